What follows belongs to an exercise in optimizing a design on an open flow for small area, a short achievable clock period and few clock cycles; a production flow would make more cautious choices.
In this exercise RTL edits were held to simulation tests only and were not proved equivalent to the original.
Order is by start time. A run may have started before the one above it ended, and the first run may already hold edits.
Not every run is shown, and edits may drop behaviour that the tests do not exercise.
Power figures rest on the tool's default switching activity, not on a simulated workload.

$ cat flow/config.mk
export PLATFORM = sky130hd
export DESIGN_NAME = aec_dec
export DESIGN_NICKNAME = aec_dec
export VERILOG_FILES = /design/flow/design.v
export SDC_FILE = /design/flow/constraint.sdc
export NUM_CORES = 4
export LEC_CHECK = 0
export CAP_MARGIN = 20
export CORE_MARGIN = 2
export CORE_UTILIZATION = 40
export SLEW_MARGIN = 20
$ cat flow/constraint.sdc
create_clock -name core_clock -period 10.0 [get_ports {clk}]
set_input_delay 2.0000 -clock core_clock [delete_from_list [all_inputs] [get_ports {clk}]]
set_output_delay 2.0000 -clock core_clock [all_outputs]
set_load 0.01 [all_outputs]
$ cat flow/design.v
module aec_dec (
    input  wire        clk,
    input  wire        rst,           
    input  wire        start,         
    input  wire        preset_sel,    
    input  wire [15:0] in_len,        
    input  wire [19:0] in_bits,       
    input  wire [15:0] out_cap,       
    output wire [15:0] in_addr,
    input  wire [7:0]  in_rdata,
    output wire [15:0] out_raddr,
    input  wire [7:0]  out_rdata,
    output reg         out_we,
    output reg  [15:0] out_waddr,
    output reg  [7:0]  out_wdata,
    output reg         busy,
    output reg         done,
    output reg         complete,
    output reg  [2:0]  stop_reason,
    output reg  [15:0] out_len,
    output reg  [19:0] out_bits
);
    localparam [1:0] CS_ALPHA = 2'd0, CS_NUM = 2'd1, CS_DELTA = 2'd2;
    localparam [2:0] H_ALPHA = 3'd0, H_SYM = 3'd1, H_NUM = 3'd2,
                     H_DICT = 3'd3, H_DELTA = 3'd4;
    localparam [2:0] SR_TERM = 3'd1, SR_TRUNC = 3'd2, SR_RSVD = 3'd3,
                     SR_BADREF = 3'd4, SR_FULL = 3'd5, SR_MAGIC = 3'd6;
    localparam [5:0]
        S_IDLE     = 6'd0,
        S_MAGIC    = 6'd1,
        S_TOK      = 6'd2,
        S_RDV      = 6'd3,    
        S_RDH      = 6'd4,    
        S_STEP     = 6'd5,    
        S_FIELD    = 6'd6,    
        S_CNT1     = 6'd7,    
        S_CNT2     = 6'd8,    
        S_DLT1     = 6'd9,    
        S_DLT2     = 6'd10,   
        S_DLT3     = 6'd11,   
        S_ZR       = 6'd12,   
        S_EMITQ    = 6'd13,   
        S_COMMIT   = 6'd14,   
        D_TOKV     = 6'd15,
        D_H_A      = 6'd16,
        D_H_N      = 6'd17,
        D_H_D      = 6'd18,
        D_SHIFTV   = 6'd19,
        D_CAPSH    = 6'd20,
        D_SYMV     = 6'd21,
        D_NUMV     = 6'd22,
        D_NUMCODE  = 6'd23,
        D_NIBSEL   = 6'd24,
        D_TMPL_T   = 6'd25,
        D_TMPL_REM = 6'd26,
        S_TMPL_CH  = 6'd27,
        D_TMPL_PH  = 6'd28,
        D_HEXN     = 6'd29,
        D_HEXNIB   = 6'd30,
        S_HYPH     = 6'd31,
        D_BINN     = 6'd32,
        D_BINB     = 6'd33,
        D_DICT_M   = 6'd34,
        D_DICT_D   = 6'd35,
        D_RPT      = 6'd36,
        S_CP_RD    = 6'd37,
        S_CP_WR    = 6'd38,
        D_UNI1     = 6'd39,
        D_DLT      = 6'd40,
        D_DSPEC    = 6'd41,
        D_DASCII   = 6'd42,
        S_AFTER_H_A = 6'd43;  
    function [5:0] vlookup;
        input [7:0] code;
        input [3:0] len;
        begin
            vlookup = 6'd0;
            case (len)
            4'd2: if (code[1:0] == 2'b00) vlookup = {1'b1, 5'd0};
            4'd3: case (code[2:0])
                    3'b010: vlookup = {1'b1, 5'd1};
                    3'b011: vlookup = {1'b1, 5'd2};
                    default: ;
                  endcase
            4'd4: case (code[3:0])
                    4'b1000: vlookup = {1'b1, 5'd3};
                    4'b1001: vlookup = {1'b1, 5'd4};
                    4'b1010: vlookup = {1'b1, 5'd5};
                    4'b1011: vlookup = {1'b1, 5'd6};
                    4'b1100: vlookup = {1'b1, 5'd7};
                    default: ;
                  endcase
            4'd5: case (code[4:0])
                    5'b11010: vlookup = {1'b1, 5'd8};
                    5'b11011: vlookup = {1'b1, 5'd9};
                    default: ;
                  endcase
            4'd6: case (code[5:0])
                    6'b111000: vlookup = {1'b1, 5'd10};
                    6'b111001: vlookup = {1'b1, 5'd11};
                    6'b111010: vlookup = {1'b1, 5'd12};
                    default: ;
                  endcase
            4'd7: case (code[6:0])
                    7'b1110110: vlookup = {1'b1, 5'd13};
                    7'b1110111: vlookup = {1'b1, 5'd14};
                    7'b1111000: vlookup = {1'b1, 5'd15};
                    7'b1111001: vlookup = {1'b1, 5'd16};
                    7'b1111010: vlookup = {1'b1, 5'd17};
                    default: ;
                  endcase
            4'd8: case (code[7:0])
                    8'b11110110: vlookup = {1'b1, 5'd18};
                    8'b11110111: vlookup = {1'b1, 5'd19};
                    default: if (code[7:3] == 5'b11111)
                                 vlookup = {1'b1, 5'd20 + {2'b00, code[2:0]}};
                  endcase
            default: ;
            endcase
        end
    endfunction
    function [7:0] alpha_char;    
        input [4:0] i;
        begin
            case (i)
            5'd1:  alpha_char = 8'h20;
            5'd2:  alpha_char = "e";  5'd3:  alpha_char = "t";
            5'd4:  alpha_char = "a";  5'd5:  alpha_char = "o";
            5'd6:  alpha_char = "i";  5'd7:  alpha_char = "n";
            5'd8:  alpha_char = "s";  5'd9:  alpha_char = "r";
            5'd10: alpha_char = "l";  5'd11: alpha_char = "c";
            5'd12: alpha_char = "d";  5'd13: alpha_char = "h";
            5'd14: alpha_char = "u";  5'd15: alpha_char = "p";
            5'd16: alpha_char = "m";  5'd17: alpha_char = "b";
            5'd18: alpha_char = "g";  5'd19: alpha_char = "w";
            5'd20: alpha_char = "f";  5'd21: alpha_char = "y";
            5'd22: alpha_char = "v";  5'd23: alpha_char = "k";
            5'd24: alpha_char = "q";  5'd25: alpha_char = "j";
            5'd26: alpha_char = "x";  5'd27: alpha_char = "z";
            default: alpha_char = 8'h00;
            endcase
        end
    endfunction
    function [7:0] sym_char;      
        input [4:0] i;
        begin
            case (i)
            5'd0:  sym_char = 8'h22;  5'd1:  sym_char = 8'h7B;
            5'd2:  sym_char = 8'h7D;  5'd3:  sym_char = 8'h5F;
            5'd4:  sym_char = 8'h3C;  5'd5:  sym_char = 8'h3E;
            5'd6:  sym_char = 8'h3A;  5'd7:  sym_char = 8'h0A;
            5'd9:  sym_char = 8'h5B;  5'd10: sym_char = 8'h5D;
            5'd11: sym_char = 8'h5C;  5'd12: sym_char = 8'h3B;
            5'd13: sym_char = 8'h27;  5'd14: sym_char = 8'h09;
            5'd15: sym_char = 8'h40;  5'd16: sym_char = 8'h2A;
            5'd17: sym_char = 8'h26;  5'd18: sym_char = 8'h3F;
            5'd19: sym_char = 8'h21;  5'd20: sym_char = 8'h5E;
            5'd21: sym_char = 8'h7C;  5'd22: sym_char = 8'h0D;
            5'd23: sym_char = 8'h7E;  5'd24: sym_char = 8'h60;
            default: sym_char = 8'h00;
            endcase
        end
    endfunction
    function [7:0] num_char;      
        input [4:0] i;
        begin
            case (i)
            5'd1:  num_char = 8'h2C;  5'd2:  num_char = 8'h2E;
            5'd3:  num_char = 8'h30;  5'd4:  num_char = 8'h31;
            5'd5:  num_char = 8'h39;  5'd6:  num_char = 8'h32;
            5'd7:  num_char = 8'h35;  5'd8:  num_char = 8'h2D;
            5'd9:  num_char = 8'h2F;  5'd10: num_char = 8'h33;
            5'd11: num_char = 8'h34;  5'd12: num_char = 8'h36;
            5'd13: num_char = 8'h37;  5'd14: num_char = 8'h38;
            5'd15: num_char = 8'h28;  5'd16: num_char = 8'h29;
            5'd17: num_char = 8'h20;  5'd18: num_char = 8'h3D;
            5'd19: num_char = 8'h2B;  5'd20: num_char = 8'h24;
            5'd21: num_char = 8'h25;  5'd22: num_char = 8'h23;
            default: num_char = 8'h00;
            endcase
        end
    endfunction
    function [34:0] freq_seq;
        input [2:0] k;
        begin
            case (k)
            3'd0: freq_seq = {3'd4, 32'h223A2022};
            3'd1: freq_seq = {3'd3, 32'h223A2000};
            3'd2: freq_seq = {3'd2, 32'h3C2F0000};
            3'd3: freq_seq = {3'd2, 32'h3D220000};
            3'd4: freq_seq = {3'd3, 32'h223A2200};
            default: freq_seq = {3'd3, 32'h3A2F2F00};
            endcase
        end
    endfunction
    function [4:0] tmpl_len;
        input [2:0] t;
        begin
            case (t)
            3'd0: tmpl_len = 5'd24;
            3'd1: tmpl_len = 5'd10;
            3'd2: tmpl_len = 5'd14;
            3'd3: tmpl_len = 5'd8;
            default: tmpl_len = 5'd0;
            endcase
        end
    endfunction
    function [7:0] tmpl_char;
        input [2:0] t;
        input [4:0] k;
        reg [191:0] s;
        begin
            case (t)
            3'd0: s = "tfff-of-tfTtf:rf:rf.fffZ";
            3'd1: s = {"tfff-of-tf", 112'd0};
            3'd2: s = {"(fff) fff-ffff", 80'd0};
            default: s = {"tf:rf:rf", 128'd0};
            endcase
            tmpl_char = s[191 - 8*k -: 8];
        end
    endfunction
    function [2:0] ph_width;
        input [7:0] c;
        begin
            case (c)
            "f", "F": ph_width = 3'd4;
            "r":      ph_width = 3'd3;
            "t":      ph_width = 3'd2;
            "o":      ph_width = 3'd1;
            default:  ph_width = 3'd0;
            endcase
        end
    endfunction
    function [7:0] hex_char;
        input [3:0] v;
        input       upper;
        begin
            if (v < 4'd10)  hex_char = 8'h30 + {4'd0, v};
            else if (upper) hex_char = 8'h37 + {4'd0, v};
            else            hex_char = 8'h57 + {4'd0, v};
        end
    endfunction
    function [4:0] cnt_width;
        input [2:0] b;
        begin
            case (b)
            3'd0: cnt_width = 5'd2;  3'd1: cnt_width = 5'd4;
            3'd2: cnt_width = 5'd7;  3'd3: cnt_width = 5'd11;
            default: cnt_width = 5'd16;
            endcase
        end
    endfunction
    function [16:0] cnt_base;
        input [2:0] b;
        begin
            case (b)
            3'd0: cnt_base = 17'd0;    3'd1: cnt_base = 17'd4;
            3'd2: cnt_base = 17'd20;   3'd3: cnt_base = 17'd148;
            default: cnt_base = 17'd2196;
            endcase
        end
    endfunction
    function [4:0] dlt_width;
        input [2:0] b;
        begin
            case (b)
            3'd0: dlt_width = 5'd6;   3'd1: dlt_width = 5'd12;
            3'd2: dlt_width = 5'd14;  3'd3: dlt_width = 5'd16;
            default: dlt_width = 5'd21;
            endcase
        end
    endfunction
    function [21:0] dlt_base;
        input [2:0] b;
        begin
            case (b)
            3'd0: dlt_base = 22'd0;      3'd1: dlt_base = 22'd64;
            3'd2: dlt_base = 22'd4160;   3'd3: dlt_base = 22'd20544;
            default: dlt_base = 22'd86080;
            endcase
        end
    endfunction
    function [34:0] utf8;
        input [20:0] cp;
        begin
            if (cp < 21'h80)
                utf8 = {3'd1, cp[7:0], 24'd0};
            else if (cp < 21'h800)
                utf8 = {3'd2, 3'b110, cp[10:6], 2'b10, cp[5:0], 16'd0};
            else if (cp < 21'h10000)
                utf8 = {3'd3, 4'b1110, cp[15:12], 2'b10, cp[11:6], 2'b10, cp[5:0], 8'd0};
            else
                utf8 = {3'd4, 5'b11110, cp[20:18], 2'b10, cp[17:12], 2'b10, cp[11:6],
                        2'b10, cp[5:0]};
        end
    endfunction
    reg [5:0]  st, ret, cret;
    reg        preset;             
    reg [19:0] dec_bits;
    reg [15:0] cap;
    reg [19:0] bit_off;
    reg [19:0] tok;
    reg [15:0] olen;               
    reg [17:0] wcnt;               
    reg [1:0]  cs;                 
    reg        all_upper;
    reg [20:0] prev_cp;
    reg [7:0]  vbits;
    reg [3:0]  vlen;
    reg [4:0]  vidx;
    reg [2:0]  hidx;
    reg [2:0]  stp;
    reg [2:0]  slim;
    reg [21:0] acc;
    reg [4:0]  fcnt;
    reg        dspecial;
    reg        dsign;
    reg [21:0] dmag;
    reg [2:0]  zr_cnt;
    reg [31:0] ebuf;
    reg [2:0]  elen;
    reg        hex_upper;
    reg        is_guid;
    reg [4:0]  gi;
    reg [16:0] n_r;
    reg [16:0] mlen;
    reg [15:0] src;
    reg        rpt;
    reg [2:0]  tsel;
    reg [4:0]  tk;
    reg [4:0]  tj;
    reg [7:0]  tph;
    wire avail = (bit_off < dec_bits);
    wire cbit  = in_rdata[~bit_off[2:0]];
    wire reads_bit = (st == S_MAGIC) || (st == S_RDV) || (st == S_RDH) ||
                     (st == S_STEP)  || (st == S_FIELD) || (st == S_ZR);
    wire consume   = reads_bit && avail && !((st == S_ZR) && cbit);
    wire rewind    = (st == S_ZR) && (!avail || cbit);
    wire [19:0] next_off = (st == S_IDLE) ? 20'd0 :
                           rewind         ? tok + 20'd2 :
                                            bit_off + {19'd0, consume};
    assign in_addr   = next_off[18:3];
    assign out_raddr = src;
    wire [17:0] wpos     = {2'b00, olen} + wcnt;
    wire        wfits    = (wpos < {2'b00, cap});
    always @(posedge clk) begin : seq
        reg        e_en;
        reg [7:0]  e_b;
        reg        x_en;
        reg [2:0]  x_reason;
        reg        x_comp;
        reg [19:0] x_bits;
        reg [5:0]  vl;
        reg [7:0]  nv;
        reg [3:0]  nl;
        reg [22:0] cp;
        reg [16:0] dd;
        reg [34:0] fs;
        reg [4:0]  kq;
        e_en = 1'b0;  e_b = 8'd0;
        x_en = 1'b0;  x_reason = 3'd0;  x_comp = 1'b0;  x_bits = tok;
        out_we <= 1'b0;
        if (reads_bit && !avail && st != S_ZR) begin
            x_en = 1'b1; x_reason = SR_TRUNC;
        end else begin
            if (consume) bit_off <= bit_off + 20'd1;
            case (st)
            S_IDLE: begin
                if (start) begin
                    preset      <= preset_sel;
                    dec_bits    <= (in_bits < {1'b0, in_len, 3'b000}) ? in_bits
                                                                     : {1'b0, in_len, 3'b000};
                    cap         <= out_cap;
                    bit_off     <= 20'd0;
                    tok         <= 20'd0;
                    olen        <= 16'd0;
                    wcnt        <= 18'd0;
                    cs          <= CS_ALPHA;
                    all_upper   <= 1'b0;
                    prev_cp     <= 21'd0;
                    busy        <= 1'b1;
                    done        <= 1'b0;
                    complete    <= 1'b0;
                    stop_reason <= 3'd0;
                    out_len     <= 16'd0;
                    out_bits    <= 20'd0;
                    st          <= S_MAGIC;
                end
            end
            S_MAGIC: begin
                if (!cbit) begin
                    x_en = 1'b1; x_reason = SR_MAGIC;
                end else
                    st <= S_TOK;
            end
            S_TOK: begin
                tok  <= bit_off;
                wcnt <= 18'd0;
                if (cs == CS_DELTA) begin
                    st <= S_STEP; slim <= 3'd5; stp <= 3'd0;
                    ret <= S_DLT1; cret <= D_DLT;
                end else begin
                    st <= S_RDV; vbits <= 8'd0; vlen <= 4'd0; ret <= D_TOKV;
                end
            end
            S_RDV: begin
                nv = {vbits[6:0], cbit};
                nl = vlen + 4'd1;
                vl = vlookup(nv, nl);
                vbits <= nv;
                vlen  <= nl;
                if (vl[5]) begin
                    vidx <= vl[4:0];
                    st   <= ret;
                end
            end
            S_RDH: begin
                nv = {vbits[6:0], cbit};
                nl = vlen + 4'd1;
                vbits <= nv;
                vlen  <= nl;
                if (nl == 4'd2) begin
                    case (nv[1:0])
                    2'b00: begin hidx <= H_ALPHA; st <= ret; end
                    2'b01: begin hidx <= H_SYM;   st <= ret; end
                    2'b10: begin hidx <= H_NUM;   st <= ret; end
                    default: ;
                    endcase
                end else if (nl == 4'd3) begin
                    hidx <= nv[0] ? H_DELTA : H_DICT;
                    st   <= ret;
                end
            end
            S_STEP: begin
                if (!cbit)
                    st <= ret;
                else begin
                    stp <= stp + 3'd1;
                    if (stp + 3'd1 == slim) st <= ret;
                end
            end
            S_FIELD: begin
                acc  <= {acc[20:0], cbit};
                fcnt <= fcnt - 5'd1;
                if (fcnt == 5'd1) st <= ret;
            end
            S_CNT1: begin
                st <= S_FIELD; acc <= 22'd0; fcnt <= cnt_width(stp); ret <= S_CNT2;
            end
            S_CNT2: begin
                acc <= acc + {5'd0, cnt_base(stp)};
                st  <= cret;
            end
            S_DLT1: begin
                if (stp == 3'd5) begin
                    dspecial <= 1'b1;
                    st       <= cret;
                end else begin
                    dspecial <= 1'b0;
                    st <= S_FIELD; acc <= 22'd0; fcnt <= 5'd1; ret <= S_DLT2;
                end
            end
            S_DLT2: begin
                dsign <= acc[0];
                st <= S_FIELD; acc <= 22'd0; fcnt <= dlt_width(stp); ret <= S_DLT3;
            end
            S_DLT3: begin
                dmag <= acc + dlt_base(stp);
                st   <= cret;
            end
            S_ZR: begin
                if (!avail || cbit) begin
                    bit_off <= tok + 20'd2;
                    st      <= S_AFTER_H_A;
                end else if (zr_cnt == 3'd1) begin
                    x_en = 1'b1; x_reason = SR_TERM; x_comp = 1'b1; x_bits = bit_off + 20'd1;
                end else
                    zr_cnt <= zr_cnt - 3'd1;
            end
            S_EMITQ: begin
                e_en = 1'b1; e_b = ebuf[31:24];
                ebuf <= {ebuf[23:0], 8'd0};
                elen <= elen - 3'd1;
                if (elen == 3'd1) st <= S_COMMIT;
            end
            S_COMMIT: begin
                if (wpos > {2'b00, cap}) begin
                    x_en = 1'b1; x_reason = SR_FULL;
                end else begin
                    olen <= wpos[15:0];
                    st   <= S_TOK;
                end
            end
            D_TOKV: begin
                if (cs == CS_ALPHA) begin
                    if (vidx != 5'd0) begin
                        e_en = 1'b1;
                        e_b  = (vidx != 5'd1 && all_upper) ? alpha_char(vidx) - 8'h20
                                                           : alpha_char(vidx);
                        st   <= S_COMMIT;
                    end else if (preset) begin
                        st <= S_ZR; zr_cnt <= all_upper ? 3'd2 : 3'd4;
                    end else begin
                        st <= S_RDH; vbits <= 8'd0; vlen <= 4'd0; ret <= D_H_A;
                    end
                end else begin
                    if (vidx != 5'd0)
                        st <= D_NUMCODE;
                    else begin
                        st <= S_RDH; vbits <= 8'd0; vlen <= 4'd0; ret <= D_H_N;
                    end
                end
            end
            S_AFTER_H_A: begin
                if (all_upper) begin
                    all_upper <= 1'b0;                      
                    st <= S_COMMIT;
                end else begin
                    st <= S_RDV; vbits <= 8'd0; vlen <= 4'd0; ret <= D_SHIFTV;
                end
            end
            D_H_A: begin
                if (hidx == H_ALPHA) begin
                    if (all_upper) begin
                        all_upper <= 1'b0;                  
                        st <= S_COMMIT;
                    end else begin
                        st <= S_RDV; vbits <= 8'd0; vlen <= 4'd0; ret <= D_SHIFTV;
                    end
                end else
                    st <= D_H_D;                            
            end
            D_H_N: begin
                if (hidx == H_ALPHA) begin
                    cs <= CS_ALPHA;                         
                    st <= S_COMMIT;
                end else
                    st <= D_H_D;
            end
            D_H_D: begin
                case (hidx)
                H_ALPHA: begin cs <= CS_ALPHA; st <= S_COMMIT; end
                H_SYM:   begin st <= S_RDV; vbits <= 8'd0; vlen <= 4'd0; ret <= D_SYMV; end
                H_NUM:   begin st <= S_RDV; vbits <= 8'd0; vlen <= 4'd0; ret <= D_NUMV; end
                H_DICT:  begin st <= S_STEP; slim <= 3'd4; stp <= 3'd0;
                               ret <= S_CNT1; cret <= D_DICT_M; end
                default: begin
                    if (cs == CS_DELTA) begin
                        x_en = 1'b1; x_reason = SR_RSVD;
                    end else begin
                        st <= S_STEP; slim <= 3'd5; stp <= 3'd0;
                        ret <= S_DLT1; cret <= D_UNI1;
                    end
                end
                endcase
            end
            D_SHIFTV: begin
                if (vidx >= 5'd2) begin
                    e_en = 1'b1; e_b = alpha_char(vidx) - 8'h20;
                    st <= S_COMMIT;
                end else if (vidx == 5'd1) begin
                    cs <= CS_DELTA;                         
                    st <= S_COMMIT;
                end else if (preset) begin
                    all_upper <= 1'b1;                      
                    st <= S_COMMIT;
                end else begin
                    st <= S_RDH; vbits <= 8'd0; vlen <= 4'd0; ret <= D_CAPSH;
                end
            end
            D_CAPSH: begin
                if (hidx == H_ALPHA) begin
                    all_upper <= 1'b1;                      
                    st <= S_COMMIT;
                end else begin
                    x_en = 1'b1; x_reason = SR_RSVD;
                end
            end
            D_SYMV: begin
                if (vidx == 5'd8) begin
                    ebuf <= 32'h0D0A0000; elen <= 3'd2; st <= S_EMITQ;
                end else if (vidx >= 5'd25) begin
                    kq = vidx - 5'd25;
                    fs = freq_seq(kq[2:0]);
                    ebuf <= fs[31:0]; elen <= fs[34:32]; st <= S_EMITQ;
                end else begin
                    e_en = 1'b1; e_b = sym_char(vidx);
                    st <= S_COMMIT;
                end
            end
            D_NUMV: begin
                if (vidx == 5'd0) begin
                    st <= S_STEP; slim <= 3'd5; stp <= 3'd0; ret <= D_NIBSEL;
                end else
                    st <= D_NUMCODE;
            end
            D_NUMCODE: begin
                if (vidx <= 5'd22) begin
                    e_en = 1'b1; e_b = num_char(vidx);
                    if (num_char(vidx) >= 8'h30 && num_char(vidx) <= 8'h39)
                        cs <= CS_NUM;
                    st <= S_COMMIT;
                end else if (vidx <= 5'd25) begin
                    kq = vidx - 5'd20;
                    fs = freq_seq(kq[2:0]);
                    ebuf <= fs[31:0]; elen <= fs[34:32]; st <= S_EMITQ;
                end else if (vidx == 5'd26) begin
                    st <= S_STEP; slim <= 3'd4; stp <= 3'd0; ret <= S_CNT1; cret <= D_RPT;
                end else begin
                    x_en = 1'b1; x_reason = SR_TERM; x_comp = 1'b1; x_bits = bit_off;
                end
            end
            D_NIBSEL: begin
                case (stp)
                3'd0: begin
                    st <= S_STEP; slim <= 3'd4; stp <= 3'd0; ret <= D_TMPL_T;
                end
                3'd1, 3'd3: begin
                    hex_upper <= (stp == 3'd3); is_guid <= 1'b0;
                    st <= S_STEP; slim <= 3'd4; stp <= 3'd0; ret <= S_CNT1; cret <= D_HEXN;
                end
                3'd2, 3'd4: begin
                    hex_upper <= (stp == 3'd4); is_guid <= 1'b1; gi <= 5'd0;
                    st <= S_FIELD; acc <= 22'd0; fcnt <= 5'd4; ret <= D_HEXNIB;
                end
                default: begin
                    st <= S_STEP; slim <= 3'd4; stp <= 3'd0; ret <= S_CNT1; cret <= D_BINN;
                end
                endcase
            end
            D_TMPL_T: begin
                tsel <= stp;
                st <= S_STEP; slim <= 3'd4; stp <= 3'd0; ret <= S_CNT1; cret <= D_TMPL_REM;
            end
            D_TMPL_REM: begin
                if (tmpl_len(tsel) == 5'd0 || acc > {17'd0, tmpl_len(tsel)}) begin
                    x_en = 1'b1; x_reason = SR_RSVD;
                end else if (acc[4:0] == tmpl_len(tsel)) begin
                    st <= S_COMMIT;                         
                end else begin
                    tj <= tmpl_len(tsel) - acc[4:0];
                    tk <= 5'd0;
                    st <= S_TMPL_CH;
                end
            end
            S_TMPL_CH: begin
                tph <= tmpl_char(tsel, tk);
                if (ph_width(tmpl_char(tsel, tk)) == 3'd0) begin
                    e_en = 1'b1; e_b = tmpl_char(tsel, tk);
                    tk <= tk + 5'd1;
                    if (tk + 5'd1 == tj) st <= S_COMMIT;
                end else begin
                    st <= S_FIELD; acc <= 22'd0;
                    fcnt <= {2'b00, ph_width(tmpl_char(tsel, tk))};
                    ret <= D_TMPL_PH;
                end
            end
            D_TMPL_PH: begin
                e_en = 1'b1;
                if (tph == "f")      e_b = hex_char(acc[3:0], 1'b0);
                else if (tph == "F") e_b = hex_char(acc[3:0], 1'b1);
                else                 e_b = 8'h30 + {5'd0, acc[2:0]};
                tk <= tk + 5'd1;
                st <= (tk + 5'd1 == tj) ? S_COMMIT : S_TMPL_CH;
            end
            D_HEXN: begin
                n_r <= acc[16:0];
                if (acc[16:0] == 17'd0)
                    st <= S_COMMIT;
                else begin
                    st <= S_FIELD; acc <= 22'd0; fcnt <= 5'd4; ret <= D_HEXNIB;
                end
            end
            D_HEXNIB: begin
                e_en = 1'b1; e_b = hex_char(acc[3:0], hex_upper);
                if (is_guid) begin
                    gi <= gi + 5'd1;
                    if (gi == 5'd31)
                        st <= S_COMMIT;
                    else if (gi == 5'd7 || gi == 5'd11 || gi == 5'd15 || gi == 5'd19)
                        st <= S_HYPH;
                    else begin
                        st <= S_FIELD; acc <= 22'd0; fcnt <= 5'd4; ret <= D_HEXNIB;
                    end
                end else begin
                    n_r <= n_r - 17'd1;
                    if (n_r == 17'd1)
                        st <= S_COMMIT;
                    else begin
                        st <= S_FIELD; acc <= 22'd0; fcnt <= 5'd4; ret <= D_HEXNIB;
                    end
                end
            end
            S_HYPH: begin
                e_en = 1'b1; e_b = 8'h2D;
                st <= S_FIELD; acc <= 22'd0; fcnt <= 5'd4; ret <= D_HEXNIB;
            end
            D_BINN: begin
                n_r <= acc[16:0];
                if (acc[16:0] == 17'd0)
                    st <= S_COMMIT;
                else begin
                    st <= S_FIELD; acc <= 22'd0; fcnt <= 5'd8; ret <= D_BINB;
                end
            end
            D_BINB: begin
                e_en = 1'b1; e_b = acc[7:0];
                n_r <= n_r - 17'd1;
                if (n_r == 17'd1)
                    st <= S_COMMIT;
                else begin
                    st <= S_FIELD; acc <= 22'd0; fcnt <= 5'd8; ret <= D_BINB;
                end
            end
            D_DICT_M: begin
                mlen <= acc[16:0] + 17'd5;
                st <= S_STEP; slim <= 3'd4; stp <= 3'd0; ret <= S_CNT1; cret <= D_DICT_D;
            end
            D_DICT_D: begin
                dd = acc[16:0] + 17'd5;
                if (dd > {1'b0, olen} || mlen > dd) begin
                    x_en = 1'b1; x_reason = SR_BADREF;
                end else if ({1'b0, olen} + {1'b0, mlen} > {2'b00, cap}) begin
                    x_en = 1'b1; x_reason = SR_FULL;
                end else begin
                    src <= olen - dd[15:0];
                    n_r <= mlen;
                    rpt <= 1'b0;
                    st  <= S_CP_RD;
                end
            end
            D_RPT: begin
                if (olen == 16'd0) begin
                    x_en = 1'b1; x_reason = SR_BADREF;
                end else if ({2'b00, olen} + {1'b0, acc[16:0]} + 18'd4 > {2'b00, cap}) begin
                    x_en = 1'b1; x_reason = SR_FULL;
                end else begin
                    src <= olen - 16'd1;
                    n_r <= acc[16:0] + 17'd4;
                    rpt <= 1'b1;
                    st  <= S_CP_RD;
                end
            end
            S_CP_RD: st <= S_CP_WR;         
            S_CP_WR: begin
                e_en = 1'b1; e_b = out_rdata;
                if (!rpt) src <= src + 16'd1;
                n_r <= n_r - 17'd1;
                st  <= (n_r == 17'd1) ? S_COMMIT : S_CP_RD;
            end
            D_UNI1: begin
                if (dspecial || (dsign && dmag != 22'd0) || dmag > 22'h1FFFFF) begin
                    x_en = 1'b1; x_reason = SR_RSVD;
                end else begin
                    prev_cp <= dmag[20:0];
                    fs = utf8(dmag[20:0]);
                    ebuf <= fs[31:0]; elen <= fs[34:32]; st <= S_EMITQ;
                end
            end
            D_DLT: begin
                if (dspecial) begin
                    st <= S_FIELD; acc <= 22'd0; fcnt <= 5'd2; ret <= D_DSPEC;
                end else begin
                    cp = dsign ? {2'b00, prev_cp} - {1'b0, dmag} : {2'b00, prev_cp} + {1'b0, dmag};
                    if ((dsign && dmag > {1'b0, prev_cp}) || (!dsign && cp > 23'h1FFFFF)) begin
                        x_en = 1'b1; x_reason = SR_RSVD;
                    end else begin
                        prev_cp <= cp[20:0];
                        fs = utf8(cp[20:0]);
                        ebuf <= fs[31:0]; elen <= fs[34:32]; st <= S_EMITQ;
                    end
                end
            end
            D_DSPEC: begin
                case (acc[1:0])
                2'b01: begin st <= S_FIELD; acc <= 22'd0; fcnt <= 5'd2; ret <= D_DASCII; end
                2'b10: begin x_en = 1'b1; x_reason = SR_TERM; x_comp = 1'b1; x_bits = bit_off; end
                2'b11: begin x_en = 1'b1; x_reason = SR_RSVD; end
                default: begin
                    if (preset) begin
                        cs <= CS_ALPHA;                     
                        st <= S_COMMIT;
                    end else begin
                        st <= S_RDH; vbits <= 8'd0; vlen <= 4'd0; ret <= D_H_D;
                    end
                end
                endcase
            end
            D_DASCII: begin
                e_en = 1'b1;
                case (acc[1:0])
                2'd0: e_b = 8'h20;
                2'd1: e_b = 8'h2C;
                2'd2: e_b = 8'h2E;
                default: e_b = 8'h0A;
                endcase
                st <= S_COMMIT;
            end
            default: st <= S_IDLE;
            endcase
        end
        if (e_en) begin
            if (wfits) begin
                out_we    <= 1'b1;
                out_waddr <= wpos[15:0];
                out_wdata <= e_b;
            end
            wcnt <= wcnt + 18'd1;
        end
        if (x_en) begin
            busy        <= 1'b0;
            done        <= 1'b1;
            complete    <= x_comp;
            stop_reason <= x_reason;
            out_len     <= olen;
            out_bits    <= (x_reason == SR_MAGIC) ? 20'd0 : x_bits;
            st          <= S_IDLE;
        end
        if (rst) begin
            st          <= S_IDLE;
            busy        <= 1'b0;
            done        <= 1'b0;
            complete    <= 1'b0;
            stop_reason <= 3'd0;
            out_len     <= 16'd0;
            out_bits    <= 20'd0;
            out_we      <= 1'b0;
        end
    end
endmodule
$ cat flow/run.sh
#!/bin/bash
# synth_recipe.tcl (not shown) runs the flow's synth.tcl, then flattens the netlist and writes it again
# the make line also repeats each setting of config.mk as NAME=value (left out here)
make -C /OpenROAD-flow-scripts/flow DESIGN_CONFIG=/design/flow/config.mk WORK_HOME=/design/flow/orfs CLKGATE_MAP_FILE= SYNTH_SCRIPT=/design/flow/synth_recipe.tcl finish
==> results of run 1 <==
## cell type report
type                            instances  share of cell area, %
Sequential cell                       427                   29.8
Tap cell                             1165                   3.58
Inverter                              238                   2.20
Clock inverter                         29                  0.529
Clock buffer                           68                   3.81
Timing Repair Buffer                  254                   5.73
Multi-Input combinational cell       3303                   54.3
## critical path: cells and delay by family
kind	cells	cell delay (ns)
simple gates	7	1.33
xor+xnor	1	0.16
mux	2	0.64
fa+ha+maj	1	0.16
compound gates	2	0.63
buf+inv	5	1.57
## flip-flops by register name, indices dropped and copies added, names as in the netlist, 8 cells and up, named ones only
register	count
acc	22
bit_off	20
cap	16
dec_bits	20
dmag	22
ebuf	29
mlen	17
n_r	17
olen	16
out_bits	20
out_len	16
out_waddr	16
out_wdata	8
prev_cp	21
src	16
tok	20
wcnt	18
## final timing paths
path,from,end,cells past startpoint
worst max register to register,olen[2]$_SDFFCE_PN0P_,n_r[10]$_DFFE_PP_,20
worst max-delay path,in_rdata[5],in_addr[15],18
worst min register to register,out_len[10]$_SDFFE_PP0P_,out_len[10]$_SDFFE_PP0P_,2
worst min-delay path,out_len[10]$_SDFFE_PP0P_,out_len[10]$_SDFFE_PP0P_,2
## power by group through the flow
stage                     registers, mW  clock network, mW  logic, mW
after floorplan                    2.79                  0       3.97
after global placement             3.04                  0       5.40
after detailed placement           3.04                  0       5.46
after CTS                          3.01               2.00       5.49
after global routing               3.06               2.06       6.10
final                              3.02               1.96       5.58
## synth_stat cells (20+ instances only)
| library cell | number |
|---|---|
| a211oi_1 | 44 |
| a21o_1 | 70 |
| a21oi_1 | 299 |
| a221oi_1 | 38 |
| a22oi_1 | 22 |
| a31oi_1 | 63 |
| and2_1 | 34 |
| and3_1 | 67 |
| buf_2 | 38 |
| clkbuf_1 | 163 |
| dfxtp_1 | 69 |
| edfxtp_1 | 358 |
| ha_1 | 313 |
| inv_1 | 230 |
| mux2_2 | 25 |
| mux2i_1 | 38 |
| nand2_1 | 413 |
| nand2b_1 | 42 |
| nand3_1 | 133 |
| nand4_1 | 53 |
| nor2_1 | 410 |
| nor2b_1 | 46 |
| nor3_1 | 122 |
| nor4_1 | 48 |
| o211ai_1 | 36 |
| o21a_1 | 23 |
| o21ai_0 | 223 |
| o21ai_1 | 20 |
| o22ai_1 | 82 |
| o31ai_1 | 27 |
| or3_1 | 25 |
| xnor2_1 | 143 |
| xor2_1 | 87 |
## through the flow
step	power [mW]	instance area (um^2)
3_3_place_gp	8.44	38900
3_5_place_dp	8.50	38900
6_report	10.6	40700
4_1_cts	10.5	40700
5_1_grt	11.2	40700
2_1_floorplan	6.75	36000
## logic make-up after synthesis
family / after synthesis / synth area share [%]
mux: 67 / 2.07
fa+ha+maj: 320 / 11.3
compound gates: 1204 / 22.5
flops: 427 / 33.7
xor+xnor: 232 / 5.69
simple gates: 1479 / 19.6
other cells: 1 / 0.0104
buf+inv: 465 / 5.09
## cells in the final DEF, fill, tap and decap left out, types with 23 or more instances in the layout
master	n
nor4_1	44
edfxtp_1	358
a211oi_1	44
and2_1	34
a221oi_1	38
o22ai_1	82
o21a_1	23
mux2i_1	37
ha_1	313
a21o_1	70
nand2_1	413
buf_4	84
a21oi_1	299
nand3_1	133
o21ai_0	223
clkdlybuf4s50_1	170
nor2b_1	46
xnor2_1	143
xor2_1	87
or3_1	25
nor2_1	404
nand4_1	53
a31oi_1	62
clkbuf_16	59
o31ai_1	26
and3_1	67
nor3_1	117
mux2_2	25
dfxtp_1	68
inv_1	229
o211ai_1	36
nand2b_1	42
## per-layer routing
layer / part of all wire, % / vias to the layer above
li1: - / 15800
met3: 7.5 / 265
met5: 0.025 / -
met2: 46 / 1603
met4: 3.9 / 4
met1: 43 / 16100
==> key figures, run 1 <==
Status
  • Status: finished clean

Layout
  • Area of the multi-input gates: 0.0221 mm^2
  • Non-filler cells, final: 5484
  • Synth-to-Final Area Change: 13.2%
  • # diodes: 0
  • Filler cell count: 8729
  • # nets final: 4668
  • Final Util: 45.8%
  • Share of cells above drive strength 1: 6.95%
  • Register Area: 0.0121 mm^2

Floorplanning
  • Num ports: 171
  • Die ar.: 0.0923 mm^2
  • Core ar.: 0.0888 mm^2
  • DIE WIDTH: 304 um
  • Die Span Y: 304 um
  • Cell row count: 109
  • Starting Density: 40.5%

Routing
  • Vias: 33700
  • DRC errors left: 0
  • Drt wl/cell: 23.1 um
  • ANT nets after route: 0
  • WL final: 127000 um
  • Drt first pass iters: 6
  • First DRT Iteration DRCs: 3966
  • DR vias/cell: 6.15

Timing
  • Setup TNS Final: 0 ns
  • Setup Skew: 0.0219 ns
  • Worst-Margin Slew: 1.13 ns
  • Fmax achieved: 0.118 GHz
  • Min cycle time layout: 8.51 ns
  • Final Hold Fails: 0
  • Max Slew Vio Count: 0
  • Slew margin rel.: 24.3%
  • Part of the cycle the worst path needs: 85.1%
  • Setup-failing EPs final: 0
  • Setup slack after layout: 1.49 ns
  • RSZ-0062 raised after global routing: no
  • Hold WS: 0.463 ns

Synth
  • Mapped Area: 0.0360 mm^2
  • Post-Syn Nets: 4587
  • Yosys warns: 1
  • Sequential area share after synthesis: 33.7%
  • Mapped Cells: 4195
  • Post-synth cell types: 120
  • Syn_area_per_cell: 8.57 um^2
  • Synth async-reset ratio: 0%
  • Synth Flop Type: edfxtp_1
  • Area leader, netlist: edfxtp_1
  • Yosys top cell area share: 29.9%
  • Post-synth EDFFs: 358
  • Flip-flop and latch count after synthesis: 427
  • Synth area leaders: edfxtp_1, ha_1, nand2_1

Global routing
  • Largest net degree at the start of global routing: 45
  • GRT Util Overall: 26.4%
  • Met2 track demand over resource: 42.8%
  • GRT met3 Usage: 3.38%
  • Vias in the first global route: 31500
  • Antenna violations before repair: 2
  • First-pass GRT wire length: 193000 um
  • GRT busiest layer: met2
  • Met1 usage: 36.0%
  • Total congestion overflow: 0

Placement
  • Gpl congestion: 0.996
  • Post-DP HPWL: 95100 um
  • Placed Cells: 5387
  • Buffers on Ports: 170
  • Dpl ws: 1.53 ns

Clock network
  • Bufs on Longest Clock Path: 3
  • Num CTS Buffers: 52
  • TritonCTS Sinks: 427
  • Reg clk slew, reported paths: 0.06 ns
  • CTS root buffer: clkbuf_16
  • Clock latency (worst-skew pair): 0.62 ns
  • Htree depth: 2
  • CTS tree: done
  • CTS Hold Bufs: 0
  • Post_cts resized: 0
  • Post-CTS setup buffer count: 0

Power and ir drop
  • Pwr dens: 260 mW/mm^2
  • Clk pwr share: 18.6%
  • Comb pwr share: 52.8%
  • Internal: 5.76 mW
  • Leak: 15.9 nW
  • Switch Pwr: 4.80 mW
  • Seq pwr share: 28.6%
  • Max IR drop VDD: 0.000141 V
  • Net Sw Frac: 45.5%

Setup path
  • CP cell instances: clkdlybuf4s50_1, mux4_2, mux2i_4, buf_4, inv_2, a211o_1, inv_1, ha_1, and3_1, nand2_1, nor2_1, nand3_1, nor2_1, nand3_1, xnor2_1, a21oi_1, nor2_1, clkdlybuf4s50_1
  • Worst Path Max Fanout: 18
  • WP data required: 8.00 ns
  • Most frequent CP cell: nor2_1
  • Critical path class: input port to output pin
  • Crit end category: output pin
  • Max incr delay on CP: 0.56 ns
  • Critical Path AT: 6.51 ns
  • Slowest-stage cell, CP: clkdlybuf4s50_1
  • Startpoint class of the critical path: input port
  • Flop2flop setup slack: 3.68 ns

Hold path
  • Min-Delay Path Class: register to register

Run
  • Max-cap viol count: 0
Testbench counts, summed over its fixed seeds: cycles 456,559.
==> inputs of run 2 (changes only) <==
==> flow/design.v (replaced) <==
module aec_dec (
    input  wire        clk,
    input  wire        rst,           
    input  wire        start,         
    input  wire        preset_sel,    
    input  wire [15:0] in_len,        
    input  wire [19:0] in_bits,       
    input  wire [15:0] out_cap,       
    output wire [15:0] in_addr,
    input  wire [7:0]  in_rdata,
    output wire [15:0] out_raddr,
    input  wire [7:0]  out_rdata,
    output reg         out_we,
    output reg  [15:0] out_waddr,
    output reg  [7:0]  out_wdata,
    output reg         busy,
    output reg         done,
    output wire        complete,
    output reg  [2:0]  stop_reason,
    output wire [15:0] out_len,
    output wire [19:0] out_bits
);
    localparam [1:0] CS_ALPHA = 2'd0, CS_NUM = 2'd1, CS_DELTA = 2'd2;
    localparam [2:0] SR_TERM = 3'd1, SR_TRUNC = 3'd2, SR_RSVD = 3'd3,
                     SR_BADREF = 3'd4, SR_FULL = 3'd5, SR_MAGIC = 3'd6;
    localparam [4:0]
        M_IDLE   = 5'd0,
        M_MAGIC  = 5'd1,
        M_TOK    = 5'd2,    
        M_SYMV   = 5'd3,    
        M_NUMV   = 5'd4,    
        M_P1SH   = 5'd5,    
        M_NIBSEL = 5'd6,    
        M_TSEL   = 5'd7,    
        M_CNT    = 5'd8,    
        M_DCHK   = 5'd9,    
        M_COPY   = 5'd10,   
        M_NIB    = 5'd11,   
        M_HYPH   = 5'd12,   
        M_BYTE   = 5'd13,   
        M_TCHK   = 5'd14,   
        M_TCH    = 5'd15,   
        M_UNI    = 5'd16,   
        M_DLT2   = 5'd17,   
        M_UTF    = 5'd18,   
        M_SEQ    = 5'd19,   
        M_FIN    = 5'd20,   
        M_DF     = 5'd21;   
    localparam [2:0] P_DM = 3'd0, P_DD = 3'd1, P_RPT = 3'd2, P_HEX = 3'd3,
                     P_BIN = 3'd4, P_TREM = 3'd5;
    function [8:0] vdec;
        input [7:0] c;
        begin
            casez (c)
            8'b00??????: vdec = {5'd0,  4'd2};
            8'b010?????: vdec = {5'd1,  4'd3};
            8'b011?????: vdec = {5'd2,  4'd3};
            8'b1000????: vdec = {5'd3,  4'd4};
            8'b1001????: vdec = {5'd4,  4'd4};
            8'b1010????: vdec = {5'd5,  4'd4};
            8'b1011????: vdec = {5'd6,  4'd4};
            8'b1100????: vdec = {5'd7,  4'd4};
            8'b11010???: vdec = {5'd8,  4'd5};
            8'b11011???: vdec = {5'd9,  4'd5};
            8'b111000??: vdec = {5'd10, 4'd6};
            8'b111001??: vdec = {5'd11, 4'd6};
            8'b111010??: vdec = {5'd12, 4'd6};
            8'b1110110?: vdec = {5'd13, 4'd7};
            8'b1110111?: vdec = {5'd14, 4'd7};
            8'b1111000?: vdec = {5'd15, 4'd7};
            8'b1111001?: vdec = {5'd16, 4'd7};
            8'b1111010?: vdec = {5'd17, 4'd7};
            8'b11110110: vdec = {5'd18, 4'd8};
            8'b11110111: vdec = {5'd19, 4'd8};
            default:     vdec = {5'd20 + {2'b00, c[2:0]}, 4'd8};    
            endcase
        end
    endfunction
    function [7:0] alpha_char;    
        input [4:0] i;
        begin
            case (i)
            5'd1:  alpha_char = 8'h20;
            5'd2:  alpha_char = "e";  5'd3:  alpha_char = "t";
            5'd4:  alpha_char = "a";  5'd5:  alpha_char = "o";
            5'd6:  alpha_char = "i";  5'd7:  alpha_char = "n";
            5'd8:  alpha_char = "s";  5'd9:  alpha_char = "r";
            5'd10: alpha_char = "l";  5'd11: alpha_char = "c";
            5'd12: alpha_char = "d";  5'd13: alpha_char = "h";
            5'd14: alpha_char = "u";  5'd15: alpha_char = "p";
            5'd16: alpha_char = "m";  5'd17: alpha_char = "b";
            5'd18: alpha_char = "g";  5'd19: alpha_char = "w";
            5'd20: alpha_char = "f";  5'd21: alpha_char = "y";
            5'd22: alpha_char = "v";  5'd23: alpha_char = "k";
            5'd24: alpha_char = "q";  5'd25: alpha_char = "j";
            5'd26: alpha_char = "x";  5'd27: alpha_char = "z";
            default: alpha_char = 8'h00;
            endcase
        end
    endfunction
    function [7:0] sym_char;      
        input [4:0] i;
        begin
            case (i)
            5'd0:  sym_char = 8'h22;  5'd1:  sym_char = 8'h7B;
            5'd2:  sym_char = 8'h7D;  5'd3:  sym_char = 8'h5F;
            5'd4:  sym_char = 8'h3C;  5'd5:  sym_char = 8'h3E;
            5'd6:  sym_char = 8'h3A;  5'd7:  sym_char = 8'h0A;
            5'd8:  sym_char = 8'h0D;
            5'd9:  sym_char = 8'h5B;  5'd10: sym_char = 8'h5D;
            5'd11: sym_char = 8'h5C;  5'd12: sym_char = 8'h3B;
            5'd13: sym_char = 8'h27;  5'd14: sym_char = 8'h09;
            5'd15: sym_char = 8'h40;  5'd16: sym_char = 8'h2A;
            5'd17: sym_char = 8'h26;  5'd18: sym_char = 8'h3F;
            5'd19: sym_char = 8'h21;  5'd20: sym_char = 8'h5E;
            5'd21: sym_char = 8'h7C;  5'd22: sym_char = 8'h0D;
            5'd23: sym_char = 8'h7E;  5'd24: sym_char = 8'h60;
            5'd25: sym_char = 8'h22;  5'd26: sym_char = 8'h22;
            default: sym_char = 8'h3C;
            endcase
        end
    endfunction
    function [7:0] num_char;      
        input [4:0] i;
        begin
            case (i)
            5'd1:  num_char = 8'h2C;  5'd2:  num_char = 8'h2E;
            5'd3:  num_char = 8'h30;  5'd4:  num_char = 8'h31;
            5'd5:  num_char = 8'h39;  5'd6:  num_char = 8'h32;
            5'd7:  num_char = 8'h35;  5'd8:  num_char = 8'h2D;
            5'd9:  num_char = 8'h2F;  5'd10: num_char = 8'h33;
            5'd11: num_char = 8'h34;  5'd12: num_char = 8'h36;
            5'd13: num_char = 8'h37;  5'd14: num_char = 8'h38;
            5'd15: num_char = 8'h28;  5'd16: num_char = 8'h29;
            5'd17: num_char = 8'h20;  5'd18: num_char = 8'h3D;
            5'd19: num_char = 8'h2B;  5'd20: num_char = 8'h24;
            5'd21: num_char = 8'h25;  5'd22: num_char = 8'h23;
            5'd23: num_char = 8'h3D;  5'd24: num_char = 8'h22;
            5'd25: num_char = 8'h3A;
            default: num_char = 8'h00;
            endcase
        end
    endfunction
    function is_digit;
        input [4:0] i;
        begin
            case (i)
            5'd3, 5'd4, 5'd5, 5'd6, 5'd7, 5'd10, 5'd11, 5'd12, 5'd13, 5'd14: is_digit = 1'b1;
            default: is_digit = 1'b0;
            endcase
        end
    endfunction
    function [7:0] seq_byte;
        input [2:0] s;
        input [1:0] j;
        begin
            case ({s, j})
            {3'd0, 2'd1}: seq_byte = 8'h3A;  {3'd0, 2'd2}: seq_byte = 8'h20;
            {3'd0, 2'd3}: seq_byte = 8'h22;
            {3'd1, 2'd1}: seq_byte = 8'h3A;  {3'd1, 2'd2}: seq_byte = 8'h20;
            {3'd2, 2'd1}: seq_byte = 8'h2F;
            {3'd3, 2'd1}: seq_byte = 8'h22;
            {3'd4, 2'd1}: seq_byte = 8'h3A;  {3'd4, 2'd2}: seq_byte = 8'h22;
            {3'd5, 2'd1}: seq_byte = 8'h2F;  {3'd5, 2'd2}: seq_byte = 8'h2F;
            default:      seq_byte = 8'h0A;
            endcase
        end
    endfunction
    function [1:0] seq_last;
        input [2:0] s;
        begin
            case (s)
            3'd0: seq_last = 2'd3;
            3'd1, 3'd4, 3'd5: seq_last = 2'd2;
            default: seq_last = 2'd1;
            endcase
        end
    endfunction
    function [4:0] tmpl_len;
        input [2:0] t;
        begin
            case (t)
            3'd0: tmpl_len = 5'd24;
            3'd1: tmpl_len = 5'd10;
            3'd2: tmpl_len = 5'd14;
            3'd3: tmpl_len = 5'd8;
            default: tmpl_len = 5'd0;
            endcase
        end
    endfunction
    function [7:0] tmpl_char;
        input [2:0] t;
        input [4:0] k;
        reg [191:0] s;
        begin
            case (t)
            3'd0: s = "tfff-of-tfTtf:rf:rf.fffZ";
            3'd1: s = {"tfff-of-tf", 112'd0};
            3'd2: s = {"(fff) fff-ffff", 80'd0};
            default: s = {"tf:rf:rf", 128'd0};
            endcase
            tmpl_char = s[191 - 8*k -: 8];
        end
    endfunction
    function [2:0] ph_width;
        input [7:0] c;
        begin
            case (c)
            "f", "F": ph_width = 3'd4;
            "r":      ph_width = 3'd3;
            "t":      ph_width = 3'd2;
            "o":      ph_width = 3'd1;
            default:  ph_width = 3'd0;
            endcase
        end
    endfunction
    function [7:0] hex_char;
        input [3:0] v;
        input       upper;
        begin
            if (v < 4'd10)  hex_char = 8'h30 + {4'd0, v};
            else if (upper) hex_char = 8'h37 + {4'd0, v};
            else            hex_char = 8'h57 + {4'd0, v};
        end
    endfunction
    reg [4:0]  mode;
    reg        preset;
    reg [1:0]  cs;
    reg        all_upper;
    reg [20:0] prev_cp;
    reg [31:0] W;           
    reg [5:0]  wv;          
    reg [19:0] rb;          
    reg [15:0] fa;          
    reg        pend;        
    reg [19:0] pos;         
    reg [19:0] tok;         
    reg [15:0] olen;        
    reg [16:0] wp;          
    reg [2:0]  cpur;        
    reg [21:0] acc;         
    reg [15:0] src;         
    reg        mbig;        
    reg        rpt;
    reg        cv;          
    reg        dsign;
    reg        uni;
    reg [1:0]  ei;
    reg [2:0]  sq;
    reg [1:0]  si;
    reg        hex_upper;
    reg        is_guid;
    reg [2:0]  tsel;
    reg [4:0]  tk;
    assign in_addr   = fa;
    assign out_raddr = src;
    assign out_len   = olen;
    assign out_bits  = tok;
    assign complete  = (stop_reason == SR_TERM);
    wire        eos   = (rb == 20'd0);
    wire [16:0] capx  = {1'b0, cap};
    reg  [15:0] cap;
    wire        wfits = (wp < capx);
    wire [8:0] V0 = vdec(W[31:24]);
    wire [8:0] V1 = vdec(W[27:20]);
    wire [4:0] v0i = V0[8:4];
    wire [3:0] v0l = V0[3:0];
    wire [4:0] v1i = V1[8:4];
    wire [3:0] v1l = V1[3:0];
    reg  [2:0]  cs_s;
    reg  [15:0] cs_f;
    reg  [4:0]  cs_n;
    always @* begin
        casez (W[31:28])
        4'b0???: begin cs_s = 3'd0; cs_f = {14'd0, W[30:29]}; cs_n = 5'd3;  end
        4'b10??: begin cs_s = 3'd1; cs_f = {12'd0, W[29:26]}; cs_n = 5'd6;  end
        4'b110?: begin cs_s = 3'd2; cs_f = {9'd0,  W[28:22]}; cs_n = 5'd10; end
        4'b1110: begin cs_s = 3'd3; cs_f = {5'd0,  W[27:17]}; cs_n = 5'd15; end
        default: begin cs_s = 3'd4; cs_f = W[27:12];          cs_n = 5'd20; end
        endcase
    end
    reg [16:0] cs_base;
    always @* begin
        case ({cpur == P_DM || cpur == P_DD, cpur == P_RPT, cs_s})
        {2'b10, 3'd0}: cs_base = 17'd5;
        {2'b10, 3'd1}: cs_base = 17'd9;
        {2'b10, 3'd2}: cs_base = 17'd25;
        {2'b10, 3'd3}: cs_base = 17'd153;
        {2'b10, 3'd4}: cs_base = 17'd2201;
        {2'b01, 3'd0}: cs_base = 17'd4;
        {2'b01, 3'd1}: cs_base = 17'd8;
        {2'b01, 3'd2}: cs_base = 17'd24;
        {2'b01, 3'd3}: cs_base = 17'd152;
        {2'b01, 3'd4}: cs_base = 17'd2200;
        {2'b00, 3'd1}: cs_base = 17'd4;
        {2'b00, 3'd2}: cs_base = 17'd20;
        {2'b00, 3'd3}: cs_base = 17'd148;
        {2'b00, 3'd4}: cs_base = 17'd2196;
        default:       cs_base = 17'd0;
        endcase
    end
    wire [16:0] cs_val  = {1'b0, cs_f} + cs_base;
    wire        cs_zero = (cs_s == 3'd0) && (W[30:29] == 2'b00);
    reg  [2:0]  ds_s;
    reg         ds_sign;
    reg  [20:0] ds_f;
    reg  [21:0] ds_base;
    reg  [4:0]  ds_n;
    always @* begin
        casez (W[31:27])
        5'b0????: begin ds_s = 3'd0; ds_sign = W[30]; ds_f = {15'd0, W[29:24]}; ds_base = 22'd0;     ds_n = 5'd8;  end
        5'b10???: begin ds_s = 3'd1; ds_sign = W[29]; ds_f = {9'd0,  W[28:17]}; ds_base = 22'd64;    ds_n = 5'd15; end
        5'b110??: begin ds_s = 3'd2; ds_sign = W[28]; ds_f = {7'd0,  W[27:14]}; ds_base = 22'd4160;  ds_n = 5'd18; end
        5'b1110?: begin ds_s = 3'd3; ds_sign = W[27]; ds_f = {5'd0,  W[26:11]}; ds_base = 22'd20544; ds_n = 5'd21; end
        5'b11110: begin ds_s = 3'd4; ds_sign = W[26]; ds_f = 21'd0;             ds_base = 22'd0;     ds_n = 5'd6;  end
        default:  begin ds_s = 3'd5; ds_sign = 1'b0;  ds_f = 21'd0;             ds_base = 22'd0;     ds_n = 5'd5;  end
        endcase
    end
    wire [21:0] ds_mag = {1'b0, ds_f} + ds_base;
    wire [20:0] cp_base = uni ? 21'd0 : prev_cp;
    wire [22:0] cp_sum  = {2'b00, cp_base} + {1'b0, acc};
    wire [22:0] cp_dif  = {2'b00, cp_base} - {1'b0, acc};
    wire        cp_bad  = dsign ? cp_dif[22] : (cp_sum > 23'h1FFFFF);
    wire [20:0] cp      = dsign ? cp_dif[20:0] : cp_sum[20:0];
    wire [7:0] tch = tmpl_char(tsel, tk);
    wire [2:0] tpw = ph_width(tch);
    always @(posedge clk) begin : seq
        reg        e_en;
        reg [7:0]  e_b;
        reg        x_en;
        reg [2:0]  x_reason;
        reg        c_en;         
        reg [5:0]  need;         
        reg [5:0]  k;            
        reg        rd;           
        reg        zr;
        reg [3:0]  ab;
        reg [31:0] wt;
        reg        take;
        reg [2:0]  z;
        e_en = 1'b0;  e_b = 8'd0;
        x_en = 1'b0;  x_reason = 3'd0;
        c_en = 1'b0;
        need = 6'd0;  k = 6'd0;  rd = 1'b0;
        case (mode)
        M_TOK: begin
            rd = 1'b1;
            if (cs == CS_DELTA) begin
                if (ds_s != 3'd5) need = {1'b0, ds_n};
                else case (W[26:25])
                    2'b01: need = 6'd9;
                    2'b00: need = preset ? 6'd7 : (W[24:23] == 2'b11) ? 6'd10 : 6'd9;
                    default: need = 6'd7;
                endcase
            end else if (v0i != 5'd0) begin
                need = {2'b00, v0l};
            end else if (preset) begin
                need = eos ? 6'd2 : (all_upper ? 6'd4 : 6'd6);
            end else begin
                casez (W[29:27])
                3'b00?: need = (cs == CS_NUM || all_upper) ? 6'd4 :
                               (v1i >= 5'd2) ? 6'd4 + {2'b00, v1l} :
                               (v1i == 5'd1) ? 6'd7 :
                               (W[25:24] == 2'b11) ? 6'd9 : 6'd8;
                3'b01?: need = 6'd4 + {2'b00, v1l};
                3'b10?: need = (v1i == 5'd0) ? 6'd6 : 6'd4 + {2'b00, v1l};
                default: need = 6'd5;
                endcase
            end
        end
        M_SYMV, M_NUMV, M_P1SH: begin rd = 1'b1; need = {2'b00, v0l}; end
        M_NIBSEL: begin
            rd = 1'b1;
            casez (W[31:27])
            5'b0????: need = 6'd1;
            5'b10???: need = 6'd2;
            5'b110??: need = 6'd3;
            5'b1110?: need = 6'd4;
            default:  need = 6'd5;
            endcase
        end
        M_TSEL: begin
            rd = 1'b1;
            casez (W[31:28])
            4'b0???: need = 6'd1;
            4'b10??: need = 6'd2;
            4'b110?: need = 6'd3;
            default: need = 6'd4;
            endcase
        end
        M_CNT:  begin rd = 1'b1; need = {1'b0, cs_n}; end
        M_UNI:  begin rd = 1'b1; need = {1'b0, ds_n}; end
        M_NIB:  begin rd = 1'b1; need = 6'd4; end
        M_DF:   begin rd = 1'b1; need = 6'd21; end
        M_BYTE: begin rd = 1'b1; need = 6'd8; end
        M_TCH:  begin rd = 1'b1; need = {3'b000, tpw}; end
        default: ;
        endcase
        if (mode == M_TOK)
            tok <= pos;
        if (rd && (need > wv)) begin
            if (eos) begin
                x_en = 1'b1; x_reason = SR_TRUNC;
            end
        end else begin
            case (mode)
            M_IDLE: begin
                if (start) begin
                    preset      <= preset_sel;
                    rb          <= (in_bits < {1'b0, in_len, 3'b000}) ? in_bits
                                                                     : {1'b0, in_len, 3'b000};
                    cap         <= out_cap;
                    pos         <= 20'd0;
                    tok         <= 20'd0;
                    olen        <= 16'd0;
                    wp          <= 17'd0;
                    cs          <= CS_ALPHA;
                    all_upper   <= 1'b0;
                    prev_cp     <= 21'd0;
                    busy        <= 1'b1;
                    done        <= 1'b0;
                    stop_reason <= 3'd0;
                    mode        <= M_MAGIC;
                end
            end
            M_MAGIC: begin
                if (eos) begin
                    x_en = 1'b1; x_reason = SR_TRUNC;
                end else if (!in_rdata[7]) begin
                    x_en = 1'b1; x_reason = SR_MAGIC;
                end else begin
                    k = 6'd1;
                    mode <= M_TOK;
                end
            end
            M_TOK: begin
                if (cs == CS_DELTA) begin
                    if (ds_s != 3'd5) begin
                        k = {1'b0, ds_n};
                        acc <= ds_mag; dsign <= ds_sign; uni <= 1'b0;
                        mode <= (ds_s == 3'd4) ? M_DF : M_DLT2;
                    end else begin
                        case (W[26:25])
                        2'b01: begin
                            k = 6'd9;
                            e_en = 1'b1;
                            case (W[24:23])
                            2'd0: e_b = 8'h20;
                            2'd1: e_b = 8'h2C;
                            2'd2: e_b = 8'h2E;
                            default: e_b = 8'h0A;
                            endcase
                            c_en = 1'b1;
                        end
                        2'b10: begin k = 6'd7; mode <= M_FIN; end           
                        2'b11: begin x_en = 1'b1; x_reason = SR_RSVD; end
                        default: begin
                            if (preset) begin
                                k = 6'd7; cs <= CS_ALPHA; c_en = 1'b1;      
                            end else begin
                                casez (W[24:22])
                                3'b00?: begin k = 6'd9; cs <= CS_ALPHA; c_en = 1'b1; end
                                3'b01?: begin k = 6'd9; mode <= M_SYMV; end
                                3'b10?: begin k = 6'd9; mode <= M_NUMV; end
                                3'b110: begin k = 6'd10; cpur <= P_DM; mode <= M_CNT; end
                                default: begin x_en = 1'b1; x_reason = SR_RSVD; end
                                endcase
                            end
                        end
                        endcase
                    end
                end else if (v0i != 5'd0) begin
                    k = {2'b00, v0l};
                    if (cs == CS_ALPHA) begin
                        e_en = 1'b1;
                        e_b  = (v0i != 5'd1 && all_upper) ? alpha_char(v0i) - 8'h20
                                                          : alpha_char(v0i);
                        c_en = 1'b1;
                    end else begin
                        if (v0i <= 5'd25) begin
                            e_en = 1'b1; e_b = num_char(v0i);
                        end
                        if (v0i <= 5'd22) begin
                            if (is_digit(v0i)) cs <= CS_NUM;
                            c_en = 1'b1;
                        end else if (v0i <= 5'd25) begin
                            sq <= v0i[2:0] - 3'd4; si <= 2'd1; mode <= M_SEQ;
                        end else if (v0i == 5'd26) begin
                            cpur <= P_RPT; mode <= M_CNT;
                        end else
                            mode <= M_FIN;                                  
                    end
                end else if (preset) begin
                    z = all_upper ? 3'd2 : 3'd4;
                    zr = !W[29] && (wv > 6'd2) && !W[28] && (wv > 6'd3) &&
                         (all_upper || (!W[27] && (wv > 6'd4) && !W[26] && (wv > 6'd5)));
                    if (zr) begin
                        k = {3'b000, z} + 6'd2; mode <= M_FIN;
                    end else if (all_upper) begin
                        k = 6'd2; all_upper <= 1'b0; c_en = 1'b1;          
                    end else begin
                        k = 6'd2; mode <= M_P1SH;
                    end
                end else begin
                    casez (W[29:27])
                    3'b00?: begin
                        if (cs == CS_NUM) begin
                            k = 6'd4; cs <= CS_ALPHA; c_en = 1'b1;         
                        end else if (all_upper) begin
                            k = 6'd4; all_upper <= 1'b0; c_en = 1'b1;      
                        end else if (v1i >= 5'd2) begin
                            k = 6'd4 + {2'b00, v1l};
                            e_en = 1'b1; e_b = alpha_char(v1i) - 8'h20;
                            c_en = 1'b1;
                        end else if (v1i == 5'd1) begin
                            k = 6'd7; cs <= CS_DELTA; c_en = 1'b1;         
                        end else if (W[25:24] == 2'b00) begin
                            k = 6'd8; all_upper <= 1'b1; c_en = 1'b1;      
                        end else begin
                            x_en = 1'b1; x_reason = SR_RSVD;
                        end
                    end
                    3'b01?: begin
                        k = 6'd4 + {2'b00, v1l};
                        e_en = 1'b1; e_b = sym_char(v1i);
                        if (v1i == 5'd8) begin
                            sq <= 3'd6; si <= 2'd1; mode <= M_SEQ;
                        end else if (v1i >= 5'd25) begin
                            sq <= v1i[2:0] - 3'd1; si <= 2'd1; mode <= M_SEQ;
                        end else
                            c_en = 1'b1;
                    end
                    3'b10?: begin
                        if (v1i == 5'd0) begin
                            k = 6'd6; mode <= M_NIBSEL;
                        end else begin
                            k = 6'd4 + {2'b00, v1l};
                            if (v1i <= 5'd25) begin
                                e_en = 1'b1; e_b = num_char(v1i);
                            end
                            if (v1i <= 5'd22) begin
                                if (is_digit(v1i)) cs <= CS_NUM;
                                c_en = 1'b1;
                            end else if (v1i <= 5'd25) begin
                                sq <= v1i[2:0] - 3'd4; si <= 2'd1; mode <= M_SEQ;
                            end else if (v1i == 5'd26) begin
                                cpur <= P_RPT; mode <= M_CNT;
                            end else
                                mode <= M_FIN;                              
                        end
                    end
                    3'b110: begin k = 6'd5; cpur <= P_DM; mode <= M_CNT; end
                    default: begin k = 6'd5; mode <= M_UNI; end
                    endcase
                end
            end
            M_P1SH: begin
                k = {2'b00, v0l};
                c_en = 1'b1;
                if (v0i >= 5'd2) begin
                    e_en = 1'b1; e_b = alpha_char(v0i) - 8'h20;
                end else if (v0i == 5'd1)
                    cs <= CS_DELTA;                                         
                else
                    all_upper <= 1'b1;                                      
            end
            M_SYMV: begin
                k = {2'b00, v0l};
                e_en = 1'b1; e_b = sym_char(v0i);
                if (v0i == 5'd8) begin
                    sq <= 3'd6; si <= 2'd1; mode <= M_SEQ;
                end else if (v0i >= 5'd25) begin
                    sq <= v0i[2:0] - 3'd1; si <= 2'd1; mode <= M_SEQ;
                end else
                    c_en = 1'b1;
            end
            M_NUMV: begin
                k = {2'b00, v0l};
                if (v0i == 5'd0)
                    mode <= M_NIBSEL;
                else begin
                    if (v0i <= 5'd25) begin
                        e_en = 1'b1; e_b = num_char(v0i);
                    end
                    if (v0i <= 5'd22) begin
                        if (is_digit(v0i)) cs <= CS_NUM;
                        c_en = 1'b1;
                    end else if (v0i <= 5'd25) begin
                        sq <= v0i[2:0] - 3'd4; si <= 2'd1; mode <= M_SEQ;
                    end else if (v0i == 5'd26) begin
                        cpur <= P_RPT; mode <= M_CNT;
                    end else
                        mode <= M_FIN;                                      
                end
            end
            M_NIBSEL: begin
                k = need;
                case (need)
                6'd1: mode <= M_TSEL;
                6'd2, 6'd4: begin
                    hex_upper <= (need == 6'd4); cpur <= P_HEX; mode <= M_CNT;
                end
                6'd3: begin
                    hex_upper <= 1'b0; is_guid <= 1'b1; tk <= 5'd0; mode <= M_NIB;
                end
                default: begin
                    if (W[27]) begin cpur <= P_BIN; mode <= M_CNT; end
                    else begin hex_upper <= 1'b1; is_guid <= 1'b1; tk <= 5'd0; mode <= M_NIB; end
                end
                endcase
            end
            M_TSEL: begin
                k = need;
                tsel <= (need == 6'd4 && W[28]) ? 3'd4 : need[2:0] - 3'd1;
                cpur <= P_TREM; mode <= M_CNT;
            end
            M_CNT: begin
                k = {1'b0, cs_n};
                case (cpur)
                P_DM: begin
                    src <= cs_val[15:0]; mbig <= cs_val[16];
                    cpur <= P_DD;
                end
                P_DD: begin
                    acc <= {5'd0, cs_val}; mode <= M_DCHK;
                end
                P_RPT: begin
                    if (olen == 16'd0) begin
                        x_en = 1'b1; x_reason = SR_BADREF;
                    end else begin
                        src <= olen - 16'd1; acc <= {5'd0, cs_val};
                        rpt <= 1'b1; cv <= 1'b0; mode <= M_COPY;
                    end
                end
                P_HEX: begin
                    acc <= {5'd0, cs_val}; is_guid <= 1'b0;
                    if (cs_zero) c_en = 1'b1; else mode <= M_NIB;
                end
                P_BIN: begin
                    acc <= {5'd0, cs_val};
                    if (cs_zero) c_en = 1'b1; else mode <= M_BYTE;
                end
                default: begin
                    acc <= {5'd0, cs_val}; mode <= M_TCHK;
                end
                endcase
            end
            M_DCHK: begin
                if (mbig || acc[16:0] > {1'b0, olen} || {1'b0, src} > acc[16:0]) begin
                    x_en = 1'b1; x_reason = SR_BADREF;
                end else begin
                    src <= olen - acc[15:0];
                    acc <= {6'd0, src};
                    rpt <= 1'b0; cv <= 1'b0; mode <= M_COPY;
                end
            end
            M_COPY: begin
                if (!rpt) src <= src + 16'd1;
                cv <= 1'b1;
                if (cv) begin
                    e_en = 1'b1; e_b = out_rdata;
                    acc <= acc - 22'd1;
                    if (acc[16:0] == 17'd1) c_en = 1'b1;
                end
            end
            M_NIB: begin
                k = 6'd4;
                e_en = 1'b1; e_b = hex_char(W[31:28], hex_upper);
                if (is_guid) begin
                    tk <= tk + 5'd1;
                    if (tk == 5'd31)
                        c_en = 1'b1;
                    else if (tk == 5'd7 || tk == 5'd11 || tk == 5'd15 || tk == 5'd19)
                        mode <= M_HYPH;
                end else begin
                    acc <= acc - 22'd1;
                    if (acc[16:0] == 17'd1) c_en = 1'b1;
                end
            end
            M_HYPH: begin
                e_en = 1'b1; e_b = 8'h2D; mode <= M_NIB;
            end
            M_BYTE: begin
                k = 6'd8;
                e_en = 1'b1; e_b = W[31:24];
                acc <= acc - 22'd1;
                if (acc[16:0] == 17'd1) c_en = 1'b1;
            end
            M_TCHK: begin
                if (tmpl_len(tsel) == 5'd0 || acc[16:0] > {12'd0, tmpl_len(tsel)}) begin
                    x_en = 1'b1; x_reason = SR_RSVD;
                end else if (acc[4:0] == tmpl_len(tsel))
                    c_en = 1'b1;
                else begin
                    acc <= {17'd0, tmpl_len(tsel) - acc[4:0]};
                    tk <= 5'd0;
                    mode <= M_TCH;
                end
            end
            M_TCH: begin
                k = {3'b000, tpw};
                e_en = 1'b1;
                if (tpw == 3'd0)       e_b = tch;
                else if (tch == "f")   e_b = hex_char(W[31:28], 1'b0);
                else if (tch == "F")   e_b = hex_char(W[31:28], 1'b1);
                else if (tpw == 3'd3)  e_b = {5'b00110, W[31:29]};
                else if (tpw == 3'd2)  e_b = {6'b001100, W[31:30]};
                else                   e_b = {7'b0011000, W[31]};
                tk <= tk + 5'd1;
                acc <= acc - 22'd1;
                if (acc[4:0] == 5'd1) c_en = 1'b1;
            end
            M_UNI: begin
                if (ds_s == 3'd5) begin
                    x_en = 1'b1; x_reason = SR_RSVD;
                end else begin
                    k = {1'b0, ds_n};
                    acc <= ds_mag; dsign <= ds_sign; uni <= 1'b1;
                    mode <= (ds_s == 3'd4) ? M_DF : M_DLT2;
                end
            end
            M_DF: begin
                k = 6'd21;
                acc <= {1'b0, W[31:11]} + 22'd86080;
                mode <= M_DLT2;
            end
            M_DLT2: begin
                if (cp_bad) begin
                    x_en = 1'b1; x_reason = SR_RSVD;
                end else begin
                    prev_cp <= cp;
                    e_en = 1'b1;
                    if (cp < 21'h80) begin
                        e_b = {1'b0, cp[6:0]}; c_en = 1'b1;
                    end else if (cp < 21'h800) begin
                        e_b = {3'b110, cp[10:6]}; ei <= 2'd0; mode <= M_UTF;
                    end else if (cp < 21'h10000) begin
                        e_b = {4'b1110, cp[15:12]}; ei <= 2'd1; mode <= M_UTF;
                    end else begin
                        e_b = {5'b11110, cp[20:18]}; ei <= 2'd2; mode <= M_UTF;
                    end
                end
            end
            M_UTF: begin
                e_en = 1'b1;
                case (ei)
                2'd0:    e_b = {2'b10, prev_cp[5:0]};
                2'd1:    e_b = {2'b10, prev_cp[11:6]};
                default: e_b = {2'b10, prev_cp[17:12]};
                endcase
                ei <= ei - 2'd1;
                if (ei == 2'd0) c_en = 1'b1;
            end
            M_SEQ: begin
                e_en = 1'b1; e_b = seq_byte(sq, si);
                si <= si + 2'd1;
                if (si == seq_last(sq)) c_en = 1'b1;
            end
            M_FIN: begin
                x_en = 1'b1; x_reason = SR_TERM;
            end
            default: mode <= M_IDLE;
            endcase
        end
        if (c_en) begin
            if (e_en && !wfits) begin
                x_en = 1'b1; x_reason = SR_FULL;
            end else begin
                olen <= wp[15:0] + {15'd0, e_en};
                mode <= M_TOK;
            end
        end
        out_we <= e_en && wfits && !x_en;
        if (e_en) begin
            out_waddr <= wp[15:0];
            out_wdata <= e_b;
            if (!wp[16]) wp <= wp + 17'd1;
        end
        ab = !pend ? 4'd0 : (rb[19:3] != 17'd0) ? 4'd8 : {1'b0, rb[2:0]};
        wt = W;
        if (ab != 4'd0) wt = W | ({in_rdata, 24'd0} >> wv);
        take = (wv + (pend ? 6'd8 : 6'd0)) <= 6'd24;
        if (mode == M_IDLE) begin
            W    <= 32'd0;
            wv   <= 6'd0;
            fa   <= start ? 16'd1 : 16'd0;
            pend <= start;
        end else begin
            W    <= wt << k;
            wv   <= wv + {2'b00, ab} - k;
            rb   <= rb - {16'd0, ab};
            pos  <= pos + {14'd0, k};
            fa   <= fa + {15'd0, take};
            pend <= take;
        end
        if (x_en) begin
            busy        <= 1'b0;
            done        <= 1'b1;
            stop_reason <= x_reason;
            if (x_reason == SR_TERM) tok <= pos;
            mode        <= M_IDLE;
            fa          <= 16'd0;
        end
        if (rst) begin
            mode        <= M_IDLE;
            busy        <= 1'b0;
            done        <= 1'b0;
            stop_reason <= 3'd0;
            olen        <= 16'd0;
            tok         <= 20'd0;
            out_we      <= 1'b0;
            fa          <= 16'd0;
            pend        <= 1'b0;
            W           <= 32'd0;
            wv          <= 6'd0;
        end
    end
endmodule
==> key figures, run 2 <==
Routing
  • First DRT Iteration DRCs: 4406
  • Vias: 33000
  • Drt first pass iters: 10
  • DR vias/cell: 6.48
  • Drt wl/cell: 26.4 um
  • WL final: 134000 um
  • DRC errors left: 0
  • ANT nets after route: 0

Global routing
  • Largest net degree at the start of global routing: 49
  • First-pass GRT wire length: 200000 um
  • Total congestion overflow: 0
  • Vias in the first global route: 30700
  • Antenna violations before repair: 5
  • GRT Util Overall: 33.2%

Setup path
  • Max incr delay on CP: 0.59 ns
  • WP data required: 10.31 ns
  • Startpoint class of the critical path: register
  • Most frequent CP cell: ha_1
  • Slowest-stage cell, CP: dfxtp_1
  • Critical path class: register to register
  • WP buf/inv: 4
  • Crit end category: register
  • Top Family by Delay on Critical Path: compound AO/OA/AOI/OAI gates
  • Critical Path AT: 9.57 ns
  • Worst Path Max Fanout: 20

Timing
  • Fmax achieved: 0.108 GHz
  • Max Slew Vio Count: 0
  • Part of the cycle the worst path needs: 92.6%
  • Setup Skew: 0.0298 ns
  • Setup TNS Final: 0 ns
  • Final Hold Fails: 0
  • Worst-Margin Slew: 1.09 ns
  • Setup-failing EPs final: 0
  • Min cycle time layout: 9.26 ns
  • RSZ-0062 raised after global routing: no
  • Slew margin rel.: 26.5%

Synth
  • Syn_area_per_cell: 7.67 um^2
  • Commonest cells in the netlist: nor2_1, nand2_1, a21oi_1
  • Flip-flop and latch count after synthesis: 287
  • Post-synth EDFFs: 168
  • Synth async-reset ratio: 0%
  • Yosys top cell area share: 16.5%
  • Post-synth cell types: 118
  • Synth Flop Type: edfxtp_1
  • Yosys warns: 1
  • Mapped Area: 0.0306 mm^2
  • Post-Syn Nets: 4306
  • Sequential area share after synthesis: 24.3%
  • Area leader, netlist: edfxtp_1
  • Synth area leaders: edfxtp_1, ha_1, dfxtp_1
  • Mapped Cells: 3988
  • Cell with the most instances after synthesis: nor2_1

Status
  • Status: finished clean

Clock network
  • Bufs on Longest Clock Path: 3
  • Num CTS Buffers: 37
  • TritonCTS Sinks: 287
  • Clock latency (worst-skew pair): 0.60 ns
  • Reg clk slew, reported paths: 0.06 ns
  • Post-CTS setup buffer count: 0
  • Htree depth: 2
  • CTS root buffer: clkbuf_16
  • CTS tree: done

Layout
  • Synth-to-Final Area Change: 13.7%
  • Most flops, register: W
  • Most frequent cells in the layout: nor2_1, nand2_1, a21oi_1, o21ai_0, ha_1
  • Leading registers by flop count: W x32, acc x22, prev_cp x21
  • Final Util: 45.9%
  • Largest register FFs: 32
  • # nets final: 4395
  • Leading cell type in the layout, fill and taps excluded: nor2_1
  • Non-filler cells, final: 5086
  • Share of cells above drive strength 1: 6.99%

Power and ir drop
  • Pwr dens: 227 mW/mm^2
  • Tot Pwr: 7.90 mW
  • Max IR drop VDD: 0.000123 V
  • Leak: 13.3 nW

Floorplanning
  • Die ar.: 0.0787 mm^2
  • Num ports: 171
  • Core ar.: 0.0758 mm^2
  • Cell row count: 101
  • Die Span Y: 281 um
  • Starting Density: 40.4%
  • DIE WIDTH: 281 um

Placement
  • Gpl congestion: 1.03
  • Post-DP HPWL: 103000 um
  • Buffers on Ports: 170
  • Placed Cells: 5016

Run
  • Max-cap viol count: 0

Hold path
  • Min-Delay Path Class: register to register
-- run 2: metal layers --
metal	global-route usage (%)	vias to the layer above	wire (um)	part of all wire (%)
li1	-	14900	-	-
met1	44.9	15600	55700	41
met2	51.0	1964	58400	43
met3	6.57	408	13400	9.9
met4	14.5	6	6850	5.1
met5	0	-	38	0.028
-- run 2: layout make-up --
type | instances | area (um^2)
clock buffers | 43 | 1020
clock inverters | 25 | 282
repair buffers | 281 | 2530
fillers | 7659 | 41000
flip-flops and latches | 287 | 7430
inverters | 203 | 762
well taps | 978 | 1220
multi-input cells | 3267 | 21500
diodes | 2 | 5.00
-- run 2: power by group --
group | leakage (nW) | internal, mW | switching (mW)
clock | 0.636 | 0.828 | 0.617
sequential | 2.57 | 1.62 | 0.336
combinational | 10.1 | 1.49 | 3.01
-- run 2: what timing repair did --
item | 4_1_cts | 5_1_grt
setup endpoints to repair | 0 | 14
hold buffers | 0 | 0
hold endpoints to repair | 0 | 0
resized for setup | 0 | 6
-- run 2: final timing paths --
check                                  startpoint  slack [ns]  cells past startpoint                     to
worst max-delay path             W[26]$_SDFF_PP0_        0.74                     34  pos[19]$_SDFFCE_PP0P_
worst max register to register   W[26]$_SDFF_PP0_        0.74                     34  pos[19]$_SDFFCE_PP0P_
worst min-delay path            busy$_SDFFE_PP0P_        0.48                      2      busy$_SDFFE_PP0P_
worst min register to register  busy$_SDFFE_PP0P_        0.48                      2      busy$_SDFFE_PP0P_
-- run 2: worst register-to-register path, delay by kind of cell, from the launching register on --
| family | cells | cell delay [ns] |
|---|---|---|
| AO/OA/AOI/OAI | 12 | 2.93 |
| XOR/XNOR | 1 | 0.15 |
| adder cells (fa/ha/maj) | 4 | 1.43 |
| buffers and inverters | 4 | 1.09 |
| flip-flops | 1 | 0.59 |
| multiplexers | 1 | 0.41 |
| AND/OR/NAND/NOR | 12 | 2.36 |
-- run 2: kinds of logic (layout without fill, tap and decap cells) --
group	Yosys count	in the layout	share of synthesized area, %
AND/OR/NAND/NOR	1406	1406	21.8
AO/OA/AOI/OAI	1303	1303	28.4
buffers and inverters	434	552	5.65
flip-flops	287	287	24.3
adder cells (fa/ha/maj)	246	246	10.3
XOR/XNOR	192	192	5.58
multiplexers	120	120	4.01
other	0	2	0
-- run 2: per-stage QoR --
stage / hold slack (ns) / instance area [um^2] / setup slack (ns)
global route: 0.509 / 34800 / 0.113
CTS: 0.481 / 34800 / 0.308
finish: 0.477 / 34800 / 0.740
floorplan: 0.435 / 30600 / 0.194
detailed placement: 0.465 / 33500 / 0.395
global placement: 0.465 / 33500 / 0.525
Testbench counts for the RTL of run 2, summed over its fixed seeds: cycles 79,231.
==> inputs of run 3 (changes only) <==
--- a/flow/design.v
+++ b/flow/design.v
@@ -12,5 +12,5 @@
     input  wire [7:0]  out_rdata,
     output reg         out_we,
-    output reg  [15:0] out_waddr,
+    output wire [15:0] out_waddr,
     output reg  [7:0]  out_wdata,
     output reg         busy,
@@ -73,5 +73,71 @@
             8'b11110110: vdec = {5'd18, 4'd8};
             8'b11110111: vdec = {5'd19, 4'd8};
-            default:     vdec = {5'd20 + {2'b00, c[2:0]}, 4'd8};    
+            8'b11111000: vdec = {5'd20, 4'd8};
+            8'b11111001: vdec = {5'd21, 4'd8};
+            8'b11111010: vdec = {5'd22, 4'd8};
+            8'b11111011: vdec = {5'd23, 4'd8};
+            8'b11111100: vdec = {5'd24, 4'd8};
+            8'b11111101: vdec = {5'd25, 4'd8};
+            8'b11111110: vdec = {5'd26, 4'd8};
+            default:     vdec = {5'd27, 4'd8};
+            endcase
+        end
+    endfunction
+    function [5:0] vlen4;
+        input [7:0] c;
+        begin
+            casez (c)
+            8'b00??????: vlen4 = 6'd6;
+            8'b01??????: vlen4 = 6'd7;
+            8'b10??????: vlen4 = 6'd8;
+            8'b1100????: vlen4 = 6'd8;
+            8'b1101????: vlen4 = 6'd9;
+            8'b11100???: vlen4 = 6'd10;
+            8'b111010??: vlen4 = 6'd10;
+            8'b111011??: vlen4 = 6'd11;
+            8'b111100??: vlen4 = 6'd11;
+            8'b1111010?: vlen4 = 6'd11;
+            default:     vlen4 = 6'd12;
+            endcase
+        end
+    endfunction
+    function le22;
+        input [4:0] i;
+        begin
+            case (i)
+            5'd23, 5'd24, 5'd25, 5'd26, 5'd27, 5'd28, 5'd29, 5'd30, 5'd31: le22 = 1'b0;
+            default: le22 = 1'b1;
+            endcase
+        end
+    endfunction
+    function is_fq;               
+        input [4:0] i;
+        begin
+            is_fq = (i == 5'd23) || (i == 5'd24) || (i == 5'd25);
+        end
+    endfunction
+    function [2:0] num_sq;        
+        input [4:0] i;
+        begin
+            case (i[1:0])
+            2'b11:   num_sq = 3'd3;    
+            2'b00:   num_sq = 3'd4;    
+            default: num_sq = 3'd5;    
+            endcase
+        end
+    endfunction
+    function is_sfq;              
+        input [4:0] i;
+        begin
+            is_sfq = (i == 5'd25) || (i == 5'd26) || (i == 5'd27);
+        end
+    endfunction
+    function [2:0] sym_sq;        
+        input [4:0] i;
+        begin
+            case (i[1:0])
+            2'b01:   sym_sq = 3'd0;    
+            2'b10:   sym_sq = 3'd1;    
+            default: sym_sq = 3'd2;    
             endcase
         end
@@ -219,7 +285,23 @@
         input       upper;
         begin
-            if (v < 4'd10)  hex_char = 8'h30 + {4'd0, v};
-            else if (upper) hex_char = 8'h37 + {4'd0, v};
-            else            hex_char = 8'h57 + {4'd0, v};
+            case (v)
+            4'd0: hex_char = 8'h30;  4'd1: hex_char = 8'h31;
+            4'd2: hex_char = 8'h32;  4'd3: hex_char = 8'h33;
+            4'd4: hex_char = 8'h34;  4'd5: hex_char = 8'h35;
+            4'd6: hex_char = 8'h36;  4'd7: hex_char = 8'h37;
+            4'd8: hex_char = 8'h38;  4'd9: hex_char = 8'h39;
+            4'd10: hex_char = {2'b01, ~upper, 5'h01};
+            4'd11: hex_char = {2'b01, ~upper, 5'h02};
+            4'd12: hex_char = {2'b01, ~upper, 5'h03};
+            4'd13: hex_char = {2'b01, ~upper, 5'h04};
+            4'd14: hex_char = {2'b01, ~upper, 5'h05};
+            default: hex_char = {2'b01, ~upper, 5'h06};
+            endcase
+        end
+    endfunction
+    function [7:0] upcase;        
+        input [7:0] c;
+        begin
+            upcase = {c[7:6], 1'b0, c[4:0]};
         end
     endfunction
@@ -234,10 +316,14 @@
     reg [15:0] fa;          
     reg        pend;        
-    reg [19:0] pos;         
+    reg [19:0] pos_r;       
+    reg [5:0]  kq;          
     reg [19:0] tok;         
     reg [15:0] olen;        
-    reg [16:0] wp;          
+    reg [15:0] wp;          
+    reg [15:0] room;        
+    reg        cpend;       
     reg [2:0]  cpur;        
     reg [21:0] acc;         
+    reg [2:0]  dstep;       
     reg [15:0] src;         
     reg        mbig;        
@@ -253,13 +339,20 @@
     reg [2:0]  tsel;
     reg [4:0]  tk;
+    reg [7:0]  tch;         
+    wire [19:0] pos = pos_r + {14'd0, kq};    
     assign in_addr   = fa;
     assign out_raddr = src;
     assign out_len   = olen;
+    assign out_waddr = wp;
     assign out_bits  = tok;
     assign complete  = (stop_reason == SR_TERM);
-    wire        eos   = (rb == 20'd0);
-    wire [16:0] capx  = {1'b0, cap};
-    reg  [15:0] cap;
-    wire        wfits = (wp < capx);
+    wire eos   = (rb == 20'd0);
+    wire wfits = (room != 16'd0);
+    reg [32:0] wth;
+    integer ti;
+    always @* begin
+        for (ti = 0; ti <= 32; ti = ti + 1)
+            wth[ti] = (wv >= ti);
+    end
     wire [8:0] V0 = vdec(W[31:24]);
     wire [8:0] V1 = vdec(W[27:20]);
@@ -267,5 +360,8 @@
     wire [3:0] v0l = V0[3:0];
     wire [4:0] v1i = V1[8:4];
-    wire [3:0] v1l = V1[3:0];
+    wire [5:0] v1l4 = vlen4(W[27:20]);
+    wire       v0z = (W[31:30] == 2'b00);
+    wire       v1z = (W[27:26] == 2'b00);
+    wire       v1one = (W[27:25] == 3'b010);
     reg  [2:0]  cs_s;
     reg  [15:0] cs_f;
@@ -301,27 +397,36 @@
     end
     wire [16:0] cs_val  = {1'b0, cs_f} + cs_base;
-    wire        cs_zero = (cs_s == 3'd0) && (W[30:29] == 2'b00);
+    wire        cs_zero = (W[31:29] == 3'b000);
     reg  [2:0]  ds_s;
     reg         ds_sign;
     reg  [20:0] ds_f;
-    reg  [21:0] ds_base;
     reg  [4:0]  ds_n;
     always @* begin
         casez (W[31:27])
-        5'b0????: begin ds_s = 3'd0; ds_sign = W[30]; ds_f = {15'd0, W[29:24]}; ds_base = 22'd0;     ds_n = 5'd8;  end
-        5'b10???: begin ds_s = 3'd1; ds_sign = W[29]; ds_f = {9'd0,  W[28:17]}; ds_base = 22'd64;    ds_n = 5'd15; end
-        5'b110??: begin ds_s = 3'd2; ds_sign = W[28]; ds_f = {7'd0,  W[27:14]}; ds_base = 22'd4160;  ds_n = 5'd18; end
-        5'b1110?: begin ds_s = 3'd3; ds_sign = W[27]; ds_f = {5'd0,  W[26:11]}; ds_base = 22'd20544; ds_n = 5'd21; end
-        5'b11110: begin ds_s = 3'd4; ds_sign = W[26]; ds_f = 21'd0;             ds_base = 22'd0;     ds_n = 5'd6;  end
-        default:  begin ds_s = 3'd5; ds_sign = 1'b0;  ds_f = 21'd0;             ds_base = 22'd0;     ds_n = 5'd5;  end
+        5'b0????: begin ds_s = 3'd0; ds_sign = W[30]; ds_f = {15'd0, W[29:24]}; ds_n = 5'd8;  end
+        5'b10???: begin ds_s = 3'd1; ds_sign = W[29]; ds_f = {9'd0,  W[28:17]}; ds_n = 5'd15; end
+        5'b110??: begin ds_s = 3'd2; ds_sign = W[28]; ds_f = {7'd0,  W[27:14]}; ds_n = 5'd18; end
+        5'b1110?: begin ds_s = 3'd3; ds_sign = W[27]; ds_f = {5'd0,  W[26:11]}; ds_n = 5'd21; end
+        5'b11110: begin ds_s = 3'd4; ds_sign = W[26]; ds_f = 21'd0;             ds_n = 5'd6;  end
+        default:  begin ds_s = 3'd5; ds_sign = 1'b0;  ds_f = 21'd0;             ds_n = 5'd5;  end
+        endcase
+    end
+    reg [21:0] d_base;
+    always @* begin
+        case (dstep)
+        3'd1: d_base = 22'd64;
+        3'd2: d_base = 22'd4160;
+        3'd3: d_base = 22'd20544;
+        3'd4: d_base = 22'd86080;
+        default: d_base = 22'd0;
         endcase
     end
-    wire [21:0] ds_mag = {1'b0, ds_f} + ds_base;
     wire [20:0] cp_base = uni ? 21'd0 : prev_cp;
-    wire [22:0] cp_sum  = {2'b00, cp_base} + {1'b0, acc};
-    wire [22:0] cp_dif  = {2'b00, cp_base} - {1'b0, acc};
-    wire        cp_bad  = dsign ? cp_dif[22] : (cp_sum > 23'h1FFFFF);
-    wire [20:0] cp      = dsign ? cp_dif[20:0] : cp_sum[20:0];
-    wire [7:0] tch = tmpl_char(tsel, tk);
+    wire [22:0] cp_r    = {2'b00, cp_base}
+                        + ({1'b0, d_base} ^ {23{dsign}})
+                        + ({2'b00, acc[20:0]} ^ {23{dsign}})
+                        + {21'd0, dsign, 1'b0};
+    wire        cp_bad  = cp_r[22] | (!dsign & cp_r[21]);
+    wire [20:0] cp      = cp_r[20:0];
     wire [2:0] tpw = ph_width(tch);
     always @(posedge clk) begin : seq
@@ -332,4 +437,7 @@
         reg        c_en;         
         reg [5:0]  need;         
+        reg [5:0]  nhi;          
+        reg        stall;
+        reg        trunc;
         reg [5:0]  k;            
         reg        rd;           
@@ -338,5 +446,4 @@
         reg [31:0] wt;
         reg        take;
-        reg [2:0]  z;
         e_en = 1'b0;  e_b = 8'd0;
         x_en = 1'b0;  x_reason = 3'd0;
@@ -353,16 +460,15 @@
                     default: need = 6'd7;
                 endcase
-            end else if (v0i != 5'd0) begin
+            end else if (!v0z) begin
                 need = {2'b00, v0l};
             end else if (preset) begin
-                need = eos ? 6'd2 : (all_upper ? 6'd4 : 6'd6);
+                need = 6'd2;
             end else begin
                 casez (W[29:27])
                 3'b00?: need = (cs == CS_NUM || all_upper) ? 6'd4 :
-                               (v1i >= 5'd2) ? 6'd4 + {2'b00, v1l} :
-                               (v1i == 5'd1) ? 6'd7 :
+                               !v1z ? v1l4 :
                                (W[25:24] == 2'b11) ? 6'd9 : 6'd8;
-                3'b01?: need = 6'd4 + {2'b00, v1l};
-                3'b10?: need = (v1i == 5'd0) ? 6'd6 : 6'd4 + {2'b00, v1l};
+                3'b01?: need = v1l4;
+                3'b10?: need = v1z ? 6'd6 : v1l4;
                 default: need = 6'd5;
                 endcase
@@ -397,11 +503,20 @@
         default: ;
         endcase
+        nhi = need;
+        if (mode == M_TOK) begin
+            if (cs == CS_DELTA)
+                nhi = (ds_s != 3'd5) ? {1'b0, ds_n} : 6'd10;
+            else if (!v0z)
+                nhi = {2'b00, v0l};
+            else if (preset)
+                nhi = all_upper ? 6'd4 : 6'd6;
+            else
+                nhi = 6'd12;
+        end
+        stall = rd && !eos && !wth[nhi];
+        trunc = rd && eos && !wth[need];
         if (mode == M_TOK)
             tok <= pos;
-        if (rd && (need > wv)) begin
-            if (eos) begin
-                x_en = 1'b1; x_reason = SR_TRUNC;
-            end
-        end else begin
+        if (!stall) begin
             case (mode)
             M_IDLE: begin
@@ -410,9 +525,11 @@
                     rb          <= (in_bits < {1'b0, in_len, 3'b000}) ? in_bits
                                                                      : {1'b0, in_len, 3'b000};
-                    cap         <= out_cap;
-                    pos         <= 20'd0;
+                    room        <= out_cap;
+                    cpend       <= 1'b0;
+                    pos_r       <= 20'd0;
+                    kq          <= 6'd0;
                     tok         <= 20'd0;
                     olen        <= 16'd0;
-                    wp          <= 17'd0;
+                    wp          <= 16'd0;
                     cs          <= CS_ALPHA;
                     all_upper   <= 1'b0;
@@ -438,5 +555,5 @@
                     if (ds_s != 3'd5) begin
                         k = {1'b0, ds_n};
-                        acc <= ds_mag; dsign <= ds_sign; uni <= 1'b0;
+                        acc <= {1'b0, ds_f}; dstep <= ds_s; dsign <= ds_sign; uni <= 1'b0;
                         mode <= (ds_s == 3'd4) ? M_DF : M_DLT2;
                     end else begin
@@ -470,20 +587,19 @@
                         endcase
                     end
-                end else if (v0i != 5'd0) begin
+                end else if (!v0z) begin
                     k = {2'b00, v0l};
                     if (cs == CS_ALPHA) begin
                         e_en = 1'b1;
-                        e_b  = (v0i != 5'd1 && all_upper) ? alpha_char(v0i) - 8'h20
+                        e_b  = (v0i != 5'd1 && all_upper) ? upcase(alpha_char(v0i))
                                                           : alpha_char(v0i);
                         c_en = 1'b1;
                     end else begin
-                        if (v0i <= 5'd25) begin
-                            e_en = 1'b1; e_b = num_char(v0i);
-                        end
-                        if (v0i <= 5'd22) begin
+                        e_en = le22(v0i) || is_fq(v0i);
+                        e_b  = num_char(v0i);
+                        if (le22(v0i)) begin
                             if (is_digit(v0i)) cs <= CS_NUM;
                             c_en = 1'b1;
-                        end else if (v0i <= 5'd25) begin
-                            sq <= v0i[2:0] - 3'd4; si <= 2'd1; mode <= M_SEQ;
+                        end else if (is_fq(v0i)) begin
+                            sq <= num_sq(v0i); si <= 2'd1; mode <= M_SEQ;
                         end else if (v0i == 5'd26) begin
                             cpur <= P_RPT; mode <= M_CNT;
@@ -492,9 +608,8 @@
                     end
                 end else if (preset) begin
-                    z = all_upper ? 3'd2 : 3'd4;
-                    zr = !W[29] && (wv > 6'd2) && !W[28] && (wv > 6'd3) &&
-                         (all_upper || (!W[27] && (wv > 6'd4) && !W[26] && (wv > 6'd5)));
+                    zr = !W[29] && wth[3] && !W[28] && wth[4] &&
+                         (all_upper || (!W[27] && wth[5] && !W[26] && wth[6]));
                     if (zr) begin
-                        k = {3'b000, z} + 6'd2; mode <= M_FIN;
+                        k = all_upper ? 6'd4 : 6'd6; mode <= M_FIN;
                     end else if (all_upper) begin
                         k = 6'd2; all_upper <= 1'b0; c_en = 1'b1;          
@@ -509,9 +624,9 @@
                         end else if (all_upper) begin
                             k = 6'd4; all_upper <= 1'b0; c_en = 1'b1;      
-                        end else if (v1i >= 5'd2) begin
-                            k = 6'd4 + {2'b00, v1l};
-                            e_en = 1'b1; e_b = alpha_char(v1i) - 8'h20;
+                        end else if (!v1z && !v1one) begin
+                            k = v1l4;
+                            e_en = 1'b1; e_b = upcase(alpha_char(v1i));
                             c_en = 1'b1;
-                        end else if (v1i == 5'd1) begin
+                        end else if (v1one) begin
                             k = 6'd7; cs <= CS_DELTA; c_en = 1'b1;         
                         end else if (W[25:24] == 2'b00) begin
@@ -522,26 +637,25 @@
                     end
                     3'b01?: begin
-                        k = 6'd4 + {2'b00, v1l};
+                        k = v1l4;
                         e_en = 1'b1; e_b = sym_char(v1i);
                         if (v1i == 5'd8) begin
                             sq <= 3'd6; si <= 2'd1; mode <= M_SEQ;
-                        end else if (v1i >= 5'd25) begin
-                            sq <= v1i[2:0] - 3'd1; si <= 2'd1; mode <= M_SEQ;
+                        end else if (is_sfq(v1i)) begin
+                            sq <= sym_sq(v1i); si <= 2'd1; mode <= M_SEQ;
                         end else
                             c_en = 1'b1;
                     end
                     3'b10?: begin
-                        if (v1i == 5'd0) begin
+                        if (v1z) begin
                             k = 6'd6; mode <= M_NIBSEL;
                         end else begin
-                            k = 6'd4 + {2'b00, v1l};
-                            if (v1i <= 5'd25) begin
-                                e_en = 1'b1; e_b = num_char(v1i);
-                            end
-                            if (v1i <= 5'd22) begin
+                            k = v1l4;
+                            e_en = le22(v1i) || is_fq(v1i);
+                            e_b  = num_char(v1i);
+                            if (le22(v1i)) begin
                                 if (is_digit(v1i)) cs <= CS_NUM;
                                 c_en = 1'b1;
-                            end else if (v1i <= 5'd25) begin
-                                sq <= v1i[2:0] - 3'd4; si <= 2'd1; mode <= M_SEQ;
+                            end else if (is_fq(v1i)) begin
+                                sq <= num_sq(v1i); si <= 2'd1; mode <= M_SEQ;
                             end else if (v1i == 5'd26) begin
                                 cpur <= P_RPT; mode <= M_CNT;
@@ -558,7 +672,7 @@
                 k = {2'b00, v0l};
                 c_en = 1'b1;
-                if (v0i >= 5'd2) begin
-                    e_en = 1'b1; e_b = alpha_char(v0i) - 8'h20;
-                end else if (v0i == 5'd1)
+                if (!v0z && v0i != 5'd1) begin
+                    e_en = 1'b1; e_b = upcase(alpha_char(v0i));
+                end else if (!v0z)
                     cs <= CS_DELTA;                                         
                 else
@@ -570,6 +684,6 @@
                 if (v0i == 5'd8) begin
                     sq <= 3'd6; si <= 2'd1; mode <= M_SEQ;
-                end else if (v0i >= 5'd25) begin
-                    sq <= v0i[2:0] - 3'd1; si <= 2'd1; mode <= M_SEQ;
+                end else if (is_sfq(v0i)) begin
+                    sq <= sym_sq(v0i); si <= 2'd1; mode <= M_SEQ;
                 end else
                     c_en = 1'b1;
@@ -577,15 +691,14 @@
             M_NUMV: begin
                 k = {2'b00, v0l};
-                if (v0i == 5'd0)
+                if (v0z)
                     mode <= M_NIBSEL;
                 else begin
-                    if (v0i <= 5'd25) begin
-                        e_en = 1'b1; e_b = num_char(v0i);
-                    end
-                    if (v0i <= 5'd22) begin
+                    e_en = le22(v0i) || is_fq(v0i);
+                    e_b  = num_char(v0i);
+                    if (le22(v0i)) begin
                         if (is_digit(v0i)) cs <= CS_NUM;
                         c_en = 1'b1;
-                    end else if (v0i <= 5'd25) begin
-                        sq <= v0i[2:0] - 3'd4; si <= 2'd1; mode <= M_SEQ;
+                    end else if (is_fq(v0i)) begin
+                        sq <= num_sq(v0i); si <= 2'd1; mode <= M_SEQ;
                     end else if (v0i == 5'd26) begin
                         cpur <= P_RPT; mode <= M_CNT;
@@ -596,21 +709,22 @@
             M_NIBSEL: begin
                 k = need;
-                case (need)
-                6'd1: mode <= M_TSEL;
-                6'd2, 6'd4: begin
-                    hex_upper <= (need == 6'd4); cpur <= P_HEX; mode <= M_CNT;
-                end
-                6'd3: begin
-                    hex_upper <= 1'b0; is_guid <= 1'b1; tk <= 5'd0; mode <= M_NIB;
-                end
-                default: begin
-                    if (W[27]) begin cpur <= P_BIN; mode <= M_CNT; end
-                    else begin hex_upper <= 1'b1; is_guid <= 1'b1; tk <= 5'd0; mode <= M_NIB; end
-                end
+                casez (W[31:27])
+                5'b0????: mode <= M_TSEL;
+                5'b10???: begin hex_upper <= 1'b0; cpur <= P_HEX; mode <= M_CNT; end
+                5'b110??: begin hex_upper <= 1'b0; is_guid <= 1'b1; tk <= 5'd0; mode <= M_NIB; end
+                5'b1110?: begin hex_upper <= 1'b1; cpur <= P_HEX; mode <= M_CNT; end
+                5'b11110: begin hex_upper <= 1'b1; is_guid <= 1'b1; tk <= 5'd0; mode <= M_NIB; end
+                default:  begin cpur <= P_BIN; mode <= M_CNT; end
                 endcase
             end
             M_TSEL: begin
                 k = need;
-                tsel <= (need == 6'd4 && W[28]) ? 3'd4 : need[2:0] - 3'd1;
+                casez (W[31:28])
+                4'b0???: tsel <= 3'd0;
+                4'b10??: tsel <= 3'd1;
+                4'b110?: tsel <= 3'd2;
+                4'b1110: tsel <= 3'd3;
+                default: tsel <= 3'd4;
+                endcase
                 cpur <= P_TREM; mode <= M_CNT;
             end
@@ -695,4 +809,5 @@
                     acc <= {17'd0, tmpl_len(tsel) - acc[4:0]};
                     tk <= 5'd0;
+                    tch <= tmpl_char(tsel, 5'd0);
                     mode <= M_TCH;
                 end
@@ -708,4 +823,5 @@
                 else                   e_b = {7'b0011000, W[31]};
                 tk <= tk + 5'd1;
+                tch <= tmpl_char(tsel, tk + 5'd1);
                 acc <= acc - 22'd1;
                 if (acc[4:0] == 5'd1) c_en = 1'b1;
@@ -716,5 +832,5 @@
                 end else begin
                     k = {1'b0, ds_n};
-                    acc <= ds_mag; dsign <= ds_sign; uni <= 1'b1;
+                    acc <= {1'b0, ds_f}; dstep <= ds_s; dsign <= ds_sign; uni <= 1'b1;
                     mode <= (ds_s == 3'd4) ? M_DF : M_DLT2;
                 end
@@ -722,5 +838,5 @@
             M_DF: begin
                 k = 6'd21;
-                acc <= {1'b0, W[31:11]} + 22'd86080;
+                acc <= {1'b0, W[31:11]};
                 mode <= M_DLT2;
             end
@@ -731,9 +847,9 @@
                     prev_cp <= cp;
                     e_en = 1'b1;
-                    if (cp < 21'h80) begin
+                    if (cp[20:7] == 14'd0) begin
                         e_b = {1'b0, cp[6:0]}; c_en = 1'b1;
-                    end else if (cp < 21'h800) begin
+                    end else if (cp[20:11] == 10'd0) begin
                         e_b = {3'b110, cp[10:6]}; ei <= 2'd0; mode <= M_UTF;
-                    end else if (cp < 21'h10000) begin
+                    end else if (cp[20:16] == 5'd0) begin
                         e_b = {4'b1110, cp[15:12]}; ei <= 2'd1; mode <= M_UTF;
                     end else begin
@@ -766,19 +882,25 @@
             if (e_en && !wfits) begin
                 x_en = 1'b1; x_reason = SR_FULL;
-            end else begin
-                olen <= wp[15:0] + {15'd0, e_en};
+            end else
                 mode <= M_TOK;
-            end
+        end
+        if (trunc) begin
+            x_en = 1'b1; x_reason = SR_TRUNC;
+        end
+        if (cpend && mode != M_IDLE)
+            olen <= wp + {15'd0, out_we};
+        if (mode != M_IDLE) begin
+            cpend <= c_en && !x_en;
+            wp    <= wp + {15'd0, out_we};
         end
         out_we <= e_en && wfits && !x_en;
         if (e_en) begin
-            out_waddr <= wp[15:0];
             out_wdata <= e_b;
-            if (!wp[16]) wp <= wp + 17'd1;
+            if (wfits) room <= room - 16'd1;
         end
         ab = !pend ? 4'd0 : (rb[19:3] != 17'd0) ? 4'd8 : {1'b0, rb[2:0]};
         wt = W;
         if (ab != 4'd0) wt = W | ({in_rdata, 24'd0} >> wv);
-        take = (wv + (pend ? 6'd8 : 6'd0)) <= 6'd24;
+        take = pend ? !wth[17] : !wth[25];
         if (mode == M_IDLE) begin
             W    <= 32'd0;
@@ -787,10 +909,11 @@
             pend <= start;
         end else begin
-            W    <= wt << k;
-            wv   <= wv + {2'b00, ab} - k;
-            rb   <= rb - {16'd0, ab};
-            pos  <= pos + {14'd0, k};
-            fa   <= fa + {15'd0, take};
-            pend <= take;
+            W     <= wt << k;
+            wv    <= wv + {2'b00, ab} - k;
+            rb    <= rb - {16'd0, ab};
+            pos_r <= pos;
+            kq    <= k;
+            fa    <= fa + {15'd0, take};
+            pend  <= take;
         end
         if (x_en) begin
@@ -810,4 +933,5 @@
             tok         <= 20'd0;
             out_we      <= 1'b0;
+            cpend       <= 1'b0;
             fa          <= 16'd0;
             pend        <= 1'b0;
==> key figures, run 3 <==
Status
  • Status: finished clean

Setup path
  • Worst Path Max Fanout: 27
  • Worst R2R End: room[4]$_DFF_P_
  • Max incr delay on CP: 0.72 ns
  • Levels on crit path: 17
  • Startpoint class of the critical path: register
  • WP data required: 10.48 ns
  • Critical Path Start: W[28]$_SDFF_PP0_
  • Worst setup path endpoint: room[4]$_DFF_P_
  • Slowest-stage cell, CP: dfxtp_1
  • Top Family by Delay on Critical Path: simple AND/OR/NAND/NOR gates
  • Critical path class: register to register
  • Flop2flop setup slack: 2.63 ns
  • Crit end category: register
  • CP cell instances: inv_1, ha_1, nand4b_1, inv_2, nand2_1, nand3_1, a21oi_1, a221o_1, or4b_1, o2111a_1, nand2_1, nand2_1, a211oi_4, buf_4, or2_0, a21oi_1, a311oi_1
  • WP buf/inv: 3
  • Worst Reg-to-Reg Cells: 17
  • Critical Path AT: 7.86 ns
  • Worst reg2reg path startpoint: W[28]$_SDFF_PP0_
  • Most frequent CP cell: nand2_1

Clock network
  • Post_cts resized: 0
  • CTS root buffer: clkbuf_16
  • CTS tree: done
  • Post-CTS setup buffer count: 0
  • CTS Hold Bufs: 0
  • Bufs on Longest Clock Path: 3
  • Num CTS Buffers: 41
  • Htree depth: 2
  • Clock latency (worst-skew pair): 0.61 ns
  • TritonCTS Sinks: 291
  • Reg clk slew, reported paths: 0.06 ns

Synth
  • Commonest cells in the netlist: nor2_1, nand2_1, a21oi_1
  • Yosys top cell area share: 16.7%
  • Flip-flop and latch count after synthesis: 291
  • Syn_area_per_cell: 7.50 um^2
  • Mapped Area: 0.0298 mm^2
  • Synth area leaders: edfxtp_1, dfxtp_1, ha_1
  • Cell with the most instances after synthesis: nor2_1
  • Synth async-reset ratio: 0%
  • Sequential area share after synthesis: 25.1%
  • Post-Syn Nets: 4260
  • Mapped Cells: 3977
  • Area leader, netlist: edfxtp_1
  • Post-synth EDFFs: 166
  • Synth Flop Type: edfxtp_1
  • Yosys warns: 1
  • Post-synth cell types: 104

Layout
  • Filler cell count: 7626
  • # nets final: 4300
  • Register Area: 0.00749 mm^2
  • Share of cells above drive strength 1: 5.98%
  • Area of the multi-input gates: 0.0207 mm^2
  • Leading registers by flop count: W x32, acc x21, prev_cp x21
  • Largest register FFs: 32
  • Most frequent cells in the layout: nor2_1, nand2_1, a21oi_1, o21ai_0, ha_1
  • Synth-to-Final Area Change: 13.4%
  • Most flops, register: W
  • Final Util: 45.7%
  • Leading cell type in the layout, fill and taps excluded: nor2_1

Floorplanning
  • Core ar.: 0.0741 mm^2
  • Die ar.: 0.0768 mm^2
  • Die Span Y: 277 um
  • Num ports: 171
  • DIE WIDTH: 277 um
  • Starting Density: 40.3%
  • Cell row count: 100

Timing
  • Setup-failing EPs final: 0
  • Setup Skew: 0.0564 ns
  • Part of the cycle the worst path needs: 73.7%
  • Fmax achieved: 0.136 GHz
  • Slew margin rel.: 16.5%
  • Worst-Margin Slew: 1.22 ns
  • RSZ-0062 raised after global routing: no
  • Min cycle time layout: 7.37 ns
  • Max Slew Vio Count: 0
  • Final Hold Fails: 0
  • Setup TNS Final: 0 ns

Global routing
  • Vias in the first global route: 29900
  • Largest net degree at the start of global routing: 62
  • Total congestion overflow: 0
  • First-pass GRT wire length: 196000 um
  • Antenna violations before repair: 4
  • GRT Util Overall: 33.2%

Run
  • Max-cap viol count: 0

Routing
  • Vias: 32600
  • WL final: 134000 um
  • First DRT Iteration DRCs: 4509
  • DR vias/cell: 6.49
  • DRC errors left: 0
  • Drt wl/cell: 26.6 um
  • ANT nets after route: 0
  • Drt first pass iters: 8

Hold path
  • Hold path start: busy$_SDFFE_PP0P_
  • Worst hold path depth: 2
  • Min-Delay Path Class: register to register

Power and ir drop
  • Pwr dens: 306 mW/mm^2
  • Leak: 12.9 nW
  • Tot Pwr: 10.3 mW
  • Max IR drop VDD: 0.000158 V

Placement
  • Gpl congestion: 1.07
  • Post-DP HPWL: 102000 um
  • Buffers on Ports: 170
## run 3: changes by cell type after synthesis, sizes merged, moves of 20 or more
cell,before,now
a21o,61,40
a311oi,6,26
and2,30,61
buf,72,52
clkbuf,159,208
ha,236,198
mux2i,101,70
nor2,403,457
## run 3: routing by layer
metal / part of all wire, % / up-vias / GRT usage, %
li1: - / 14800 / -
met1: 42 / 15600 / 44.7
met2: 44 / 1875 / 51.5
met3: 9.4 / 370 / 6.44
met4: 5.1 / 0 / 14.8
met5: 0 / - / 0
## run 3: metrics by stage
stage          instance area [um^2]  hold WS, ns  setup slack (ns)  cells
3_3_place_gp                  32500        0.462              3.05   4943
5_1_grt                       33800        0.516              2.26   5019
3_5_place_dp                  32500        0.467              2.92   4943
4_1_cts                       33800        0.481              2.87   5019
2_1_floorplan                 29800        0.440              4.05   3977
6_report                      33800        0.477              2.63   5022
## run 3: cell families after synthesis
group,after synthesis,synth area share (%)
AOI/OAI and AO/OA,1278,28.1
adders and majority gates,213,9.25
DFF,291,25.1
and+or+nand+nor,1476,23.3
xor gates and xnor gates,187,5.49
buffers and inverters,447,5.77
muxes,85,2.99
## run 3: layout make-up
type	count	area share (%)
multi-input cells	3239	61.2
flip-flops and latches	291	22.1
repair buffers	257	6.95
well taps	969	3.58
clock buffers	47	3.25
inverters	187	2.08
clock inverters	29	0.762
diodes	3	0.0222
## run 3: how the worst min path moves through the flow
stage | end | slack (ns)
2_1_floorplan | cpend$_SDFFE_PP0P_ | 0.44
3_3_place_gp | done$_SDFFE_PP0P_ | 0.46
3_5_place_dp | busy$_SDFFE_PP0P_ | 0.47
4_1_cts | busy$_SDFFE_PP0P_ | 0.48
5_1_grt | room[7]$_DFF_P_ | 0.52
6_report | busy$_SDFFE_PP0P_ | 0.48
## run 3: power breakdown
part	switching, mW	internal [mW]	leakage [nW]
sequential	0.468	1.72	2.64
clock	0.639	0.853	0.662
combinational	4.38	2.28	9.61
## run 3: worst reg2reg max path: cells and delay by family, from the launching register on
family | cells | cell delay (ns)
AND/OR/NAND/NOR | 7 | 3.77
buffers and inverters | 3 | 1.10
AO/OA/AOI/OAI | 6 | 1.40
flip-flops | 1 | 0.72
adder cells (fa/ha/maj) | 1 | 0.27
Testbench counts for the RTL of run 3, summed over its fixed seeds: cycles 79,849.
==> inputs of run 4 (changes only) <==
--- a/flow/design.v
+++ b/flow/design.v
@@ -46,5 +46,6 @@
         M_SEQ    = 5'd19,   
         M_FIN    = 5'd20,   
-        M_DF     = 5'd21;   
+        M_DF     = 5'd21,   
+        M_RPT    = 5'd22;   
     localparam [2:0] P_DM = 3'd0, P_DD = 3'd1, P_RPT = 3'd2, P_HEX = 3'd3,
                      P_BIN = 3'd4, P_TREM = 3'd5;
@@ -311,5 +312,6 @@
     reg        all_upper;
     reg [20:0] prev_cp;
-    reg [31:0] W;           
+    reg [39:0] WW;          
+    wire [31:0] W = WW[39:8];
     reg [5:0]  wv;          
     reg [19:0] rb;          
@@ -328,5 +330,4 @@
     reg [15:0] src;         
     reg        mbig;        
-    reg        rpt;
     reg        cv;          
     reg        dsign;
@@ -341,5 +342,5 @@
     reg [7:0]  tch;         
     wire [19:0] pos = pos_r + {14'd0, kq};    
-    assign in_addr   = fa;
+    assign in_addr   = busy ? fa : 16'd0;
     assign out_raddr = src;
     assign out_len   = olen;
@@ -348,9 +349,9 @@
     assign complete  = (stop_reason == SR_TERM);
     wire eos   = (rb == 20'd0);
-    wire wfits = (room != 16'd0);
-    reg [32:0] wth;
+    wire wfits = (room[15:1] != 15'd0) || (room[0] && !out_we);
+    reg [40:0] wth;
     integer ti;
     always @* begin
-        for (ti = 0; ti <= 32; ti = ti + 1)
+        for (ti = 0; ti <= 40; ti = ti + 1)
             wth[ti] = (wv >= ti);
     end
@@ -440,14 +441,14 @@
         reg        stall;
         reg        trunc;
-        reg [5:0]  k;            
+        reg [4:0]  k;            
         reg        rd;           
         reg        zr;
         reg [3:0]  ab;
-        reg [31:0] wt;
+        reg [39:0] wt;
         reg        take;
         e_en = 1'b0;  e_b = 8'd0;
         x_en = 1'b0;  x_reason = 3'd0;
         c_en = 1'b0;
-        need = 6'd0;  k = 6'd0;  rd = 1'b0;
+        need = 6'd0;  k = 5'd0;  rd = 1'b0;
         case (mode)
         M_TOK: begin
@@ -503,15 +504,14 @@
         default: ;
         endcase
-        nhi = need;
-        if (mode == M_TOK) begin
-            if (cs == CS_DELTA)
-                nhi = (ds_s != 3'd5) ? {1'b0, ds_n} : 6'd10;
-            else if (!v0z)
-                nhi = {2'b00, v0l};
-            else if (preset)
-                nhi = all_upper ? 6'd4 : 6'd6;
-            else
-                nhi = 6'd12;
-        end
+        case (mode)
+        M_TOK:    nhi = (cs == CS_DELTA) ? 6'd21 : preset ? 6'd8 : 6'd12;
+        M_SYMV, M_NUMV, M_P1SH, M_BYTE: nhi = 6'd8;
+        M_NIBSEL: nhi = 6'd5;
+        M_TSEL, M_NIB: nhi = 6'd4;
+        M_CNT:    nhi = 6'd20;
+        M_UNI, M_DF: nhi = 6'd21;
+        M_TCH:    nhi = {3'b000, tpw};
+        default:  nhi = 6'd0;
+        endcase
         stall = rd && !eos && !wth[nhi];
         trunc = rd && eos && !wth[need];
@@ -542,11 +542,10 @@
             end
             M_MAGIC: begin
+                k = 5'd1;
+                mode <= M_TOK;
                 if (eos) begin
                     x_en = 1'b1; x_reason = SR_TRUNC;
                 end else if (!in_rdata[7]) begin
                     x_en = 1'b1; x_reason = SR_MAGIC;
-                end else begin
-                    k = 6'd1;
-                    mode <= M_TOK;
                 end
             end
@@ -554,5 +553,5 @@
                 if (cs == CS_DELTA) begin
                     if (ds_s != 3'd5) begin
-                        k = {1'b0, ds_n};
+                        k = ds_n;
                         acc <= {1'b0, ds_f}; dstep <= ds_s; dsign <= ds_sign; uni <= 1'b0;
                         mode <= (ds_s == 3'd4) ? M_DF : M_DLT2;
@@ -560,5 +559,5 @@
                         case (W[26:25])
                         2'b01: begin
-                            k = 6'd9;
+                            k = 5'd9;
                             e_en = 1'b1;
                             case (W[24:23])
@@ -570,15 +569,15 @@
                             c_en = 1'b1;
                         end
-                        2'b10: begin k = 6'd7; mode <= M_FIN; end           
+                        2'b10: begin k = 5'd7; mode <= M_FIN; end           
                         2'b11: begin x_en = 1'b1; x_reason = SR_RSVD; end
                         default: begin
                             if (preset) begin
-                                k = 6'd7; cs <= CS_ALPHA; c_en = 1'b1;      
+                                k = 5'd7; cs <= CS_ALPHA; c_en = 1'b1;      
                             end else begin
                                 casez (W[24:22])
-                                3'b00?: begin k = 6'd9; cs <= CS_ALPHA; c_en = 1'b1; end
-                                3'b01?: begin k = 6'd9; mode <= M_SYMV; end
-                                3'b10?: begin k = 6'd9; mode <= M_NUMV; end
-                                3'b110: begin k = 6'd10; cpur <= P_DM; mode <= M_CNT; end
+                                3'b00?: begin k = 5'd9; cs <= CS_ALPHA; c_en = 1'b1; end
+                                3'b01?: begin k = 5'd9; mode <= M_SYMV; end
+                                3'b10?: begin k = 5'd9; mode <= M_NUMV; end
+                                3'b110: begin k = 5'd10; cpur <= P_DM; mode <= M_CNT; end
                                 default: begin x_en = 1'b1; x_reason = SR_RSVD; end
                                 endcase
@@ -588,5 +587,5 @@
                     end
                 end else if (!v0z) begin
-                    k = {2'b00, v0l};
+                    k = {1'b0, v0l};
                     if (cs == CS_ALPHA) begin
                         e_en = 1'b1;
@@ -611,9 +610,9 @@
                          (all_upper || (!W[27] && wth[5] && !W[26] && wth[6]));
                     if (zr) begin
-                        k = all_upper ? 6'd4 : 6'd6; mode <= M_FIN;
+                        k = all_upper ? 5'd4 : 5'd6; mode <= M_FIN;
                     end else if (all_upper) begin
-                        k = 6'd2; all_upper <= 1'b0; c_en = 1'b1;          
+                        k = 5'd2; all_upper <= 1'b0; c_en = 1'b1;          
                     end else begin
-                        k = 6'd2; mode <= M_P1SH;
+                        k = 5'd2; mode <= M_P1SH;
                     end
                 end else begin
@@ -621,15 +620,15 @@
                     3'b00?: begin
                         if (cs == CS_NUM) begin
-                            k = 6'd4; cs <= CS_ALPHA; c_en = 1'b1;         
+                            k = 5'd4; cs <= CS_ALPHA; c_en = 1'b1;         
                         end else if (all_upper) begin
-                            k = 6'd4; all_upper <= 1'b0; c_en = 1'b1;      
+                            k = 5'd4; all_upper <= 1'b0; c_en = 1'b1;      
                         end else if (!v1z && !v1one) begin
-                            k = v1l4;
+                            k = v1l4[4:0];
                             e_en = 1'b1; e_b = upcase(alpha_char(v1i));
                             c_en = 1'b1;
                         end else if (v1one) begin
-                            k = 6'd7; cs <= CS_DELTA; c_en = 1'b1;         
+                            k = 5'd7; cs <= CS_DELTA; c_en = 1'b1;         
                         end else if (W[25:24] == 2'b00) begin
-                            k = 6'd8; all_upper <= 1'b1; c_en = 1'b1;      
+                            k = 5'd8; all_upper <= 1'b1; c_en = 1'b1;      
                         end else begin
                             x_en = 1'b1; x_reason = SR_RSVD;
@@ -637,5 +636,5 @@
                     end
                     3'b01?: begin
-                        k = v1l4;
+                        k = v1l4[4:0];
                         e_en = 1'b1; e_b = sym_char(v1i);
                         if (v1i == 5'd8) begin
@@ -648,7 +647,7 @@
                     3'b10?: begin
                         if (v1z) begin
-                            k = 6'd6; mode <= M_NIBSEL;
+                            k = 5'd6; mode <= M_NIBSEL;
                         end else begin
-                            k = v1l4;
+                            k = v1l4[4:0];
                             e_en = le22(v1i) || is_fq(v1i);
                             e_b  = num_char(v1i);
@@ -664,11 +663,11 @@
                         end
                     end
-                    3'b110: begin k = 6'd5; cpur <= P_DM; mode <= M_CNT; end
-                    default: begin k = 6'd5; mode <= M_UNI; end
+                    3'b110: begin k = 5'd5; cpur <= P_DM; mode <= M_CNT; end
+                    default: begin k = 5'd5; mode <= M_UNI; end
                     endcase
                 end
             end
             M_P1SH: begin
-                k = {2'b00, v0l};
+                k = {1'b0, v0l};
                 c_en = 1'b1;
                 if (!v0z && v0i != 5'd1) begin
@@ -680,5 +679,5 @@
             end
             M_SYMV: begin
-                k = {2'b00, v0l};
+                k = {1'b0, v0l};
                 e_en = 1'b1; e_b = sym_char(v0i);
                 if (v0i == 5'd8) begin
@@ -690,5 +689,5 @@
             end
             M_NUMV: begin
-                k = {2'b00, v0l};
+                k = {1'b0, v0l};
                 if (v0z)
                     mode <= M_NIBSEL;
@@ -708,5 +707,5 @@
             end
             M_NIBSEL: begin
-                k = need;
+                k = need[4:0];
                 casez (W[31:27])
                 5'b0????: mode <= M_TSEL;
@@ -719,5 +718,5 @@
             end
             M_TSEL: begin
-                k = need;
+                k = need[4:0];
                 casez (W[31:28])
                 4'b0???: tsel <= 3'd0;
@@ -730,5 +729,5 @@
             end
             M_CNT: begin
-                k = {1'b0, cs_n};
+                k = cs_n;
                 case (cpur)
                 P_DM: begin
@@ -743,6 +742,5 @@
                         x_en = 1'b1; x_reason = SR_BADREF;
                     end else begin
-                        src <= olen - 16'd1; acc <= {5'd0, cs_val};
-                        rpt <= 1'b1; cv <= 1'b0; mode <= M_COPY;
+                        acc <= {5'd0, cs_val}; mode <= M_RPT;
                     end
                 end
@@ -766,9 +764,14 @@
                     src <= olen - acc[15:0];
                     acc <= {6'd0, src};
-                    rpt <= 1'b0; cv <= 1'b0; mode <= M_COPY;
+                    cv <= 1'b0; mode <= M_COPY;
                 end
             end
+            M_RPT: begin
+                e_en = 1'b1; e_b = out_wdata;
+                acc <= acc - 22'd1;
+                if (acc[16:0] == 17'd1) c_en = 1'b1;
+            end
             M_COPY: begin
-                if (!rpt) src <= src + 16'd1;
+                src <= src + 16'd1;
                 cv <= 1'b1;
                 if (cv) begin
@@ -779,5 +782,5 @@
             end
             M_NIB: begin
-                k = 6'd4;
+                k = 5'd4;
                 e_en = 1'b1; e_b = hex_char(W[31:28], hex_upper);
                 if (is_guid) begin
@@ -796,5 +799,5 @@
             end
             M_BYTE: begin
-                k = 6'd8;
+                k = 5'd8;
                 e_en = 1'b1; e_b = W[31:24];
                 acc <= acc - 22'd1;
@@ -814,5 +817,5 @@
             end
             M_TCH: begin
-                k = {3'b000, tpw};
+                k = {2'b00, tpw};
                 e_en = 1'b1;
                 if (tpw == 3'd0)       e_b = tch;
@@ -831,5 +834,5 @@
                     x_en = 1'b1; x_reason = SR_RSVD;
                 end else begin
-                    k = {1'b0, ds_n};
+                    k = ds_n;
                     acc <= {1'b0, ds_f}; dstep <= ds_s; dsign <= ds_sign; uni <= 1'b1;
                     mode <= (ds_s == 3'd4) ? M_DF : M_DLT2;
@@ -837,5 +840,5 @@
             end
             M_DF: begin
-                k = 6'd21;
+                k = 5'd21;
                 acc <= {1'b0, W[31:11]};
                 mode <= M_DLT2;
@@ -895,23 +898,23 @@
         end
         out_we <= e_en && wfits && !x_en;
-        if (e_en) begin
+        if (e_en)
             out_wdata <= e_b;
-            if (wfits) room <= room - 16'd1;
-        end
+        if (out_we && mode != M_IDLE)
+            room <= room - 16'd1;
         ab = !pend ? 4'd0 : (rb[19:3] != 17'd0) ? 4'd8 : {1'b0, rb[2:0]};
-        wt = W;
-        if (ab != 4'd0) wt = W | ({in_rdata, 24'd0} >> wv);
-        take = pend ? !wth[17] : !wth[25];
+        wt = WW;
+        if (ab != 4'd0) wt = WW | ({in_rdata, 32'd0} >> wv);    
+        take = pend ? !wth[25] : !wth[33];
         if (mode == M_IDLE) begin
-            W    <= 32'd0;
+            WW   <= 40'd0;
             wv   <= 6'd0;
             fa   <= start ? 16'd1 : 16'd0;
             pend <= start;
         end else begin
-            W     <= wt << k;
-            wv    <= wv + {2'b00, ab} - k;
+            WW    <= wt << k;
+            wv    <= wv + {2'b00, ab} - {1'b0, k};
             rb    <= rb - {16'd0, ab};
             pos_r <= pos;
-            kq    <= k;
+            kq    <= {1'b0, k};
             fa    <= fa + {15'd0, take};
             pend  <= take;
@@ -923,5 +926,4 @@
             if (x_reason == SR_TERM) tok <= pos;
             mode        <= M_IDLE;
-            fa          <= 16'd0;
         end
         if (rst) begin
@@ -936,5 +938,5 @@
             fa          <= 16'd0;
             pend        <= 1'b0;
-            W           <= 32'd0;
+            WW          <= 40'd0;
             wv          <= 6'd0;
         end
==> key figures, run 4 <==
Clock network
  • CTS Hold Bufs: 0
  • Post_cts resized: 0
  • CTS tree: done
  • Clock latency (worst-skew pair): 0.61 ns
  • Bufs on Longest Clock Path: 3
  • TritonCTS Sinks: 298
  • Post-CTS setup buffer count: 0
  • CTS root buffer: clkbuf_16
  • Num CTS Buffers: 39
  • Reg clk slew, reported paths: 0.07 ns
  • Htree depth: 2

Run
  • Max-cap viol count: 0

Synth
  • Synth area leaders: edfxtp_1, ha_1, dfxtp_1
  • Adder-Cell Fraction of Synth Area: 8.94%
  • Synth Flop Type: edfxtp_1
  • Mapped Cells: 3990
  • Largest family of logic cells by synthesized area: compound AO/OA/AOI/OAI gates
  • Syn_area_per_cell: 7.66 um^2
  • Commonest cells in the netlist: nor2_1, nand2_1, a21oi_1
  • Yosys top cell area share: 17.8%
  • Simple-gate share of the synthesized area: 23.5%
  • Post-Syn Nets: 4271
  • Synth async-reset ratio: 0%
  • Cell with the most instances after synthesis: nor2_1
  • Mapped Area: 0.0306 mm^2
  • Post-synthesis xor/xnor area fraction: 5.67%
  • Post-synth EDFFs: 181
  • Compound-Gate Fraction of Synth Area: 26.9%
  • Yosys warns: 1
  • Mux cell area share after synthesis: 3.88%
  • Sequential area share after synthesis: 25.4%
  • Post-synth cell types: 114
  • Area leader, netlist: edfxtp_1
  • Flip-flop and latch count after synthesis: 298

Routing
  • First DRT Iteration DRCs: 5016
  • WL final: 130000 um
  • DR vias/cell: 6.55
  • Drt wl/cell: 25.9 um
  • Vias: 33000
  • ANT nets after route: 0
  • Drt first pass iters: 9
  • DRC errors left: 0

Timing
  • Part of the cycle the worst path needs: 70.2%
  • Setup Skew: 0.0372 ns
  • Setup TNS Final: 0 ns
  • Slew margin rel.: 19.3%
  • Hold WS: 0.505 ns
  • Setup slack after layout: 2.98 ns
  • Worst-Margin Slew: 1.20 ns
  • Final Hold Fails: 0
  • RSZ-0062 raised after global routing: no
  • Min cycle time layout: 7.02 ns
  • Fmax achieved: 0.142 GHz
  • Setup-failing EPs final: 0
  • Max Slew Vio Count: 0

Setup path
  • Startpoint class of the critical path: register
  • Worst Reg-to-Reg Cells: 21
  • Crit end category: register
  • Worst R2R End: stop_reason[1]$_SDFFE_PP0P_
  • Critical Path AT: 7.45 ns
  • Critical path class: register to register
  • Worst setup path endpoint: stop_reason[1]$_SDFFE_PP0P_
  • Worst reg2reg path startpoint: WW[32]$_SDFF_PP0_
  • Flop2flop setup slack: 2.98 ns
  • Worst Path Max Fanout: 27
  • Critical Path Start: WW[32]$_SDFF_PP0_
  • WP data required: 10.43 ns

Power and ir drop
  • Seq pwr share: 21.6%
  • Pwr dens: 311 mW/mm^2
  • Max IR drop VDD: 0.000189 V
  • Net Sw Frac: 52.5%
  • Switch Pwr: 5.63 mW
  • Clk pwr share: 14.0%
  • Comb pwr share: 64.5%
  • Internal: 5.10 mW
  • Leak: 13.1 nW

Floorplanning
  • Die ar.: 0.0787 mm^2
  • Cell row count: 101
  • Starting Density: 40.3%
  • Core ar.: 0.0758 mm^2
  • Die Span Y: 280 um
  • DIE WIDTH: 280 um
  • Num ports: 171

Hold path
  • Worst hold path depth: 2
  • Min-Delay Path Class: register to register

Layout
  • Leading cell type in the layout, fill and taps excluded: nor2_1
  • Largest register FFs: 40
  • # nets final: 4305
  • Share of cells above drive strength 1: 6.39%
  • Leading registers by flop count: WW x40, acc x21, prev_cp x21
  • Synth-to-Final Area Change: 12.8%
  • Non-filler cells, final: 5037
  • Most flops, register: WW
  • Most frequent cells in the layout: nor2_1, nand2_1, a21oi_1, o21ai_0, ha_1

Global routing
  • First-pass GRT wire length: 195000 um
  • Total congestion overflow: 0
  • GRT Util Overall: 32.0%
  • Largest net degree at the start of global routing: 62
  • Antenna violations before repair: 4
  • Vias in the first global route: 30500

Placement
  • Gpl congestion: 1.04
  • Buffers on Ports: 170
  • Dpl ws: 3.32 ns
  • Post-DP HPWL: 98100 um
  • Placed Cells: 4960

Status
  • Status: finished clean
run 4: worst min-delay path by stage:
| stage | start | to | slack (ns) |
|---|---|---|---|
| global route | fa[13]$_SDFF_PP0_ | fa[13]$_SDFF_PP0_ | 0.54 |
| floorplan | cpend$_SDFFE_PP0P_ | cpend$_SDFFE_PP0P_ | 0.44 |
| finish | fa[13]$_SDFF_PP0_ | fa[13]$_SDFF_PP0_ | 0.51 |
| detailed placement | tok[0]$_SDFF_PP0_ | tok[0]$_SDFF_PP0_ | 0.49 |
| CTS | tok[0]$_SDFF_PP0_ | tok[0]$_SDFF_PP0_ | 0.51 |
| global placement | tok[0]$_SDFF_PP0_ | tok[0]$_SDFF_PP0_ | 0.49 |
run 4: cells by family after synthesis:
family,count (synthesis)
compound gates,1235
xor+xnor,198
fa+ha+maj,211
buf+inv,435
flops,298
mux,111
simple gates,1502
run 4: power groups by stage:
| stage | Sequential (mW) | Clock, mW | Combinational, mW |
|---|---|---|---|
| CTS | 2.29 | 1.52 | 6.74 |
| floorplan | 2.05 | 0 | 5.29 |
| finish | 2.31 | 1.50 | 6.92 |
| detailed placement | 2.31 | 0 | 6.69 |
| global route | 2.35 | 1.56 | 7.46 |
| global placement | 2.31 | 0 | 6.71 |
run 4: area by class of cell:
class                   instances  area [um^2]
diodes                          4         10.0
clock buffers                  54         1190
clock inverters                18          175
fillers                      7740        41300
inverters                     176          664
multi-input cells            3257        21100
flip-flops and latches        298         7780
well taps                     978         1220
repair buffers                252         2310
run 4: metrics by stage:
step | util [%] | area [um^2] | power [mW]
floorplan | - | 30600 | 7.34
global placement | 43.7 | 33100 | 9.02
detailed placement | 43.7 | 33100 | 9.00
CTS | 45.5 | 34500 | 10.5
global route | 45.5 | 34500 | 11.4
finish | 45.5 | 34500 | 10.7
run 4: worst max-delay path, cell delays in order (launching register included):
cell	delay, ns
dfxtp_1	0.31
buf_4	0.34
inv_1	0.26
ha_1	0.38
nand4_1	0.18
o32ai_1	0.11
a2111oi_0	0.91
nor2b_1	0.85
inv_1	0.24
ha_1	0.46
nor3_1	0.30
nor4_1	0.07
o21ai_0	0.19
a21oi_1	0.14
nor2_1	0.36
a211o_1	0.18
a211oi_1	0.10
o311ai_0	0.59
a41oi_1	0.12
or3_1	0.50
o21ai_0	0.12
a21oi_1	0.08
run 4: per-layer routing:
layer	wire length (um)	GRT usage (%)	part of all wire, %
met1	52700	42.6	40
met2	55700	48.5	43
met3	14700	7.87	11
met4	7040	14.8	5.4
met5	164	1.38	0.13
Testbench counts for the RTL of run 4, summed over its fixed seeds: cycles 78,683.
==> inputs of run 5 (changes only) <==
--- a/flow/config.mk
+++ b/flow/config.mk
@@ -9,3 +9,4 @@
 export CORE_MARGIN = 2
 export CORE_UTILIZATION = 40
+export SETUP_SLACK_MARGIN = 5
 export SLEW_MARGIN = 20
==> key figures, run 5 <==
Placement
  • Buffers on Ports: 170
  • Post-DP HPWL: 100000 um
  • Gpl congestion: 1.05
  • Dpl ws: 3.37 ns

Synth
  • Synth async-reset ratio: 0%
  • Post-synth EDFFs: 181
  • Flip-flop and latch count after synthesis: 298
  • Mapped Cells: 3990
  • Synth Flop Type: edfxtp_1
  • Mapped Area: 0.0306 mm^2
  • Post-synth cell types: 114
  • Commonest cells in the netlist: nor2_1, nand2_1, a21oi_1
  • Syn_area_per_cell: 7.66 um^2
  • Post-Syn Nets: 4271
  • Yosys warns: 1
  • Area leader, netlist: edfxtp_1
  • Yosys top cell area share: 17.8%
  • Synth area leaders: edfxtp_1, ha_1, dfxtp_1
  • Cell with the most instances after synthesis: nor2_1
  • Sequential area share after synthesis: 25.4%

Timing
  • RSZ-0062 raised after global routing: yes
  • Part of the cycle the worst path needs: 50.0%
  • Setup slack after layout: 5.00 ns
  • Setup TNS Final: 0 ns
  • Max Slew Vio Count: 0
  • Slew margin rel.: 22.1%
  • Min cycle time layout: 5.00 ns
  • Setup-failing EPs final: 0
  • Fmax achieved: 0.200 GHz
  • Worst-Margin Slew: 1.16 ns
  • Final Hold Fails: 0
  • Setup Skew: 0.0183 ns

Routing
  • Drt wl/cell: 26.8 um
  • DRC errors left: 0
  • First DRT Iteration DRCs: 4835
  • Drt first pass iters: 14
  • ANT nets after route: 0
  • Vias: 33900
  • DR vias/cell: 6.58
  • WL final: 138000 um

Global routing
  • GRT Util Overall: 33.2%
  • Largest net degree at the start of global routing: 63
  • First-pass GRT wire length: 201000 um
  • Vias in the first global route: 31200
  • Total congestion overflow: 0
  • Antenna violations before repair: 5

Hold path
  • Min-Delay Path Class: register to register

Power and ir drop
  • Pwr dens: 349 mW/mm^2
  • Tot Pwr: 13.0 mW
  • Leak: 14.0 nW
  • Max IR drop VDD: 0.000250 V

Layout
  • Largest register FFs: 40
  • Share of cells above drive strength 1: 15.0%
  • Final Util: 49.2%
  • # nets final: 4429
  • # diodes: 0
  • Most flops, register: WW
  • Most frequent cells in the layout: nor2_1, nand2_1, a21oi_1, o21ai_0, edfxtp_1
  • Leading cell type in the layout, fill and taps excluded: nor2_1
  • Filler cell count: 7438
  • Synth-to-Final Area Change: 22.1%
  • Leading registers by flop count: WW x40, acc x21, prev_cp x21

Floorplanning
  • Die Span Y: 280 um
  • Num ports: 171
  • DIE WIDTH: 280 um
  • Starting Density: 40.3%
  • Die ar.: 0.0787 mm^2
  • Cell row count: 101
  • Core ar.: 0.0758 mm^2

Clock network
  • Num CTS Buffers: 40
  • Htree depth: 2
  • CTS root buffer: clkbuf_16
  • TritonCTS Sinks: 298
  • CTS tree: done
  • Clock latency (worst-skew pair): 0.60 ns
  • Bufs on Longest Clock Path: 3
  • Reg clk slew, reported paths: 0.06 ns
  • CTS Hold Bufs: 0

Status
  • Status: finished clean

Run
  • Max-cap viol count: 0

Setup path
  • Startpoint class of the critical path: register
  • Critical Path AT: 5.42 ns
  • WP data required: 10.42 ns
  • Worst Path Max Fanout: 4
  • Crit end category: register
  • Critical path class: register to register
-- run 5: final timing paths --
check                 startpoint                         end  depth (start not counted)  slack (ns)
max          dsign$_SDFFCE_PP0P_  out_wdata[1]$_SDFFCE_PP0P_                         21        5.00
min            fa[13]$_SDFF_PP0_           fa[13]$_SDFF_PP0_                          2        0.50
max reg2reg  dsign$_SDFFCE_PP0P_  out_wdata[1]$_SDFFCE_PP0P_                         21        5.00
min reg2reg    fa[13]$_SDFF_PP0_           fa[13]$_SDFF_PP0_                          2        0.50
-- run 5: timing repair --
item,CTS,global route
endpoints found under the setup margin,167,87
gates cloned,3,7
resized for setup,209,217
pin swaps,23,68
setup buffers,48,67
-- run 5: critical path, stage by stage (launching register included) --
cell       delay [ns]
edfxtp_1         0.45
buf_6            0.16
xor2_2           0.17
ha_1             0.30
ha_1             0.28
ha_2             0.17
inv_1            0.05
fa_2             0.38
nor2b_2          0.15
o21ai_2          0.08
a21boi_2         0.21
o21ai_2          0.13
a2111oi_4        0.42
o21ba_4          0.21
a31o_4           0.19
xor2_4           0.07
nor4bb_2         0.27
buf_4            0.18
and3_4           0.21
a22oi_2          0.08
a211o_1          0.42
a31oi_2          0.27
-- run 5: where the power goes --
| group | internal [mW] | total, mW | switching (mW) |
|---|---|---|---|
| Combinational | 3.53 | 9.20 | 5.67 |
| Sequential | 1.78 | 2.30 | 0.524 |
| Clock | 0.890 | 1.54 | 0.654 |
| Total | 6.20 | 13.0 | 6.85 |
-- run 5: stage by stage --
| step | hold WS [ns] | area, um^2 | cells |
|---|---|---|---|
| after floorplan | 0.445 | 30600 | 3990 |
| after global placement | 0.491 | 33100 | 4959 |
| after detailed placement | 0.487 | 33100 | 4959 |
| after CTS | 0.501 | 35800 | 5084 |
| after global routing | 0.519 | 37300 | 5158 |
| final | 0.498 | 37300 | 5158 |
-- run 5: layout make-up --
class	count	area (um^2)	share of cell area, %
repair buffers	371	3500	9.38
inverters	176	733	1.96
repair inverters	1	8.76	0.0235
flip-flops and latches	298	7800	20.9
clock inverters	25	299	0.801
multi-input cells	3260	22700	60.7
well taps	978	1220	3.28
clock buffers	49	1090	2.91
-- run 5: metal layers --
metal | GRT usage, % | routed length, um
met1 | 43.9 | 55300
met2 | 51.5 | 59900
met3 | 7.98 | 15300
met4 | 14.2 | 7710
met5 | 0 | 95
-- run 5: logic make-up after synthesis --
| family | share of synthesized area (%) |
|---|---|
| xor+xnor | 5.67 |
| mux | 3.88 |
| buf+inv | 5.65 |
| flops | 25.4 |
| fa+ha+maj | 8.94 |
| compound gates | 26.9 |
| simple gates | 23.5 |
==> inputs of run 6 (changes only) <==
--- a/flow/design.v
+++ b/flow/design.v
@@ -318,6 +318,5 @@
     reg [15:0] fa;          
     reg        pend;        
-    reg [19:0] pos_r;       
-    reg [5:0]  kq;          
+    reg [2:0]  pad;         
     reg [19:0] tok;         
     reg [15:0] olen;        
@@ -341,5 +340,6 @@
     reg [4:0]  tk;
     reg [7:0]  tch;         
-    wire [19:0] pos = pos_r + {14'd0, kq};    
+    wire [6:0]  wsub = {1'b0, wv} + {4'd0, pad} + {2'b00, pend, 3'b000};
+    wire [19:0] pos  = {1'b0, fa, 3'b000} - {13'd0, wsub};
     assign in_addr   = busy ? fa : 16'd0;
     assign out_raddr = src;
@@ -527,6 +527,5 @@
                     room        <= out_cap;
                     cpend       <= 1'b0;
-                    pos_r       <= 20'd0;
-                    kq          <= 6'd0;
+                    pad         <= 3'd0;
                     tok         <= 20'd0;
                     olen        <= 16'd0;
@@ -905,5 +904,6 @@
         wt = WW;
         if (ab != 4'd0) wt = WW | ({in_rdata, 32'd0} >> wv);    
-        take = pend ? !wth[25] : !wth[33];
+        take = pend ? (!wth[25] && (rb[19:4] != 16'd0 || (rb[3] && rb[2:0] != 3'd0)))
+                    : (!wth[33] && !eos);
         if (mode == M_IDLE) begin
             WW   <= 40'd0;
@@ -915,6 +915,5 @@
             wv    <= wv + {2'b00, ab} - {1'b0, k};
             rb    <= rb - {16'd0, ab};
-            pos_r <= pos;
-            kq    <= {1'b0, k};
+            if (pend && !ab[3]) pad <= 3'd0 - ab[2:0];
             fa    <= fa + {15'd0, take};
             pend  <= take;
==> key figures, run 6 <==
Layout
  • # nets final: 4443
  • Leading cell type in the layout, fill and taps excluded: nor2_1
  • Largest register FFs: 40
  • Share of cells above drive strength 1: 13.6%
  • Final Instance Area: 0.0364 mm^2
  • Leading registers by flop count: WW x40, acc x21, prev_cp x21
  • Most flops, register: WW
  • Synth-to-Final Area Change: 20.9%
  • Most frequent cells in the layout: nor2_1, nand2_1, a21oi_1, o21ai_0, ha_1

Timing
  • Max Slew Vio Count: 0
  • Part of the cycle the worst path needs: 49.5%
  • Final Hold Fails: 0
  • RSZ-0062 raised after global routing: yes
  • Setup Skew: 0.0277 ns
  • Worst-Margin Slew: 1.25 ns
  • Fmax achieved: 0.202 GHz
  • Setup TNS Final: 0 ns
  • Setup-failing EPs final: 0
  • Slew margin rel.: 15.8%
  • Min cycle time layout: 4.95 ns
  • Hold WS: 0.487 ns

Synth
  • Synth area leaders: edfxtp_1, ha_1, dfxtp_1
  • Flip-flop and latch count after synthesis: 276
  • Yosys top cell area share: 15.6%
  • Post-synth EDFFs: 156
  • Mapped Area: 0.0301 mm^2
  • Post-Syn Nets: 4307
  • Cell with the most instances after synthesis: nor2_1
  • Post-synth cell types: 99
  • Synth Flop Type: edfxtp_1
  • Sequential area share after synthesis: 23.5%
  • Synth async-reset ratio: 0%
  • Syn_area_per_cell: 7.50 um^2
  • Commonest cells in the netlist: nor2_1, nand2_1, a21oi_1
  • Area leader, netlist: edfxtp_1
  • Mapped Cells: 4015
  • Yosys warns: 1

Clock network
  • CTS tree: done
  • Num CTS Buffers: 36
  • TritonCTS Sinks: 276
  • Reg clk slew, reported paths: 0.06 ns
  • Clock latency (worst-skew pair): 0.59 ns
  • Bufs on Longest Clock Path: 3
  • Htree depth: 2
  • CTS root buffer: clkbuf_16
  • CTS Hold Bufs: 0

Global routing
  • Antenna violations before repair: 6
  • First-pass GRT wire length: 199000 um
  • Vias in the first global route: 30800
  • Total congestion overflow: 0
  • Largest net degree at the start of global routing: 57
  • GRT Util Overall: 33.2%

Setup path
  • Slowest-stage cell, CP: nor4_4
  • Max incr delay on CP: 0.40 ns
  • Critical path class: register to register
  • Worst Path Max Fanout: 28
  • WP data required: 10.22 ns
  • Critical Path AT: 5.17 ns
  • WP buf/inv: 5
  • Top Family by Delay on Critical Path: simple AND/OR/NAND/NOR gates
  • Startpoint class of the critical path: register
  • Crit end category: register
  • CP cell instances: buf_6, clkinv_4, ha_4, inv_1, a31oi_2, nor4_4, nand2_2, and3_4, inv_2, ha_2, a21oi_1, o21ai_2, buf_4, nand2b_1, a21boi_0, o21ai_1, nand2_1, nor3_1

Floorplanning
  • Starting Density: 40.4%
  • DIE WIDTH: 278 um
  • Die ar.: 0.0775 mm^2
  • Die Span Y: 278 um
  • Num ports: 171
  • Cell row count: 100
  • Core ar.: 0.0744 mm^2

Power and ir drop
  • Max IR drop VDD: 0.000227 V
  • Leak: 14.0 nW
  • Pwr dens: 342 mW/mm^2
  • Tot Pwr: 12.4 mW

Routing
  • Drt wl/cell: 26.2 um
  • DR vias/cell: 6.54
  • First DRT Iteration DRCs: 5128
  • Vias: 33700
  • Drt first pass iters: 10
  • ANT nets after route: 0
  • DRC errors left: 0
  • WL final: 135000 um

Placement
  • Buffers on Ports: 170
  • Placed instance area: 0.0328 mm^2
  • Gpl congestion: 1.08
  • Post-DP HPWL: 100000 um

Hold path
  • Min-Delay Path Class: register to register

Run
  • Max-cap viol count: 0

Status
  • Status: finished clean
[run 6: cell count changes after synthesis, sizes merged, moves of 18 or more]
| cell | change |
|---|---|
| a21oi | +22 |
| a22oi | +20 |
| nand2 | +29 |
| a31oi | +20 |
| edfxtp | -25 |
| o22ai | -18 |
| clkbuf | +26 |
| nor3 | -34 |
[run 6: metrics by stage]
step,std cells,setup slack (ns),util [%]
5_1_grt,5151,4.95,48.9
3_5_place_dp,4971,3.09,44.0
6_report,5153,5.05,48.9
2_1_floorplan,4015,5.01,-
4_1_cts,5095,4.91,47.4
3_3_place_gp,4971,3.21,44.0
[run 6: area by class of cell]
type / instances / area, um^2
clock buffers: 47 / 1030
flip-flops and latches: 276 / 7100
clock inverters: 19 / 223
diodes: 5 / 12.5
repair buffers: 371 / 3430
fillers: 7316 / 38000
inverters: 180 / 746
multi-input cells: 3285 / 22600
repair inverters: 1 / 5.00
well taps: 969 / 1210
[run 6: where the power goes]
group          total, mW  internal, mW  switching [mW]
clock               1.40         0.816           0.582
combinational       8.94          3.34            5.60
sequential          2.11          1.65           0.464
total               12.4          5.80            6.65
[run 6: worst paths after layout]
path,startpoint,endpoint,slack [ns],depth (start not counted)
setup / recovery,WW[37]$_SDFF_PP0_,si[1]$_DFFE_PP_,5.05,18
hold / removal,pad[0]$_DFF_P_,pad[0]$_DFF_P_,0.49,1
setup reg to reg,WW[37]$_SDFF_PP0_,si[1]$_DFFE_PP_,5.05,18
hold reg to reg,pad[0]$_DFF_P_,pad[0]$_DFF_P_,0.49,1
[run 6: worst register-to-register path, delay by kind of cell (launching register included)]
| kind | cells | cell delay [ns] |
|---|---|---|
| adders and majority gates | 2 | 0.55 |
| DFF | 1 | 0.32 |
| AOI/OAI and AO/OA | 5 | 1.05 |
| and+or+nand+nor | 6 | 1.63 |
| buffers and inverters | 5 | 1.03 |
[run 6: logic make-up after synthesis]
kind of cell / count (synthesis) / share of synthesized area, %
flops: 276 / 23.5
xor+xnor: 189 / 5.50
buf+inv: 455 / 5.82
fa+ha+maj: 222 / 9.59
simple gates: 1480 / 23.3
compound gates: 1281 / 28.2
mux: 112 / 4.06
[run 6: metal layers]
metal,global-route usage (%),wire length (um)
met5,0,64
met4,15.7,7800
met3,7.71,15400
met2,50.3,57800
met1,44.4,54100
[run 6: repair_timing]
item | CTS | global route
resized for setup | 192 | 160
endpoints found under the setup margin | 193 | 76
gates cloned | 3 | 2
setup buffers | 55 | 50
pin swaps | 23 | 59
Testbench counts for the RTL of run 6, summed over its fixed seeds: cycles 78,683.
==> inputs of run 7 (changes only) <==
--- a/flow/design.v
+++ b/flow/design.v
@@ -365,4 +365,18 @@
     wire       v1z = (W[27:26] == 2'b00);
     wire       v1one = (W[27:25] == 3'b010);
+    reg [4:0] nib_k;
+    always @* begin
+        casez (W[25:21])
+        5'b00???: nib_k = 5'd8;
+        5'b010??: nib_k = 5'd9;
+        5'b0110?: nib_k = 5'd10;
+        5'b01110: nib_k = 5'd11;
+        5'b01111: nib_k = 5'd11;
+        5'b10???: nib_k = 5'd8;
+        5'b110??: nib_k = 5'd9;
+        5'b1110?: nib_k = 5'd10;
+        default:  nib_k = 5'd11;
+        endcase
+    end
     reg  [2:0]  cs_s;
     reg  [15:0] cs_f;
@@ -471,5 +485,5 @@
                                (W[25:24] == 2'b11) ? 6'd9 : 6'd8;
                 3'b01?: need = v1l4;
-                3'b10?: need = v1z ? 6'd6 : v1l4;
+                3'b10?: need = !v1z ? v1l4 : {1'b0, nib_k};
                 default: need = 6'd5;
                 endcase
@@ -505,10 +519,12 @@
         endcase
         case (mode)
-        M_TOK:    nhi = (cs == CS_DELTA) ? 6'd21 : preset ? 6'd8 : 6'd12;
+        M_TOK:    nhi = (cs != CS_DELTA) ? (preset ? 6'd8 : 6'd12) :
+                        (ds_s != 3'd5) ? {1'b0, ds_n} : 6'd10;
         M_SYMV, M_NUMV, M_P1SH, M_BYTE: nhi = 6'd8;
         M_NIBSEL: nhi = 6'd5;
         M_TSEL, M_NIB: nhi = 6'd4;
-        M_CNT:    nhi = 6'd20;
-        M_UNI, M_DF: nhi = 6'd21;
+        M_CNT:    nhi = {1'b0, cs_n};
+        M_UNI:    nhi = {1'b0, ds_n};
+        M_DF:     nhi = 6'd21;
         M_TCH:    nhi = {3'b000, tpw};
         default:  nhi = 6'd0;
@@ -646,5 +662,22 @@
                     3'b10?: begin
                         if (v1z) begin
-                            k = 5'd6; mode <= M_NIBSEL;
+                            k = nib_k;
+                            casez (W[25:21])
+                            5'b0????: begin
+                                cpur <= P_TREM; mode <= M_CNT;
+                                casez (W[24:21])
+                                4'b0???: tsel <= 3'd0;
+                                4'b10??: tsel <= 3'd1;
+                                4'b110?: tsel <= 3'd2;
+                                4'b1110: tsel <= 3'd3;
+                                default: tsel <= 3'd4;
+                                endcase
+                            end
+                            5'b10???: begin hex_upper <= 1'b0; cpur <= P_HEX; mode <= M_CNT; end
+                            5'b110??: begin hex_upper <= 1'b0; is_guid <= 1'b1; tk <= 5'd0; mode <= M_NIB; end
+                            5'b1110?: begin hex_upper <= 1'b1; cpur <= P_HEX; mode <= M_CNT; end
+                            5'b11110: begin hex_upper <= 1'b1; is_guid <= 1'b1; tk <= 5'd0; mode <= M_NIB; end
+                            default:  begin cpur <= P_BIN; mode <= M_CNT; end
+                            endcase
                         end else begin
                             k = v1l4[4:0];
==> key figures, run 7 <==
Status
  • Status: finished clean

Clock network
  • Clock latency (worst-skew pair): 0.61 ns
  • Num CTS Buffers: 37
  • Htree depth: 2
  • Bufs on Longest Clock Path: 3
  • CTS Hold Bufs: 0
  • CTS root buffer: clkbuf_16
  • TritonCTS Sinks: 276
  • Reg clk slew, reported paths: 0.06 ns
  • CTS tree: done

Power and ir drop
  • Clk pwr share: 13.7%
  • Net Sw Frac: 52.2%
  • Seq pwr share: 17.7%
  • Tot Pwr: 11.4 mW
  • Pwr dens: 312 mW/mm^2
  • Max IR drop VDD: 0.000159 V
  • Switch Pwr: 5.93 mW
  • Internal: 5.43 mW
  • Comb pwr share: 68.6%
  • Leak: 13.9 nW

Layout
  • Leading cell type in the layout, fill and taps excluded: nor2_1
  • Most frequent cells in the layout: nor2_1, nand2_1, a21oi_1, o21ai_0, ha_1
  • Leading registers by flop count: WW x40, acc x21, prev_cp x21
  • Final Instance Area: 0.0364 mm^2
  • Synth-to-Final Area Change: 22.3%
  • Most flops, register: WW
  • Share of cells above drive strength 1: 14.0%
  • Largest register FFs: 40
  • # nets final: 4358
  • # diodes: 0

Synth
  • Syn_area_per_cell: 7.57 um^2
  • Post-synth EDFFs: 156
  • Flip-flop and latch count after synthesis: 276
  • Mapped Area: 0.0298 mm^2
  • Post-Syn Nets: 4228
  • Post-synth cell types: 104
  • Mapped Cells: 3938
  • Yosys warns: 1
  • Cell with the most instances after synthesis: nor2_1
  • Synth Flop Type: edfxtp_1
  • Area leader, netlist: edfxtp_1
  • Sequential area share after synthesis: 23.8%
  • Synth async-reset ratio: 0%
  • Yosys top cell area share: 15.7%
  • Synth area leaders: edfxtp_1, ha_1, dfxtp_1
  • Commonest cells in the netlist: nor2_1, nand2_1, a21oi_1

Floorplanning
  • Die ar.: 0.0767 mm^2
  • Starting Density: 40.3%
  • Die Span Y: 277 um
  • Core ar.: 0.0741 mm^2
  • Num ports: 171
  • DIE WIDTH: 277 um
  • Cell row count: 100

Placement
  • Gpl congestion: 1.05
  • Placed instance area: 0.0323 mm^2
  • Buffers on Ports: 170
  • Post-DP HPWL: 97000 um

Timing
  • Min cycle time layout: 5.44 ns
  • Worst-Margin Slew: 1.10 ns
  • Max Slew Vio Count: 0
  • Final Hold Fails: 0
  • Slew margin rel.: 25.6%
  • Setup-failing EPs final: 0
  • Part of the cycle the worst path needs: 54.4%
  • Fmax achieved: 0.184 GHz
  • Setup Skew: 0.0611 ns
  • Setup TNS Final: 0 ns
  • RSZ-0062 raised after global routing: yes

Hold path
  • Min-Delay Path Class: register to register
  • Hold path start: pad[2]$_DFF_P_

Setup path
  • Crit end category: register
  • Flop2flop setup slack: 4.56 ns
  • Critical Path AT: 5.90 ns
  • Critical Path Start: dstep[0]$_DFFE_PP_
  • Worst reg2reg path startpoint: dstep[0]$_DFFE_PP_
  • CP cell instances: nor2_2, and2_4, nor2_4, xnor2_4, fa_1, inv_2, ha_4, ha_4, buf_4, a21oi_1, nor2b_1, a311o_2, a31oi_4, xor2_2, nand2_1, or4_4, or3_4, o211a_1, or3_4, o21a_1, a32o_1
  • Critical path class: register to register
  • WP data required: 10.46 ns
  • Startpoint class of the critical path: register
  • Max incr delay on CP: 0.55 ns
  • WP buf/inv: 2
  • Worst Path Max Fanout: 4
  • Slowest-stage cell, CP: fa_1
  • Top Family by Delay on Critical Path: simple AND/OR/NAND/NOR gates

Global routing
  • Vias in the first global route: 30700
  • First-pass GRT wire length: 197000 um
  • Antenna violations before repair: 3
  • Total congestion overflow: 0
  • Largest net degree at the start of global routing: 50
  • GRT Util Overall: 32.9%

Routing
  • First DRT Iteration DRCs: 4664
  • WL final: 134000 um
  • Vias: 33400
  • Drt first pass iters: 10
  • DR vias/cell: 6.59
  • ANT nets after route: 0
  • Drt wl/cell: 26.5 um
  • DRC errors left: 0

Run
  • Max-cap viol count: 0
-- run 7: stage by stage --
| step | cells | setup slack [ns] | hold slack (ns) | utilization (%) |
|---|---|---|---|---|
| finish | 5066 | 4.56 | 0.492 | 49.2 |
| floorplan | 3938 | 4.69 | 0.440 | - |
| CTS | 4997 | 4.52 | 0.489 | 47.1 |
| global placement | 4879 | 3.14 | 0.472 | 43.6 |
| detailed placement | 4879 | 2.92 | 0.484 | 43.6 |
| global route | 5066 | 4.43 | 0.520 | 49.2 |
-- run 7: what timing repair did --
action / CTS / global route
cloned: 3 / 10
setup buffers: 47 / 58
endpoints found under the hold margin: 0 / 0
setup endpoints to repair: 217 / 107
pin swaps: 34 / 65
resized for setup: 188 / 202
-- run 7: worst min-delay path, delay by kind of cell (launching register included) --
kind / cells / cell delay (ns)
AND/OR/NAND/NOR: 1 / 0.06
flip-flops: 1 / 0.33
AO/OA/AOI/OAI: 1 / 0.06
-- run 7: area by class of cell --
| cell class | instances | area, um^2 |
|---|---|---|
| clock inverter | 29 | 440 |
| inverter | 187 | 773 |
| multi-input combinational | 3204 | 22400 |
| tap | 969 | 1210 |
| fill | 7378 | 37600 |
| sequential | 276 | 7100 |
| clock buffer | 39 | 965 |
| timing repair buffer | 361 | 3590 |
| timing repair inverter | 1 | 5.00 |
-- run 7: kinds of logic (layout without fill, tap and decap cells) --
group           Yosys count  after routing  share of synthesized area, %
simple gates           1386           1386                          22.2
compound gates         1281           1282                          28.5
buf+inv                 459            617                          5.98
flops                   276            276                          23.8
fa+ha+maj               220            220                          9.59
xor+xnor                199            199                          5.85
mux                     117            117                          4.16
-- run 7: path summary, 6_finish.rpt --
path	endpoint	cells after the start
max	cpend$_SDFFE_PP0P_	21
min	pad[2]$_DFF_P_	2
max reg2reg	cpend$_SDFFE_PP0P_	21
min reg2reg	pad[2]$_DFF_P_	2
-- run 7: per-layer routing --
metal | vias up | part of all wire (%) | GRT usage (%)
met1 | 15900 | 40 | 44.0
met4 | 6 | 5.6 | 13.9
met2 | 2139 | 43 | 51.2
li1 | 14800 | - | -
met3 | 522 | 11 | 7.11
met5 | - | 0.029 | 0
-- run 7: power by group through the flow --
stage                     registers (mW)  clock network, mW  logic (mW)
after global placement              2.01                  0        6.59
after floorplan                     1.84                  0        4.63
after detailed placement            2.01                  0        6.57
after global routing                2.04               1.62        8.25
after CTS                           1.98               1.57        7.02
final                               2.01               1.56        7.79
Testbench counts for the RTL of run 7, summed over its fixed seeds: cycles 77,123.
==> inputs of run 8 (changes only) <==
--- a/flow/design.v
+++ b/flow/design.v
@@ -47,5 +47,6 @@
         M_FIN    = 5'd20,   
         M_DF     = 5'd21,   
-        M_RPT    = 5'd22;   
+        M_RPT    = 5'd22,   
+        M_UTF0   = 5'd23;   
     localparam [2:0] P_DM = 3'd0, P_DD = 3'd1, P_RPT = 3'd2, P_HEX = 3'd3,
                      P_BIN = 3'd4, P_TREM = 3'd5;
@@ -881,16 +882,22 @@
                 end else begin
                     prev_cp <= cp;
-                    e_en = 1'b1;
-                    if (cp[20:7] == 14'd0) begin
-                        e_b = {1'b0, cp[6:0]}; c_en = 1'b1;
-                    end else if (cp[20:11] == 10'd0) begin
-                        e_b = {3'b110, cp[10:6]}; ei <= 2'd0; mode <= M_UTF;
-                    end else if (cp[20:16] == 5'd0) begin
-                        e_b = {4'b1110, cp[15:12]}; ei <= 2'd1; mode <= M_UTF;
-                    end else begin
-                        e_b = {5'b11110, cp[20:18]}; ei <= 2'd2; mode <= M_UTF;
-                    end
+                    mode <= M_UTF0;
+                    if (cp[20:7] == 14'd0)       ei <= 2'd0;
+                    else if (cp[20:11] == 10'd0) ei <= 2'd1;
+                    else if (cp[20:16] == 5'd0)  ei <= 2'd2;
+                    else                         ei <= 2'd3;
                 end
             end
+            M_UTF0: begin
+                e_en = 1'b1;
+                case (ei)
+                2'd0:    begin e_b = {1'b0, prev_cp[6:0]}; c_en = 1'b1; end
+                2'd1:    e_b = {3'b110, prev_cp[10:6]};
+                2'd2:    e_b = {4'b1110, prev_cp[15:12]};
+                default: e_b = {5'b11110, prev_cp[20:18]};
+                endcase
+                ei <= ei - 2'd1;
+                mode <= M_UTF;
+            end
             M_UTF: begin
                 e_en = 1'b1;
==> key figures, run 8 <==
Layout
  • Register Area: 0.00711 mm^2
  • Most flops, register: WW
  • Share of cells above drive strength 1: 13.2%
  • Synth-to-Final Area Change: 20.6%
  • Most frequent cells in the layout: nor2_1, nand2_1, a21oi_1, o21ai_0, ha_1
  • # nets final: 4378
  • Final Instance Area: 0.0360 mm^2
  • Area of the multi-input gates: 0.0220 mm^2
  • Leading cell type in the layout, fill and taps excluded: nor2_1
  • Filler cell count: 7359
  • Leading registers by flop count: WW x40, acc x21, prev_cp x21
  • Final Util: 48.5%
  • Largest register FFs: 40

Placement
  • Buffers on Ports: 170
  • Gpl congestion: 1.05
  • Placed instance area: 0.0323 mm^2
  • Post-DP HPWL: 99000 um

Timing
  • Min cycle time layout: 5.07 ns
  • Final Hold Fails: 0
  • Max Slew Vio Count: 0
  • Setup-failing EPs final: 0
  • RSZ-0062 raised after global routing: yes
  • Worst-Margin Slew: 1.09 ns
  • Hold WS: 0.484 ns
  • Setup TNS Final: 0 ns
  • Part of the cycle the worst path needs: 50.7%
  • Slew margin rel.: 26.9%
  • Setup Skew: 0.0495 ns
  • Fmax achieved: 0.197 GHz

Routing
  • First DRT Iteration DRCs: 5038
  • Vias: 33300
  • DR vias/cell: 6.55
  • WL final: 135000 um
  • Drt first pass iters: 8
  • DRC errors left: 0
  • ANT nets after route: 0
  • Drt wl/cell: 26.6 um

Floorplanning
  • DIE WIDTH: 277 um
  • Die Span Y: 277 um
  • Core ar.: 0.0742 mm^2
  • Die ar.: 0.0768 mm^2
  • Num ports: 171
  • Starting Density: 40.2%
  • Cell row count: 100

Clock network
  • TritonCTS Sinks: 276
  • CTS Hold Bufs: 0
  • Bufs on Longest Clock Path: 3
  • Reg clk slew, reported paths: 0.07 ns
  • Clock latency (worst-skew pair): 0.60 ns
  • Htree depth: 2
  • Num CTS Buffers: 38
  • CTS root buffer: clkbuf_16
  • CTS tree: done

Synth
  • Yosys warns: 1
  • Commonest cells in the netlist: nor2_1, nand2_1, a21oi_1
  • Sequential area share after synthesis: 23.8%
  • Post-Syn Nets: 4226
  • Synth async-reset ratio: 0%
  • Area leader, netlist: edfxtp_1
  • Yosys top cell area share: 15.7%
  • Cell with the most instances after synthesis: nor2_1
  • Flip-flop and latch count after synthesis: 276
  • Post-synth cell types: 112
  • Synth Flop Type: edfxtp_1
  • Syn_area_per_cell: 7.58 um^2
  • Synth area leaders: edfxtp_1, ha_1, dfxtp_1
  • Mapped Area: 0.0298 mm^2
  • Mapped Cells: 3933
  • Post-synth EDFFs: 156

Hold path
  • Hold path start: pad[0]$_DFF_P_
  • Min-Delay Path Class: register to register

Power and ir drop
  • Net Sw Frac: 51.8%
  • Clk pwr share: 12.9%
  • Internal: 5.25 mW
  • Comb pwr share: 67.5%
  • Seq pwr share: 19.6%
  • Switch Pwr: 5.64 mW
  • Leak: 13.8 nW
  • Pwr dens: 303 mW/mm^2
  • Max IR drop VDD: 0.000194 V

Setup path
  • Startpoint class of the critical path: register
  • Max incr delay on CP: 0.48 ns
  • CP cell instances: buf_12, nor3_2, nand2_2, clkinvlp_4, nor2_1, o21ai_0, a21oi_2, buf_4, o211ai_4, o211ai_4, buf_4, mux2_2, mux2i_2, mux2i_2, o22ai_2, o21a_2, inv_1, ha_1, mux2i_1, mux2_2
  • WP data required: 10.46 ns
  • Critical Path Start: mode[2]$_SDFF_PP0_
  • Crit end category: register
  • Slowest-stage cell, CP: dfxtp_2
  • Worst Path Max Fanout: 32
  • Critical path class: register to register
  • Worst reg2reg path startpoint: mode[2]$_SDFF_PP0_
  • Critical Path AT: 5.53 ns

Global routing
  • Total congestion overflow: 0
  • Antenna violations before repair: 8
  • GRT Util Overall: 33.1%
  • Vias in the first global route: 30400
  • Largest net degree at the start of global routing: 45
  • First-pass GRT wire length: 197000 um

Status
  • Status: finished clean

Run
  • Max-cap viol count: 0
==> run 8: changes by cell type in the layout (fill, tap and decap cells not counted), moves of 9 or more <==
cell       previous run  this run
mux2i_1              84        75
xor2_1               80        67
a21oi_1             287       305
xnor2_1             112       124
bufinv_16            10         1
o21ai_1              10        20
a21o_1               62        50
buf_4               145       168
inv_1               160       146
nor2_1              398       428
o211ai_1             38        75
==> run 8: cells by family after synthesis <==
logic type                 count (synthesis)  synth area share (%)
AOI/OAI and AO/OA                       1281                  28.4
xor gates and xnor gates                 192                  5.64
adders and majority gates                225                  9.79
buffers and inverters                    433                  5.73
DFF                                      276                  23.8
muxes                                    120                  4.19
and+or+nand+nor                         1406                  22.5
==> run 8: worst paths after layout <==
check / endpoint / slack, ns / depth (start not counted)
worst min register to register: pad[0]$_DFF_P_ / 0.48 / 2
worst min-delay path: pad[0]$_DFF_P_ / 0.48 / 2
worst max register to register: register / 4.93 / 20
worst max-delay path: register / 4.93 / 20
==> run 8: metrics by stage <==
stage	setup slack, ns	instances	power (mW)
after global placement	3.39	4880	8.48
after CTS	4.89	5015	10.2
final	4.93	5088	10.9
after detailed placement	3.22	4881	8.45
after global routing	4.85	5086	11.5
after floorplan	5.02	3933	6.47
==> run 8: critical path, delay by kind of cell (launching register included) <==
kind                       cells  cell delay, ns
AOI/OAI and AO/OA              6            1.32
adders and majority gates      1            0.30
buffers and inverters          5            1.02
and+or+nand+nor                3            0.77
DFF                            1            0.48
muxes                          5            1.03
==> run 8: cell type report <==
cell class / count / share of cell area, %
repair buffers: 373 / 10.0
diodes: 4 / 0.0278
inverters: 170 / 2.02
clock buffers: 52 / 3.05
clock inverters: 18 / 0.511
well taps: 969 / 3.37
multi-input cells: 3226 / 61.3
flip-flops and latches: 276 / 19.7
==> run 8: repair_timing <==
action,in CTS,in global routing
resized for setup,141,173
pin swaps,20,55
gates cloned,6,5
setup endpoints to repair,168,90
setup buffers,58,63
==> run 8: routing by layer <==
metal	share of wire [%]	vias to the layer above	track usage, %
met1	41	15900	45.0
met4	5.1	6	14.1
met5	0.025	-	0
met3	11	474	7.82
met2	43	2095	50.0
li1	-	14800	-
==> run 8: power groups by stage <==
stage | clock network [mW] | registers (mW) | logic (mW)
floorplan | 0 | 1.88 | 4.59
global placement | 0 | 2.13 | 6.34
detailed placement | 0 | 2.13 | 6.32
CTS | 1.42 | 2.11 | 6.69
global route | 1.46 | 2.16 | 7.83
finish | 1.41 | 2.14 | 7.35
Testbench counts for the RTL of run 8, summed over its fixed seeds: cycles 79,130.
==> inputs of run 9 (changes only) <==
==> flow/design.v: back to that of run 6 <==
--- a/flow/config.mk
+++ b/flow/config.mk
@@ -8,5 +8,6 @@
 export CAP_MARGIN = 20
 export CORE_MARGIN = 2
-export CORE_UTILIZATION = 40
+export CORE_UTILIZATION = 55
 export SETUP_SLACK_MARGIN = 5
 export SLEW_MARGIN = 20
+export TNS_END_PERCENT = 5
==> key figures, run 9 <==
Status
  • Status: finished clean

Floorplanning
  • Starting Density: 55.8%
  • Core ar.: 0.0539 mm^2
  • DIE WIDTH: 238 um
  • Die ar.: 0.0566 mm^2
  • Num ports: 171
  • Die Span Y: 238 um
  • Cell row count: 85

Clock network
  • CTS tree: done
  • Num CTS Buffers: 34
  • CTS root buffer: clkbuf_16
  • Bufs on Longest Clock Path: 3
  • Reg clk slew, reported paths: 0.06 ns
  • Htree depth: 2
  • CTS Hold Bufs: 0
  • TritonCTS Sinks: 276
  • Clock latency (worst-skew pair): 0.59 ns

Power and ir drop
  • Pwr dens: 356 mW/mm^2
  • Net Sw Frac: 54.3%
  • Internal: 5.82 mW
  • Comb pwr share: 72.4%
  • Switch Pwr: 6.91 mW
  • Clk pwr share: 10.9%
  • Tot Pwr: 12.7 mW
  • Leak: 13.8 nW
  • Seq pwr share: 16.7%
  • Max IR drop VDD: 0.000284 V

Layout
  • Largest register FFs: 40
  • Final Util: 66.4%
  • Synth-to-Final Area Change: 19.0%
  • Share of cells above drive strength 1: 13.3%
  • Leading cell type in the layout, fill and taps excluded: nor2_1
  • Final Instance Area: 0.0358 mm^2
  • Most flops, register: WW
  • Non-filler cells, final: 4854
  • Register Area: 0.00710 mm^2
  • Filler cell count: 4347
  • Leading registers by flop count: WW x40, acc x21, prev_cp x21
  • Most frequent cells in the layout: nor2_1, nand2_1, a21oi_1, o21ai_0, ha_1
  • # nets final: 4423
  • Area of the multi-input gates: 0.0226 mm^2

Hold path
  • Hold EP: tok[15]$_SDFF_PP0_
  • Worst hold path depth: 2
  • Min-Delay Path Class: register to register
  • Hold path start: tok[15]$_SDFF_PP0_

Synth
  • Compound-Gate Fraction of Synth Area: 28.2%
  • Synth async-reset ratio: 0%
  • Post-synthesis xor/xnor area fraction: 5.50%
  • Mux cell area share after synthesis: 4.06%
  • Area leader, netlist: edfxtp_1
  • Cell with the most instances after synthesis: nor2_1
  • Adder-Cell Fraction of Synth Area: 9.59%
  • Sequential area share after synthesis: 23.5%
  • Post-synth EDFFs: 156
  • Syn_area_per_cell: 7.50 um^2
  • Yosys top cell area share: 15.6%
  • Synth area leaders: edfxtp_1, ha_1, dfxtp_1
  • Largest family of logic cells by synthesized area: compound AO/OA/AOI/OAI gates
  • Synth Flop Type: edfxtp_1
  • Commonest cells in the netlist: nor2_1, nand2_1, a21oi_1
  • Mapped Area: 0.0301 mm^2
  • Simple-gate share of the synthesized area: 23.3%
  • Yosys warns: 1
  • Post-synth cell types: 99
  • Mapped Cells: 4015
  • Post-Syn Nets: 4307
  • Flip-flop and latch count after synthesis: 276

Timing
  • Min cycle time layout: 5.19 ns
  • Setup Skew: 0.0253 ns
  • Part of the cycle the worst path needs: 51.9%
  • RSZ-0062 raised after global routing: yes
  • Worst-Margin Slew: 1.14 ns
  • Setup TNS Final: 0 ns
  • Max Slew Vio Count: 0
  • Setup-failing EPs final: 0
  • Final Hold Fails: 0
  • Slew margin rel.: 23.2%
  • Fmax achieved: 0.193 GHz

Global routing
  • Vias in the first global route: 33200
  • Largest net degree at the start of global routing: 60
  • First-pass GRT wire length: 204000 um
  • GRT busiest layer: met2
  • GRT met3 Usage: 14.8%
  • GRT Util Overall: 46.5%
  • Total congestion overflow: 0
  • Met1 usage: 58.9%
  • Antenna violations before repair: 7
  • Met2 track demand over resource: 70.2%

Setup path
  • CP cell instances: clkdlybuf4s50_1, mux2_2, a21oi_2, a211oi_4, nand3_1, nand2_1, nor3_1, or3_1, a31o_1, mux2_4, o22ai_4, inv_2, ha_1, o21a_1, a2bb2oi_1
  • Max incr delay on CP: 0.63 ns
  • Startpoint class of the critical path: input port
  • Top Family by Delay on Critical Path: compound AO/OA/AOI/OAI gates
  • Slowest-stage cell, CP: clkdlybuf4s50_1
  • Worst Reg-to-Reg Cells: 16
  • Critical Path AT: 5.69 ns
  • WP buf/inv: 2
  • Worst reg2reg path startpoint: WW[34]$_SDFF_PP0_
  • Flop2flop setup slack: 4.89 ns
  • Worst Path Max Fanout: 4
  • Critical path class: input port to register
  • Worst R2R End: out_wdata[4]$_SDFFCE_PP0P_
  • WP data required: 10.50 ns
  • Crit end category: register

Routing
  • Drt wl/cell: 28.7 um
  • DRC errors left: 0
  • First DRT Iteration DRCs: 6679
  • Drt first pass iters: 11
  • WL final: 139000 um
  • Vias: 35800
  • ANT nets after route: 0
  • DR vias/cell: 7.37

Placement
  • Placed Cells: 4677
  • Placed instance area: 0.0322 mm^2
  • Post-DP HPWL: 101000 um
  • Gpl congestion: 1.10
  • Buffers on Ports: 170

Run
  • Max-cap viol count: 0
## run 9: cell types whose count changed in the layout (fill, tap and decap cells not counted), sizes merged, moves of 12 or more
cell	change
o211ai	-38
a211oi	+14
buf	-12
nor3	+16
a31oi	+22
a21oi	-22
nand2	+25
clkbuf	-12
## run 9: cells by family after synthesis
logic type,after synthesis
adder cells (fa/ha/maj),222
XOR/XNOR,189
flip-flops,276
buffers and inverters,455
AO/OA/AOI/OAI,1281
multiplexers,112
AND/OR/NAND/NOR,1480
## run 9: timing repair
item                                    CTS  global route
gates cloned                              3             0
endpoints found under the setup margin  151            94
setup buffers                            54            57
resized for setup                       202           155
endpoints found under the hold margin     0             0
pin swaps                                22            51
## run 9: worst max path at each step
stage                                      end          startpoint  cells after the start  slack, ns
finish                                register         in_rdata[6]                     15       4.81
CTS                           wv[5]$_SDFF_PP0_   WW[39]$_SDFF_PP0_                     20       4.96
detailed placement          mode[4]$_SDFF_PP0_   WW[31]$_SDFF_PP0_                     18       2.95
global route        out_wdata[3]$_SDFFCE_PP0P_  dstep[0]$_DFFE_PP_                     21       4.78
floorplan                             register     rb[7]$_DFFE_PP_                     21       4.71
global placement            mode[4]$_SDFF_PP0_   WW[31]$_SDFF_PP0_                     18       3.28
## run 9: routing by layer
| metal | share of wire [%] | wire (um) |
|---|---|---|
| met1 | 36 | 49900 |
| met2 | 42 | 58800 |
| met3 | 15 | 20300 |
| met4 | 7.3 | 10200 |
| met5 | 0.067 | 94 |
## run 9: worst reg2reg max path, stage by stage (launching register included)
cell and delay, ns:
dfxtp_1 0.36, buf_12 0.23, clkinvlp_4 0.18, ha_2 0.27, o211ai_1 0.21, buf_4 0.16, o22ai_4 0.09, a2111oi_1 0.76
buf_4 0.26, nand2b_2 0.48, a21oi_1 0.15, o21ai_1 0.47, o311ai_0 0.35, nor2_1 0.17, a211oi_1 0.07, o21ai_0 0.42
a31oi_1 0.18
## run 9: per-stage QoR
step	hold slack [ns]	setup WS [ns]
floorplan	0.442	4.71
global placement	0.471	3.28
detailed placement	0.492	2.95
CTS	0.508	4.96
global route	0.556	4.78
finish	0.519	4.81
## run 9: final cells by class
cell class | count | share of cell area, %
Sequential cell | 276 | 19.8
Timing Repair inverter | 1 | 0.0140
Antenna cell | 1 | 0.00699
Multi-Input combinational cell | 3284 | 63.2
Inverter | 180 | 2.13
Clock buffer | 42 | 2.60
Tap cell | 696 | 2.43
Clock inverter | 20 | 0.793
Timing Repair Buffer | 354 | 9.03
## run 9: power groups by stage
stage / Clock (mW) / Sequential, mW / Combinational, mW
floorplan: 0 / 1.93 / 5.41
CTS: 1.38 / 2.09 / 8.18
global route: 1.42 / 2.14 / 9.69
global placement: 0 / 2.10 / 7.52
finish: 1.39 / 2.13 / 9.22
detailed placement: 0 / 2.12 / 7.63
Testbench counts for the RTL of run 9, summed over its fixed seeds: cycles 78,683.
==> inputs of run 10 (changes only) <==
--- a/flow/design.v
+++ b/flow/design.v
@@ -326,5 +326,4 @@
     reg [2:0]  cpur;        
     reg [21:0] acc;         
-    reg [2:0]  dstep;       
     reg [15:0] src;         
     reg        mbig;        
@@ -365,4 +364,18 @@
     wire       v1z = (W[27:26] == 2'b00);
     wire       v1one = (W[27:25] == 3'b010);
+    reg [4:0] nib_k;
+    always @* begin
+        casez (W[25:21])
+        5'b00???: nib_k = 5'd8;
+        5'b010??: nib_k = 5'd9;
+        5'b0110?: nib_k = 5'd10;
+        5'b01110: nib_k = 5'd11;
+        5'b01111: nib_k = 5'd11;
+        5'b10???: nib_k = 5'd8;
+        5'b110??: nib_k = 5'd9;
+        5'b1110?: nib_k = 5'd10;
+        default:  nib_k = 5'd11;
+        endcase
+    end
     reg  [2:0]  cs_s;
     reg  [15:0] cs_f;
@@ -405,27 +418,15 @@
     always @* begin
         casez (W[31:27])
-        5'b0????: begin ds_s = 3'd0; ds_sign = W[30]; ds_f = {15'd0, W[29:24]}; ds_n = 5'd8;  end
-        5'b10???: begin ds_s = 3'd1; ds_sign = W[29]; ds_f = {9'd0,  W[28:17]}; ds_n = 5'd15; end
-        5'b110??: begin ds_s = 3'd2; ds_sign = W[28]; ds_f = {7'd0,  W[27:14]}; ds_n = 5'd18; end
-        5'b1110?: begin ds_s = 3'd3; ds_sign = W[27]; ds_f = {5'd0,  W[26:11]}; ds_n = 5'd21; end
+        5'b0????: begin ds_s = 3'd0; ds_sign = W[30]; ds_f = {15'd0, W[29:24]};          ds_n = 5'd8;  end
+        5'b10???: begin ds_s = 3'd1; ds_sign = W[29]; ds_f = {9'd0,  W[28:17]} + 21'd64;    ds_n = 5'd15; end
+        5'b110??: begin ds_s = 3'd2; ds_sign = W[28]; ds_f = {7'd0,  W[27:14]} + 21'd4160;  ds_n = 5'd18; end
+        5'b1110?: begin ds_s = 3'd3; ds_sign = W[27]; ds_f = {5'd0,  W[26:11]} + 21'd20544; ds_n = 5'd21; end
         5'b11110: begin ds_s = 3'd4; ds_sign = W[26]; ds_f = 21'd0;             ds_n = 5'd6;  end
         default:  begin ds_s = 3'd5; ds_sign = 1'b0;  ds_f = 21'd0;             ds_n = 5'd5;  end
         endcase
     end
-    reg [21:0] d_base;
-    always @* begin
-        case (dstep)
-        3'd1: d_base = 22'd64;
-        3'd2: d_base = 22'd4160;
-        3'd3: d_base = 22'd20544;
-        3'd4: d_base = 22'd86080;
-        default: d_base = 22'd0;
-        endcase
-    end
     wire [20:0] cp_base = uni ? 21'd0 : prev_cp;
-    wire [22:0] cp_r    = {2'b00, cp_base}
-                        + ({1'b0, d_base} ^ {23{dsign}})
-                        + ({2'b00, acc[20:0]} ^ {23{dsign}})
-                        + {21'd0, dsign, 1'b0};
+    wire [22:0] cp_r    = dsign ? {2'b00, cp_base} - {1'b0, acc}
+                                : {2'b00, cp_base} + {1'b0, acc};
     wire        cp_bad  = cp_r[22] | (!dsign & cp_r[21]);
     wire [20:0] cp      = cp_r[20:0];
@@ -471,5 +472,5 @@
                                (W[25:24] == 2'b11) ? 6'd9 : 6'd8;
                 3'b01?: need = v1l4;
-                3'b10?: need = v1z ? 6'd6 : v1l4;
+                3'b10?: need = !v1z ? v1l4 : {1'b0, nib_k};
                 default: need = 6'd5;
                 endcase
@@ -505,10 +506,12 @@
         endcase
         case (mode)
-        M_TOK:    nhi = (cs == CS_DELTA) ? 6'd21 : preset ? 6'd8 : 6'd12;
+        M_TOK:    nhi = (cs != CS_DELTA) ? (preset ? 6'd8 : 6'd12) :
+                        (ds_s != 3'd5) ? {1'b0, ds_n} : 6'd10;
         M_SYMV, M_NUMV, M_P1SH, M_BYTE: nhi = 6'd8;
         M_NIBSEL: nhi = 6'd5;
         M_TSEL, M_NIB: nhi = 6'd4;
-        M_CNT:    nhi = 6'd20;
-        M_UNI, M_DF: nhi = 6'd21;
+        M_CNT:    nhi = {1'b0, cs_n};
+        M_UNI:    nhi = {1'b0, ds_n};
+        M_DF:     nhi = 6'd21;
         M_TCH:    nhi = {3'b000, tpw};
         default:  nhi = 6'd0;
@@ -553,5 +556,5 @@
                     if (ds_s != 3'd5) begin
                         k = ds_n;
-                        acc <= {1'b0, ds_f}; dstep <= ds_s; dsign <= ds_sign; uni <= 1'b0;
+                        acc <= {1'b0, ds_f}; dsign <= ds_sign; uni <= 1'b0;
                         mode <= (ds_s == 3'd4) ? M_DF : M_DLT2;
                     end else begin
@@ -646,5 +649,22 @@
                     3'b10?: begin
                         if (v1z) begin
-                            k = 5'd6; mode <= M_NIBSEL;
+                            k = nib_k;
+                            casez (W[25:21])
+                            5'b0????: begin
+                                cpur <= P_TREM; mode <= M_CNT;
+                                casez (W[24:21])
+                                4'b0???: tsel <= 3'd0;
+                                4'b10??: tsel <= 3'd1;
+                                4'b110?: tsel <= 3'd2;
+                                4'b1110: tsel <= 3'd3;
+                                default: tsel <= 3'd4;
+                                endcase
+                            end
+                            5'b10???: begin hex_upper <= 1'b0; cpur <= P_HEX; mode <= M_CNT; end
+                            5'b110??: begin hex_upper <= 1'b0; is_guid <= 1'b1; tk <= 5'd0; mode <= M_NIB; end
+                            5'b1110?: begin hex_upper <= 1'b1; cpur <= P_HEX; mode <= M_CNT; end
+                            5'b11110: begin hex_upper <= 1'b1; is_guid <= 1'b1; tk <= 5'd0; mode <= M_NIB; end
+                            default:  begin cpur <= P_BIN; mode <= M_CNT; end
+                            endcase
                         end else begin
                             k = v1l4[4:0];
@@ -834,5 +854,5 @@
                 end else begin
                     k = ds_n;
-                    acc <= {1'b0, ds_f}; dstep <= ds_s; dsign <= ds_sign; uni <= 1'b1;
+                    acc <= {1'b0, ds_f}; dsign <= ds_sign; uni <= 1'b1;
                     mode <= (ds_s == 3'd4) ? M_DF : M_DLT2;
                 end
@@ -840,5 +860,5 @@
             M_DF: begin
                 k = 5'd21;
-                acc <= {1'b0, W[31:11]};
+                acc <= {1'b0, W[31:11]} + 22'd86080;
                 mode <= M_DLT2;
             end
==> key figures, run 10 <==
Status
  • Status: finished clean

Floorplanning
  • Die ar.: 0.0574 mm^2
  • Die Span Y: 240 um
  • DIE WIDTH: 240 um
  • Cell row count: 86
  • Starting Density: 55.5%
  • Num ports: 171
  • Core ar.: 0.0550 mm^2

Synth
  • Flip-flop and latch count after synthesis: 274
  • Yosys top cell area share: 15.2%
  • Syn_area_per_cell: 7.41 um^2
  • Mapped Area: 0.0305 mm^2
  • Post-synth EDFFs: 154
  • Synth async-reset ratio: 0%
  • Area leader, netlist: edfxtp_1
  • Commonest cells in the netlist: nand2_1, nor2_1, a21oi_1
  • Cell with the most instances after synthesis: nand2_1
  • Post-synth cell types: 125
  • Synth area leaders: edfxtp_1, dfxtp_1, ha_1
  • Yosys warns: 1
  • Mapped Cells: 4115
  • Sequential area share after synthesis: 23.0%
  • Post-Syn Nets: 4383
  • Synth Flop Type: edfxtp_1

Setup path
  • Worst reg2reg path startpoint: WW[33]$_SDFF_PP0_
  • Critical path class: register to register
  • Worst R2R End: out_we$_SDFF_PP0_
  • Crit end category: register
  • WP data required: 10.48 ns
  • Flop2flop setup slack: 4.84 ns
  • Worst Path Max Fanout: 30
  • Critical Path AT: 5.64 ns
  • Startpoint class of the critical path: register
  • Worst Reg-to-Reg Cells: 16

Global routing
  • First-pass GRT wire length: 197000 um
  • Total congestion overflow: 0
  • Vias in the first global route: 31800
  • GRT Util Overall: 44.9%
  • Antenna violations before repair: 6
  • Largest net degree at the start of global routing: 51

Placement
  • Buffers on Ports: 170
  • Post-DP HPWL: 97500 um
  • Gpl congestion: 1.10

Routing
  • ANT nets after route: 0
  • DR vias/cell: 7.05
  • Drt first pass iters: 8
  • First DRT Iteration DRCs: 5854
  • DRC errors left: 0
  • WL final: 135000 um
  • Drt wl/cell: 26.8 um
  • Vias: 35500

Layout
  • # nets final: 4522
  • Leading cell type in the layout, fill and taps excluded: nand2_1
  • Most flops, register: WW
  • Synth-to-Final Area Change: 18.4%
  • Filler cell count: 4828
  • Largest register FFs: 40
  • Leading registers by flop count: WW x40, acc x22, prev_cp x21
  • Most frequent cells in the layout: nand2_1, nor2_1, a21oi_1, o21ai_0, buf_4
  • Share of cells above drive strength 1: 13.0%

Timing
  • Min cycle time layout: 5.16 ns
  • Fmax achieved: 0.194 GHz
  • Max Slew Vio Count: 0
  • Final Hold Fails: 0
  • Slew margin rel.: 26.4%
  • Setup Skew: 0.0236 ns
  • Hold WS: 0.476 ns
  • Setup TNS Final: 0 ns
  • Worst-Margin Slew: 1.09 ns
  • RSZ-0062 raised after global routing: yes
  • Part of the cycle the worst path needs: 51.6%
  • Setup-failing EPs final: 0

Clock network
  • CTS root buffer: clkbuf_16
  • Reg clk slew, reported paths: 0.06 ns
  • Bufs on Longest Clock Path: 3
  • CTS Hold Bufs: 0
  • Clock latency (worst-skew pair): 0.58 ns
  • Num CTS Buffers: 36
  • Htree depth: 2
  • TritonCTS Sinks: 274
  • CTS tree: done

Hold path
  • Min-Delay Path Class: register to register
  • Hold path start: pad[0]$_DFF_P_
  • Worst hold path depth: 1
  • Hold EP: pad[0]$_DFF_P_

Power and ir drop
  • Leak: 13.8 nW
  • Max IR drop VDD: 0.000244 V
  • Pwr dens: 324 mW/mm^2

Run
  • Max-cap viol count: 0
==> run 10: changes by cell type after synthesis, sizes merged, moves of 15 or more <==
cell and change:
o22ai +28, clkbuf -25, o21ai +27, mux2 -15, or2 +15, xnor2 +25, buf +17, ha -20
a21oi +30, nand2 +68
==> run 10: how the worst max path moves through the flow <==
stage | startpoint | end | slack [ns] | cells past startpoint
floorplan | acc[2]$_DFFE_PP_ | prev_cp[0]$_SDFFCE_PN0P_ | 4.54 | 18
global placement | WW[36]$_SDFF_PP0_ | wv[5]$_SDFF_PP0_ | 3.75 | 21
detailed placement | WW[36]$_SDFF_PP0_ | wv[5]$_SDFF_PP0_ | 3.62 | 21
CTS | in_len[1] | rb[3]$_DFFE_PP_ | 5.00 | 16
global route | acc[4]$_DFFE_PP_ | out_we$_SDFF_PP0_ | 4.78 | 21
finish | WW[33]$_SDFF_PP0_ | out_we$_SDFF_PP0_ | 4.84 | 16
==> run 10: timing repair <==
item	4_1_cts	5_1_grt
setup endpoints to repair	186	90
resized for setup	168	139
pin swaps	24	38
cloned	2	4
setup buffers	57	58
==> run 10: layout make-up <==
type | count | area (um^2) | share of cell area [%]
diodes | 3 | 7.51 | 0.0208
repair buffers | 366 | 3450 | 9.54
well taps | 748 | 936 | 2.59
repair inverters | 1 | 5.00 | 0.0139
clock inverters | 24 | 239 | 0.662
multi-input cells | 3389 | 22700 | 62.8
clock buffers | 42 | 943 | 2.61
inverters | 186 | 800 | 2.21
flip-flops and latches | 274 | 7050 | 19.5
==> run 10: report_power, final <==
group	switching, mW	internal [mW]	total [mW]
Clock	0.573	0.763	1.34
Combinational	5.30	2.98	8.28
Sequential	0.465	1.63	2.10
Total	6.34	5.38	11.7
==> run 10: critical path, cell delays in order (launching register included) <==
cell and delay [ns]:
dfxtp_1 0.34, buf_8 0.26, clkinv_4 0.16, ha_2 0.30, or2_2 0.33, o211a_1 0.26
o31ai_1 0.33, nor3_1 0.12, nor3_1 0.77, mux2_2 0.42, a21o_1 0.19, a311oi_1 0.29
a211oi_1 0.10, o21ai_1 0.23, nand2_1 0.24, or3b_4 0.47, nor3b_1 0.22
==> run 10: cell families after synthesis <==
group | synth area share, %
DFF | 23.0
AOI/OAI and AO/OA | 28.6
xor gates and xnor gates | 5.91
muxes | 3.68
buffers and inverters | 5.96
and+or+nand+nor | 24.5
adders and majority gates | 8.38
==> run 10: through the flow <==
stage                     power [mW]  utilization [%]  instances  setup WS [ns]  instance area, um^2
after global placement          9.12             59.3       4841           3.75                32600
after detailed placement        9.10             59.3       4841           3.62                32600
after global routing            12.2             65.7       5030           4.78                36100
after CTS                       10.9             63.6       4966           5.00                35000
after floorplan                 6.92                -       4115           4.54                30500
final                           11.7             65.7       5033           4.84                36100
==> run 10: metal layers <==
metal,part of all wire (%),track usage (%),vias to the layer above
li1,-,-,15500
met1,37,56.9,16400
met2,41,66.6,2832
met3,14,13.9,802
met4,8.0,27.3,8
met5,0.050,0,-
Testbench counts for the RTL of run 10, summed over its fixed seeds: cycles 77,123.
==> inputs of run 11 (changes only) <==
--- a/flow/config.mk
+++ b/flow/config.mk
@@ -8,6 +8,5 @@
 export CAP_MARGIN = 20
 export CORE_MARGIN = 2
-export CORE_UTILIZATION = 55
+export CORE_UTILIZATION = 40
 export SETUP_SLACK_MARGIN = 5
 export SLEW_MARGIN = 20
-export TNS_END_PERCENT = 5
==> key figures, run 11 <==
Status
  • Status: finished clean

Global routing
  • Total congestion overflow: 0
  • Antenna violations before repair: 3
  • GRT Util Overall: 34.3%
  • Largest net degree at the start of global routing: 48
  • First-pass GRT wire length: 207000 um
  • Vias in the first global route: 31800

Layout
  • Share of cells above drive strength 1: 14.1%
  • Most frequent cells in the layout: nand2_1, nor2_1, a21oi_1, o21ai_0, buf_4
  • Most flops, register: WW
  • # nets final: 4545
  • Leading registers by flop count: WW x40, acc x22, prev_cp x21
  • Final Util: 49.2%
  • Largest register FFs: 40
  • Non-filler cells, final: 5285
  • Synth-to-Final Area Change: 22.0%
  • Leading cell type in the layout, fill and taps excluded: nand2_1

Clock network
  • CTS root buffer: clkbuf_16
  • Num CTS Buffers: 36
  • TritonCTS Sinks: 274
  • Bufs on Longest Clock Path: 3
  • Clock latency (worst-skew pair): 0.60 ns
  • CTS tree: done
  • Htree depth: 2
  • Reg clk slew, reported paths: 0.06 ns

Synth
  • Post-synth cell types: 125
  • Flip-flop and latch count after synthesis: 274
  • Yosys top cell area share: 15.2%
  • Area leader, netlist: edfxtp_1
  • Commonest cells in the netlist: nand2_1, nor2_1, a21oi_1
  • Mapped Cells: 4115
  • Synth async-reset ratio: 0%
  • Post-synth EDFFs: 154
  • Cell with the most instances after synthesis: nand2_1
  • Sequential area share after synthesis: 23.0%
  • Yosys warns: 1
  • Synth area leaders: edfxtp_1, dfxtp_1, ha_1
  • Synth Flop Type: edfxtp_1
  • Mapped Area: 0.0305 mm^2
  • Syn_area_per_cell: 7.41 um^2
  • Post-Syn Nets: 4383

Timing
  • Setup-failing EPs final: 0
  • Slew margin rel.: 27.2%
  • Max Slew Vio Count: 0
  • Final Hold Fails: 0
  • Part of the cycle the worst path needs: 50.4%
  • Worst-Margin Slew: 1.08 ns
  • RSZ-0062 raised after global routing: yes
  • Fmax achieved: 0.198 GHz
  • Min cycle time layout: 5.04 ns
  • Setup Skew: 0.0406 ns
  • Setup TNS Final: 0 ns

Power and ir drop
  • Pwr dens: 326 mW/mm^2
  • Clk pwr share: 11.5%
  • Leak: 14.1 nW
  • Comb pwr share: 71.4%
  • Seq pwr share: 17.1%
  • Internal: 5.60 mW
  • Max IR drop VDD: 0.000203 V
  • Net Sw Frac: 53.9%
  • Switch Pwr: 6.54 mW

Floorplanning
  • Starting Density: 40.3%
  • Num ports: 171
  • Die Span Y: 280 um
  • Cell row count: 101
  • Die ar.: 0.0785 mm^2
  • Core ar.: 0.0757 mm^2
  • DIE WIDTH: 280 um

Routing
  • Drt first pass iters: 9
  • Met2 WL: 61600 um
  • Uppermost layer routed: met5
  • First DRT Iteration DRCs: 4904
  • WL final: 143000 um
  • Vias: 34900
  • ANT nets after route: 0
  • DRC errors left: 0
  • DR vias/cell: 6.60
  • Metal3 WL: 16100 um
  • Drt wl/cell: 27.0 um
  • WL met1: 56500 um

Hold path
  • Hold path start: pad[0]$_DFF_P_
  • Min-Delay Path Class: register to register
  • Hold EP: pad[0]$_DFF_P_
  • Worst hold path depth: 1

Placement
  • Gpl congestion: 1.04
  • Post-DP HPWL: 104000 um
  • Placed Cells: 5072
  • Buffers on Ports: 170

Setup path
  • Crit end category: register
  • WP data required: 10.51 ns
  • Worst Path Max Fanout: 5
  • CP cell instances: nor3_4, and3_4, buf_4, a21oi_1, xnor2_1, ha_1, o21a_1, o21a_1, o32a_1, nand2_1, a21oi_2, a21oi_2, a2111oi_4, nor4_1, o211ai_1, nor3_4, buf_6, a221o_1, nand3_4, or3b_4, nor3b_1
  • Worst R2R End: out_we$_SDFF_PP0_
  • Critical path class: register to register
  • Worst reg2reg path startpoint: acc[2]$_DFFE_PP_
  • Max incr delay on CP: 0.50 ns
  • Startpoint class of the critical path: register
  • Slowest-stage cell, CP: o211ai_1
  • Worst Reg-to-Reg Cells: 21
  • Flop2flop setup slack: 4.96 ns
  • Critical Path AT: 5.55 ns

Run
  • Max-cap viol count: 0
[run 11: cell counts after synthesis]
Identical to the previous run, type by type.
[run 11: area by class of cell]
type	instances	area [um^2]
Sequential cell	274	7060
Fill cell	7411	38500
Clock inverter	22	265
Antenna cell	3	7.51
Multi-Input combinational cell	3388	23000
Clock buffer	43	968
Timing Repair Buffer	391	3830
Inverter	186	808
Tap cell	978	1220
[run 11: power groups by stage]
| stage | clock network [mW] | logic (mW) | registers, mW |
|---|---|---|---|
| CTS | 1.40 | 7.75 | 2.05 |
| detailed placement | 0 | 7.17 | 2.10 |
| floorplan | 0 | 5.04 | 1.89 |
| finish | 1.39 | 8.67 | 2.08 |
| global placement | 0 | 7.19 | 2.10 |
| global route | 1.44 | 9.15 | 2.11 |
[run 11: what timing repair did]
| item | 4_1_cts | 5_1_grt |
|---|---|---|
| endpoints found under the setup margin | 183 | 54 |
| hold buffers | 0 | 0 |
| gates cloned | 3 | 9 |
| setup buffers | 56 | 77 |
| pin swaps | 28 | 67 |
| resized for setup | 209 | 195 |
[run 11: metrics by stage]
step	total power [mW]	setup slack [ns]	hold WS [ns]	area [um^2]
5_1_grt	12.7	4.89	0.511	37200
3_5_place_dp	9.26	3.32	0.464	32900
6_report	12.1	4.96	0.476	37200
4_1_cts	11.2	4.92	0.478	35500
3_3_place_gp	9.29	3.26	0.452	32900
2_1_floorplan	6.93	5.00	0.442	30500
[run 11: cell families after synthesis]
logic type,Yosys count,synth area share (%)
simple gates,1555,24.5
compound gates,1321,28.6
buf+inv,453,5.96
flops,274,23.0
xor+xnor,206,5.91
fa+ha+maj,198,8.38
mux,108,3.68
[run 11: critical path, delay by kind of cell (launching register included)]
kind | cells | cell delay [ns]
xor+xnor | 1 | 0.15
buf+inv | 2 | 0.30
flops | 1 | 0.44
simple gates | 8 | 1.54
fa+ha+maj | 1 | 0.38
compound gates | 9 | 2.15
[run 11: routing by layer]
layer / track usage, % / up-vias
met3: 8.61 / 560
met4: 15.8 / 4
met1: 44.8 / 16500
met5: 0 / -
met2: 53.0 / 2324
li1: - / 15500
[run 11: worst max-delay path by stage]
| stage | slack [ns] | cells after the start | from | end |
|---|---|---|---|---|
| 2_1_floorplan | 5.00 | 20 | WW[31]$_SDFF_PP0_ | out_we$_SDFF_PP0_ |
| 3_3_place_gp | 3.26 | 21 | WW[36]$_SDFF_PP0_ | wv[5]$_SDFF_PP0_ |
| 3_5_place_dp | 3.32 | 21 | WW[36]$_SDFF_PP0_ | wv[5]$_SDFF_PP0_ |
| 4_1_cts | 4.92 | 22 | WW[36]$_SDFF_PP0_ | wv[5]$_SDFF_PP0_ |
| 5_1_grt | 4.89 | 21 | acc[2]$_DFFE_PP_ | out_we$_SDFF_PP0_ |
| 6_report | 4.96 | 21 | acc[2]$_DFFE_PP_ | out_we$_SDFF_PP0_ |

## afterwards: timing with drivers on the ports
No port has a modelled driver above. Below, the same layouts with a new extraction and two added sets of constraints.
Step 1, drivers: a clkbuf_16 drives clk and a buf_2 each remaining input, both assumed.
Step 2, shift: input delay + t, output delay - t, t = (earliest + latest rising clock arrival at the registers) / 2. This alone moves slack from input paths to output paths.
Slacks: ideal / step 1 / step 2; pairs: ideal / step 1.
run	shift t [ns]	setup slack, ns	hold WS [ns]	worst register clock-pin slew, ns
run 1	0.681	1.491 / 1.469 / 1.469	0.463 / 0.463 / 0.463	0.07 / 0.07
run 2	0.649	0.740 / 0.740 / 0.740	0.477 / 0.477 / 0.477	0.07 / 0.07
run 3	0.647	2.627 / 2.627 / 2.627	0.477 / 0.477 / 0.477	0.07 / 0.07
run 4	0.661	2.980 / 2.980 / 2.980	0.505 / 0.505 / 0.505	0.07 / 0.07
run 5	0.659	4.999 / 4.999 / 4.383	0.498 / 0.498 / 0.498	0.07 / 0.07
run 6	0.643	5.051 / 5.051 / 4.432	0.487 / 0.487 / 0.487	0.07 / 0.07
run 7	0.647	4.562 / 4.562 / 4.388	0.492 / 0.492 / 0.492	0.07 / 0.07
run 8	0.641	4.933 / 4.933 / 4.368	0.484 / 0.484 / 0.484	0.07 / 0.07
run 9	0.631	4.812 / 4.797 / 4.166	0.519 / 0.519 / 0.519	0.07 / 0.07
run 10	0.636	4.837 / 4.837 / 4.507	0.476 / 0.476 / 0.476	0.07 / 0.07
run 11	0.643	4.960 / 4.960 / 4.570	0.476 / 0.476 / 0.476	0.07 / 0.07
After both steps every run listed still meets setup and hold. The setup slack of run 9, which loses most, moves by -0.015 ns with the drivers and by -0.646 ns with both steps.
